This is an optimization exercise on Yosys and OpenROAD, whose aim is small area, not a production implementation. RTL that was checked went through simulation tests only; none was proved equivalent to the original. Runs are listed by start time; runs that overlapped did not see each other's results, and the first one shown may already differ from the original design. Some runs may be left out. An edit can pass the tests and still lose a function that they never use. The RTL of runs 1, 4 and 5 was laid out without a check of its function. No activity file was given, so power comes from the tool's default toggle rates.

### design/flow/design.v
module sdx_core #(
    parameter TS_W          = 16,    
    parameter RX_DEPTH      = 64,    
    parameter RX_AW         = 6,     
    parameter T_SETTLE      = 5,
    parameter T_STEP_LOW    = 3,
    parameter BASE_PERIOD   = 20,
    parameter DIV_PIVOT     = 3,
    parameter T_TRIG        = 10,
    parameter RANGE_PERIOD  = 250,
    parameter CTRL_PERIOD   = 40,
    parameter FIRE_DURATION = 100,
    parameter WALL_LIMIT    = 600
) (
    input  wire       CLK,
    input  wire       RST,
    input  wire       RX_VALID,
    input  wire [7:0] RX_BYTE,
    input  wire [4:0] ECHO,
    output reg  [4:0] TRIG,
    output wire [1:0] M_EN,
    output wire [1:0] M_DIR,
    output wire [1:0] M_STEP,
    output reg        GUN
);
    localparam CENTER = 2;
    localparam [7:0] CH_W = 8'h77, CH_S = 8'h73, CH_A = 8'h61, CH_D = 8'h64,
                     CH_F = 8'h66, CH_R = 8'h72;    
    localparam [2:0] ST_STOP = 3'd0, ST_FWD = 3'd1, ST_LEFT = 3'd2, ST_RIGHT = 3'd3,
                     ST_REV = 3'd4, ST_NONE = 3'd7;
    localparam [1:0] CU_READY = 2'd0, CU_SLEEP = 2'd1, CU_FIRING = 2'd2;
    localparam [TS_W-1:0] ONE = {{(TS_W-1){1'b0}}, 1'b1};
    reg [TS_W-1:0] ts;
    always @(posedge CLK) begin
        if (RST) ts <= {TS_W{1'b0}};
        else     ts <= ts + ONE;
    end
    reg [4:0] sync1, sync2, echo_q;
    always @(posedge CLK) begin
        if (RST) begin
            sync1  <= ECHO;
            sync2  <= ECHO;
            echo_q <= ECHO;
        end else begin
            sync1  <= ECHO;
            sync2  <= sync1;
            echo_q <= sync2;
        end
    end
    wire [TS_W-1:0] lrt [0:4];
    genvar gi;
    generate
        for (gi = 0; gi < 5; gi = gi + 1) begin : g_cap
            reg [TS_W-1:0] let_q;    
            reg [TS_W-1:0] lrt_q;    
            always @(posedge CLK) begin
                if (RST) begin
                    let_q <= {TS_W{1'b0}};
                    lrt_q <= {TS_W{1'b0}};
                end else if (sync2[gi] != echo_q[gi]) begin
                    if (sync2[gi]) let_q <= ts;
                    else           lrt_q <= ts - let_q;
                end
            end
            assign lrt[gi] = lrt_q;
        end
    endgenerate
    reg            tseq_high;    
    reg [2:0]      tseq_ch;
    reg [TS_W-1:0] tseq_e;       
    always @(posedge CLK) begin
        if (RST) begin
            TRIG      <= 5'b00000;
            tseq_high <= 1'b0;
            tseq_ch   <= 3'd0;
            tseq_e    <= {TS_W{1'b1}};           
        end else if (!tseq_high) begin
            if (tseq_e >= RANGE_PERIOD) begin
                TRIG      <= 5'b00001;
                tseq_high <= 1'b1;
                tseq_ch   <= 3'd0;
                tseq_e    <= ONE;
            end else if (tseq_e != {TS_W{1'b1}}) begin
                tseq_e <= tseq_e + ONE;
            end
        end else begin
            if (tseq_e >= T_TRIG) begin
                tseq_e <= ONE;
                if (tseq_ch == 3'd4) begin
                    TRIG      <= 5'b00000;
                    tseq_high <= 1'b0;
                end else begin
                    TRIG    <= TRIG << 1;
                    tseq_ch <= tseq_ch + 3'd1;
                end
            end else if (tseq_e != {TS_W{1'b1}}) begin
                tseq_e <= tseq_e + ONE;
            end
        end
    end
    reg [7:0]       rxq_mem [0:RX_DEPTH-1];
    reg [RX_AW-1:0] rxq_wp, rxq_rp;
    reg [RX_AW:0]   rxq_count;
    wire       rxq_push = RX_VALID && (rxq_count < RX_DEPTH);
    wire       rxq_pop;
    wire [7:0] rxq_head = rxq_mem[rxq_rp];
    always @(posedge CLK) begin
        if (rxq_push) rxq_mem[rxq_wp] <= RX_BYTE;
    end
    always @(posedge CLK) begin
        if (RST) begin
            rxq_wp    <= {RX_AW{1'b0}};
            rxq_rp    <= {RX_AW{1'b0}};
            rxq_count <= {(RX_AW+1){1'b0}};
        end else begin
            if (rxq_push) rxq_wp <= rxq_wp + 1'b1;
            if (rxq_pop)  rxq_rp <= rxq_rp + 1'b1;
            case ({rxq_push, rxq_pop})
                2'b10:   rxq_count <= rxq_count + 1'b1;
                2'b01:   rxq_count <= rxq_count - 1'b1;
                default: rxq_count <= rxq_count;
            endcase
        end
    end
    reg            fire_busy;
    reg [TS_W-1:0] fire_e;
    wire           fire_end = fire_busy && (fire_e >= FIRE_DURATION);
    reg [1:0]      cu_ph;
    reg [TS_W-1:0] cu_e;
    reg            mode;         
    reg [2:0]      steer;
    reg            last_valid;
    reg [7:0]      last_char;
    wire cu_tick  = (cu_ph == CU_READY) ||
                    ((cu_ph == CU_SLEEP) && (cu_e >= CTRL_PERIOD));
    wire cu_have  = cu_tick && (rxq_count != 0);
    wire cu_accept = cu_have && !(last_valid && (rxq_head == last_char));
    assign rxq_pop = cu_have;
    wire [2:0] rm_decision = (lrt[CENTER] < WALL_LIMIT) ? ST_RIGHT : ST_FWD;
    reg       act_valid;     
    reg [2:0] act_code;      
    reg       act_fire;      
    reg       n_mode;
    reg [2:0] n_steer;
    always @* begin
        act_valid = 1'b0;
        act_code  = ST_STOP;
        act_fire  = 1'b0;
        n_mode    = mode;
        n_steer   = steer;
        if (cu_accept) begin
            if (rxq_head != CH_R) n_mode = 1'b0;
            case (rxq_head)
                CH_W: begin n_steer = ST_REV;   act_valid = 1'b1; act_code = ST_REV;   end
                CH_S: begin n_steer = ST_FWD;   act_valid = 1'b1; act_code = ST_FWD;   end
                CH_A: begin n_steer = ST_LEFT;  act_valid = 1'b1; act_code = ST_LEFT;  end
                CH_D: begin n_steer = ST_RIGHT; act_valid = 1'b1; act_code = ST_RIGHT; end
                CH_F: act_fire = !fire_busy;
                CH_R: begin n_mode = 1'b1; n_steer = ST_NONE; end
                default: begin n_steer = ST_STOP; act_valid = 1'b1; act_code = ST_STOP; end
            endcase
        end
        if (cu_tick && !act_fire && n_mode) begin
            if (rm_decision != n_steer) begin
                act_valid = 1'b1;
                act_code  = rm_decision;
                n_steer   = rm_decision;
            end
        end
    end
    reg       act_run;
    reg       act_hold;
    reg [1:0] act_dir;
    reg       act_div;
    always @* begin
        act_run  = 1'b0;
        act_hold = act_fire;
        act_dir  = 2'b00;
        act_div  = 1'b0;
        if (act_valid) begin
            case (act_code)
                ST_FWD:   begin act_run = 1'b1; act_dir = 2'b11; act_div = 1'b0; end
                ST_REV:   begin act_run = 1'b1; act_dir = 2'b00; act_div = 1'b0; end
                ST_LEFT:  begin act_run = 1'b1; act_dir = 2'b10; act_div = 1'b1; end
                ST_RIGHT: begin act_run = 1'b1; act_dir = 2'b01; act_div = 1'b1; end
                default:  act_hold = 1'b1;
            endcase
        end
    end
    always @(posedge CLK) begin
        if (RST) begin
            cu_ph      <= CU_READY;
            cu_e       <= ONE;
            mode       <= 1'b0;
            steer      <= ST_NONE;
            last_valid <= 1'b0;
            last_char  <= 8'h00;
        end else begin
            if (cu_tick) begin
                mode  <= n_mode;
                steer <= n_steer;
                if (cu_accept) begin
                    last_valid <= 1'b1;
                    last_char  <= rxq_head;
                end
                cu_ph <= act_fire ? CU_FIRING : CU_SLEEP;
                cu_e  <= ONE;
            end else if ((cu_ph == CU_FIRING) && fire_end) begin
                cu_ph <= CU_SLEEP;
                cu_e  <= ONE;
            end else if (cu_e != {TS_W{1'b1}}) begin
                cu_e <= cu_e + ONE;
            end
        end
    end
    always @(posedge CLK) begin
        if (RST) begin
            GUN       <= 1'b0;
            fire_busy <= 1'b0;
            fire_e    <= ONE;
        end else begin
            if (act_fire) begin
                GUN       <= 1'b1;
                fire_busy <= 1'b1;
                fire_e    <= ONE;
            end else begin
                if (fire_end) begin
                    GUN       <= 1'b0;
                    fire_busy <= 1'b0;
                end
                if (fire_e != {TS_W{1'b1}}) fire_e <= fire_e + ONE;
            end
        end
    end
    generate
        for (gi = 0; gi < 2; gi = gi + 1) begin : g_mot
            reg            en, dir, divsel, run, step, pg_low;
            reg [TS_W-1:0] settle_e;     
            reg [TS_W-1:0] step_e;       
            reg [TS_W-1:0] low_e;        
            wire [TS_W-1:0] period = divsel ? (BASE_PERIOD * DIV_PIVOT) : BASE_PERIOD;
            wire settled  = (settle_e >= T_SETTLE);
            wire pg_fall  = run && !pg_low && settled && (step_e >= period);
            wire pg_rise  = pg_low && settled && (low_e >= T_STEP_LOW);
            always @(posedge CLK) begin
                if (RST) begin
                    en       <= 1'b0;
                    dir      <= 1'b0;
                    divsel   <= 1'b0;
                    run      <= 1'b0;
                    step     <= 1'b0;
                    pg_low   <= 1'b0;
                    settle_e <= ONE;
                    step_e   <= ONE;
                    low_e    <= ONE;
                end else begin
                    if (pg_fall) begin
                        step   <= 1'b0;
                        pg_low <= 1'b1;
                        low_e  <= ONE;
                    end else if (low_e != {TS_W{1'b1}}) begin
                        low_e <= low_e + ONE;
                    end
                    if (pg_rise) begin
                        step   <= 1'b1;
                        pg_low <= 1'b0;
                        step_e <= ONE;
                    end else if (step_e != {TS_W{1'b1}}) begin
                        step_e <= step_e + ONE;
                    end
                    if (act_run) begin
                        en       <= 1'b1;
                        dir      <= act_dir[gi];
                        divsel   <= act_div;
                        run      <= 1'b1;
                        settle_e <= ONE;
                    end else begin
                        if (act_hold) begin
                            en  <= 1'b0;
                            run <= 1'b0;
                        end
                        if (settle_e != {TS_W{1'b1}}) settle_e <= settle_e + ONE;
                    end
                end
            end
            assign M_EN[gi]   = en;
            assign M_DIR[gi]  = dir;
            assign M_STEP[gi] = step;
        end
    endgenerate
endmodule
### design/flow/run.sh
#!/bin/bash
# synth_recipe.tcl (not shown) runs the flow's synth.tcl, then flattens the netlist and writes it again
# the make line also repeats each setting of config.mk as NAME=value (left out here)
make -C /OpenROAD-flow-scripts/flow DESIGN_CONFIG=/design/flow/config.mk WORK_HOME=/design/flow/orfs CLKGATE_MAP_FILE= SYNTH_SCRIPT=/design/flow/synth_recipe.tcl finish
### design/flow/config.mk
export PLATFORM = sky130hd
export DESIGN_NAME = sdx_core
export DESIGN_NICKNAME = sdx_core
export VERILOG_FILES = /design/flow/design.v
export SDC_FILE = /design/flow/constraint.sdc
export NUM_CORES = 4
export LEC_CHECK = 0
export CAP_MARGIN = 20
export CORE_MARGIN = 2
export CORE_UTILIZATION = 40
export PLACE_DENSITY = 0.6
export SLEW_MARGIN = 20
### design/flow/constraint.sdc
create_clock -name core_clock -period 10.0 [get_ports {CLK}]
set_input_delay 2.0000 -clock core_clock [delete_from_list [all_inputs] [get_ports {CLK}]]
set_output_delay 2.0000 -clock core_clock [all_outputs]
set_load 0.01 [all_outputs]
==> impl_metrics.xml, run 1 <==
<?xml version="1.0" encoding="UTF-8"?>
<metrics>
  <group name="clock_tree">
    <metric name="cts_hold_repair.buffers" unit="">0</metric>
    <metric name="cts.sink_count" unit="">762</metric>
    <metric name="tritoncts" unit="">built</metric>
    <metric name="clk_latency" unit="ns">0.65</metric>
    <metric name="post_cts.repair.setup_buffers" unit="">0</metric>
    <metric name="root_buffer_selected_by_cts" unit="">sky130_fd_sc_hd__clkbuf_16</metric>
    <metric name="clk_pin_slew_worst_paths" unit="ns">0.06</metric>
    <metric name="cts-resized-gates" unit="">0</metric>
    <metric name="tritoncts.num_buffers" unit="">82</metric>
    <metric name="cts_buffer_depth" unit="">3</metric>
    <metric name="htreeDepth" unit="">3</metric>
  </group>
  <group name="route">
    <metric name="wire_per_inst" unit="µm">20.2</metric>
    <metric name="vias_per_instance" unit="">5.48</metric>
    <metric name="postRouteAntennaNets" unit="">0</metric>
    <metric name="drt_wl_total" unit="mm">71.2</metric>
    <metric name="vias" unit="">19300</metric>
    <metric name="drt_first_pass_iters" unit="">6</metric>
    <metric name="post-route-drc-count" unit="">0</metric>
    <metric name="drtIter0Drc" unit="">1665</metric>
  </group>
  <group name="cells_and_area">
    <metric name="area.growth.synth_to_final" unit="%">11.5</metric>
    <metric name="layout-drive-gt1-share" unit="">0.132</metric>
    <metric name="layout.area.seq" unit="µm²">20400</metric>
    <metric name="num_antenna_cells" unit="">0</metric>
    <metric name="filler_cell_count" unit="">7171</metric>
    <metric name="postLayoutCellArea" unit="µm²">36000</metric>
    <metric name="multi_input_comb_area" unit="µm²">11000</metric>
    <metric name="layout.nets" unit="">2462</metric>
  </group>
  <group name="global_routing">
    <metric name="global_route.usage.total" unit="">0.171</metric>
    <metric name="grt_antenna_before_repair" unit="">0</metric>
    <metric name="via_count_of_the_first_global_routing_pass" unit="">19000</metric>
    <metric name="grt_max_degree" unit="">88</metric>
    <metric name="grt_overflow" unit="">0</metric>
    <metric name="grt_first_pass_wirelength" unit="mm">109</metric>
  </group>
  <group name="sta">
    <metric name="grt_setup_unrepaired" unit="">no</metric>
    <metric name="period_needed" unit="ns">5.81</metric>
    <metric name="fin_skew" unit="ns">0.0329</metric>
    <metric name="max-slew-margin-rel" unit="">0.269</metric>
    <metric name="clock.fmax" unit="MHz">172</metric>
    <metric name="setup_tns" unit="ns">0</metric>
    <metric name="period_share" unit="">0.581</metric>
    <metric name="report.final.setup_viol" unit="">0</metric>
    <metric name="finalHoldViolCount" unit="">0</metric>
    <metric name="slew_viol_final" unit="">0</metric>
    <metric name="timing_worst_slew_pin_value" unit="ns">1.09</metric>
  </group>
  <group name="power">
    <metric name="report.power.total" unit="mW">7.77</metric>
    <metric name="power.density" unit="nW/µm²">216</metric>
    <metric name="maximum_resistive_drop_on_vdd" unit="mV">0.154</metric>
    <metric name="leakagePower" unit="nW">11.6</metric>
  </group>
  <group name="setup_path">
    <metric name="crit_slowest_cell" unit="">sky130_fd_sc_hd__o41ai_4</metric>
    <metric name="worstPathCellList" unit="">buf_4, mux4_2, mux2i_1, a2111oi_0, a31oi_2, xnor2_1, o41ai_4, nor3_2, or3_1, a21oi_2, o211ai_2, buf_4, a2111oi_2</metric>
    <metric name="critical_path.most_common_cell" unit="">sky130_fd_sc_hd__buf_4</metric>
    <metric name="setup.worst_path.class" unit="">flop to flop</metric>
    <metric name="timing.critical_path.to_type" unit="">flop</metric>
    <metric name="worst_path_max_stage_delay" unit="ns">0.73</metric>
    <metric name="timing.critical_path.required" unit="ns">10.52</metric>
    <metric name="critical_path_arrival" unit="ns">6.33</metric>
    <metric name="worstPathMaxFanout" unit="">39</metric>
    <metric name="crit_path_start_kind" unit="">flop</metric>
  </group>
  <group name="floorplanning">
    <metric name="initial_utilization" unit="">0.402</metric>
    <metric name="placeableCoreArea" unit="µm²">80200</metric>
    <metric name="die_w" unit="µm">288</metric>
    <metric name="top_level_ports" unit="">28</metric>
    <metric name="placementRows" unit="">104</metric>
    <metric name="floorplan.die_area" unit="µm²">82900</metric>
    <metric name="die_h" unit="µm">288</metric>
  </group>
  <group name="synthesis">
    <metric name="syn_nets" unit="">2459</metric>
    <metric name="combined_area_of_all_synthesized_cells" unit="µm²">32300</metric>
    <metric name="postSynthAreaPerCell" unit="µm²">13.5</metric>
    <metric name="seq_area_frac_synth" unit="">0.632</metric>
    <metric name="synth.largest_area_cell" unit="">sky130_fd_sc_hd__edfxtp_1</metric>
    <metric name="synthesis.instances" unit="">2395</metric>
    <metric name="netlist_top_cells_area" unit="">sky130_fd_sc_hd__edfxtp_1, sky130_fd_sc_hd__dfxtp_1, sky130_fd_sc_hd__mux4_2, sky130_fd_sc_hd__nor2_1, sky130_fd_sc_hd__xor2_1</metric>
    <metric name="post-synth-top-area-fraction" unit="">0.477</metric>
    <metric name="yosysWarnings" unit="">1</metric>
    <metric name="synth.cells.most_frequent" unit="">sky130_fd_sc_hd__edfxtp_1, sky130_fd_sc_hd__dfxtp_1, sky130_fd_sc_hd__nor2_1, sky130_fd_sc_hd__nand2_1, sky130_fd_sc_hd__mux4_2</metric>
    <metric name="synth-seq-cells" unit="">762</metric>
    <metric name="yosys_most_used_dff" unit="">sky130_fd_sc_hd__edfxtp_1</metric>
    <metric name="number_of_enable_type_register_cells_in_the_synthesized_netlist" unit="">512</metric>
    <metric name="synthMostInstantiatedCell" unit="">sky130_fd_sc_hd__edfxtp_1</metric>
    <metric name="ys_async_sr_fraction" unit="">0</metric>
    <metric name="synth.distinct_cells" unit="">88</metric>
  </group>
  <group name="job">
    <metric name="max_cap_violations" unit="">0</metric>
  </group>
  <group name="place">
    <metric name="placement.cell_area" unit="µm²">33200</metric>
    <metric name="detailed_place_hpwl" unit="mm">44.9</metric>
    <metric name="port_buffers" unit="">23</metric>
    <metric name="place.gp.congestion" unit="">0.836</metric>
  </group>
  <group name="status">
    <metric name="run_status" unit="">no timing/DRC/antenna violations</metric>
  </group>
  <group name="hold_path">
    <metric name="hp-class" unit="">flop to flop</metric>
  </group>
</metrics>
flip-flops by register name (all words and copies together) (netlist names), 6 cells and up, named ones only:
name and flops:
rxq_mem 512, rxq_rp 6, last_char 8, rxq_wp 6
g_mot.settle_e 32, g_mot.low_e 32, cu_e 16, ts 16
tseq_e 16, g_mot.step_e 32, rxq_count 7, fire_e 16
g_cap.lrt_q 13, g_cap.let_q 16
per-layer routing:
metal	GRT usage	routed length, µm	vias to the layer above
met3	0.0309	4270	116
met4	0.0553	1870	0
met5	0	0	-
met1	0.231	31000	9684
li1	-	-	8983
met2	0.280	34100	563
through the flow:
| stage | std cells | utilization | hold WS [ns] | worst slack (ns) |
|---|---|---|---|---|
| floorplan | 2395 | - | 0.415 | 5.56 |
| detailed placement | 3372 | 0.414 | 0.447 | 3.91 |
| global route | 3528 | 0.449 | 0.468 | 3.78 |
| CTS | 3526 | 0.448 | 0.455 | 3.90 |
| global placement | 3372 | 0.414 | 0.417 | 3.99 |
| finish | 3528 | 0.449 | 0.450 | 4.19 |
cells in the final DEF (no fill, tap or decap), drive strengths merged, types with 9 or more instances in the layout:
cell | Yosys | layout
buf | 59 | 26
dfxtp | 250 | 250
nand3 | 85 | 85
clkbuf | 62 | 97
nand2 | 158 | 158
nor2b | 26 | 26
clkinv | 3 | 43
clkdlybuf4s50 | 0 | 14
nor3 | 60 | 60
xor2 | 89 | 89
o21ai | 48 | 48
nor2 | 249 | 249
and4 | 9 | 9
nand2b | 21 | 21
a22oi | 13 | 13
mux2 | 11 | 11
or2 | 15 | 15
ha | 47 | 47
a31oi | 15 | 15
edfxtp | 512 | 512
inv | 51 | 54
or3 | 28 | 28
nor4 | 31 | 31
o22ai | 15 | 15
a21oi | 110 | 110
a211oi | 17 | 17
xnor2 | 45 | 45
nand4 | 42 | 42
nor3b | 11 | 11
mux2i | 56 | 56
nand3b | 14 | 14
and3 | 26 | 26
mux4 | 116 | 116
a21o | 14 | 14
layout make-up:
cell class                 instances  share of cell area
sequential                       762               0.567
clock buffer                      97              0.0592
multi-input combinational       1458               0.304
inverter                          54             0.00563
tap                             1060              0.0369
timing repair buffer              40             0.00963
clock inverter                    57              0.0174
cell families after synthesis:
logic type                 count (synthesis)  share of synthesized area
AOI/OAI and AO/OA                        297                     0.0592
DFF                                      762                      0.632
adders and majority gates                 48                     0.0189
xor gates and xnor gates                 134                     0.0364
and+or+nand+nor                          796                      0.122
muxes                                    183                      0.103
buffers and inverters                    175                     0.0292
power breakdown:
group          internal [mW]  switching, mW
Combinational          0.478          0.676
Clock                   1.76           1.30
Sequential              3.45          0.109
path summary, 6_finish.rpt:
path	startpoint	to	slack [ns]	cells past startpoint
worst max-delay path	flop	g_mot[1].settle_e[14]$_SDFFE_PP0P_	4.19	13
worst min-delay path	g_cap[2].lrt_q[6]$_SDFFE_PP0P_	g_cap[2].lrt_q[6]$_SDFFE_PP0P_	0.45	2
worst max register to register	flop	g_mot[1].settle_e[14]$_SDFFE_PP0P_	4.19	13
worst min register to register	g_cap[2].lrt_q[6]$_SDFFE_PP0P_	g_cap[2].lrt_q[6]$_SDFFE_PP0P_	0.45	2
critical path: cells and delay by family (launching register included):
family | cells | cell delay [ns]
simple gates | 2 | 0.55
compound gates | 6 | 2.24
buf+inv | 2 | 0.95
mux | 2 | 0.98
flops | 1 | 0.71
xor+xnor | 1 | 0.21
==> run 2: changes to the inputs <==
==> design/flow/design.v (replaced) <==
module sdx_core (
    input  wire       CLK,
    input  wire       RST,
    input  wire       RX_VALID,
    input  wire [7:0] RX_BYTE,
    input  wire [4:0] ECHO,
    output reg  [4:0] TRIG,
    output wire [1:0] M_EN,
    output wire [1:0] M_DIR,
    output wire [1:0] M_STEP,
    output reg        GUN
);
    localparam [2:0] C_OTH = 3'b000, C_F = 3'b001, C_R = 3'b010, C_NONE = 3'b011;
    reg [3:0] lo;
    reg [4:0] hi;
    wire lo_wrap = (lo == 4'd9);
    wire grid    = lo_wrap & hi[0];
    always @(posedge CLK) begin
        if (RST) begin
            lo   <= 4'd9;
            hi   <= 5'd29;
            TRIG <= 5'b00000;
        end else begin
            lo <= lo_wrap ? 4'd0 : lo + 4'd1;
            if (lo_wrap) begin
                hi   <= (hi == 5'd29) ? 5'd0 : hi + 5'd1;
                TRIG <= {TRIG[3:0], (hi == 5'd29)};
            end
        end
    end
    reg        s1, s2, eq;
    reg [15:0] ecnt;
    reg        near;             
    always @(posedge CLK) begin
        if (RST) begin
            s1   <= ECHO[2];
            s2   <= ECHO[2];
            eq   <= ECHO[2];
            ecnt <= 16'd0;
            near <= 1'b1;
        end else begin
            s1 <= ECHO[2];
            s2 <= s1;
            eq <= s2;
            if (s2 & ~eq) ecnt <= 16'd1;
            else          ecnt <= ecnt + 16'd1;
            if (~s2 & eq) near <= (ecnt < 16'd600);
        end
    end
    reg [2:0] mem [1:64];
    reg [6:0] cnt;
    wire push = RX_VALID & ~cnt[6];
    reg [2:0] cls;
    always @* begin
        case (RX_BYTE)
            8'h77:   cls = 3'b100;   
            8'h73:   cls = 3'b111;   
            8'h61:   cls = 3'b110;   
            8'h64:   cls = 3'b101;   
            8'h66:   cls = C_F;
            8'h72:   cls = C_R;
            default: cls = C_OTH;
        endcase
    end
    integer i;
    always @(posedge CLK) begin
        if (push) begin
            mem[1] <= cls;
            for (i = 2; i <= 64; i = i + 1) mem[i] <= mem[i-1];
        end
    end
    reg [2:0] head;
    always @* begin
        head = mem[64];
        for (i = 1; i <= 63; i = i + 1)
            if (cnt[5:0] == i) head = mem[i];
    end
    reg [2:0] last;
    reg [2:0] u;
    reg       en;
    reg [1:0] dir;
    reg       rf;                
    wire tick    = grid & ~GUN & u[0];
    wire have    = cnt != 7'd0;
    wire pop     = tick & have;
    wire accept  = pop & (head != last);
    wire [2:0] last_n = pop ? head : last;
    wire acc_r   = accept & (head == C_R);
    wire acc_run = accept & head[2];
    wire acc_hld = accept & ~head[2] & ~head[1];     
    wire fire    = accept & (head == C_F);
    wire roam    = tick & (last_n == C_R) & (acc_r | (near == dir[1]));
    wire run_op  = acc_run | roam;
    always @(posedge CLK) begin
        if (RST) begin
            cnt <= 7'd0;
        end else begin
            case ({push, pop})
                2'b10:   cnt <= cnt + 7'd1;
                2'b01:   cnt <= cnt - 7'd1;
                default: cnt <= cnt;
            endcase
        end
    end
    always @(posedge CLK) begin
        if (RST) begin
            last <= C_NONE;
            GUN  <= 1'b0;
            u    <= 3'd1;
            en   <= 1'b0;
            dir  <= 2'b00;
            rf   <= 1'b0;
        end else begin
            if (pop) last <= head;
            if (grid) begin
                if (GUN) begin
                    if (u[2]) begin
                        GUN <= 1'b0;
                        u   <= 3'd0;
                    end else begin
                        u <= u + 3'd1;
                    end
                end else if (u[0]) begin
                    u <= 3'd0;
                    if (fire) GUN <= 1'b1;
                end else begin
                    u <= 3'd1;
                end
            end
            if (run_op) begin
                en  <= 1'b1;
                dir <= roam ? {~near, 1'b1} : head[1:0];
                rf  <= 1'b1;
            end else begin
                if (acc_hld) en <= 1'b0;
                if (lo == 4'd3) rf <= 1'b0;
            end
        end
    end
    reg       step, low;
    reg [5:0] pc;
    wire pivot   = dir[0] ^ dir[1];
    wire per_ok  = pivot ? (pc >= 6'd60) : (pc >= 6'd20);
    wire pg_fall = en & ~low & ~rf & per_ok;
    wire pg_rise = low & ~rf & (pc >= 6'd3);
    always @(posedge CLK) begin
        if (RST) begin
            step <= 1'b0;
            low  <= 1'b0;
            pc   <= 6'd1;
        end else begin
            if (pg_fall) begin
                step <= 1'b0;
                low  <= 1'b1;
            end else if (pg_rise) begin
                step <= 1'b1;
                low  <= 1'b0;
            end
            if (pg_fall | pg_rise) pc <= 6'd1;
            else if (pc != 6'd63)  pc <= pc + 6'd1;
        end
    end
    assign M_EN   = {en, en};
    assign M_DIR  = dir;
    assign M_STEP = {step, step};
endmodule
==> impl_metrics.xml, run 2 <==
<?xml version="1.0" encoding="UTF-8"?>
<metrics>
  <group name="route">
    <metric name="wire_per_inst" unit="µm">20.5</metric>
    <metric name="drtIter0Drc" unit="">841</metric>
    <metric name="drt_first_pass_iters" unit="">5</metric>
    <metric name="drt_wl_total" unit="mm">27.7</metric>
    <metric name="post-route-drc-count" unit="">0</metric>
    <metric name="postRouteAntennaNets" unit="">0</metric>
    <metric name="vias" unit="">7971</metric>
    <metric name="vias_per_instance" unit="">5.88</metric>
  </group>
  <group name="synthesis">
    <metric name="seq_area_frac_synth" unit="">0.611</metric>
    <metric name="synth.largest_area_cell" unit="">sky130_fd_sc_hd__edfxtp_1</metric>
    <metric name="synth.distinct_cells" unit="">80</metric>
    <metric name="netlist_top_cells_area" unit="">sky130_fd_sc_hd__edfxtp_1, sky130_fd_sc_hd__dfxtp_1, sky130_fd_sc_hd__a21oi_1, sky130_fd_sc_hd__nor2_1, sky130_fd_sc_hd__nand2_1</metric>
    <metric name="yosysWarnings" unit="">2</metric>
    <metric name="ys_async_sr_fraction" unit="">0</metric>
    <metric name="syn_nets" unit="">991</metric>
    <metric name="synth-seq-cells" unit="">252</metric>
    <metric name="yosys_most_used_dff" unit="">sky130_fd_sc_hd__edfxtp_1</metric>
    <metric name="post-synth-top-area-fraction" unit="">0.505</metric>
    <metric name="synthMostInstantiatedCell" unit="">sky130_fd_sc_hd__edfxtp_1</metric>
    <metric name="combined_area_of_all_synthesized_cells" unit="µm²">11400</metric>
    <metric name="number_of_enable_type_register_cells_in_the_synthesized_netlist" unit="">192</metric>
    <metric name="synthesis.instances" unit="">960</metric>
    <metric name="synth.cells.most_frequent" unit="">sky130_fd_sc_hd__edfxtp_1, sky130_fd_sc_hd__nor2_1, sky130_fd_sc_hd__nand2_1, sky130_fd_sc_hd__a21oi_1, sky130_fd_sc_hd__dfxtp_1</metric>
    <metric name="postSynthAreaPerCell" unit="µm²">11.9</metric>
  </group>
  <group name="cells_and_area">
    <metric name="layout.nets" unit="">991</metric>
    <metric name="layout.area.seq" unit="µm²">6970</metric>
    <metric name="largest_register_ff_count" unit="">192</metric>
    <metric name="layout-drive-gt1-share" unit="">0.0736</metric>
    <metric name="most_common_library_cell_in_the_layout_ignoring_fill_and_taps" unit="">sky130_fd_sc_hd__edfxtp_1</metric>
    <metric name="top_register" unit="">mem</metric>
    <metric name="largestRegisters" unit="">mem: 192 flops, ecnt: 16 flops, cnt: 7 flops</metric>
    <metric name="fin_cells" unit="">1356</metric>
    <metric name="area.growth.synth_to_final" unit="%">11.4</metric>
    <metric name="final_core_utilization" unit="">0.455</metric>
    <metric name="filler_cell_count" unit="">2584</metric>
    <metric name="multi_input_comb_area" unit="µm²">4070</metric>
    <metric name="layout_common_cells" unit="">sky130_fd_sc_hd__edfxtp_1, sky130_fd_sc_hd__nor2_1, sky130_fd_sc_hd__nand2_1</metric>
    <metric name="num_antenna_cells" unit="">0</metric>
  </group>
  <group name="global_routing">
    <metric name="via_count_of_the_first_global_routing_pass" unit="">7650</metric>
    <metric name="grt_overflow" unit="">0</metric>
    <metric name="global_route.usage.total" unit="">0.182</metric>
    <metric name="grt_max_degree" unit="">111</metric>
    <metric name="grt_first_pass_wirelength" unit="mm">43.7</metric>
    <metric name="grt_antenna_before_repair" unit="">0</metric>
  </group>
  <group name="clock_tree">
    <metric name="htreeDepth" unit="">1</metric>
    <metric name="cts_buffer_depth" unit="">3</metric>
    <metric name="cts-resized-gates" unit="">0</metric>
    <metric name="tritoncts.num_buffers" unit="">27</metric>
    <metric name="clk_latency" unit="ns">0.53</metric>
    <metric name="tritoncts" unit="">built</metric>
    <metric name="root_buffer_selected_by_cts" unit="">sky130_fd_sc_hd__clkbuf_16</metric>
    <metric name="post_cts.repair.setup_buffers" unit="">0</metric>
    <metric name="cts_hold_repair.buffers" unit="">0</metric>
    <metric name="cts.sink_count" unit="">252</metric>
    <metric name="clk_pin_slew_worst_paths" unit="ns">0.06</metric>
  </group>
  <group name="floorplanning">
    <metric name="die_h" unit="µm">173</metric>
    <metric name="floorplan.die_area" unit="µm²">29900</metric>
    <metric name="placementRows" unit="">61</metric>
    <metric name="initial_utilization" unit="">0.408</metric>
    <metric name="die_w" unit="µm">173</metric>
    <metric name="placeableCoreArea" unit="µm²">27900</metric>
    <metric name="top_level_ports" unit="">28</metric>
  </group>
  <group name="sta">
    <metric name="report.final.setup_viol" unit="">0</metric>
    <metric name="period_needed" unit="ns">4.59</metric>
    <metric name="period_share" unit="">0.459</metric>
    <metric name="clock.fmax" unit="MHz">218</metric>
    <metric name="slew_viol_final" unit="">0</metric>
    <metric name="setup_tns" unit="ns">0</metric>
    <metric name="max-slew-margin-rel" unit="">0.287</metric>
    <metric name="grt_setup_unrepaired" unit="">no</metric>
    <metric name="timing_worst_slew_pin_value" unit="ns">1.07</metric>
    <metric name="fin_skew" unit="ns">0.0102</metric>
    <metric name="finalHoldViolCount" unit="">0</metric>
  </group>
  <group name="place">
    <metric name="placedCellCount" unit="">1309</metric>
    <metric name="port_buffers" unit="">23</metric>
    <metric name="place.gp.congestion" unit="">0.835</metric>
    <metric name="detailed_place_hpwl" unit="mm">17.4</metric>
  </group>
  <group name="setup_path">
    <metric name="setup.worst_path.class" unit="">flop to flop</metric>
    <metric name="worstPathMaxFanout" unit="">12</metric>
    <metric name="timing.critical_path.to_type" unit="">flop</metric>
    <metric name="timing.critical_path.required" unit="ns">10.46</metric>
    <metric name="crit_path_start_kind" unit="">flop</metric>
    <metric name="critical_path_arrival" unit="ns">5.05</metric>
  </group>
  <group name="power">
    <metric name="maximum_resistive_drop_on_vdd" unit="mV">0.182</metric>
    <metric name="leakagePower" unit="nW">4.24</metric>
    <metric name="power.density" unit="nW/µm²">259</metric>
  </group>
  <group name="job">
    <metric name="max_cap_violations" unit="">0</metric>
  </group>
  <group name="hold_path">
    <metric name="hp-class" unit="">flop to flop</metric>
  </group>
  <group name="status">
    <metric name="run_status" unit="">no timing/DRC/antenna violations</metric>
  </group>
</metrics>
run 2: cells by family (layout without fill, tap and decap cells):
kind of cell             count (synthesis)  after routing  synth area share
AND/OR/NAND/NOR                        285            285             0.124
flip-flops                             252            252             0.611
adder cells (fa/ha/maj)                 15             15            0.0171
buffers and inverters                   82            100            0.0327
AO/OA/AOI/OAI                          267            267             0.161
multiplexers                            33             33            0.0343
XOR/XNOR                                26             26            0.0200
run 2: critical path: stages (launching register included):
cell	delay [ns]
sky130_fd_sc_hd__dfxtp_1	0.37
sky130_fd_sc_hd__ha_1	0.18
sky130_fd_sc_hd__nand2_1	0.07
sky130_fd_sc_hd__nor2_1	0.57
sky130_fd_sc_hd__nand2_1	0.30
sky130_fd_sc_hd__nor3b_1	0.58
sky130_fd_sc_hd__o41ai_2	0.33
sky130_fd_sc_hd__inv_1	0.19
sky130_fd_sc_hd__ha_1	0.30
sky130_fd_sc_hd__inv_1	0.12
sky130_fd_sc_hd__fa_1	0.39
sky130_fd_sc_hd__nor2b_1	0.16
sky130_fd_sc_hd__o21ai_0	0.09
sky130_fd_sc_hd__nand2b_1	0.11
sky130_fd_sc_hd__a21o_1	0.12
sky130_fd_sc_hd__a21oi_1	0.07
sky130_fd_sc_hd__xnor2_1	0.13
sky130_fd_sc_hd__or3_1	0.30
sky130_fd_sc_hd__a21oi_1	0.13
run 2: through the flow:
stage	setup slack [ns]	total power [mW]	hold WS (ns)	instance area [µm²]
2_1_floorplan	3.66	2.08	0.415	11400
4_1_cts	5.30	3.31	0.437	12700
6_report	5.41	3.30	0.435	12700
5_1_grt	4.76	3.45	0.449	12700
3_3_place_gp	5.22	2.36	0.422	11900
3_5_place_dp	5.20	2.36	0.429	11900
run 2: worst paths after layout:
kind	from	end	slack, ns	depth (start not counted)
setup / recovery	lo[0]$_SDFF_PP1_	cnt[6]$_SDFFE_PP0P_	5.41	18
hold / removal	s1$_DFF_P_	s2$_DFF_P_	0.44	2
setup reg to reg	lo[0]$_SDFF_PP1_	cnt[6]$_SDFFE_PP0P_	5.41	18
hold reg to reg	s1$_DFF_P_	s2$_DFF_P_	0.44	2
run 2: per-layer routing:
layer | track usage | share of wire
met3 | 0.0314 | 0.078
met4 | 0.0593 | 0.024
met5 | 0 | 0
met1 | 0.264 | 0.46
met2 | 0.277 | 0.44
run 2: cell type report:
cell class,instances,area share
sequential,252,0.549
clock inverter,9,0.00709
inverter,20,0.00630
multi-input combinational,626,0.320
tap,378,0.0372
clock buffer,38,0.0564
timing repair buffer,33,0.0240
run 2: power breakdown:
group | internal [mW] | switching (mW) | leakage (nW)
clock | 0.546 | 0.391 | 0.392
sequential | 1.29 | 0.129 | 2.37
combinational | 0.329 | 0.615 | 1.47
==> run 3: changes to the inputs <==
--- a/design/flow/design.v
+++ b/design/flow/design.v
@@ -48,5 +48,5 @@
         end
     end
-    reg [2:0] mem [1:64];
+    reg [2:0] mem [0:63];
     reg [6:0] cnt;
     wire push = RX_VALID & ~cnt[6];
@@ -67,13 +67,39 @@
         if (push) begin
             mem[1] <= cls;
-            for (i = 2; i <= 64; i = i + 1) mem[i] <= mem[i-1];
+            for (i = 2; i <= 63; i = i + 1) mem[i] <= mem[i-1];
+            mem[0] <= mem[63];
         end
     end
-    reg [2:0] head;
-    always @* begin
-        head = mem[64];
-        for (i = 1; i <= 63; i = i + 1)
-            if (cnt[5:0] == i) head = mem[i];
-    end
+    wire [2:0] head;
+    genvar b, k;
+    generate
+        for (b = 0; b < 3; b = b + 1) begin : g_rd
+            wire [63:0] l0;
+            wire [31:0] l1;
+            wire [15:0] l2;
+            wire [7:0]  l3;
+            wire [3:0]  l4;
+            wire [1:0]  l5;
+            for (k = 0; k < 64; k = k + 1) begin : g0
+                assign l0[k] = mem[k][b];
+            end
+            for (k = 0; k < 32; k = k + 1) begin : g1
+                assign l1[k] = cnt[0] ? l0[2*k+1] : l0[2*k];
+            end
+            for (k = 0; k < 16; k = k + 1) begin : g2
+                assign l2[k] = cnt[1] ? l1[2*k+1] : l1[2*k];
+            end
+            for (k = 0; k < 8; k = k + 1) begin : g3
+                assign l3[k] = cnt[2] ? l2[2*k+1] : l2[2*k];
+            end
+            for (k = 0; k < 4; k = k + 1) begin : g4
+                assign l4[k] = cnt[3] ? l3[2*k+1] : l3[2*k];
+            end
+            for (k = 0; k < 2; k = k + 1) begin : g5
+                assign l5[k] = cnt[4] ? l4[2*k+1] : l4[2*k];
+            end
+            assign head[b] = cnt[5] ? l5[1] : l5[0];
+        end
+    endgenerate
     reg [2:0] last;
     reg [2:0] u;
==> impl_metrics.xml, run 3 <==
<?xml version="1.0" encoding="UTF-8"?>
<metrics>
  <group name="synthesis">
    <metric name="post-synth-top-area-fraction" unit="">0.544</metric>
    <metric name="yosysWarnings" unit="">2</metric>
    <metric name="syn_nets" unit="">736</metric>
    <metric name="combined_area_of_all_synthesized_cells" unit="µm²">10600</metric>
    <metric name="netlist_top_cells_area" unit="">sky130_fd_sc_hd__edfxtp_1, sky130_fd_sc_hd__dfxtp_1, sky130_fd_sc_hd__mux4_2, sky130_fd_sc_hd__nand2_1, sky130_fd_sc_hd__a21oi_1</metric>
    <metric name="synth.distinct_cells" unit="">74</metric>
    <metric name="synth.cells.most_frequent" unit="">sky130_fd_sc_hd__edfxtp_1, sky130_fd_sc_hd__nand2_1, sky130_fd_sc_hd__dfxtp_1, sky130_fd_sc_hd__nor2_1, sky130_fd_sc_hd__mux4_2</metric>
    <metric name="synth-seq-cells" unit="">252</metric>
    <metric name="seq_area_frac_synth" unit="">0.658</metric>
    <metric name="postSynthAreaPerCell" unit="µm²">14.9</metric>
    <metric name="number_of_enable_type_register_cells_in_the_synthesized_netlist" unit="">192</metric>
    <metric name="synthMostInstantiatedCell" unit="">sky130_fd_sc_hd__edfxtp_1</metric>
    <metric name="ys_async_sr_fraction" unit="">0</metric>
    <metric name="synthesis.instances" unit="">709</metric>
    <metric name="yosys_most_used_dff" unit="">sky130_fd_sc_hd__edfxtp_1</metric>
    <metric name="synth.largest_area_cell" unit="">sky130_fd_sc_hd__edfxtp_1</metric>
  </group>
  <group name="global_routing">
    <metric name="use_met3" unit="">0.0235</metric>
    <metric name="grt_max_degree" unit="">111</metric>
    <metric name="grt_antenna_before_repair" unit="">0</metric>
    <metric name="grt_first_pass_wirelength" unit="mm">31.6</metric>
    <metric name="global_route.usage.total" unit="">0.138</metric>
    <metric name="top_usage_layer" unit="">met2</metric>
    <metric name="gr_layer_usage_met1" unit="">0.197</metric>
    <metric name="grt_overflow" unit="">0</metric>
    <metric name="via_count_of_the_first_global_routing_pass" unit="">5956</metric>
    <metric name="grt_util_met2" unit="">0.219</metric>
  </group>
  <group name="setup_path">
    <metric name="crit_reg_reg_startpoint" unit="">cnt[2]$_SDFFE_PP0P_</metric>
    <metric name="worst-r2r-cell-count" unit="">15</metric>
    <metric name="crit_path_start" unit="">RX_VALID</metric>
    <metric name="worst-r2r-setup-slack" unit="ns">5.76</metric>
    <metric name="crit_path_start_kind" unit="">input port</metric>
    <metric name="regToRegEndpoint" unit="">cnt[6]$_SDFFE_PP0P_</metric>
    <metric name="endpoint" unit="">cnt[6]$_SDFFE_PP0P_</metric>
    <metric name="timing.critical_path.required" unit="ns">10.45</metric>
    <metric name="setup.worst_path.class" unit="">input port to flop</metric>
    <metric name="worstPathMaxFanout" unit="">17</metric>
    <metric name="timing.critical_path.to_type" unit="">flop</metric>
    <metric name="critical_path_arrival" unit="ns">5.12</metric>
  </group>
  <group name="cells_and_area">
    <metric name="filler_cell_count" unit="">2248</metric>
    <metric name="layout.nets" unit="">759</metric>
    <metric name="layout-drive-gt1-share" unit="">0.142</metric>
    <metric name="top_register" unit="">mem</metric>
    <metric name="largest_register_ff_count" unit="">192</metric>
    <metric name="num_antenna_cells" unit="">0</metric>
    <metric name="largestRegisters" unit="">mem: 192 flops, ecnt: 16 flops, cnt: 7 flops</metric>
    <metric name="layout_common_cells" unit="">sky130_fd_sc_hd__edfxtp_1, sky130_fd_sc_hd__nand2_1, sky130_fd_sc_hd__dfxtp_1</metric>
    <metric name="area.growth.synth_to_final" unit="%">11.9</metric>
    <metric name="most_common_library_cell_in_the_layout_ignoring_fill_and_taps" unit="">sky130_fd_sc_hd__edfxtp_1</metric>
  </group>
  <group name="sta">
    <metric name="finalHoldViolCount" unit="">0</metric>
    <metric name="hold_slack" unit="ns">0.434</metric>
    <metric name="setup_tns" unit="ns">0</metric>
    <metric name="max-slew-margin-rel" unit="">0.323</metric>
    <metric name="grt_setup_unrepaired" unit="">no</metric>
    <metric name="clock.fmax" unit="MHz">214</metric>
    <metric name="slew_viol_final" unit="">0</metric>
    <metric name="fin_skew" unit="ns">0.0146</metric>
    <metric name="timing_worst_slew_pin_value" unit="ns">1.02</metric>
    <metric name="report.final.setup_viol" unit="">0</metric>
    <metric name="period_needed" unit="ns">4.67</metric>
    <metric name="period_share" unit="">0.467</metric>
  </group>
  <group name="route">
    <metric name="vias_per_instance" unit="">5.46</metric>
    <metric name="drt_first_pass_iters" unit="">5</metric>
    <metric name="postRouteAntennaNets" unit="">0</metric>
    <metric name="wire_per_inst" unit="µm">17.6</metric>
    <metric name="drt_wl_total" unit="mm">19.1</metric>
    <metric name="post-route-drc-count" unit="">0</metric>
    <metric name="drtIter0Drc" unit="">499</metric>
    <metric name="vias" unit="">5939</metric>
  </group>
  <group name="clock_tree">
    <metric name="root_buffer_selected_by_cts" unit="">sky130_fd_sc_hd__clkbuf_16</metric>
    <metric name="cts_buffer_depth" unit="">3</metric>
    <metric name="tritoncts" unit="">built</metric>
    <metric name="clk_pin_slew_worst_paths" unit="ns">0.06</metric>
    <metric name="post_cts.repair.setup_buffers" unit="">0</metric>
    <metric name="cts-resized-gates" unit="">0</metric>
    <metric name="cts.sink_count" unit="">252</metric>
    <metric name="tritoncts.num_buffers" unit="">26</metric>
    <metric name="htreeDepth" unit="">1</metric>
    <metric name="cts_hold_repair.buffers" unit="">0</metric>
    <metric name="clk_latency" unit="ns">0.52</metric>
  </group>
  <group name="floorplanning">
    <metric name="top_level_ports" unit="">28</metric>
    <metric name="placementRows" unit="">59</metric>
    <metric name="initial_utilization" unit="">0.406</metric>
    <metric name="floorplan.die_area" unit="µm²">27800</metric>
    <metric name="die_h" unit="µm">167</metric>
    <metric name="placeableCoreArea" unit="µm²">26100</metric>
    <metric name="die_w" unit="µm">167</metric>
  </group>
  <group name="hold_path">
    <metric name="hp-class" unit="">flop to flop</metric>
  </group>
  <group name="power">
    <metric name="power.density" unit="nW/µm²">252</metric>
    <metric name="maximum_resistive_drop_on_vdd" unit="mV">0.141</metric>
    <metric name="leakagePower" unit="nW">3.94</metric>
  </group>
  <group name="status">
    <metric name="run_status" unit="">no timing/DRC/antenna violations</metric>
  </group>
  <group name="place">
    <metric name="detailed_place_hpwl" unit="mm">11.4</metric>
    <metric name="place.gp.congestion" unit="">0.737</metric>
    <metric name="port_buffers" unit="">23</metric>
  </group>
  <group name="job">
    <metric name="max_cap_violations" unit="">0</metric>
  </group>
</metrics>
[run 3: changes by cell type after synthesis, sizes merged, moves of 11 or more]
cell | before | now
a31oi | 18 | 7
nor2 | 73 | 42
o21ai | 47 | 17
clkbuf | 30 | 11
o22ai | 12 | 1
nor3 | 26 | 15
mux4 | 4 | 40
nand2b | 16 | 3
nand3 | 30 | 18
a21oi | 61 | 35
[run 3: metal layers]
metal  vias to the layer above  routed length (µm)
met5                         -                   0
met4                         0                 446
met3                        34                 827
met2                       127                8930
met1                      2996                8890
li1                       2782                   -
[run 3: how the worst min path moves through the flow]
stage                                     from                    to  slack, ns  cells after the start
after detailed placement  mem[16][0]$_DFFE_PP_  mem[17][0]$_DFFE_PP_       0.43                      0
after global routing      mem[23][2]$_DFFE_PP_  mem[24][2]$_DFFE_PP_       0.45                      0
after CTS                 mem[24][0]$_DFFE_PP_  mem[25][0]$_DFFE_PP_       0.44                      0
after floorplan                     s1$_DFF_P_            s2$_DFF_P_       0.42                      2
after global placement    mem[14][0]$_DFFE_PP_  mem[15][0]$_DFFE_PP_       0.43                      0
final                     mem[24][0]$_DFFE_PP_  mem[25][0]$_DFFE_PP_       0.43                      0
[run 3: cell families after synthesis]
kind of cell,share of synthesized area
AO/OA/AOI/OAI,0.0742
XOR/XNOR,0.0222
adder cells (fa/ha/maj),0.0130
buffers and inverters,0.0292
flip-flops,0.658
multiplexers,0.114
AND/OR/NAND/NOR,0.0900
[run 3: cell type report]
type	count	area (µm²)	share of cell area
Multi-Input combinational cell	406	3310	0.280
Clock inverter	16	96.3	0.00813
Clock buffer	32	694	0.0586
Sequential cell	252	6970	0.588
Tap cell	335	419	0.0354
Inverter	15	61.3	0.00518
Timing Repair Buffer	31	290	0.0245
[run 3: per-stage QoR]
step           worst slack [ns]  instances   util  cell area (µm²)  power [mW]
2_1_floorplan              3.65        709      -            10600        1.96
3_3_place_gp               4.85       1039  0.424            11100        2.08
3_5_place_dp               4.82       1039  0.424            11100        2.10
4_1_cts                    5.36       1087  0.455            11800        3.02
5_1_grt                    5.00       1087  0.455            11800        3.14
6_report                   5.33       1087  0.455            11800        2.98
[run 3: power breakdown]
part / switching (mW) / leakage [nW] / internal, mW / total (mW)
Sequential: 0.0785 / 2.37 / 1.28 / 1.36
Clock: 0.385 / 0.387 / 0.516 / 0.901
Combinational: 0.396 / 1.18 / 0.323 / 0.718
Total: 0.859 / 3.94 / 2.12 / 2.98
[run 3: critical path, stage by stage]
cell	delay, ns
sky130_fd_sc_hd__clkdlybuf4s50_1	0.44
sky130_fd_sc_hd__nand2b_1	0.21
sky130_fd_sc_hd__ha_1	0.58
sky130_fd_sc_hd__xor2_1	0.14
sky130_fd_sc_hd__ha_1	0.22
sky130_fd_sc_hd__a21oi_1	0.24
sky130_fd_sc_hd__o31ai_1	0.10
sky130_fd_sc_hd__a221oi_1	0.45
sky130_fd_sc_hd__nand2_1	0.10
sky130_fd_sc_hd__nand2_1	0.08
sky130_fd_sc_hd__a31oi_1	0.09
sky130_fd_sc_hd__or3_1	0.32
sky130_fd_sc_hd__a21oi_1	0.14
==> run 4: changes to the inputs <==
--- a/design/flow/design.v
+++ b/design/flow/design.v
@@ -122,9 +122,5 @@
             cnt <= 7'd0;
         end else begin
-            case ({push, pop})
-                2'b10:   cnt <= cnt + 7'd1;
-                2'b01:   cnt <= cnt - 7'd1;
-                default: cnt <= cnt;
-            endcase
+            cnt <= cnt + {{6{pop & ~push}}, push ^ pop};
         end
     end
@@ -167,5 +163,7 @@
     reg [5:0] pc;
     wire pivot   = dir[0] ^ dir[1];
-    wire per_ok  = pivot ? (pc >= 6'd60) : (pc >= 6'd20);
+    wire ge60    = &pc[5:2];
+    wire ge20    = pc[5] | (pc[4] & (pc[3] | pc[2]));
+    wire per_ok  = pivot ? ge60 : ge20;
     wire pg_fall = en & ~low & ~rf & per_ok;
     wire pg_rise = low & ~rf & (pc >= 6'd3);
@@ -184,5 +182,5 @@
             end
             if (pg_fall | pg_rise) pc <= 6'd1;
-            else if (pc != 6'd63)  pc <= pc + 6'd1;
+            else if (!ge60)        pc <= pc + 6'd1;
         end
     end
--- a/design/flow/config.mk
+++ b/design/flow/config.mk
@@ -8,5 +8,8 @@
 export CAP_MARGIN = 20
 export CORE_MARGIN = 2
-export CORE_UTILIZATION = 40
-export PLACE_DENSITY = 0.6
+export CORE_UTILIZATION = 65
+export CTS_BUF_LIST = sky130_fd_sc_hd__clkbuf_8
+export CTS_CLUSTER_DIAMETER = 50
+export CTS_CLUSTER_SIZE = 20
+export PLACE_DENSITY = 0.75
 export SLEW_MARGIN = 20
==> impl_metrics.xml, run 4 <==
<?xml version="1.0" encoding="UTF-8"?>
<metrics>
  <group name="synthesis">
    <metric name="netlist_top_cells_area" unit="">sky130_fd_sc_hd__edfxtp_1, sky130_fd_sc_hd__dfxtp_1, sky130_fd_sc_hd__mux4_2, sky130_fd_sc_hd__mux2i_1, sky130_fd_sc_hd__nand2_1</metric>
    <metric name="synth.cells.most_frequent" unit="">sky130_fd_sc_hd__edfxtp_1, sky130_fd_sc_hd__dfxtp_1, sky130_fd_sc_hd__nand2_1, sky130_fd_sc_hd__mux2i_1, sky130_fd_sc_hd__a21oi_1</metric>
    <metric name="synthesis.instances" unit="">729</metric>
    <metric name="synthMostInstantiatedCell" unit="">sky130_fd_sc_hd__edfxtp_1</metric>
    <metric name="yosysWarnings" unit="">2</metric>
    <metric name="synth-seq-cells" unit="">252</metric>
    <metric name="postSynthAreaPerCell" unit="µm²">14.4</metric>
    <metric name="syn_nets" unit="">756</metric>
    <metric name="synth.largest_area_cell" unit="">sky130_fd_sc_hd__edfxtp_1</metric>
    <metric name="combined_area_of_all_synthesized_cells" unit="µm²">10500</metric>
    <metric name="synth.distinct_cells" unit="">59</metric>
    <metric name="ys_async_sr_fraction" unit="">0</metric>
    <metric name="number_of_enable_type_register_cells_in_the_synthesized_netlist" unit="">192</metric>
    <metric name="post-synth-top-area-fraction" unit="">0.549</metric>
    <metric name="yosys_most_used_dff" unit="">sky130_fd_sc_hd__edfxtp_1</metric>
    <metric name="seq_area_frac_synth" unit="">0.663</metric>
  </group>
  <group name="setup_path">
    <metric name="critical_path_arrival" unit="ns">4.75</metric>
    <metric name="timing.critical_path.to_type" unit="">flop</metric>
    <metric name="crit_slowest_cell" unit="">sky130_fd_sc_hd__nor3_1</metric>
    <metric name="setup.worst_path.class" unit="">flop to flop</metric>
    <metric name="crit_reg_reg_startpoint" unit="">lo[0]$_SDFF_PP1_</metric>
    <metric name="worst_path_max_stage_delay" unit="ns">0.57</metric>
    <metric name="worst-r2r-setup-slack" unit="ns">5.67</metric>
    <metric name="family_with_the_most_delay_on_the_worst_path" unit="">compound AO/OA/AOI/OAI gates</metric>
    <metric name="cp_num_buf_inv" unit="">1</metric>
    <metric name="regToRegEndpoint" unit="">cnt[6]$_SDFF_PP0_</metric>
    <metric name="worst-r2r-cell-count" unit="">15</metric>
    <metric name="timing.critical_path.required" unit="ns">10.42</metric>
    <metric name="worstPathCellList" unit="">ha_1, nand3b_1, nor3_1, o21ai_0, inv_1, ha_1, xor2_1, ha_1, a21oi_1, o22ai_1, mux2i_1, o22ai_1, a22oi_1, xor2_1, nor2_1</metric>
    <metric name="critical_path.most_common_cell" unit="">sky130_fd_sc_hd__ha_1</metric>
    <metric name="worstPathMaxFanout" unit="">13</metric>
    <metric name="crit_path_start_kind" unit="">flop</metric>
  </group>
  <group name="global_routing">
    <metric name="via_count_of_the_first_global_routing_pass" unit="">5952</metric>
    <metric name="grt_first_pass_wirelength" unit="mm">30.0</metric>
    <metric name="grt_max_degree" unit="">104</metric>
    <metric name="top_usage_layer" unit="">met2</metric>
    <metric name="grt_antenna_before_repair" unit="">0</metric>
    <metric name="global_route.usage.total" unit="">0.212</metric>
    <metric name="gr_layer_usage_met1" unit="">0.313</metric>
    <metric name="grt_overflow" unit="">0</metric>
    <metric name="grt_util_met2" unit="">0.338</metric>
    <metric name="use_met3" unit="">0.0324</metric>
  </group>
  <group name="clock_tree">
    <metric name="cts_buffer_depth" unit="">3</metric>
    <metric name="clk_pin_slew_worst_paths" unit="ns">0.11</metric>
    <metric name="root_buffer_selected_by_cts" unit="">sky130_fd_sc_hd__clkbuf_8</metric>
    <metric name="cts_hold_repair.buffers" unit="">0</metric>
    <metric name="cts-resized-gates" unit="">0</metric>
    <metric name="tritoncts.num_buffers" unit="">21</metric>
    <metric name="htreeDepth" unit="">1</metric>
    <metric name="post_cts.repair.setup_buffers" unit="">0</metric>
    <metric name="tritoncts" unit="">built</metric>
    <metric name="clk_latency" unit="ns">0.53</metric>
    <metric name="cts.sink_count" unit="">252</metric>
  </group>
  <group name="sta">
    <metric name="period_share" unit="">0.433</metric>
    <metric name="report.final.setup_viol" unit="">0</metric>
    <metric name="timing_worst_slew_pin_value" unit="ns">1.07</metric>
    <metric name="slew_viol_final" unit="">0</metric>
    <metric name="setup_tns" unit="ns">0</metric>
    <metric name="fin_skew" unit="ns">0.0174</metric>
    <metric name="max-slew-margin-rel" unit="">0.285</metric>
    <metric name="hold_slack" unit="ns">0.446</metric>
    <metric name="finalHoldViolCount" unit="">0</metric>
    <metric name="grt_setup_unrepaired" unit="">no</metric>
    <metric name="clock.fmax" unit="MHz">231</metric>
    <metric name="period_needed" unit="ns">4.33</metric>
  </group>
  <group name="power">
    <metric name="leakagePower" unit="nW">3.71</metric>
    <metric name="power.density" unit="nW/µm²">272</metric>
    <metric name="report.power.total" unit="mW">3.07</metric>
    <metric name="maximum_resistive_drop_on_vdd" unit="mV">0.178</metric>
  </group>
  <group name="cells_and_area">
    <metric name="most_common_library_cell_in_the_layout_ignoring_fill_and_taps" unit="">sky130_fd_sc_hd__edfxtp_1</metric>
    <metric name="largest_register_ff_count" unit="">192</metric>
    <metric name="layout_common_cells" unit="">sky130_fd_sc_hd__edfxtp_1, sky130_fd_sc_hd__nand2_1, sky130_fd_sc_hd__dfxtp_1</metric>
    <metric name="largestRegisters" unit="">mem: 192 flops, ecnt: 16 flops, cnt: 7 flops</metric>
    <metric name="area.growth.synth_to_final" unit="%">7.57</metric>
    <metric name="top_register" unit="">mem</metric>
    <metric name="layout.nets" unit="">773</metric>
    <metric name="filler_cell_count" unit="">1046</metric>
    <metric name="layout-drive-gt1-share" unit="">0.105</metric>
    <metric name="num_antenna_cells" unit="">0</metric>
  </group>
  <group name="hold_path">
    <metric name="worst_hold_path_depth" unit="">0</metric>
    <metric name="timing.hold.worst.start" unit="">mem[62][0]$_DFFE_PP_</metric>
    <metric name="min_to" unit="">mem[63][0]$_DFFE_PP_</metric>
    <metric name="hp-class" unit="">flop to flop</metric>
  </group>
  <group name="job">
    <metric name="max_cap_violations" unit="">0</metric>
  </group>
  <group name="route">
    <metric name="drt_wl_total" unit="mm">18.1</metric>
    <metric name="wire_per_inst" unit="µm">18.6</metric>
    <metric name="vias_per_instance" unit="">6.16</metric>
    <metric name="drt_first_pass_iters" unit="">5</metric>
    <metric name="drtIter0Drc" unit="">509</metric>
    <metric name="postRouteAntennaNets" unit="">0</metric>
    <metric name="post-route-drc-count" unit="">0</metric>
    <metric name="vias" unit="">6016</metric>
  </group>
  <group name="floorplanning">
    <metric name="top_level_ports" unit="">28</metric>
    <metric name="initial_utilization" unit="">0.664</metric>
    <metric name="placeableCoreArea" unit="µm²">15800</metric>
    <metric name="die_w" unit="µm">131</metric>
    <metric name="placementRows" unit="">46</metric>
    <metric name="die_h" unit="µm">131</metric>
    <metric name="floorplan.die_area" unit="µm²">17200</metric>
  </group>
  <group name="status">
    <metric name="run_status" unit="">no timing/DRC/antenna violations</metric>
  </group>
  <group name="place">
    <metric name="place.gp.congestion" unit="">0.807</metric>
    <metric name="port_buffers" unit="">23</metric>
    <metric name="detailed_place_hpwl" unit="mm">11.5</metric>
  </group>
</metrics>
## run 4: cell types whose count changed after synthesis, moves of 4 or more
cell,previous run,this run
sky130_fd_sc_hd__mux2_1,4,0
sky130_fd_sc_hd__o21ai_0,15,21
sky130_fd_sc_hd__o22ai_1,1,7
sky130_fd_sc_hd__a22oi_1,4,25
sky130_fd_sc_hd__nor2_1,42,38
sky130_fd_sc_hd__a21oi_1,35,39
sky130_fd_sc_hd__inv_1,14,19
sky130_fd_sc_hd__mux4_2,38,25
sky130_fd_sc_hd__nand2b_1,3,8
sky130_fd_sc_hd__mux2i_1,17,55
## run 4: cell type report
class                           instances  area (µm²)  area share
Clock inverter                         16         178      0.0157
Inverter                               20        80.1     0.00709
Timing Repair Buffer                   28         268      0.0237
Multi-Input combinational cell        423        3250       0.287
Clock buffer                           21         289      0.0256
Sequential cell                       252        6970       0.617
Tap cell                              216         270      0.0239
## run 4: cell families after synthesis
kind of cell,share of synthesized area
AOI/OAI and AO/OA,0.0793
buffers and inverters,0.0279
muxes,0.115
adders and majority gates,0.0131
xor gates and xnor gates,0.0208
DFF,0.663
and+or+nand+nor,0.0804
## run 4: metal layers
layer / part of all wire / vias up
li1: - / 2814
met5: 0 / -
met2: 0.48 / 143
met4: 0.019 / 0
met3: 0.046 / 25
met1: 0.46 / 3034
## run 4: through the flow
stage | instances | worst slack (ns) | util | area (µm²)
2_1_floorplan | 729 | 3.65 | - | 10500
3_3_place_gp | 939 | 5.28 | 0.685 | 10800
3_5_place_dp | 939 | 5.14 | 0.685 | 10800
4_1_cts | 976 | 5.68 | 0.714 | 11300
5_1_grt | 976 | 5.25 | 0.714 | 11300
6_report | 976 | 5.67 | 0.714 | 11300
## run 4: worst max-delay path by stage
stage,start,to,slack (ns),depth (start not counted)
after floorplan,RX_VALID,mem[0][0]$_DFFE_PP_,3.65,2
after global placement,RX_VALID,cnt[6]$_SDFF_PP0_,5.28,12
after detailed placement,RX_VALID,cnt[6]$_SDFF_PP0_,5.14,12
after CTS,lo[0]$_SDFF_PP1_,cnt[6]$_SDFF_PP0_,5.68,15
after global routing,lo[0]$_SDFF_PP1_,cnt[6]$_SDFF_PP0_,5.25,15
final,lo[0]$_SDFF_PP1_,cnt[6]$_SDFF_PP0_,5.67,15
## run 4: where the power goes
group	internal, mW	switching, mW	total, mW	leakage (nW)
combinational	0.379	0.428	0.807	1.13
sequential	1.45	0.201	1.65	2.36
clock	0.248	0.368	0.615	0.229
total	2.07	0.997	3.07	3.71
==> run 5: changes to the inputs <==
--- a/design/flow/config.mk
+++ b/design/flow/config.mk
@@ -9,7 +9,7 @@
 export CORE_MARGIN = 2
 export CORE_UTILIZATION = 65
-export CTS_BUF_LIST = sky130_fd_sc_hd__clkbuf_8
-export CTS_CLUSTER_DIAMETER = 50
-export CTS_CLUSTER_SIZE = 20
+export CTS_BUF_LIST = sky130_fd_sc_hd__clkbuf_8 sky130_fd_sc_hd__clkbuf_16
+export CTS_CLUSTER_DIAMETER = 60
+export CTS_CLUSTER_SIZE = 30
 export PLACE_DENSITY = 0.75
 export SLEW_MARGIN = 20
==> impl_metrics.xml, run 5 <==
<?xml version="1.0" encoding="UTF-8"?>
<metrics>
  <group name="synthesis">
    <metric name="synth.largest_area_cell" unit="">sky130_fd_sc_hd__edfxtp_1</metric>
    <metric name="yosys_most_used_dff" unit="">sky130_fd_sc_hd__edfxtp_1</metric>
    <metric name="post-synth-top-area-fraction" unit="">0.549</metric>
    <metric name="synth.distinct_cells" unit="">59</metric>
    <metric name="synth.cells.most_frequent" unit="">sky130_fd_sc_hd__edfxtp_1, sky130_fd_sc_hd__dfxtp_1, sky130_fd_sc_hd__nand2_1, sky130_fd_sc_hd__mux2i_1, sky130_fd_sc_hd__a21oi_1</metric>
    <metric name="postSynthAreaPerCell" unit="µm²">14.4</metric>
    <metric name="seq_area_frac_synth" unit="">0.663</metric>
    <metric name="yosysWarnings" unit="">2</metric>
    <metric name="synthesis.instances" unit="">729</metric>
    <metric name="syn_nets" unit="">756</metric>
    <metric name="synth-seq-cells" unit="">252</metric>
    <metric name="netlist_top_cells_area" unit="">sky130_fd_sc_hd__edfxtp_1, sky130_fd_sc_hd__dfxtp_1, sky130_fd_sc_hd__mux4_2, sky130_fd_sc_hd__mux2i_1, sky130_fd_sc_hd__nand2_1</metric>
    <metric name="synthMostInstantiatedCell" unit="">sky130_fd_sc_hd__edfxtp_1</metric>
    <metric name="combined_area_of_all_synthesized_cells" unit="µm²">10500</metric>
    <metric name="ys_async_sr_fraction" unit="">0</metric>
    <metric name="number_of_enable_type_register_cells_in_the_synthesized_netlist" unit="">192</metric>
  </group>
  <group name="power">
    <metric name="power.switching" unit="µW">997</metric>
    <metric name="leakagePower" unit="nW">3.78</metric>
    <metric name="internal_power" unit="mW">2.21</metric>
    <metric name="power.clock.fraction" unit="">0.232</metric>
    <metric name="power.density" unit="nW/µm²">280</metric>
    <metric name="switching_share" unit="">0.311</metric>
    <metric name="power.sequential.fraction" unit="">0.514</metric>
    <metric name="maximum_resistive_drop_on_vdd" unit="mV">0.214</metric>
    <metric name="pwr-share-comb" unit="">0.253</metric>
  </group>
  <group name="setup_path">
    <metric name="regToRegEndpoint" unit="">cnt[6]$_SDFF_PP0_</metric>
    <metric name="worst-r2r-cell-count" unit="">15</metric>
    <metric name="endpoint" unit="">cnt[6]$_SDFF_PP0_</metric>
    <metric name="crit_reg_reg_startpoint" unit="">lo[0]$_SDFF_PP1_</metric>
    <metric name="worst-r2r-setup-slack" unit="ns">5.63</metric>
    <metric name="timing.critical_path.required" unit="ns">10.37</metric>
    <metric name="timing.critical_path.to_type" unit="">flop</metric>
    <metric name="setup.worst_path.class" unit="">input port to flop</metric>
    <metric name="worstPathMaxFanout" unit="">9</metric>
    <metric name="crit_path_start_kind" unit="">input port</metric>
    <metric name="critical_path_arrival" unit="ns">4.79</metric>
    <metric name="crit_path_start" unit="">RX_VALID</metric>
  </group>
  <group name="clock_tree">
    <metric name="post_cts.repair.setup_buffers" unit="">0</metric>
    <metric name="root_buffer_selected_by_cts" unit="">sky130_fd_sc_hd__clkbuf_16</metric>
    <metric name="clk_latency" unit="ns">0.51</metric>
    <metric name="htreeDepth" unit="">1</metric>
    <metric name="cts-resized-gates" unit="">0</metric>
    <metric name="cts.sink_count" unit="">252</metric>
    <metric name="tritoncts" unit="">built</metric>
    <metric name="clk_pin_slew_worst_paths" unit="ns">0.11</metric>
    <metric name="cts_buffer_depth" unit="">3</metric>
    <metric name="tritoncts.num_buffers" unit="">16</metric>
    <metric name="cts_hold_repair.buffers" unit="">0</metric>
  </group>
  <group name="route">
    <metric name="vias_per_instance" unit="">6.18</metric>
    <metric name="postRouteAntennaNets" unit="">0</metric>
    <metric name="drtIter0Drc" unit="">590</metric>
    <metric name="drt_first_pass_iters" unit="">5</metric>
    <metric name="wire_per_inst" unit="µm">18.9</metric>
    <metric name="drt_wl_total" unit="mm">18.2</metric>
    <metric name="vias" unit="">5976</metric>
    <metric name="post-route-drc-count" unit="">0</metric>
  </group>
  <group name="cells_and_area">
    <metric name="num_antenna_cells" unit="">0</metric>
    <metric name="layout_common_cells" unit="">sky130_fd_sc_hd__edfxtp_1, sky130_fd_sc_hd__nand2_1, sky130_fd_sc_hd__dfxtp_1</metric>
    <metric name="layout.nets" unit="">768</metric>
    <metric name="area.growth.synth_to_final" unit="%">8.79</metric>
    <metric name="largest_register_ff_count" unit="">192</metric>
    <metric name="fin_cells" unit="">967</metric>
    <metric name="filler_cell_count" unit="">1035</metric>
    <metric name="top_register" unit="">mem</metric>
    <metric name="most_common_library_cell_in_the_layout_ignoring_fill_and_taps" unit="">sky130_fd_sc_hd__edfxtp_1</metric>
    <metric name="final_core_utilization" unit="">0.722</metric>
    <metric name="postLayoutCellArea" unit="µm²">11400</metric>
    <metric name="largestRegisters" unit="">mem: 192 flops, ecnt: 16 flops, cnt: 7 flops</metric>
    <metric name="layout-drive-gt1-share" unit="">0.0945</metric>
  </group>
  <group name="sta">
    <metric name="clock.fmax" unit="MHz">227</metric>
    <metric name="max-slew-margin-rel" unit="">0.283</metric>
    <metric name="hold_slack" unit="ns">0.441</metric>
    <metric name="period_needed" unit="ns">4.41</metric>
    <metric name="grt_setup_unrepaired" unit="">no</metric>
    <metric name="finalHoldViolCount" unit="">0</metric>
    <metric name="slew_viol_final" unit="">0</metric>
    <metric name="report.final.setup_viol" unit="">0</metric>
    <metric name="period_share" unit="">0.441</metric>
    <metric name="timing_worst_slew_pin_value" unit="ns">1.08</metric>
    <metric name="fin_skew" unit="ns">0.0316</metric>
    <metric name="setup_tns" unit="ns">0</metric>
  </group>
  <group name="floorplanning">
    <metric name="top_level_ports" unit="">28</metric>
    <metric name="initial_utilization" unit="">0.664</metric>
    <metric name="floorplan.die_area" unit="µm²">17200</metric>
    <metric name="die_w" unit="µm">131</metric>
    <metric name="placementRows" unit="">46</metric>
    <metric name="placeableCoreArea" unit="µm²">15800</metric>
    <metric name="die_h" unit="µm">131</metric>
  </group>
  <group name="job">
    <metric name="max_cap_violations" unit="">0</metric>
  </group>
  <group name="status">
    <metric name="run_status" unit="">no timing/DRC/antenna violations</metric>
  </group>
  <group name="place">
    <metric name="placedCellCount" unit="">939</metric>
    <metric name="detailed_place_hpwl" unit="mm">11.5</metric>
    <metric name="port_buffers" unit="">23</metric>
    <metric name="place.gp.congestion" unit="">0.807</metric>
    <metric name="placement.cell_area" unit="µm²">10800</metric>
  </group>
  <group name="global_routing">
    <metric name="grt_first_pass_wirelength" unit="mm">30.3</metric>
    <metric name="grt_overflow" unit="">0</metric>
    <metric name="grt_max_degree" unit="">104</metric>
    <metric name="via_count_of_the_first_global_routing_pass" unit="">5979</metric>
    <metric name="grt_antenna_before_repair" unit="">0</metric>
    <metric name="global_route.usage.total" unit="">0.215</metric>
  </group>
  <group name="hold_path">
    <metric name="hp-class" unit="">flop to flop</metric>
  </group>
</metrics>
## run 5: kinds of logic (layout without fill, tap and decap cells)
family,after synthesis,in the layout,share of synthesized area
AOI/OAI and AO/OA,125,125,0.0793
xor gates and xnor gates,25,25,0.0208
adders and majority gates,11,11,0.0131
buffers and inverters,54,76,0.0279
DFF,252,252,0.663
muxes,86,86,0.115
and+or+nand+nor,176,176,0.0804
## run 5: final cells by class
type	instances	area, µm²	area share
Clock buffer	17	425	0.0372
Clock inverter	11	169	0.0148
Inverter	20	80.1	0.00701
Multi-Input combinational cell	423	3250	0.284
Sequential cell	252	6970	0.610
Tap cell	216	270	0.0236
Timing Repair Buffer	28	268	0.0234
## run 5: through the flow
stage | setup WS (ns) | power, mW
CTS | 5.64 | 3.23
detailed placement | 5.14 | 2.47
global placement | 5.28 | 2.43
floorplan | 3.65 | 2.27
global route | 5.25 | 3.37
finish | 5.59 | 3.20
## run 5: power by group through the flow
stage | logic, mW | registers [mW] | clock network [mW]
2_1_floorplan | 0.706 | 1.57 | 0
3_3_place_gp | 0.780 | 1.65 | 0
3_5_place_dp | 0.806 | 1.67 | 0
4_1_cts | 0.813 | 1.65 | 0.767
5_1_grt | 0.887 | 1.69 | 0.799
6_report | 0.811 | 1.65 | 0.745
## run 5: metal layers
metal,routed length (µm),track usage
met5,0,0
met4,351,0.0495
met3,791,0.0328
met2,8810,0.349
met1,8280,0.314
## run 5: worst max-delay path: stages
cell and delay [ns]:
sky130_fd_sc_hd__clkdlybuf4s50_1 0.45, sky130_fd_sc_hd__nand2b_1 0.22, sky130_fd_sc_hd__ha_1 0.44, sky130_fd_sc_hd__xor2_1 0.19, sky130_fd_sc_hd__ha_1 0.21, sky130_fd_sc_hd__a21oi_1 0.08
sky130_fd_sc_hd__o22ai_1 0.33, sky130_fd_sc_hd__mux2i_1 0.25, sky130_fd_sc_hd__o22ai_1 0.11, sky130_fd_sc_hd__a22oi_1 0.28, sky130_fd_sc_hd__xor2_1 0.18, sky130_fd_sc_hd__nor2_1 0.05
## run 5: how the worst min path moves through the flow
stage | slack (ns) | to | depth (start not counted) | start
6_report | 0.44 | mem[24][1]$_DFFE_PP_ | 0 | mem[23][1]$_DFFE_PP_
3_5_place_dp | 0.43 | mem[63][0]$_DFFE_PP_ | 0 | mem[62][0]$_DFFE_PP_
5_1_grt | 0.46 | mem[15][2]$_DFFE_PP_ | 0 | mem[14][2]$_DFFE_PP_
4_1_cts | 0.45 | mem[59][1]$_DFFE_PP_ | 0 | mem[58][1]$_DFFE_PP_
3_3_place_gp | 0.42 | mem[58][0]$_DFFE_PP_ | 0 | mem[57][0]$_DFFE_PP_
2_1_floorplan | 0.42 | s2$_DFF_P_ | 2 | s1$_DFF_P_
==> run 6: changes to the inputs <==
--- a/design/flow/design.v
+++ b/design/flow/design.v
@@ -30,20 +30,27 @@
     end
     reg        s1, s2, eq;
-    reg [15:0] ecnt;
+    reg [15:0] ecnt;             
+    reg        lt;               
     reg        near;             
-    always @(posedge CLK) begin
-        if (RST) begin
-            s1   <= ECHO[2];
+    wire rise = s2 & ~eq;
+    wire fall = ~s2 & eq;
+    wire ez   = ~|ecnt[14:0];
+    wire efb  = ecnt[15] ^ ecnt[14] ^ ecnt[12] ^ ecnt[3] ^ ez;
+    wire e599 = (ecnt == 16'h8161);                  
+    wire emax = ecnt[15] & ez;                       
+    always @(posedge CLK) begin
+        s1 <= ECHO[2];
+        if (RST) begin
             s2   <= ECHO[2];
             eq   <= ECHO[2];
             ecnt <= 16'd0;
+            lt   <= 1'b1;
             near <= 1'b1;
         end else begin
-            s1 <= ECHO[2];
             s2 <= s1;
             eq <= s2;
-            if (s2 & ~eq) ecnt <= 16'd1;
-            else          ecnt <= ecnt + 16'd1;
-            if (~s2 & eq) near <= (ecnt < 16'd600);
+            ecnt <= rise ? 16'd1 : {ecnt[14:0], efb};
+            lt   <= rise | emax | (lt & ~e599);
+            if (fall) near <= lt;
         end
     end
@@ -118,9 +125,21 @@
     wire roam    = tick & (last_n == C_R) & (acc_r | (near == dir[1]));
     wire run_op  = acc_run | roam;
+    reg [6:0] cnt_t;
+    reg       cu, cd;
+    integer   j;
+    always @* begin
+        cu = push & ~pop;
+        cd = pop & ~push;
+        for (j = 0; j < 7; j = j + 1) begin
+            cnt_t[j] = cu | cd;
+            cu = cu & cnt[j];
+            cd = cd & ~cnt[j];
+        end
+    end
     always @(posedge CLK) begin
         if (RST) begin
             cnt <= 7'd0;
         end else begin
-            cnt <= cnt + {{6{pop & ~push}}, push ^ pop};
+            cnt <= cnt ^ cnt_t;
         end
     end
@@ -168,4 +187,14 @@
     wire pg_fall = en & ~low & ~rf & per_ok;
     wire pg_rise = low & ~rf & (pc >= 6'd3);
+    reg [5:0] pc_t;
+    reg       pcc;
+    integer   m;
+    always @* begin
+        pcc = ~ge60;
+        for (m = 0; m < 6; m = m + 1) begin
+            pc_t[m] = pcc;
+            pcc = pcc & pc[m];
+        end
+    end
     always @(posedge CLK) begin
         if (RST) begin
@@ -182,5 +211,5 @@
             end
             if (pg_fall | pg_rise) pc <= 6'd1;
-            else if (!ge60)        pc <= pc + 6'd1;
+            else                   pc <= pc ^ pc_t;
         end
     end
--- a/design/flow/config.mk
+++ b/design/flow/config.mk
@@ -9,7 +9,7 @@
 export CORE_MARGIN = 2
 export CORE_UTILIZATION = 65
-export CTS_BUF_LIST = sky130_fd_sc_hd__clkbuf_8 sky130_fd_sc_hd__clkbuf_16
-export CTS_CLUSTER_DIAMETER = 60
-export CTS_CLUSTER_SIZE = 30
+export CTS_BUF_LIST = sky130_fd_sc_hd__clkbuf_8
+export CTS_CLUSTER_DIAMETER = 50
+export CTS_CLUSTER_SIZE = 20
 export PLACE_DENSITY = 0.75
 export SLEW_MARGIN = 20
==> impl_metrics.xml, run 6 <==
<?xml version="1.0" encoding="UTF-8"?>
<metrics>
  <group name="job">
    <metric name="max_cap_violations" unit="">0</metric>
  </group>
  <group name="power">
    <metric name="maximum_resistive_drop_on_vdd" unit="mV">0.161</metric>
    <metric name="power.sequential.fraction" unit="">0.521</metric>
    <metric name="power.switching" unit="µW">861</metric>
    <metric name="internal_power" unit="mW">1.88</metric>
    <metric name="power.clock.fraction" unit="">0.224</metric>
    <metric name="pwr-share-comb" unit="">0.255</metric>
    <metric name="leakagePower" unit="nW">3.75</metric>
    <metric name="switching_share" unit="">0.314</metric>
    <metric name="power.density" unit="nW/µm²">249</metric>
  </group>
  <group name="synthesis">
    <metric name="post-synth-top-area-fraction" unit="">0.567</metric>
    <metric name="yosys_most_used_dff" unit="">sky130_fd_sc_hd__edfxtp_1</metric>
    <metric name="synth.largest_area_cell" unit="">sky130_fd_sc_hd__edfxtp_1</metric>
    <metric name="synthesis.instances" unit="">659</metric>
    <metric name="number_of_enable_type_register_cells_in_the_synthesized_netlist" unit="">192</metric>
    <metric name="synth.distinct_cells" unit="">62</metric>
    <metric name="postSynthAreaPerCell" unit="µm²">15.4</metric>
    <metric name="yosysWarnings" unit="">2</metric>
    <metric name="combined_area_of_all_synthesized_cells" unit="µm²">10200</metric>
    <metric name="netlist_top_cells_area" unit="">sky130_fd_sc_hd__edfxtp_1, sky130_fd_sc_hd__dfxtp_1, sky130_fd_sc_hd__mux4_2, sky130_fd_sc_hd__mux2i_1, sky130_fd_sc_hd__nand2_1</metric>
    <metric name="synth.cells.most_frequent" unit="">sky130_fd_sc_hd__edfxtp_1, sky130_fd_sc_hd__dfxtp_1, sky130_fd_sc_hd__nand2_1, sky130_fd_sc_hd__mux2i_1, sky130_fd_sc_hd__mux4_2</metric>
    <metric name="synth-seq-cells" unit="">253</metric>
    <metric name="ys_async_sr_fraction" unit="">0</metric>
    <metric name="synthMostInstantiatedCell" unit="">sky130_fd_sc_hd__edfxtp_1</metric>
    <metric name="seq_area_frac_synth" unit="">0.687</metric>
    <metric name="syn_nets" unit="">688</metric>
  </group>
  <group name="route">
    <metric name="vias_per_instance" unit="">6.19</metric>
    <metric name="drtIter0Drc" unit="">575</metric>
    <metric name="drt_first_pass_iters" unit="">5</metric>
    <metric name="postRouteAntennaNets" unit="">0</metric>
    <metric name="drt_wl_total" unit="mm">17.5</metric>
    <metric name="wire_per_inst" unit="µm">19.4</metric>
    <metric name="post-route-drc-count" unit="">0</metric>
    <metric name="vias" unit="">5599</metric>
  </group>
  <group name="cells_and_area">
    <metric name="layout-drive-gt1-share" unit="">0.130</metric>
    <metric name="largest_register_ff_count" unit="">192</metric>
    <metric name="area.growth.synth_to_final" unit="%">8.11</metric>
    <metric name="postLayoutCellArea" unit="µm²">11000</metric>
    <metric name="top_register" unit="">mem</metric>
    <metric name="most_common_library_cell_in_the_layout_ignoring_fill_and_taps" unit="">sky130_fd_sc_hd__edfxtp_1</metric>
    <metric name="final_core_utilization" unit="">0.721</metric>
    <metric name="fin_cells" unit="">905</metric>
    <metric name="largestRegisters" unit="">mem: 192 flops, ecnt: 16 flops, cnt: 7 flops</metric>
    <metric name="layout.nets" unit="">708</metric>
    <metric name="num_antenna_cells" unit="">0</metric>
    <metric name="layout_common_cells" unit="">sky130_fd_sc_hd__edfxtp_1, sky130_fd_sc_hd__dfxtp_1, sky130_fd_sc_hd__nand2_1</metric>
  </group>
  <group name="clock_tree">
    <metric name="htreeDepth" unit="">1</metric>
    <metric name="root_buffer_selected_by_cts" unit="">sky130_fd_sc_hd__clkbuf_8</metric>
    <metric name="tritoncts.num_buffers" unit="">21</metric>
    <metric name="clk_latency" unit="ns">0.53</metric>
    <metric name="cts_buffer_depth" unit="">3</metric>
    <metric name="tritoncts" unit="">built</metric>
    <metric name="cts.sink_count" unit="">253</metric>
    <metric name="clk_pin_slew_worst_paths" unit="ns">0.11</metric>
    <metric name="cts_hold_repair.buffers" unit="">0</metric>
    <metric name="cts-resized-gates" unit="">0</metric>
    <metric name="post_cts.repair.setup_buffers" unit="">0</metric>
  </group>
  <group name="global_routing">
    <metric name="via_count_of_the_first_global_routing_pass" unit="">5547</metric>
    <metric name="grt_overflow" unit="">0</metric>
    <metric name="global_route.usage.total" unit="">0.218</metric>
    <metric name="grt_antenna_before_repair" unit="">0</metric>
    <metric name="grt_max_degree" unit="">123</metric>
    <metric name="grt_first_pass_wirelength" unit="mm">28.5</metric>
  </group>
  <group name="setup_path">
    <metric name="worst_path_max_stage_delay" unit="ns">0.84</metric>
    <metric name="worstPathCellList" unit="">clkdlybuf4s50_1, nand2b_1, inv_6, buf_4</metric>
    <metric name="crit_path_start" unit="">RX_VALID</metric>
    <metric name="crit_slowest_cell" unit="">sky130_fd_sc_hd__buf_4</metric>
    <metric name="crit_reg_reg_startpoint" unit="">cnt[0]$_SDFF_PP0_</metric>
    <metric name="timing.critical_path.to_type" unit="">flop</metric>
    <metric name="timing.critical_path.required" unit="ns">10.16</metric>
    <metric name="worstPathMaxFanout" unit="">122</metric>
    <metric name="critical_path_arrival" unit="ns">4.32</metric>
    <metric name="setup.worst_path.class" unit="">input port to flop</metric>
    <metric name="crit_path_start_kind" unit="">input port</metric>
  </group>
  <group name="place">
    <metric name="detailed_place_hpwl" unit="mm">10.9</metric>
    <metric name="port_buffers" unit="">23</metric>
    <metric name="place.gp.congestion" unit="">0.738</metric>
    <metric name="placedCellCount" unit="">867</metric>
    <metric name="placement.cell_area" unit="µm²">10500</metric>
  </group>
  <group name="sta">
    <metric name="report.final.setup_viol" unit="">0</metric>
    <metric name="finalHoldViolCount" unit="">0</metric>
    <metric name="max-slew-margin-rel" unit="">0.290</metric>
    <metric name="fin_skew" unit="ns">0.0179</metric>
    <metric name="hold_slack" unit="ns">0.450</metric>
    <metric name="clock.fmax" unit="MHz">241</metric>
    <metric name="setup_tns" unit="ns">0</metric>
    <metric name="period_needed" unit="ns">4.16</metric>
    <metric name="grt_setup_unrepaired" unit="">no</metric>
    <metric name="slew_viol_final" unit="">0</metric>
    <metric name="timing_worst_slew_pin_value" unit="ns">1.07</metric>
    <metric name="period_share" unit="">0.416</metric>
  </group>
  <group name="status">
    <metric name="run_status" unit="">no timing/DRC/antenna violations</metric>
  </group>
  <group name="floorplanning">
    <metric name="placementRows" unit="">45</metric>
    <metric name="top_level_ports" unit="">28</metric>
    <metric name="placeableCoreArea" unit="µm²">15300</metric>
    <metric name="floorplan.die_area" unit="µm²">16700</metric>
    <metric name="initial_utilization" unit="">0.667</metric>
    <metric name="die_h" unit="µm">129</metric>
    <metric name="die_w" unit="µm">129</metric>
  </group>
  <group name="hold_path">
    <metric name="timing.hold.worst.start" unit="">mem[33][0]$_DFFE_PP_</metric>
    <metric name="hp-class" unit="">flop to flop</metric>
  </group>
</metrics>
[run 6: changes by cell type after synthesis, sizes merged, moves of 6 or more]
| cell | delta |
|---|---|
| inv | -6 |
| nor2 | -8 |
| a22oi | -12 |
| o21ai | -6 |
| mux4 | +7 |
| a21oi | -17 |
| and2 | +17 |
| mux2i | -23 |
| nand2 | -13 |
[run 6: final timing paths]
check	end	slack [ns]	cells after the start
worst min-delay path	mem[34][0]$_DFFE_PP_	0.45	0
worst min register to register	mem[34][0]$_DFFE_PP_	0.45	0
worst max-delay path	mem[54][0]$_DFFE_PP_	5.84	4
worst max register to register	dir[1]$_SDFFE_PP0P_	6.79	9
[run 6: kinds of logic (layout without fill, tap and decap cells)]
family                   Yosys count  in the layout  share of synthesized area
flip-flops                       253            253                      0.687
multiplexers                      67             67                      0.109
buffers and inverters             44             79                     0.0223
AND/OR/NAND/NOR                  173            173                     0.0872
adder cells (fa/ha/maj)           13             13                     0.0160
XOR/XNOR                          18             18                     0.0162
AO/OA/AOI/OAI                     91             91                     0.0625
[run 6: per-layer routing]
metal  share of wire  track usage  vias to the layer above
met5               0            0                        -
met4           0.016       0.0607                        0
met3           0.056       0.0359                       25
met2            0.47        0.340                      157
met1            0.46        0.326                     2838
li1                -            -                     2579
[run 6: power by group through the flow]
stage / clock network, mW / registers [mW] / logic (mW)
final: 0.613 / 1.43 / 0.699
after global routing: 0.666 / 1.45 / 0.763
after CTS: 0.631 / 1.43 / 0.703
after detailed placement: 0 / 1.45 / 0.699
after global placement: 0 / 1.44 / 0.678
after floorplan: 0 / 1.42 / 0.570
[run 6: area by class of cell]
cell class / count / area [µm²]
Inverter: 13 / 53.8
Multi-Input combinational cell: 362 / 2960
Timing Repair Buffer: 28 / 268
Clock buffer: 21 / 289
Clock inverter: 17 / 174
Tap cell: 211 / 264
Sequential cell: 253 / 6990
Fill cell: 999 / 4260
[run 6: worst max-delay path, delay by kind of cell]
| family | cells | cell delay [ns] |
|---|---|---|
| buffers and inverters | 3 | 2.05 |
| AND/OR/NAND/NOR | 1 | 0.14 |
[run 6: stage by stage]
stage	setup WS [ns]	total power, mW
after floorplan	2.90	1.99
after global placement	5.40	2.12
after detailed placement	5.29	2.15
after CTS	5.89	2.76
after global routing	5.70	2.88
final	5.84	2.74
==> run 7: changes to the inputs <==
==> design/flow/flow/run.sh (new file) <==
#!/bin/bash
# The standard ORFS layout (standard.sh, unchanged synthesis, floorplan, power grid,
# placement and routing) with two settings changed:
#  - port buffers use sky130_fd_sc_hd__buf_1 instead of the default buffer cell;
#  - clock tree synthesis uses clkbuf_8 buffers in clusters of at most 20 sinks and
#    inserts no dummy load cells.
set -euo pipefail
export BUFFER_PORTS_ARGS="-buffer_cell sky130_fd_sc_hd__buf_1"
export CTS_ARGS="-sink_clustering_enable -repair_clock_nets -dont_use_dummy_load -buf_list sky130_fd_sc_hd__clkbuf_8 -sink_clustering_size 20 -sink_clustering_max_diameter 50"
bash standard.sh finish > standard_flow.log 2>&1
==> design/flow/standard.sh (new file) <==
#!/bin/bash
# synth_recipe.tcl (not shown) runs the flow's synth.tcl, then flattens the netlist and writes it again
# the make line also repeats each setting of config.mk as NAME=value (left out here)
make -C /OpenROAD-flow-scripts/flow DESIGN_CONFIG=/design/flow/config.mk WORK_HOME=/design/flow/orfs CLKGATE_MAP_FILE= SYNTH_SCRIPT=/design/flow/synth_recipe.tcl "${@:-finish}"
removed: design/flow/run.sh
==> impl_metrics.xml, run 7 <==
<?xml version="1.0" encoding="UTF-8"?>
<metrics>
  <group name="setup_path">
    <metric name="timing.critical_path.to_type" unit="">flop</metric>
    <metric name="worst-r2r-setup-slack" unit="ns">6.71</metric>
    <metric name="timing.critical_path.required" unit="ns">10.13</metric>
    <metric name="critical_path_arrival" unit="ns">3.70</metric>
    <metric name="crit_path_start_kind" unit="">input port</metric>
    <metric name="worstPathMaxFanout" unit="">98</metric>
    <metric name="setup.worst_path.class" unit="">input port to flop</metric>
  </group>
  <group name="route">
    <metric name="postRouteAntennaNets" unit="">0</metric>
    <metric name="vias_per_instance" unit="">6.18</metric>
    <metric name="vias" unit="">5481</metric>
    <metric name="drt_wl_total" unit="mm">17.2</metric>
    <metric name="drtIter0Drc" unit="">495</metric>
    <metric name="post-route-drc-count" unit="">0</metric>
    <metric name="wire_per_inst" unit="µm">19.4</metric>
    <metric name="drt_first_pass_iters" unit="">5</metric>
  </group>
  <group name="clock_tree">
    <metric name="cts_hold_repair.buffers" unit="">0</metric>
    <metric name="cts_buffer_depth" unit="">3</metric>
    <metric name="cts-resized-gates" unit="">0</metric>
    <metric name="htreeDepth" unit="">1</metric>
    <metric name="tritoncts.num_buffers" unit="">20</metric>
    <metric name="post_cts.repair.setup_buffers" unit="">0</metric>
    <metric name="tritoncts" unit="">built</metric>
    <metric name="clk_pin_slew_worst_paths" unit="ns">0.11</metric>
    <metric name="root_buffer_selected_by_cts" unit="">sky130_fd_sc_hd__clkbuf_8</metric>
    <metric name="cts.sink_count" unit="">253</metric>
    <metric name="clk_latency" unit="ns">0.53</metric>
  </group>
  <group name="synthesis">
    <metric name="synth.distinct_cells" unit="">62</metric>
    <metric name="ys_async_sr_fraction" unit="">0</metric>
    <metric name="synth.largest_area_cell" unit="">sky130_fd_sc_hd__edfxtp_1</metric>
    <metric name="synth.cells.most_frequent" unit="">sky130_fd_sc_hd__edfxtp_1, sky130_fd_sc_hd__dfxtp_1, sky130_fd_sc_hd__nand2_1, sky130_fd_sc_hd__mux2i_1, sky130_fd_sc_hd__mux4_2</metric>
    <metric name="netlist_top_cells_area" unit="">sky130_fd_sc_hd__edfxtp_1, sky130_fd_sc_hd__dfxtp_1, sky130_fd_sc_hd__mux4_2, sky130_fd_sc_hd__mux2i_1, sky130_fd_sc_hd__nand2_1</metric>
    <metric name="synthMostInstantiatedCell" unit="">sky130_fd_sc_hd__edfxtp_1</metric>
    <metric name="seq_area_frac_synth" unit="">0.687</metric>
    <metric name="number_of_enable_type_register_cells_in_the_synthesized_netlist" unit="">192</metric>
    <metric name="yosysWarnings" unit="">2</metric>
    <metric name="combined_area_of_all_synthesized_cells" unit="µm²">10200</metric>
    <metric name="syn_nets" unit="">688</metric>
    <metric name="postSynthAreaPerCell" unit="µm²">15.4</metric>
    <metric name="post-synth-top-area-fraction" unit="">0.567</metric>
    <metric name="yosys_most_used_dff" unit="">sky130_fd_sc_hd__edfxtp_1</metric>
    <metric name="synth-seq-cells" unit="">253</metric>
    <metric name="synthesis.instances" unit="">659</metric>
  </group>
  <group name="sta">
    <metric name="setup_tns" unit="ns">0</metric>
    <metric name="grt_setup_unrepaired" unit="">no</metric>
    <metric name="report.final.setup_viol" unit="">0</metric>
    <metric name="clock.fmax" unit="MHz">280</metric>
    <metric name="fin_skew" unit="ns">0.0481</metric>
    <metric name="timing_worst_slew_pin_value" unit="ns">0.859</metric>
    <metric name="slew_viol_final" unit="">0</metric>
    <metric name="period_share" unit="">0.357</metric>
    <metric name="finalHoldViolCount" unit="">0</metric>
    <metric name="period_needed" unit="ns">3.57</metric>
    <metric name="timing.final.ws_setup" unit="ns">6.43</metric>
    <metric name="max-slew-margin-rel" unit="">0.427</metric>
  </group>
  <group name="floorplanning">
    <metric name="die_w" unit="µm">129</metric>
    <metric name="initial_utilization" unit="">0.667</metric>
    <metric name="placementRows" unit="">45</metric>
    <metric name="floorplan.die_area" unit="µm²">16700</metric>
    <metric name="top_level_ports" unit="">28</metric>
    <metric name="placeableCoreArea" unit="µm²">15300</metric>
    <metric name="die_h" unit="µm">129</metric>
  </group>
  <group name="power">
    <metric name="report.power.total" unit="mW">2.59</metric>
    <metric name="leakagePower" unit="nW">3.60</metric>
    <metric name="maximum_resistive_drop_on_vdd" unit="mV">0.208</metric>
    <metric name="power.density" unit="nW/µm²">243</metric>
  </group>
  <group name="cells_and_area">
    <metric name="area.growth.synth_to_final" unit="%">4.88</metric>
    <metric name="layout.nets" unit="">707</metric>
    <metric name="largest_register_ff_count" unit="">192</metric>
    <metric name="layout_common_cells" unit="">sky130_fd_sc_hd__edfxtp_1, sky130_fd_sc_hd__dfxtp_1, sky130_fd_sc_hd__nand2_1</metric>
    <metric name="largestRegisters" unit="">mem: 192 flops, ecnt: 16 flops, cnt: 7 flops</metric>
    <metric name="top_register" unit="">mem</metric>
    <metric name="most_common_library_cell_in_the_layout_ignoring_fill_and_taps" unit="">sky130_fd_sc_hd__edfxtp_1</metric>
    <metric name="num_antenna_cells" unit="">0</metric>
    <metric name="layout-drive-gt1-share" unit="">0.108</metric>
  </group>
  <group name="global_routing">
    <metric name="global_route.usage.total" unit="">0.211</metric>
    <metric name="grt_max_degree" unit="">99</metric>
    <metric name="gr_layer_usage_met1" unit="">0.314</metric>
    <metric name="top_usage_layer" unit="">met2</metric>
    <metric name="grt_first_pass_wirelength" unit="mm">27.7</metric>
    <metric name="grt_util_met2" unit="">0.329</metric>
    <metric name="via_count_of_the_first_global_routing_pass" unit="">5410</metric>
    <metric name="grt_antenna_before_repair" unit="">0</metric>
    <metric name="grt_overflow" unit="">0</metric>
    <metric name="use_met3" unit="">0.0372</metric>
  </group>
  <group name="place">
    <metric name="detailedPlace.worstSlack" unit="ns">5.59</metric>
    <metric name="detailed_place_hpwl" unit="mm">10.8</metric>
    <metric name="port_buffers" unit="">23</metric>
    <metric name="place.gp.congestion" unit="">0.756</metric>
  </group>
  <group name="job">
    <metric name="max_cap_violations" unit="">0</metric>
  </group>
  <group name="status">
    <metric name="run_status" unit="">no timing/DRC/antenna violations</metric>
  </group>
  <group name="hold_path">
    <metric name="hp-class" unit="">flop to flop</metric>
  </group>
</metrics>
==> run 7: layout make-up <==
type	count	area, µm²
fill	959	4590
clock buffer	20	275
tap	211	264
timing repair buffer	28	128
multi-input combinational	362	2960
inverter	13	53.8
sequential	253	6990
==> run 7: logic make-up after synthesis <==
kind of cell | after synthesis | synth area share
AO/OA/AOI/OAI | 91 | 0.0625
buffers and inverters | 44 | 0.0223
adder cells (fa/ha/maj) | 13 | 0.0160
flip-flops | 253 | 0.687
multiplexers | 67 | 0.109
AND/OR/NAND/NOR | 173 | 0.0872
XOR/XNOR | 18 | 0.0162
==> run 7: final timing paths <==
check	from	to	cells past startpoint
min reg2reg	mem[47][1]$_DFFE_PP_	mem[48][1]$_DFFE_PP_	0
min	mem[47][1]$_DFFE_PP_	mem[48][1]$_DFFE_PP_	0
max reg2reg	cnt[0]$_SDFF_PP0_	dir[1]$_SDFFE_PP0P_	9
max	RX_VALID	mem[0][0]$_DFFE_PP_	4
==> run 7: metrics by stage <==
step	hold slack (ns)	area (µm²)	util	std cells
after floorplan	0.415	10200	-	659
after global placement	0.424	10400	0.681	867
after detailed placement	0.427	10400	0.681	867
after CTS	0.415	10700	0.699	887
after global routing	0.414	10700	0.699	887
final	0.411	10700	0.699	887
==> run 7: worst max-delay path: stages <==
cell	delay [ns]
sky130_fd_sc_hd__buf_1	0.09
sky130_fd_sc_hd__nand2b_1	0.14
sky130_fd_sc_hd__inv_6	0.64
sky130_fd_sc_hd__buf_6	0.71
==> run 7: power breakdown <==
group,total [mW],leakage [nW],switching [mW],internal [mW]
Clock,0.478,0.144,0.298,0.180
Combinational,0.686,1.08,0.391,0.295
Sequential,1.43,2.38,0.104,1.32
Total,2.59,3.60,0.792,1.80
==> run 7: layer usage <==
layer  wire, µm  vias up
met5          0        -
met1       7890     2744
li1           -     2553
met4        363        0
met3        890       27
met2       8040      157
==> run 8: changes to the inputs <==
--- a/design/flow/flow/run.sh
+++ b/design/flow/flow/run.sh
@@ -8,3 +8,4 @@
 export BUFFER_PORTS_ARGS="-buffer_cell sky130_fd_sc_hd__buf_1"
 export CTS_ARGS="-sink_clustering_enable -repair_clock_nets -dont_use_dummy_load -buf_list sky130_fd_sc_hd__clkbuf_8 -sink_clustering_size 20 -sink_clustering_max_diameter 50"
+export RECOVER_POWER=100
 bash standard.sh finish > standard_flow.log 2>&1
==> impl_metrics.xml, run 8 <==
<?xml version="1.0" encoding="UTF-8"?>
<metrics>
  <group name="status">
    <metric name="run_status" unit="">finished with violations</metric>
    <metric name="so_faults" unit="">capacitance limit, slew limit</metric>
  </group>
  <group name="synthesis">
    <metric name="synthesis.instances" unit="">659</metric>
    <metric name="ys_async_sr_fraction" unit="">0</metric>
    <metric name="synth.distinct_cells" unit="">62</metric>
    <metric name="netlist_top_cells_area" unit="">sky130_fd_sc_hd__edfxtp_1, sky130_fd_sc_hd__dfxtp_1, sky130_fd_sc_hd__mux4_2, sky130_fd_sc_hd__mux2i_1, sky130_fd_sc_hd__nand2_1</metric>
    <metric name="synth.cells.most_frequent" unit="">sky130_fd_sc_hd__edfxtp_1, sky130_fd_sc_hd__dfxtp_1, sky130_fd_sc_hd__nand2_1, sky130_fd_sc_hd__mux2i_1, sky130_fd_sc_hd__mux4_2</metric>
    <metric name="synth.largest_area_cell" unit="">sky130_fd_sc_hd__edfxtp_1</metric>
    <metric name="seq_area_frac_synth" unit="">0.687</metric>
    <metric name="yosysWarnings" unit="">2</metric>
    <metric name="syn_nets" unit="">688</metric>
    <metric name="synthMostInstantiatedCell" unit="">sky130_fd_sc_hd__edfxtp_1</metric>
    <metric name="combined_area_of_all_synthesized_cells" unit="µm²">10200</metric>
    <metric name="postSynthAreaPerCell" unit="µm²">15.4</metric>
    <metric name="yosys_most_used_dff" unit="">sky130_fd_sc_hd__edfxtp_1</metric>
    <metric name="synth-seq-cells" unit="">253</metric>
    <metric name="number_of_enable_type_register_cells_in_the_synthesized_netlist" unit="">192</metric>
    <metric name="post-synth-top-area-fraction" unit="">0.567</metric>
  </group>
  <group name="sta">
    <metric name="slew_viol_final" unit="">79</metric>
    <metric name="clock.fmax" unit="MHz">174</metric>
    <metric name="max-slew-margin-rel" unit="">-1.26</metric>
    <metric name="timing_worst_slew_pin_value" unit="ns">3.39</metric>
    <metric name="finalHoldViolCount" unit="">0</metric>
    <metric name="period_needed" unit="ns">5.74</metric>
    <metric name="report.final.setup_viol" unit="">0</metric>
    <metric name="period_share" unit="">0.574</metric>
    <metric name="setup_tns" unit="ns">0</metric>
    <metric name="fin_skew" unit="ns">0.0461</metric>
    <metric name="grt_setup_unrepaired" unit="">no</metric>
  </group>
  <group name="route">
    <metric name="postRouteAntennaNets" unit="">0</metric>
    <metric name="drt_first_pass_iters" unit="">5</metric>
    <metric name="post-route-drc-count" unit="">0</metric>
    <metric name="drtIter0Drc" unit="">464</metric>
    <metric name="vias_per_instance" unit="">6.17</metric>
    <metric name="wire_per_inst" unit="µm">19.4</metric>
    <metric name="drt_wl_total" unit="mm">17.2</metric>
    <metric name="vias" unit="">5477</metric>
  </group>
  <group name="global_routing">
    <metric name="grt_max_degree" unit="">99</metric>
    <metric name="grt_overflow" unit="">0</metric>
    <metric name="grt_first_pass_wirelength" unit="mm">27.7</metric>
    <metric name="global_route.usage.total" unit="">0.211</metric>
    <metric name="via_count_of_the_first_global_routing_pass" unit="">5410</metric>
    <metric name="grt_antenna_before_repair" unit="">0</metric>
  </group>
  <group name="cells_and_area">
    <metric name="multi_input_comb_area" unit="µm²">2940</metric>
    <metric name="largest_register_ff_count" unit="">192</metric>
    <metric name="most_common_library_cell_in_the_layout_ignoring_fill_and_taps" unit="">sky130_fd_sc_hd__edfxtp_1</metric>
    <metric name="layout-drive-gt1-share" unit="">0.0991</metric>
    <metric name="area.growth.synth_to_final" unit="%">4.61</metric>
    <metric name="num_antenna_cells" unit="">0</metric>
    <metric name="filler_cell_count" unit="">967</metric>
    <metric name="largestRegisters" unit="">mem: 192 flops, ecnt: 16 flops, cnt: 7 flops</metric>
    <metric name="layout.area.seq" unit="µm²">6990</metric>
    <metric name="layout_common_cells" unit="">sky130_fd_sc_hd__edfxtp_1, sky130_fd_sc_hd__dfxtp_1, sky130_fd_sc_hd__nand2_1</metric>
    <metric name="top_register" unit="">mem</metric>
    <metric name="layout.nets" unit="">707</metric>
  </group>
  <group name="setup_path">
    <metric name="worst-r2r-cell-count" unit="">9</metric>
    <metric name="worstPathMaxFanout" unit="">43</metric>
    <metric name="timing.critical_path.to_type" unit="">flop</metric>
    <metric name="critical_path_arrival" unit="ns">6.12</metric>
    <metric name="crit_path_start_kind" unit="">flop</metric>
    <metric name="setup.worst_path.class" unit="">flop to flop</metric>
    <metric name="worst-r2r-setup-slack" unit="ns">4.26</metric>
    <metric name="crit_reg_reg_startpoint" unit="">cnt[0]$_SDFF_PP0_</metric>
    <metric name="timing.critical_path.required" unit="ns">10.38</metric>
    <metric name="regToRegEndpoint" unit="">en$_SDFFE_PP0P_</metric>
  </group>
  <group name="hold_path">
    <metric name="hp-class" unit="">flop to flop</metric>
    <metric name="timing.hold.worst.start" unit="">mem[47][1]$_DFFE_PP_</metric>
    <metric name="worst_hold_path_depth" unit="">0</metric>
    <metric name="min_to" unit="">mem[48][1]$_DFFE_PP_</metric>
  </group>
  <group name="power">
    <metric name="internal_power" unit="mW">1.80</metric>
    <metric name="power.switching" unit="µW">789</metric>
    <metric name="maximum_resistive_drop_on_vdd" unit="mV">0.209</metric>
    <metric name="power.clock.fraction" unit="">0.184</metric>
    <metric name="leakagePower" unit="nW">3.58</metric>
    <metric name="switching_share" unit="">0.304</metric>
    <metric name="report.power.total" unit="mW">2.59</metric>
    <metric name="power.density" unit="nW/µm²">244</metric>
    <metric name="pwr-share-comb" unit="">0.266</metric>
    <metric name="power.sequential.fraction" unit="">0.550</metric>
  </group>
  <group name="clock_tree">
    <metric name="cts.sink_count" unit="">253</metric>
    <metric name="cts_buffer_depth" unit="">3</metric>
    <metric name="clk_latency" unit="ns">0.53</metric>
    <metric name="root_buffer_selected_by_cts" unit="">sky130_fd_sc_hd__clkbuf_8</metric>
    <metric name="tritoncts" unit="">built</metric>
    <metric name="tritoncts.num_buffers" unit="">20</metric>
    <metric name="cts-resized-gates" unit="">0</metric>
    <metric name="cts_hold_repair.buffers" unit="">0</metric>
    <metric name="post_cts.repair.setup_buffers" unit="">0</metric>
    <metric name="clk_pin_slew_worst_paths" unit="ns">0.12</metric>
    <metric name="htreeDepth" unit="">1</metric>
  </group>
  <group name="place">
    <metric name="port_buffers" unit="">23</metric>
    <metric name="place.gp.congestion" unit="">0.756</metric>
    <metric name="detailed_place_hpwl" unit="mm">10.8</metric>
  </group>
  <group name="floorplanning">
    <metric name="die_h" unit="µm">129</metric>
    <metric name="floorplan.die_area" unit="µm²">16700</metric>
    <metric name="initial_utilization" unit="">0.667</metric>
    <metric name="placementRows" unit="">45</metric>
    <metric name="placeableCoreArea" unit="µm²">15300</metric>
    <metric name="top_level_ports" unit="">28</metric>
    <metric name="die_w" unit="µm">129</metric>
  </group>
  <group name="job">
    <metric name="max_cap_violations" unit="">2</metric>
  </group>
</metrics>
-- run 8: area by class of cell --
type,instances,area share
inverter,13,0.00506
multi-input combinational,362,0.276
tap,211,0.0248
sequential,253,0.657
timing repair buffer,28,0.0113
clock buffer,20,0.0259
-- run 8: stage by stage --
| step | worst slack, ns | instances | hold WS [ns] | instance area, µm² | util |
|---|---|---|---|---|---|
| 5_1_grt | 3.63 | 887 | 0.414 | 10600 | 0.697 |
| 3_5_place_dp | 5.59 | 867 | 0.427 | 10400 | 0.681 |
| 4_1_cts | 6.17 | 887 | 0.415 | 10700 | 0.699 |
| 2_1_floorplan | 2.90 | 659 | 0.415 | 10200 | - |
| 3_3_place_gp | 5.69 | 867 | 0.424 | 10400 | 0.681 |
| 6_report | 4.26 | 887 | 0.414 | 10600 | 0.697 |
-- run 8: critical path, cell delays in order, from the launching register on --
cell and delay, ns:
sky130_fd_sc_hd__dfxtp_1 0.33, sky130_fd_sc_hd__clkbuf_1 2.39, sky130_fd_sc_hd__nor2_1 0.82, sky130_fd_sc_hd__a22o_1 0.45, sky130_fd_sc_hd__o311ai_1 0.30, sky130_fd_sc_hd__o211ai_1 0.30, sky130_fd_sc_hd__nor2b_1 0.26, sky130_fd_sc_hd__a31oi_1 0.38
sky130_fd_sc_hd__a21oi_1 0.11, sky130_fd_sc_hd__a31o_1 0.25
-- run 8: worst max path at each step --
| stage | from | endpoint | slack [ns] | depth (start not counted) |
|---|---|---|---|---|
| 3_5_place_dp | RX_VALID | mem[13][0]$_DFFE_PP_ | 5.59 | 4 |
| 6_report | cnt[0]$_SDFF_PP0_ | en$_SDFFE_PP0P_ | 4.26 | 9 |
| 3_3_place_gp | RX_VALID | mem[12][0]$_DFFE_PP_ | 5.69 | 4 |
| 2_1_floorplan | RX_VALID | cnt[5]$_SDFF_PP0_ | 2.90 | 7 |
| 4_1_cts | RX_VALID | mem[37][0]$_DFFE_PP_ | 6.17 | 4 |
| 5_1_grt | cnt[0]$_SDFF_PP0_ | en$_SDFFE_PP0P_ | 3.63 | 9 |
-- run 8: routing by layer --
| metal | vias up | GRT usage | part of all wire | wire length (µm) |
|---|---|---|---|---|
| li1 | 2549 | - | - | - |
| met1 | 2762 | 0.314 | 0.46 | 7920 |
| met2 | 142 | 0.329 | 0.47 | 8070 |
| met3 | 24 | 0.0372 | 0.053 | 908 |
| met4 | 0 | 0.0595 | 0.019 | 327 |
| met5 | - | 0 | 0 | 0 |
-- run 8: cells by family after synthesis --
logic type | Yosys count | share of synthesized area
DFF | 253 | 0.687
and+or+nand+nor | 173 | 0.0872
xor gates and xnor gates | 18 | 0.0162
muxes | 67 | 0.109
adders and majority gates | 13 | 0.0160
buffers and inverters | 44 | 0.0223
AOI/OAI and AO/OA | 91 | 0.0625
-- run 8: power groups by stage --
| stage | clock network (mW) | registers [mW] | logic [mW] |
|---|---|---|---|
| 2_1_floorplan | 0 | 1.42 | 0.570 |
| 3_3_place_gp | 0 | 1.44 | 0.671 |
| 3_5_place_dp | 0 | 1.45 | 0.688 |
| 4_1_cts | 0.494 | 1.43 | 0.689 |
| 5_1_grt | 0.522 | 1.45 | 0.757 |
| 6_report | 0.478 | 1.43 | 0.689 |
==> run 9: changes to the inputs <==
--- a/design/flow/flow/run.sh
+++ b/design/flow/flow/run.sh
@@ -7,5 +7,5 @@
 set -euo pipefail
 export BUFFER_PORTS_ARGS="-buffer_cell sky130_fd_sc_hd__buf_1"
-export CTS_ARGS="-sink_clustering_enable -repair_clock_nets -dont_use_dummy_load -buf_list sky130_fd_sc_hd__clkbuf_8 -sink_clustering_size 20 -sink_clustering_max_diameter 50"
+export CTS_ARGS="-sink_clustering_enable -repair_clock_nets -dont_use_dummy_load -buf_list {sky130_fd_sc_hd__clkbuf_4 sky130_fd_sc_hd__clkbuf_8} -sink_clustering_size 12 -sink_clustering_max_diameter 40"
 export RECOVER_POWER=100
 bash standard.sh finish > standard_flow.log 2>&1
==> impl_metrics.xml, run 9 <==
<?xml version="1.0" encoding="UTF-8"?>
<metrics>
  <group name="setup_path">
    <metric name="setup.worst_path.class" unit="">flop to flop</metric>
    <metric name="timing.critical_path.required" unit="ns">10.37</metric>
    <metric name="worst_path_max_stage_delay" unit="ns">2.36</metric>
    <metric name="crit_slowest_cell" unit="">sky130_fd_sc_hd__clkbuf_1</metric>
    <metric name="critical_path_arrival" unit="ns">6.00</metric>
    <metric name="crit_path_start_kind" unit="">flop</metric>
    <metric name="worstPathMaxFanout" unit="">43</metric>
    <metric name="timing.critical_path.to_type" unit="">flop</metric>
    <metric name="worstPathCellList" unit="">clkbuf_1, nor2_1, a22o_1, o311ai_1, o211ai_1, nor2b_1, a31oi_2, a21oi_1, a31o_1</metric>
  </group>
  <group name="synthesis">
    <metric name="ys_async_sr_fraction" unit="">0</metric>
    <metric name="yosys_most_used_dff" unit="">sky130_fd_sc_hd__edfxtp_1</metric>
    <metric name="netlist_top_cells_area" unit="">sky130_fd_sc_hd__edfxtp_1, sky130_fd_sc_hd__dfxtp_1, sky130_fd_sc_hd__mux4_2, sky130_fd_sc_hd__mux2i_1, sky130_fd_sc_hd__nand2_1</metric>
    <metric name="synth.distinct_cells" unit="">62</metric>
    <metric name="syn_nets" unit="">688</metric>
    <metric name="synth.cells.most_frequent" unit="">sky130_fd_sc_hd__edfxtp_1, sky130_fd_sc_hd__dfxtp_1, sky130_fd_sc_hd__nand2_1, sky130_fd_sc_hd__mux2i_1, sky130_fd_sc_hd__mux4_2</metric>
    <metric name="yosysWarnings" unit="">2</metric>
    <metric name="synth.largest_area_cell" unit="">sky130_fd_sc_hd__edfxtp_1</metric>
    <metric name="postSynthAreaPerCell" unit="µm²">15.4</metric>
    <metric name="post-synth-top-area-fraction" unit="">0.567</metric>
    <metric name="combined_area_of_all_synthesized_cells" unit="µm²">10200</metric>
    <metric name="synthesis.instances" unit="">659</metric>
    <metric name="number_of_enable_type_register_cells_in_the_synthesized_netlist" unit="">192</metric>
    <metric name="synth-seq-cells" unit="">253</metric>
    <metric name="seq_area_frac_synth" unit="">0.687</metric>
    <metric name="synthMostInstantiatedCell" unit="">sky130_fd_sc_hd__edfxtp_1</metric>
  </group>
  <group name="cells_and_area">
    <metric name="top_register" unit="">mem</metric>
    <metric name="area.growth.synth_to_final" unit="%">6.59</metric>
    <metric name="filler_cell_count" unit="">956</metric>
    <metric name="layout-drive-gt1-share" unit="">0.119</metric>
    <metric name="fin_cells" unit="">901</metric>
    <metric name="largestRegisters" unit="">mem: 192 flops, ecnt: 16 flops, cnt: 7 flops</metric>
    <metric name="postLayoutCellArea" unit="µm²">10800</metric>
    <metric name="layout.nets" unit="">721</metric>
    <metric name="largest_register_ff_count" unit="">192</metric>
    <metric name="num_antenna_cells" unit="">0</metric>
    <metric name="layout_common_cells" unit="">sky130_fd_sc_hd__edfxtp_1, sky130_fd_sc_hd__dfxtp_1, sky130_fd_sc_hd__nand2_1</metric>
    <metric name="most_common_library_cell_in_the_layout_ignoring_fill_and_taps" unit="">sky130_fd_sc_hd__edfxtp_1</metric>
  </group>
  <group name="floorplanning">
    <metric name="placementRows" unit="">45</metric>
    <metric name="floorplan.die_area" unit="µm²">16700</metric>
    <metric name="initial_utilization" unit="">0.667</metric>
    <metric name="top_level_ports" unit="">28</metric>
    <metric name="die_h" unit="µm">129</metric>
    <metric name="placeableCoreArea" unit="µm²">15300</metric>
    <metric name="die_w" unit="µm">129</metric>
  </group>
  <group name="status">
    <metric name="run_status" unit="">finished with violations</metric>
    <metric name="so_faults" unit="">capacitance limit, slew limit</metric>
  </group>
  <group name="clock_tree">
    <metric name="tritoncts.num_buffers" unit="">34</metric>
    <metric name="cts_hold_repair.buffers" unit="">0</metric>
    <metric name="tritoncts" unit="">built</metric>
    <metric name="root_buffer_selected_by_cts" unit="">sky130_fd_sc_hd__clkbuf_8</metric>
    <metric name="cts.sink_count" unit="">253</metric>
    <metric name="cts_buffer_depth" unit="">3</metric>
    <metric name="htreeDepth" unit="">2</metric>
    <metric name="post_cts.repair.setup_buffers" unit="">0</metric>
    <metric name="clk_latency" unit="ns">0.52</metric>
    <metric name="cts-resized-gates" unit="">0</metric>
    <metric name="clk_pin_slew_worst_paths" unit="ns">0.07</metric>
  </group>
  <group name="place">
    <metric name="port_buffers" unit="">23</metric>
    <metric name="detailed_place_hpwl" unit="mm">10.8</metric>
    <metric name="place.gp.congestion" unit="">0.756</metric>
    <metric name="detailedPlace.worstSlack" unit="ns">5.59</metric>
    <metric name="placedCellCount" unit="">867</metric>
    <metric name="placement.cell_area" unit="µm²">10400</metric>
  </group>
  <group name="job">
    <metric name="max_cap_violations" unit="">2</metric>
  </group>
  <group name="route">
    <metric name="post-route-drc-count" unit="">0</metric>
    <metric name="wire_per_inst" unit="µm">19.7</metric>
    <metric name="drtIter0Drc" unit="">438</metric>
    <metric name="drt_wl_total" unit="mm">17.7</metric>
    <metric name="vias_per_instance" unit="">6.23</metric>
    <metric name="drt_first_pass_iters" unit="">5</metric>
    <metric name="vias" unit="">5609</metric>
    <metric name="postRouteAntennaNets" unit="">0</metric>
  </group>
  <group name="global_routing">
    <metric name="global_route.usage.total" unit="">0.220</metric>
    <metric name="grt_overflow" unit="">0</metric>
    <metric name="via_count_of_the_first_global_routing_pass" unit="">5526</metric>
    <metric name="grt_max_degree" unit="">99</metric>
    <metric name="grt_first_pass_wirelength" unit="mm">28.4</metric>
    <metric name="grt_antenna_before_repair" unit="">0</metric>
  </group>
  <group name="hold_path">
    <metric name="hp-class" unit="">flop to flop</metric>
  </group>
  <group name="sta">
    <metric name="timing.final.ws_setup" unit="ns">4.37</metric>
    <metric name="period_needed" unit="ns">5.63</metric>
    <metric name="max-slew-margin-rel" unit="">-1.23</metric>
    <metric name="finalHoldViolCount" unit="">0</metric>
    <metric name="slew_viol_final" unit="">79</metric>
    <metric name="fin_skew" unit="ns">0.0417</metric>
    <metric name="timing_worst_slew_pin_value" unit="ns">3.35</metric>
    <metric name="report.final.setup_viol" unit="">0</metric>
    <metric name="clock.fmax" unit="MHz">178</metric>
    <metric name="grt_setup_unrepaired" unit="">no</metric>
    <metric name="setup_tns" unit="ns">0</metric>
    <metric name="period_share" unit="">0.563</metric>
  </group>
  <group name="power">
    <metric name="maximum_resistive_drop_on_vdd" unit="mV">0.134</metric>
    <metric name="report.power.total" unit="mW">2.76</metric>
    <metric name="leakagePower" unit="nW">3.68</metric>
    <metric name="power.density" unit="nW/µm²">254</metric>
  </group>
</metrics>
run 9: worst paths after layout:
kind / startpoint / depth (start not counted) / slack, ns / end
max: cnt[0]$_SDFF_PP0_ / 9 / 4.37 / en$_SDFFE_PP0P_
min: mem[8][0]$_DFFE_PP_ / 0 / 0.43 / mem[9][0]$_DFFE_PP_
max reg2reg: cnt[0]$_SDFF_PP0_ / 9 / 4.37 / en$_SDFFE_PP0P_
min reg2reg: mem[8][0]$_DFFE_PP_ / 0 / 0.43 / mem[9][0]$_DFFE_PP_
run 9: cells by family after synthesis:
kind of cell             synth area share
AND/OR/NAND/NOR                    0.0872
XOR/XNOR                           0.0162
flip-flops                          0.687
multiplexers                        0.109
adder cells (fa/ha/maj)            0.0160
AO/OA/AOI/OAI                      0.0625
buffers and inverters              0.0223
run 9: per-layer routing:
metal  wire length, µm  track usage  up-vias
met5                 0            0        -
met1              8090        0.322     2834
met2              8300        0.333      164
met3               943       0.0467       29
li1                  -            -     2582
met4               376       0.0844        0
run 9: stage by stage:
| stage | utilization | hold slack, ns |
|---|---|---|
| after floorplan | - | 0.415 |
| after global placement | 0.681 | 0.424 |
| after detailed placement | 0.681 | 0.427 |
| after CTS | 0.712 | 0.433 |
| after global routing | 0.711 | 0.436 |
| final | 0.711 | 0.429 |
run 9: report_power, final:
| group | internal [mW] | total (mW) | switching [mW] |
|---|---|---|---|
| combinational | 0.301 | 0.690 | 0.389 |
| clock | 0.302 | 0.637 | 0.335 |
| sequential | 1.33 | 1.43 | 0.104 |
run 9: area by class of cell:
| class | count | area [µm²] | area share |
|---|---|---|---|
| Sequential cell | 253 | 6990 | 0.644 |
| Multi-Input combinational cell | 362 | 2950 | 0.272 |
| Clock buffer | 34 | 468 | 0.0432 |
| Tap cell | 211 | 264 | 0.0243 |
| Timing Repair Buffer | 28 | 120 | 0.0111 |
| Inverter | 13 | 53.8 | 0.00496 |
run 9: worst max-delay path, delay by kind of cell, from the launching register on:
family          cells  cell delay, ns
flops               1            0.31
buf+inv             1            2.36
compound gates      6            1.72
simple gates        2            1.10
==> run 10: changes to the inputs <==
==> design/flow/flow/run.sh (replaced) <==
#!/bin/bash
# The standard ORFS layout (standard.sh: unchanged synthesis, floorplan, power grid,
# placement and routing) with these changes:
#  - after the floorplan, OpenROAD's restructure re-maps the combinational logic for
#    area (flow/restructure.tcl); registers are untouched;
#  - port buffers use sky130_fd_sc_hd__buf_1 instead of the default buffer cell;
#  - clock tree synthesis uses clkbuf_8 buffers in clusters of at most 20 sinks and
#    inserts no dummy load cells.
set -euo pipefail
export BUFFER_PORTS_ARGS="-buffer_cell sky130_fd_sc_hd__buf_1"
export CTS_ARGS="-sink_clustering_enable -repair_clock_nets -dont_use_dummy_load -buf_list sky130_fd_sc_hd__clkbuf_8 -sink_clustering_size 20 -sink_clustering_max_diameter 50"
bash standard.sh floorplan > standard_floorplan.log 2>&1
openroad -no_init -exit flow/restructure.tcl > restructure.log 2>&1
bash standard.sh finish > standard_finish.log 2>&1
==> design/flow/flow/restructure.tcl (new file) <==
# Area-driven re-mapping of the combinational logic of the floorplanned design
# (OpenROAD restructure, which runs ABC on the logic between registers).
# Registers, ports, tap cells and the power grid are left as they are.
set platform $::env(FLOW_HOME)/platforms/$::env(FLOW_PLATFORM)
set lib $platform/lib/sky130_fd_sc_hd__tt_025C_1v80.lib
set res orfs/results/$::env(FLOW_PLATFORM)/sdx_core/base
read_lef $platform/lef/sky130_fd_sc_hd.tlef
read_lef $platform/lef/sky130_fd_sc_hd_merged.lef
read_liberty $lib
read_db $res/2_floorplan.odb
read_sdc $res/2_floorplan.sdc
set_dont_use [get_lib_cells {*probe* *lpflow*}]
proc core_area {} {
  set a 0
  foreach i [[ord::get_db_block] getInsts] {
    set m [$i getMaster]
    if {[$m getType] eq "CORE"} { set a [expr {$a + [$m getWidth] * [$m getHeight]}] }
  }
  return [expr {$a / 1e6}]
}
puts "cell area before restructure: [core_area]"
file mkdir orfs/restructure
restructure -target area -liberty_file $lib \
  -tielo_port sky130_fd_sc_hd__conb_1/LO -tiehi_port sky130_fd_sc_hd__conb_1/HI \
  -work_dir orfs/restructure -abc_logfile orfs/restructure/abc.log
puts "cell area after restructure: [core_area]"
write_db $res/2_floorplan.odb
==> impl_metrics.xml, run 10 <==
<?xml version="1.0" encoding="UTF-8"?>
<metrics>
  <group name="setup_path">
    <metric name="worstPathMaxFanout" unit="">22</metric>
    <metric name="critical_path_arrival" unit="ns">4.44</metric>
    <metric name="crit_slowest_cell" unit="">sky130_fd_sc_hd__o311ai_1</metric>
    <metric name="worstPathCellList" unit="">clkinv_1, buf_4, a221o_1, a31o_1, o221a_1, o311ai_1, clkinv_1, a31oi_1, nor2_1, o21a_1, a31o_1</metric>
    <metric name="crit_path_start_kind" unit="">flop</metric>
    <metric name="timing.critical_path.to_type" unit="">flop</metric>
    <metric name="setup.worst_path.class" unit="">flop to flop</metric>
    <metric name="timing.critical_path.required" unit="ns">10.43</metric>
    <metric name="worst_path_max_stage_delay" unit="ns">0.74</metric>
  </group>
  <group name="power">
    <metric name="power.switching" unit="µW">710</metric>
    <metric name="power.sequential.fraction" unit="">0.579</metric>
    <metric name="power.clock.fraction" unit="">0.208</metric>
    <metric name="switching_share" unit="">0.300</metric>
    <metric name="maximum_resistive_drop_on_vdd" unit="mV">0.134</metric>
    <metric name="internal_power" unit="mW">1.66</metric>
    <metric name="pwr-share-comb" unit="">0.213</metric>
    <metric name="leakagePower" unit="nW">3.26</metric>
    <metric name="power.density" unit="nW/µm²">225</metric>
  </group>
  <group name="global_routing">
    <metric name="global_route.usage.total" unit="">0.241</metric>
    <metric name="grt_antenna_before_repair" unit="">0</metric>
    <metric name="grt_first_pass_wirelength" unit="mm">31.7</metric>
    <metric name="grt_max_degree" unit="">126</metric>
    <metric name="via_count_of_the_first_global_routing_pass" unit="">6131</metric>
    <metric name="grt_overflow" unit="">0</metric>
  </group>
  <group name="floorplanning">
    <metric name="die_h" unit="µm">129</metric>
    <metric name="placeableCoreArea" unit="µm²">15300</metric>
    <metric name="die_w" unit="µm">129</metric>
    <metric name="initial_utilization" unit="">0.667</metric>
    <metric name="placementRows" unit="">45</metric>
    <metric name="top_level_ports" unit="">28</metric>
    <metric name="floorplan.die_area" unit="µm²">16700</metric>
  </group>
  <group name="route">
    <metric name="drt_wl_total" unit="mm">19.9</metric>
    <metric name="postRouteAntennaNets" unit="">0</metric>
    <metric name="drtIter0Drc" unit="">697</metric>
    <metric name="vias" unit="">6319</metric>
    <metric name="drt_first_pass_iters" unit="">5</metric>
    <metric name="wire_per_inst" unit="µm">21.0</metric>
    <metric name="vias_per_instance" unit="">6.69</metric>
    <metric name="post-route-drc-count" unit="">0</metric>
  </group>
  <group name="cells_and_area">
    <metric name="multi_input_comb_area" unit="µm²">2570</metric>
    <metric name="filler_cell_count" unit="">1073</metric>
    <metric name="most_common_library_cell_in_the_layout_ignoring_fill_and_taps" unit="">sky130_fd_sc_hd__edfxtp_1</metric>
    <metric name="top_register" unit="">mem</metric>
    <metric name="largestRegisters" unit="">mem: 192 flops, ecnt: 16 flops, cnt: 7 flops</metric>
    <metric name="layout.area.seq" unit="µm²">6990</metric>
    <metric name="largest_register_ff_count" unit="">192</metric>
    <metric name="final_core_utilization" unit="">0.689</metric>
    <metric name="num_antenna_cells" unit="">0</metric>
    <metric name="layout-drive-gt1-share" unit="">0.0464</metric>
    <metric name="area.growth.synth_to_final" unit="%">3.38</metric>
    <metric name="layout_common_cells" unit="">sky130_fd_sc_hd__edfxtp_1, sky130_fd_sc_hd__nor2_1, sky130_fd_sc_hd__dfxtp_1</metric>
    <metric name="layout.nets" unit="">751</metric>
  </group>
  <group name="sta">
    <metric name="slew_viol_final" unit="">0</metric>
    <metric name="setup_tns" unit="ns">0</metric>
    <metric name="period_share" unit="">0.402</metric>
    <metric name="report.final.setup_viol" unit="">0</metric>
    <metric name="grt_setup_unrepaired" unit="">no</metric>
    <metric name="max-slew-margin-rel" unit="">0.285</metric>
    <metric name="timing.final.ws_setup" unit="ns">5.98</metric>
    <metric name="timing_worst_slew_pin_value" unit="ns">1.07</metric>
    <metric name="clock.fmax" unit="MHz">249</metric>
    <metric name="period_needed" unit="ns">4.02</metric>
    <metric name="fin_skew" unit="ns">0.0550</metric>
    <metric name="finalHoldViolCount" unit="">0</metric>
  </group>
  <group name="synthesis">
    <metric name="synth.largest_area_cell" unit="">sky130_fd_sc_hd__edfxtp_1</metric>
    <metric name="yosys_most_used_dff" unit="">sky130_fd_sc_hd__edfxtp_1</metric>
    <metric name="combined_area_of_all_synthesized_cells" unit="µm²">10200</metric>
    <metric name="yosysWarnings" unit="">2</metric>
    <metric name="synthMostInstantiatedCell" unit="">sky130_fd_sc_hd__edfxtp_1</metric>
    <metric name="number_of_enable_type_register_cells_in_the_synthesized_netlist" unit="">192</metric>
    <metric name="synth-seq-cells" unit="">253</metric>
    <metric name="synth.distinct_cells" unit="">62</metric>
    <metric name="netlist_top_cells_area" unit="">sky130_fd_sc_hd__edfxtp_1, sky130_fd_sc_hd__dfxtp_1, sky130_fd_sc_hd__mux4_2, sky130_fd_sc_hd__mux2i_1, sky130_fd_sc_hd__nand2_1</metric>
    <metric name="syn_nets" unit="">688</metric>
    <metric name="postSynthAreaPerCell" unit="µm²">15.4</metric>
    <metric name="synth.cells.most_frequent" unit="">sky130_fd_sc_hd__edfxtp_1, sky130_fd_sc_hd__dfxtp_1, sky130_fd_sc_hd__nand2_1, sky130_fd_sc_hd__mux2i_1, sky130_fd_sc_hd__mux4_2</metric>
    <metric name="seq_area_frac_synth" unit="">0.687</metric>
    <metric name="post-synth-top-area-fraction" unit="">0.567</metric>
    <metric name="ys_async_sr_fraction" unit="">0</metric>
    <metric name="synthesis.instances" unit="">659</metric>
  </group>
  <group name="clock_tree">
    <metric name="clk_latency" unit="ns">0.54</metric>
    <metric name="htreeDepth" unit="">1</metric>
    <metric name="tritoncts" unit="">built</metric>
    <metric name="clk_pin_slew_worst_paths" unit="ns">0.10</metric>
    <metric name="cts_hold_repair.buffers" unit="">0</metric>
    <metric name="cts.sink_count" unit="">253</metric>
    <metric name="cts-resized-gates" unit="">0</metric>
    <metric name="cts_buffer_depth" unit="">3</metric>
    <metric name="tritoncts.num_buffers" unit="">21</metric>
    <metric name="post_cts.repair.setup_buffers" unit="">0</metric>
    <metric name="root_buffer_selected_by_cts" unit="">sky130_fd_sc_hd__clkbuf_8</metric>
  </group>
  <group name="status">
    <metric name="run_status" unit="">no timing/DRC/antenna violations</metric>
  </group>
  <group name="place">
    <metric name="detailedPlace.worstSlack" unit="ns">5.71</metric>
    <metric name="detailed_place_hpwl" unit="mm">11.9</metric>
    <metric name="place.gp.congestion" unit="">0.839</metric>
    <metric name="port_buffers" unit="">23</metric>
  </group>
  <group name="hold_path">
    <metric name="hp-class" unit="">flop to flop</metric>
  </group>
  <group name="job">
    <metric name="max_cap_violations" unit="">0</metric>
  </group>
</metrics>
## run 10: cell families (layout without fill, tap and decap cells)
logic type | after synthesis | after routing | share of synthesized area
adder cells (fa/ha/maj) | 13 | 0 | 0.0160
multiplexers | 67 | 0 | 0.109
XOR/XNOR | 18 | 0 | 0.0162
AND/OR/NAND/NOR | 173 | 136 | 0.0872
flip-flops | 253 | 253 | 0.687
AO/OA/AOI/OAI | 91 | 231 | 0.0625
buffers and inverters | 44 | 113 | 0.0223
## run 10: routing by layer
| metal | vias to the layer above | routed length (µm) | share of wire | track usage |
|---|---|---|---|---|
| li1 | 2893 | - | - | - |
| met1 | 3115 | 8670 | 0.44 | 0.345 |
| met2 | 272 | 9270 | 0.47 | 0.383 |
| met3 | 39 | 1470 | 0.074 | 0.0450 |
| met4 | 0 | 449 | 0.023 | 0.0729 |
| met5 | - | 0 | 0 | 0 |
## run 10: worst paths after layout
check | from | to | slack [ns] | depth (start not counted)
setup / recovery | cnt[0]$_SDFF_PP0_ | rf$_SDFFE_PP0P_ | 5.98 | 11
hold / removal | mem[25][2]$_DFFE_PP_ | mem[26][2]$_DFFE_PP_ | 0.42 | 0
setup reg to reg | cnt[0]$_SDFF_PP0_ | rf$_SDFFE_PP0P_ | 5.98 | 11
hold reg to reg | mem[25][2]$_DFFE_PP_ | mem[26][2]$_DFFE_PP_ | 0.42 | 0
## run 10: worst max-delay path, delay by kind of cell, from the launching register on
kind            cells  cell delay (ns)
simple gates        1             0.11
buf+inv             3             1.33
flops               1             0.34
compound gates      7             2.14
## run 10: through the flow
stage / hold WS [ns] / total power, mW / instance area [µm²] / instances
after floorplan: 0.415 / 1.99 / 10200 / 659
after global placement: 0.399 / 1.86 / 10200 / 922
after detailed placement: 0.418 / 1.88 / 10200 / 922
after CTS: 0.418 / 2.37 / 10500 / 943
after global routing: 0.429 / 2.47 / 10500 / 944
final: 0.424 / 2.37 / 10500 / 944
## run 10: power groups by stage
stage          sequential [mW]  clock, mW  combinational [mW]
4_1_cts                   1.37      0.508               0.492
5_1_grt                   1.39      0.538               0.547
3_3_place_gp              1.39          0               0.472
6_report                  1.37      0.492               0.503
2_1_floorplan             1.42          0               0.570
3_5_place_dp              1.39          0               0.490
## run 10: area by class of cell
class / instances / area share
Clock buffer: 21 / 0.0275
Sequential cell: 253 / 0.664
Inverter: 59 / 0.0215
Timing Repair Buffer: 33 / 0.0173
Multi-Input combinational cell: 367 / 0.244
Tap cell: 211 / 0.0251
==> run 11: changes to the inputs <==
--- a/design/flow/design.v
+++ b/design/flow/design.v
@@ -11,5 +11,5 @@
     output reg        GUN
 );
-    localparam [2:0] C_OTH = 3'b000, C_F = 3'b001, C_R = 3'b010, C_NONE = 3'b011;
+    localparam [2:0] C_OTH = 3'b000, C_F = 3'b001, C_R = 3'b010;
     reg [3:0] lo;
     reg [4:0] hi;
@@ -109,5 +109,5 @@
         end
     endgenerate
-    reg [2:0] last;
+    reg       m;
     reg [2:0] u;
     reg       en;
@@ -117,11 +117,11 @@
     wire have    = cnt != 7'd0;
     wire pop     = tick & have;
+    wire [2:0] last = en ? (m ? C_R : {1'b1, dir}) : {2'b00, m};
     wire accept  = pop & (head != last);
-    wire [2:0] last_n = pop ? head : last;
     wire acc_r   = accept & (head == C_R);
     wire acc_run = accept & head[2];
     wire acc_hld = accept & ~head[2] & ~head[1];     
     wire fire    = accept & (head == C_F);
-    wire roam    = tick & (last_n == C_R) & (acc_r | (near == dir[1]));
+    wire roam    = tick & (accept ? acc_r : (en & m)) & (acc_r | (near == dir[1]));
     wire run_op  = acc_run | roam;
     reg [6:0] cnt_t;
@@ -146,5 +146,5 @@
     always @(posedge CLK) begin
         if (RST) begin
-            last <= C_NONE;
+            m    <= 1'b0;
             GUN  <= 1'b0;
             u    <= 3'd1;
@@ -153,5 +153,5 @@
             rf   <= 1'b0;
         end else begin
-            if (pop) last <= head;
+            if (accept) m <= ~head[2] & (head[1] ^ head[0]);
             if (grid) begin
                 if (GUN) begin
@@ -189,10 +189,10 @@
     reg [5:0] pc_t;
     reg       pcc;
-    integer   m;
+    integer   n;
     always @* begin
         pcc = ~ge60;
-        for (m = 0; m < 6; m = m + 1) begin
-            pc_t[m] = pcc;
-            pcc = pcc & pc[m];
+        for (n = 0; n < 6; n = n + 1) begin
+            pc_t[n] = pcc;
+            pcc = pcc & pc[n];
         end
     end
==> design/flow/flow/run.sh (replaced) <==
#!/bin/bash
# The standard ORFS layout (standard.sh: unchanged synthesis, floorplan, power grid,
# placement and routing) with these changes:
#  - after the floorplan, OpenROAD's restructure re-maps the combinational logic for
#    area (flow/restructure.tcl); registers are untouched;
#  - port buffers use sky130_fd_sc_hd__buf_1 instead of the default buffer cell;
#  - clock tree synthesis uses clkbuf_8 buffers in clusters of at most 20 sinks
#    (at most 70 um across) and
#    inserts no dummy load cells.
set -euo pipefail
export BUFFER_PORTS_ARGS="-buffer_cell sky130_fd_sc_hd__buf_1"
export CTS_ARGS="-sink_clustering_enable -repair_clock_nets -dont_use_dummy_load -buf_list sky130_fd_sc_hd__clkbuf_8 -sink_clustering_size 20 -sink_clustering_max_diameter 70"
bash standard.sh floorplan > standard_floorplan.log 2>&1
openroad -no_init -exit flow/restructure.tcl > restructure.log 2>&1
bash standard.sh finish > standard_finish.log 2>&1
==> design/flow/flow/filter_lib.py (new file) <==
#!/usr/bin/env python3
"""Copy a Liberty file without the cells whose names match the given patterns."""
import fnmatch, re, sys
src, dst, pats = sys.argv[1], sys.argv[2], sys.argv[3:]
text = open(src).read()
out = []
pos = 0
for m in re.finditer(r'^\s*cell\s*\(\s*"?([\w$]+)"?\s*\)\s*\{', text, re.M):
    if m.start() < pos:
        continue
    name = m.group(1)
    if not any(fnmatch.fnmatch(name, p) for p in pats):
        continue
    depth, i = 0, m.end() - 1
    while True:
        c = text[i]
        if c == '{':
            depth += 1
        elif c == '}':
            depth -= 1
            if depth == 0:
                break
        i += 1
    out.append(text[pos:m.start()])
    pos = i + 1
out.append(text[pos:])
open(dst, 'w').write(''.join(out))
--- a/design/flow/flow/restructure.tcl
+++ b/design/flow/flow/restructure.tcl
@@ -20,8 +20,17 @@
 }
 puts "cell area before restructure: [core_area]"
+# restructure maps onto every cell of the Liberty file it is given, so give it a copy
+# without the platform's don't-use cells
 file mkdir orfs/restructure
-restructure -target area -liberty_file $lib \
+exec python3 flow/filter_lib.py $lib orfs/restructure/mapping.lib *lpflow* *probe*
+restructure -target area -liberty_file orfs/restructure/mapping.lib \
   -tielo_port sky130_fd_sc_hd__conb_1/LO -tiehi_port sky130_fd_sc_hd__conb_1/HI \
   -work_dir orfs/restructure -abc_logfile orfs/restructure/abc.log
 puts "cell area after restructure: [core_area]"
+foreach i [[ord::get_db_block] getInsts] {
+  set name [[$i getMaster] getName]
+  if {[string match *lpflow* $name] || [string match *probe* $name]} {
+    error "restructure used the don't-use cell $name"
+  }
+}
 write_db $res/2_floorplan.odb
--- a/design/flow/config.mk
+++ b/design/flow/config.mk
@@ -9,7 +9,4 @@
 export CORE_MARGIN = 2
 export CORE_UTILIZATION = 65
-export CTS_BUF_LIST = sky130_fd_sc_hd__clkbuf_8
-export CTS_CLUSTER_DIAMETER = 50
-export CTS_CLUSTER_SIZE = 20
 export PLACE_DENSITY = 0.75
 export SLEW_MARGIN = 20
==> impl_metrics.xml, run 11 <==
<?xml version="1.0" encoding="UTF-8"?>
<metrics>
  <group name="cells_and_area">
    <metric name="largestRegisters" unit="">mem: 192 flops, ecnt: 16 flops, cnt: 7 flops</metric>
    <metric name="num_antenna_cells" unit="">0</metric>
    <metric name="most_common_library_cell_in_the_layout_ignoring_fill_and_taps" unit="">sky130_fd_sc_hd__edfxtp_1</metric>
    <metric name="layout_common_cells" unit="">sky130_fd_sc_hd__edfxtp_1, sky130_fd_sc_hd__dfxtp_1, sky130_fd_sc_hd__clkinv_1</metric>
    <metric name="fin_cells" unit="">934</metric>
    <metric name="filler_cell_count" unit="">1088</metric>
    <metric name="layout.nets" unit="">741</metric>
    <metric name="layout-drive-gt1-share" unit="">0.0415</metric>
    <metric name="top_register" unit="">mem</metric>
    <metric name="largest_register_ff_count" unit="">192</metric>
    <metric name="final_core_utilization" unit="">0.675</metric>
    <metric name="area.growth.synth_to_final" unit="%">0.966</metric>
  </group>
  <group name="sta">
    <metric name="finalHoldViolCount" unit="">0</metric>
    <metric name="fin_skew" unit="ns">0.0415</metric>
    <metric name="slew_viol_final" unit="">0</metric>
    <metric name="grt_setup_unrepaired" unit="">no</metric>
    <metric name="setup_tns" unit="ns">0</metric>
    <metric name="timing_worst_slew_pin_value" unit="ns">1.05</metric>
    <metric name="max-slew-margin-rel" unit="">0.293</metric>
    <metric name="period_needed" unit="ns">5.10</metric>
    <metric name="period_share" unit="">0.510</metric>
    <metric name="report.final.setup_viol" unit="">0</metric>
    <metric name="clock.fmax" unit="MHz">196</metric>
  </group>
  <group name="synthesis">
    <metric name="synth_comb_area_leader" unit="">multiplexers</metric>
    <metric name="post-synth-top-area-fraction" unit="">0.563</metric>
    <metric name="yosysWarnings" unit="">2</metric>
    <metric name="synthMuxAreaShare" unit="">0.128</metric>
    <metric name="seq_area_frac_synth" unit="">0.679</metric>
    <metric name="synth-seq-cells" unit="">251</metric>
    <metric name="synthesis.instances" unit="">637</metric>
    <metric name="postSynthAreaPerCell" unit="µm²">16.1</metric>
    <metric name="synth.distinct_cells" unit="">61</metric>
    <metric name="syn_nets" unit="">668</metric>
    <metric name="number_of_enable_type_register_cells_in_the_synthesized_netlist" unit="">192</metric>
    <metric name="yosys_most_used_dff" unit="">sky130_fd_sc_hd__edfxtp_1</metric>
    <metric name="synth.largest_area_cell" unit="">sky130_fd_sc_hd__edfxtp_1</metric>
    <metric name="synth.cells.most_frequent" unit="">sky130_fd_sc_hd__edfxtp_1, sky130_fd_sc_hd__dfxtp_1, sky130_fd_sc_hd__nand2_1, sky130_fd_sc_hd__nor2_1, sky130_fd_sc_hd__mux4_2</metric>
    <metric name="post_synth_and_or_nand_nor_area_fraction" unit="">0.0801</metric>
    <metric name="ys_async_sr_fraction" unit="">0</metric>
    <metric name="synthesized_area_fraction_occupied_by_ao_oa_aoi_and_oai_cells" unit="">0.0538</metric>
    <metric name="synthMostInstantiatedCell" unit="">sky130_fd_sc_hd__edfxtp_1</metric>
    <metric name="combined_area_of_all_synthesized_cells" unit="µm²">10200</metric>
    <metric name="synth-adder-area-share" unit="">0.0183</metric>
    <metric name="netlist_top_cells_area" unit="">sky130_fd_sc_hd__edfxtp_1, sky130_fd_sc_hd__dfxtp_1, sky130_fd_sc_hd__mux4_2, sky130_fd_sc_hd__mux4_1, sky130_fd_sc_hd__ha_1</metric>
    <metric name="synth-xor-area-share" unit="">0.0137</metric>
  </group>
  <group name="floorplanning">
    <metric name="top_level_ports" unit="">28</metric>
    <metric name="placeableCoreArea" unit="µm²">15300</metric>
    <metric name="die_h" unit="µm">129</metric>
    <metric name="die_w" unit="µm">129</metric>
    <metric name="floorplan.die_area" unit="µm²">16800</metric>
    <metric name="initial_utilization" unit="">0.668</metric>
    <metric name="placementRows" unit="">45</metric>
  </group>
  <group name="job">
    <metric name="max_cap_violations" unit="">0</metric>
  </group>
  <group name="route">
    <metric name="vias" unit="">6270</metric>
    <metric name="wire_per_inst" unit="µm">21.0</metric>
    <metric name="drtIter0Drc" unit="">634</metric>
    <metric name="post-route-drc-count" unit="">0</metric>
    <metric name="postRouteAntennaNets" unit="">0</metric>
    <metric name="drt_first_pass_iters" unit="">7</metric>
    <metric name="vias_per_instance" unit="">6.71</metric>
    <metric name="drt_wl_total" unit="mm">19.6</metric>
  </group>
  <group name="setup_path">
    <metric name="worstPathCellList" unit="">inv_2, buf_4, a221oi_1, o21a_1, or3_1, o22a_1, o21ai_0, clkinv_1, o32ai_1, a31oi_1, nor2_1, clkinv_1, nor3_1, o31a_1</metric>
    <metric name="critical_path_arrival" unit="ns">5.58</metric>
    <metric name="critical_path.most_common_cell" unit="">sky130_fd_sc_hd__clkinv_1</metric>
    <metric name="crit_path_start_kind" unit="">flop</metric>
    <metric name="crit_slowest_cell" unit="">sky130_fd_sc_hd__o21ai_0</metric>
    <metric name="timing.critical_path.to_type" unit="">flop</metric>
    <metric name="timing.critical_path.required" unit="ns">10.48</metric>
    <metric name="family_with_the_most_delay_on_the_worst_path" unit="">compound AO/OA/AOI/OAI gates</metric>
    <metric name="cp_num_buf_inv" unit="">4</metric>
    <metric name="worstPathMaxFanout" unit="">53</metric>
    <metric name="setup.worst_path.class" unit="">flop to flop</metric>
    <metric name="worst_path_max_stage_delay" unit="ns">0.82</metric>
  </group>
  <group name="place">
    <metric name="placedCellCount" unit="">918</metric>
    <metric name="detailed_place_hpwl" unit="mm">11.5</metric>
    <metric name="port_buffers" unit="">23</metric>
    <metric name="place.gp.congestion" unit="">0.887</metric>
  </group>
  <group name="clock_tree">
    <metric name="htreeDepth" unit="">1</metric>
    <metric name="cts_hold_repair.buffers" unit="">0</metric>
    <metric name="post_cts.repair.setup_buffers" unit="">0</metric>
    <metric name="cts-resized-gates" unit="">0</metric>
    <metric name="cts.sink_count" unit="">251</metric>
    <metric name="root_buffer_selected_by_cts" unit="">sky130_fd_sc_hd__clkbuf_8</metric>
    <metric name="clk_latency" unit="ns">0.53</metric>
    <metric name="tritoncts.num_buffers" unit="">16</metric>
    <metric name="cts_buffer_depth" unit="">3</metric>
    <metric name="clk_pin_slew_worst_paths" unit="ns">0.12</metric>
    <metric name="tritoncts" unit="">built</metric>
  </group>
  <group name="global_routing">
    <metric name="via_count_of_the_first_global_routing_pass" unit="">6036</metric>
    <metric name="grt_overflow" unit="">0</metric>
    <metric name="grt_first_pass_wirelength" unit="mm">31.4</metric>
    <metric name="global_route.usage.total" unit="">0.238</metric>
    <metric name="grt_antenna_before_repair" unit="">0</metric>
    <metric name="grt_max_degree" unit="">99</metric>
  </group>
  <group name="power">
    <metric name="leakagePower" unit="nW">3.31</metric>
    <metric name="power.density" unit="nW/µm²">225</metric>
    <metric name="maximum_resistive_drop_on_vdd" unit="mV">0.149</metric>
  </group>
  <group name="hold_path">
    <metric name="hp-class" unit="">flop to flop</metric>
  </group>
  <group name="status">
    <metric name="run_status" unit="">no timing/DRC/antenna violations</metric>
  </group>
</metrics>
## run 11: changes by cell type after synthesis, sizes merged, moves of 4 or more
cell | before | now
o22ai | 6 | 1
mux4 | 34 | 46
xor2 | 8 | 4
mux2i | 32 | 15
inv | 13 | 18
nand3 | 21 | 17
a22oi | 13 | 2
nand2 | 47 | 43
nor2b | 10 | 6
clkbuf | 13 | 17
## run 11: worst paths after layout
check                                  startpoint             endpoint  slack, ns  depth (start not counted)
worst min register to register   lo[0]$_SDFF_PP1_     lo[0]$_SDFF_PP1_       0.44                          1
worst min-delay path             lo[0]$_SDFF_PP1_     lo[0]$_SDFF_PP1_       0.44                          1
worst max register to register  cnt[1]$_SDFF_PP0_  dir[0]$_SDFFE_PP0P_       4.90                         14
worst max-delay path            cnt[1]$_SDFF_PP0_  dir[0]$_SDFFE_PP0P_       4.90                         14
## run 11: cell families (layout without fill, tap and decap cells)
logic type / Yosys count / in the layout
buffers and inverters: 51 / 107
AOI/OAI and AO/OA: 78 / 230
and+or+nand+nor: 161 / 135
adders and majority gates: 15 / 0
DFF: 251 / 251
xor gates and xnor gates: 16 / 0
muxes: 65 / 0
## run 11: layout make-up
cell class	instances	area (µm²)	share of cell area
Clock buffer	16	220	0.0213
Timing Repair Buffer	33	169	0.0163
Multi-Input combinational cell	365	2510	0.243
Tap cell	211	264	0.0256
Inverter	58	218	0.0211
Sequential cell	251	6950	0.673
## run 11: routing by layer
| layer | vias up | share of wire | GRT usage | wire length (µm) |
|---|---|---|---|---|
| met2 | 262 | 0.47 | 0.370 | 9150 |
| met5 | - | 0 | 0 | 0 |
| li1 | 2869 | - | - | - |
| met4 | 0 | 0.014 | 0.0614 | 284 |
| met3 | 22 | 0.064 | 0.0339 | 1250 |
| met1 | 3117 | 0.46 | 0.359 | 8930 |
## run 11: metrics by stage
step           instance area [µm²]  power [mW]  hold slack [ns]  setup slack (ns)
5_1_grt                      10300        2.44            0.453              4.65
6_report                     10300        2.33            0.439              4.90
4_1_cts                      10300        2.34            0.438              5.14
3_3_place_gp                 10100        1.87            0.397              5.46
3_5_place_dp                 10100        1.90            0.409              5.19
2_1_floorplan                10200        2.01            0.415              2.57
## run 11: where the power goes
group	total [mW]	internal, mW	switching (mW)
combinational	0.480	0.166	0.315
sequential	1.41	1.31	0.100
clock	0.436	0.146	0.290
==> run 12: changes to the inputs <==
--- a/design/flow/config.mk
+++ b/design/flow/config.mk
@@ -6,7 +6,7 @@
 export NUM_CORES = 4
 export LEC_CHECK = 0
-export CAP_MARGIN = 20
+export CAP_MARGIN = 5
 export CORE_MARGIN = 2
 export CORE_UTILIZATION = 65
 export PLACE_DENSITY = 0.75
-export SLEW_MARGIN = 20
+export SLEW_MARGIN = 5
==> impl_metrics.xml, run 12 <==
<?xml version="1.0" encoding="UTF-8"?>
<metrics>
  <group name="status">
    <metric name="run_status" unit="">no timing/DRC/antenna violations</metric>
  </group>
  <group name="route">
    <metric name="drt_wl_total" unit="mm">19.6</metric>
    <metric name="wire_per_inst" unit="µm">21.0</metric>
    <metric name="postRouteAntennaNets" unit="">0</metric>
    <metric name="post-route-drc-count" unit="">0</metric>
    <metric name="drt_first_pass_iters" unit="">7</metric>
    <metric name="drtIter0Drc" unit="">636</metric>
    <metric name="vias" unit="">6300</metric>
    <metric name="vias_per_instance" unit="">6.75</metric>
  </group>
  <group name="floorplanning">
    <metric name="die_h" unit="µm">129</metric>
    <metric name="floorplan.die_area" unit="µm²">16800</metric>
    <metric name="top_level_ports" unit="">28</metric>
    <metric name="placeableCoreArea" unit="µm²">15300</metric>
    <metric name="initial_utilization" unit="">0.668</metric>
    <metric name="die_w" unit="µm">129</metric>
    <metric name="placementRows" unit="">45</metric>
  </group>
  <group name="setup_path">
    <metric name="crit_path_start_kind" unit="">flop</metric>
    <metric name="worstPathMaxFanout" unit="">53</metric>
    <metric name="worst-r2r-cell-count" unit="">14</metric>
    <metric name="setup.worst_path.class" unit="">flop to flop</metric>
    <metric name="timing.critical_path.to_type" unit="">flop</metric>
    <metric name="critical_path_arrival" unit="ns">5.51</metric>
    <metric name="timing.critical_path.required" unit="ns">10.48</metric>
  </group>
  <group name="sta">
    <metric name="fin_skew" unit="ns">0.0388</metric>
    <metric name="setup_tns" unit="ns">0</metric>
    <metric name="finalHoldViolCount" unit="">0</metric>
    <metric name="slew_viol_final" unit="">0</metric>
    <metric name="grt_setup_unrepaired" unit="">no</metric>
    <metric name="max-slew-margin-rel" unit="">0.199</metric>
    <metric name="timing_worst_slew_pin_value" unit="ns">1.20</metric>
    <metric name="period_share" unit="">0.503</metric>
    <metric name="timing.final.ws_setup" unit="ns">4.97</metric>
    <metric name="period_needed" unit="ns">5.03</metric>
    <metric name="report.final.setup_viol" unit="">0</metric>
    <metric name="clock.fmax" unit="MHz">199</metric>
  </group>
  <group name="cells_and_area">
    <metric name="fin_cells" unit="">934</metric>
    <metric name="largestRegisters" unit="">mem: 192 flops, ecnt: 16 flops, cnt: 7 flops</metric>
    <metric name="largest_register_ff_count" unit="">192</metric>
    <metric name="num_antenna_cells" unit="">0</metric>
    <metric name="most_common_library_cell_in_the_layout_ignoring_fill_and_taps" unit="">sky130_fd_sc_hd__edfxtp_1</metric>
    <metric name="layout.nets" unit="">741</metric>
    <metric name="filler_cell_count" unit="">1088</metric>
    <metric name="layout-drive-gt1-share" unit="">0.0415</metric>
    <metric name="top_register" unit="">mem</metric>
    <metric name="layout_common_cells" unit="">sky130_fd_sc_hd__edfxtp_1, sky130_fd_sc_hd__dfxtp_1, sky130_fd_sc_hd__clkinv_1</metric>
    <metric name="area.growth.synth_to_final" unit="%">0.893</metric>
  </group>
  <group name="place">
    <metric name="place.gp.congestion" unit="">0.887</metric>
    <metric name="detailedPlace.worstSlack" unit="ns">5.19</metric>
    <metric name="detailed_place_hpwl" unit="mm">11.5</metric>
    <metric name="placedCellCount" unit="">918</metric>
    <metric name="port_buffers" unit="">23</metric>
  </group>
  <group name="synthesis">
    <metric name="synth-seq-cells" unit="">251</metric>
    <metric name="synth.cells.most_frequent" unit="">sky130_fd_sc_hd__edfxtp_1, sky130_fd_sc_hd__dfxtp_1, sky130_fd_sc_hd__nand2_1, sky130_fd_sc_hd__nor2_1, sky130_fd_sc_hd__mux4_2</metric>
    <metric name="seq_area_frac_synth" unit="">0.679</metric>
    <metric name="synthesis.instances" unit="">637</metric>
    <metric name="ys_async_sr_fraction" unit="">0</metric>
    <metric name="netlist_top_cells_area" unit="">sky130_fd_sc_hd__edfxtp_1, sky130_fd_sc_hd__dfxtp_1, sky130_fd_sc_hd__mux4_2, sky130_fd_sc_hd__mux4_1, sky130_fd_sc_hd__ha_1</metric>
    <metric name="number_of_enable_type_register_cells_in_the_synthesized_netlist" unit="">192</metric>
    <metric name="yosysWarnings" unit="">2</metric>
    <metric name="postSynthAreaPerCell" unit="µm²">16.1</metric>
    <metric name="synth.largest_area_cell" unit="">sky130_fd_sc_hd__edfxtp_1</metric>
    <metric name="syn_nets" unit="">668</metric>
    <metric name="yosys_most_used_dff" unit="">sky130_fd_sc_hd__edfxtp_1</metric>
    <metric name="post-synth-top-area-fraction" unit="">0.563</metric>
    <metric name="combined_area_of_all_synthesized_cells" unit="µm²">10200</metric>
    <metric name="synth.distinct_cells" unit="">61</metric>
    <metric name="synthMostInstantiatedCell" unit="">sky130_fd_sc_hd__edfxtp_1</metric>
  </group>
  <group name="power">
    <metric name="leakagePower" unit="nW">3.30</metric>
    <metric name="switching_share" unit="">0.303</metric>
    <metric name="internal_power" unit="mW">1.62</metric>
    <metric name="pwr-share-comb" unit="">0.206</metric>
    <metric name="power.clock.fraction" unit="">0.187</metric>
    <metric name="power.sequential.fraction" unit="">0.607</metric>
    <metric name="power.density" unit="nW/µm²">226</metric>
    <metric name="report.power.total" unit="mW">2.33</metric>
    <metric name="maximum_resistive_drop_on_vdd" unit="mV">0.150</metric>
    <metric name="power.switching" unit="µW">704</metric>
  </group>
  <group name="global_routing">
    <metric name="grt_first_pass_wirelength" unit="mm">31.4</metric>
    <metric name="grt_max_degree" unit="">99</metric>
    <metric name="grt_overflow" unit="">0</metric>
    <metric name="global_route.usage.total" unit="">0.238</metric>
    <metric name="via_count_of_the_first_global_routing_pass" unit="">6036</metric>
    <metric name="grt_antenna_before_repair" unit="">0</metric>
  </group>
  <group name="clock_tree">
    <metric name="cts.sink_count" unit="">251</metric>
    <metric name="clk_latency" unit="ns">0.52</metric>
    <metric name="clk_pin_slew_worst_paths" unit="ns">0.12</metric>
    <metric name="post_cts.repair.setup_buffers" unit="">0</metric>
    <metric name="htreeDepth" unit="">1</metric>
    <metric name="tritoncts.num_buffers" unit="">16</metric>
    <metric name="cts_buffer_depth" unit="">3</metric>
    <metric name="tritoncts" unit="">built</metric>
    <metric name="root_buffer_selected_by_cts" unit="">sky130_fd_sc_hd__clkbuf_8</metric>
    <metric name="cts-resized-gates" unit="">0</metric>
    <metric name="cts_hold_repair.buffers" unit="">0</metric>
  </group>
  <group name="job">
    <metric name="max_cap_violations" unit="">0</metric>
  </group>
  <group name="hold_path">
    <metric name="worst_hold_path_depth" unit="">1</metric>
    <metric name="hp-class" unit="">flop to flop</metric>
  </group>
</metrics>
## run 12: power groups by stage
stage               logic (mW)  registers (mW)  clock network [mW]
floorplan                0.610            1.40                   0
global placement         0.450            1.42                   0
detailed placement       0.470            1.43                   0
CTS                      0.472            1.41               0.451
global route             0.521            1.43               0.485
finish                   0.479            1.41               0.436
## run 12: cells by family after synthesis
group / synth area share
compound gates: 0.0538
xor+xnor: 0.0137
fa+ha+maj: 0.0183
buf+inv: 0.0271
flops: 0.679
mux: 0.128
simple gates: 0.0801
## run 12: path summary, 6_finish.rpt
kind                               to              start  slack (ns)
setup / recovery  dir[0]$_SDFFE_PP0P_  cnt[1]$_SDFF_PP0_        4.97
hold reg to reg      lo[0]$_SDFF_PP1_   lo[0]$_SDFF_PP1_        0.44
hold / removal       lo[0]$_SDFF_PP1_   lo[0]$_SDFF_PP1_        0.44
setup reg to reg  dir[0]$_SDFFE_PP0P_  cnt[1]$_SDFF_PP0_        4.97
## run 12: metal layers
layer	vias up	global-route usage	wire length, µm
li1	2868	-	-
met1	3134	0.359	8960
met2	268	0.370	9110
met3	30	0.0339	1250
met4	0	0.0614	309
met5	-	0	0
## run 12: critical path: stages (launching register included)
cell	delay, ns
sky130_fd_sc_hd__dfxtp_2	0.56
sky130_fd_sc_hd__inv_2	0.58
sky130_fd_sc_hd__buf_4	0.60
sky130_fd_sc_hd__a221oi_1	0.19
sky130_fd_sc_hd__o21a_1	0.22
sky130_fd_sc_hd__or3_1	0.34
sky130_fd_sc_hd__o22a_1	0.18
sky130_fd_sc_hd__o21ai_0	0.78
sky130_fd_sc_hd__clkinv_1	0.31
sky130_fd_sc_hd__o32ai_1	0.22
sky130_fd_sc_hd__a31oi_1	0.11
sky130_fd_sc_hd__nor2_1	0.25
sky130_fd_sc_hd__clkinv_1	0.19
sky130_fd_sc_hd__nor3_1	0.23
sky130_fd_sc_hd__o31a_1	0.18
## run 12: final cells by class
type                       count  area [µm²]  share of cell area
tap                          211         264              0.0256
multi-input combinational    365        2510               0.243
inverter                      58         218              0.0211
timing repair buffer          33         161              0.0156
sequential                   251        6950               0.673
clock buffer                  16         220              0.0213
## run 12: per-stage QoR
step	cell area (µm²)	hold WS, ns	utilization
finish	10300	0.438	0.674
global route	10300	0.453	0.674
CTS	10300	0.438	0.674
detailed placement	10100	0.409	0.660
global placement	10100	0.397	0.660
floorplan	10200	0.415	-
==> run 13: changes to the inputs <==
==> design/flow/flow/run.sh (replaced) <==
#!/bin/bash
# The standard ORFS layout (standard.sh: unchanged synthesis, floorplan, power grid,
# placement and routing) with these changes:
#  - after the floorplan, OpenROAD's restructure re-maps the combinational logic for
#    area (flow/restructure.tcl); registers are untouched;
#  - port buffers use sky130_fd_sc_hd__buf_1 instead of the default buffer cell;
#  - clock tree synthesis uses clkbuf_8 buffers in clusters of at most 19 sinks
#    (at most 70 um across) and
#    inserts no dummy load cells.
set -euo pipefail
export BUFFER_PORTS_ARGS="-buffer_cell sky130_fd_sc_hd__buf_1"
export CTS_ARGS="-sink_clustering_enable -repair_clock_nets -dont_use_dummy_load -buf_list sky130_fd_sc_hd__clkbuf_8 -sink_clustering_size 19 -sink_clustering_max_diameter 70"
bash standard.sh floorplan > standard_floorplan.log 2>&1
openroad -no_init -exit flow/restructure.tcl > restructure.log 2>&1
bash standard.sh finish > standard_finish.log 2>&1
==> design/flow/config.mk (replaced) <==
export PLATFORM = sky130hd
export DESIGN_NAME = sdx_core
export DESIGN_NICKNAME = sdx_core
export VERILOG_FILES = /design/flow/design.v
export SDC_FILE = /design/flow/constraint.sdc
export NUM_CORES = 4
export LEC_CHECK = 0
export CAP_MARGIN = 20
export CORE_MARGIN = 2
export CORE_UTILIZATION = 80
export PLACE_DENSITY = 0.9
export SLEW_MARGIN = 20
==> impl_metrics.xml, run 13 <==
<?xml version="1.0" encoding="UTF-8"?>
<metrics>
  <group name="route">
    <metric name="drtIter0Drc" unit="">824</metric>
    <metric name="vias" unit="">6566</metric>
    <metric name="drt_wl_total" unit="mm">20.5</metric>
    <metric name="vias_per_instance" unit="">7.33</metric>
    <metric name="postRouteAntennaNets" unit="">0</metric>
    <metric name="drt_first_pass_iters" unit="">5</metric>
    <metric name="post-route-drc-count" unit="">0</metric>
    <metric name="wire_per_inst" unit="µm">22.9</metric>
  </group>
  <group name="setup_path">
    <metric name="regToRegEndpoint" unit="">m$_SDFFE_PP0N_</metric>
    <metric name="endpoint" unit="">m$_SDFFE_PP0N_</metric>
    <metric name="worst-r2r-cell-count" unit="">14</metric>
    <metric name="crit_path_start_kind" unit="">flop</metric>
    <metric name="crit_path_start" unit="">cnt[1]$_SDFF_PP0_</metric>
    <metric name="timing.critical_path.to_type" unit="">flop</metric>
    <metric name="critical_path_arrival" unit="ns">5.35</metric>
    <metric name="crit_reg_reg_startpoint" unit="">cnt[1]$_SDFF_PP0_</metric>
    <metric name="worstPathMaxFanout" unit="">78</metric>
    <metric name="worst-r2r-setup-slack" unit="ns">5.03</metric>
    <metric name="timing.critical_path.required" unit="ns">10.38</metric>
    <metric name="setup.worst_path.class" unit="">flop to flop</metric>
  </group>
  <group name="cells_and_area">
    <metric name="num_antenna_cells" unit="">0</metric>
    <metric name="final_core_utilization" unit="">0.819</metric>
    <metric name="area.growth.synth_to_final" unit="%">0.550</metric>
    <metric name="layout-drive-gt1-share" unit="">0.0428</metric>
    <metric name="layout_common_cells" unit="">sky130_fd_sc_hd__edfxtp_1, sky130_fd_sc_hd__dfxtp_1, sky130_fd_sc_hd__clkinv_1</metric>
    <metric name="layout.nets" unit="">742</metric>
    <metric name="largestRegisters" unit="">mem: 192 flops, ecnt: 16 flops, cnt: 7 flops</metric>
    <metric name="largest_register_ff_count" unit="">192</metric>
    <metric name="top_register" unit="">mem</metric>
    <metric name="most_common_library_cell_in_the_layout_ignoring_fill_and_taps" unit="">sky130_fd_sc_hd__edfxtp_1</metric>
  </group>
  <group name="floorplanning">
    <metric name="top_level_ports" unit="">28</metric>
    <metric name="placementRows" unit="">41</metric>
    <metric name="die_w" unit="µm">117</metric>
    <metric name="placeableCoreArea" unit="µm²">12600</metric>
    <metric name="floorplan.die_area" unit="µm²">13700</metric>
    <metric name="initial_utilization" unit="">0.814</metric>
    <metric name="die_h" unit="µm">117</metric>
  </group>
  <group name="synthesis">
    <metric name="postSynthAreaPerCell" unit="µm²">16.1</metric>
    <metric name="synthMostInstantiatedCell" unit="">sky130_fd_sc_hd__edfxtp_1</metric>
    <metric name="synth.cells.most_frequent" unit="">sky130_fd_sc_hd__edfxtp_1, sky130_fd_sc_hd__dfxtp_1, sky130_fd_sc_hd__nand2_1, sky130_fd_sc_hd__nor2_1, sky130_fd_sc_hd__mux4_2</metric>
    <metric name="syn_nets" unit="">668</metric>
    <metric name="ys_async_sr_fraction" unit="">0</metric>
    <metric name="seq_area_frac_synth" unit="">0.679</metric>
    <metric name="netlist_top_cells_area" unit="">sky130_fd_sc_hd__edfxtp_1, sky130_fd_sc_hd__dfxtp_1, sky130_fd_sc_hd__mux4_2, sky130_fd_sc_hd__mux4_1, sky130_fd_sc_hd__ha_1</metric>
    <metric name="synth-seq-cells" unit="">251</metric>
    <metric name="combined_area_of_all_synthesized_cells" unit="µm²">10200</metric>
    <metric name="synth.distinct_cells" unit="">61</metric>
    <metric name="synthesis.instances" unit="">637</metric>
    <metric name="yosysWarnings" unit="">2</metric>
    <metric name="synth.largest_area_cell" unit="">sky130_fd_sc_hd__edfxtp_1</metric>
    <metric name="post-synth-top-area-fraction" unit="">0.563</metric>
    <metric name="number_of_enable_type_register_cells_in_the_synthesized_netlist" unit="">192</metric>
    <metric name="yosys_most_used_dff" unit="">sky130_fd_sc_hd__edfxtp_1</metric>
  </group>
  <group name="status">
    <metric name="run_status" unit="">no timing/DRC/antenna violations</metric>
  </group>
  <group name="power">
    <metric name="power.density" unit="nW/µm²">227</metric>
    <metric name="leakagePower" unit="nW">3.31</metric>
    <metric name="maximum_resistive_drop_on_vdd" unit="mV">0.175</metric>
  </group>
  <group name="clock_tree">
    <metric name="cts.sink_count" unit="">251</metric>
    <metric name="post_cts.repair.setup_buffers" unit="">0</metric>
    <metric name="clk_latency" unit="ns">0.52</metric>
    <metric name="clk_pin_slew_worst_paths" unit="ns">0.11</metric>
    <metric name="tritoncts" unit="">built</metric>
    <metric name="cts-resized-gates" unit="">0</metric>
    <metric name="htreeDepth" unit="">1</metric>
    <metric name="tritoncts.num_buffers" unit="">17</metric>
    <metric name="cts_buffer_depth" unit="">3</metric>
    <metric name="root_buffer_selected_by_cts" unit="">sky130_fd_sc_hd__clkbuf_8</metric>
    <metric name="cts_hold_repair.buffers" unit="">0</metric>
  </group>
  <group name="place">
    <metric name="port_buffers" unit="">23</metric>
    <metric name="detailed_place_hpwl" unit="mm">12.5</metric>
    <metric name="place.gp.congestion" unit="">0.843</metric>
  </group>
  <group name="sta">
    <metric name="period_share" unit="">0.497</metric>
    <metric name="hold_slack" unit="ns">0.404</metric>
    <metric name="finalHoldViolCount" unit="">0</metric>
    <metric name="setup_tns" unit="ns">0</metric>
    <metric name="fin_skew" unit="ns">0.0628</metric>
    <metric name="slew_viol_final" unit="">0</metric>
    <metric name="report.final.setup_viol" unit="">0</metric>
    <metric name="grt_setup_unrepaired" unit="">no</metric>
    <metric name="period_needed" unit="ns">4.97</metric>
    <metric name="max-slew-margin-rel" unit="">0.231</metric>
    <metric name="clock.fmax" unit="MHz">201</metric>
    <metric name="timing_worst_slew_pin_value" unit="ns">1.14</metric>
  </group>
  <group name="global_routing">
    <metric name="grt_antenna_before_repair" unit="">0</metric>
    <metric name="grt_max_degree" unit="">85</metric>
    <metric name="via_count_of_the_first_global_routing_pass" unit="">6280</metric>
    <metric name="grt_first_pass_wirelength" unit="mm">32.1</metric>
    <metric name="global_route.usage.total" unit="">0.303</metric>
    <metric name="grt_overflow" unit="">0</metric>
  </group>
  <group name="hold_path">
    <metric name="hp-class" unit="">flop to flop</metric>
  </group>
  <group name="job">
    <metric name="max_cap_violations" unit="">0</metric>
  </group>
</metrics>
## run 13: worst min path at each step
stage               slack (ns)            startpoint  cells after the start                    to
floorplan                 0.42            s1$_DFF_P_                      2            s2$_DFF_P_
global placement          0.40      lo[0]$_SDFF_PP1_                      1      lo[0]$_SDFF_PP1_
global route              0.42  mem[12][2]$_DFFE_PP_                      0  mem[13][2]$_DFFE_PP_
finish                    0.40  mem[12][2]$_DFFE_PP_                      0  mem[13][2]$_DFFE_PP_
CTS                       0.41  mem[12][2]$_DFFE_PP_                      0  mem[13][2]$_DFFE_PP_
detailed placement        0.41      lo[0]$_SDFF_PP1_                      1      lo[0]$_SDFF_PP1_
## run 13: report_power, final
| group | switching, mW | total [mW] | internal, mW |
|---|---|---|---|
| combinational | 0.323 | 0.488 | 0.165 |
| clock | 0.282 | 0.436 | 0.154 |
| sequential | 0.103 | 1.42 | 1.31 |
| total | 0.708 | 2.34 | 1.63 |
## run 13: cells by family after synthesis
family | synth area share
adder cells (fa/ha/maj) | 0.0183
XOR/XNOR | 0.0137
AND/OR/NAND/NOR | 0.0801
multiplexers | 0.128
AO/OA/AOI/OAI | 0.0538
flip-flops | 0.679
buffers and inverters | 0.0271
## run 13: routing by layer
layer | vias to the layer above | global-route usage | routed length, µm
met3 | 60 | 0.0489 | 1650
met4 | 0 | 0.108 | 618
met2 | 378 | 0.486 | 10200
met1 | 3239 | 0.432 | 8000
met5 | - | 0 | 0
li1 | 2889 | - | -
## run 13: cell type report
type / count / area, µm²
flip-flops and latches: 251 / 6950
multi-input cells: 365 / 2510
fillers: 678 / 2280
clock buffers: 17 / 234
inverters: 58 / 218
well taps: 172 / 215
repair buffers: 33 / 161
## run 13: critical path, stage by stage, from the launching register on
cell                       delay, ns
sky130_fd_sc_hd__dfxtp_2        0.52
sky130_fd_sc_hd__inv_2          0.26
sky130_fd_sc_hd__buf_4          0.69
sky130_fd_sc_hd__a221oi_1       0.29
sky130_fd_sc_hd__o21a_1         0.25
sky130_fd_sc_hd__or3_1          0.31
sky130_fd_sc_hd__o22a_1         0.19
sky130_fd_sc_hd__o21ai_0        0.89
sky130_fd_sc_hd__clkinv_1       0.34
sky130_fd_sc_hd__o32ai_1        0.22
sky130_fd_sc_hd__a31oi_1        0.11
sky130_fd_sc_hd__nor2_1         0.23
sky130_fd_sc_hd__clkinv_1       0.20
sky130_fd_sc_hd__o21ai_0        0.22
sky130_fd_sc_hd__a21oi_1        0.06
## run 13: through the flow
stage / instance area, µm² / cells / total power, mW / setup slack [ns]
floorplan: 10200 / 637 / 2.01 / 2.57
global placement: 10100 / 879 / 1.86 / 5.59
detailed placement: 10100 / 879 / 1.91 / 5.31
CTS: 10300 / 896 / 2.33 / 5.23
global route: 10300 / 896 / 2.43 / 4.84
finish: 10300 / 896 / 2.34 / 5.03
==> run 14: changes to the inputs <==
--- a/design/flow/config.mk
+++ b/design/flow/config.mk
@@ -8,5 +8,5 @@
 export CAP_MARGIN = 20
 export CORE_MARGIN = 2
-export CORE_UTILIZATION = 80
-export PLACE_DENSITY = 0.9
+export CORE_UTILIZATION = 65
+export PLACE_DENSITY = 0.75
 export SLEW_MARGIN = 20
==> impl_metrics.xml, run 14 <==
<?xml version="1.0" encoding="UTF-8"?>
<metrics>
  <group name="floorplanning">
    <metric name="die_w" unit="µm">129</metric>
    <metric name="initial_utilization" unit="">0.668</metric>
    <metric name="placementRows" unit="">45</metric>
    <metric name="placeableCoreArea" unit="µm²">15300</metric>
    <metric name="floorplan.die_area" unit="µm²">16800</metric>
    <metric name="die_h" unit="µm">129</metric>
    <metric name="top_level_ports" unit="">28</metric>
  </group>
  <group name="route">
    <metric name="drtIter0Drc" unit="">722</metric>
    <metric name="postRouteAntennaNets" unit="">0</metric>
    <metric name="vias" unit="">6371</metric>
    <metric name="drt_wl_total" unit="mm">19.7</metric>
    <metric name="vias_per_instance" unit="">6.81</metric>
    <metric name="drt_first_pass_iters" unit="">5</metric>
    <metric name="wire_per_inst" unit="µm">21.0</metric>
    <metric name="post-route-drc-count" unit="">0</metric>
  </group>
  <group name="sta">
    <metric name="fin_skew" unit="ns">0.0381</metric>
    <metric name="period_needed" unit="ns">5.01</metric>
    <metric name="max-slew-margin-rel" unit="">0.320</metric>
    <metric name="period_share" unit="">0.501</metric>
    <metric name="report.final.setup_viol" unit="">0</metric>
    <metric name="timing_worst_slew_pin_value" unit="ns">1.01</metric>
    <metric name="slew_viol_final" unit="">0</metric>
    <metric name="setup_tns" unit="ns">0</metric>
    <metric name="finalHoldViolCount" unit="">0</metric>
    <metric name="grt_setup_unrepaired" unit="">no</metric>
    <metric name="timing.final.ws_setup" unit="ns">4.99</metric>
    <metric name="clock.fmax" unit="MHz">200</metric>
  </group>
  <group name="hold_path">
    <metric name="hp-class" unit="">flop to flop</metric>
  </group>
  <group name="clock_tree">
    <metric name="post_cts.repair.setup_buffers" unit="">0</metric>
    <metric name="clk_latency" unit="ns">0.52</metric>
    <metric name="tritoncts" unit="">built</metric>
    <metric name="htreeDepth" unit="">1</metric>
    <metric name="cts_hold_repair.buffers" unit="">0</metric>
    <metric name="tritoncts.num_buffers" unit="">17</metric>
    <metric name="clk_pin_slew_worst_paths" unit="ns">0.11</metric>
    <metric name="cts.sink_count" unit="">251</metric>
    <metric name="cts_buffer_depth" unit="">3</metric>
    <metric name="cts-resized-gates" unit="">0</metric>
    <metric name="root_buffer_selected_by_cts" unit="">sky130_fd_sc_hd__clkbuf_8</metric>
  </group>
  <group name="place">
    <metric name="detailedPlace.worstSlack" unit="ns">5.19</metric>
    <metric name="detailed_place_hpwl" unit="mm">11.5</metric>
    <metric name="place.gp.congestion" unit="">0.887</metric>
    <metric name="port_buffers" unit="">23</metric>
    <metric name="placement.cell_area" unit="µm²">10100</metric>
  </group>
  <group name="global_routing">
    <metric name="via_count_of_the_first_global_routing_pass" unit="">6022</metric>
    <metric name="grt_max_degree" unit="">99</metric>
    <metric name="grt_overflow" unit="">0</metric>
    <metric name="grt_first_pass_wirelength" unit="mm">31.4</metric>
    <metric name="global_route.usage.total" unit="">0.238</metric>
    <metric name="grt_antenna_before_repair" unit="">0</metric>
  </group>
  <group name="setup_path">
    <metric name="timing.critical_path.required" unit="ns">10.46</metric>
    <metric name="worstPathMaxFanout" unit="">53</metric>
    <metric name="critical_path_arrival" unit="ns">5.47</metric>
    <metric name="setup.worst_path.class" unit="">flop to flop</metric>
    <metric name="timing.critical_path.to_type" unit="">flop</metric>
    <metric name="crit_path_start_kind" unit="">flop</metric>
  </group>
  <group name="synthesis">
    <metric name="synth-seq-cells" unit="">251</metric>
    <metric name="synth.distinct_cells" unit="">61</metric>
    <metric name="postSynthAreaPerCell" unit="µm²">16.1</metric>
    <metric name="synthMostInstantiatedCell" unit="">sky130_fd_sc_hd__edfxtp_1</metric>
    <metric name="ys_async_sr_fraction" unit="">0</metric>
    <metric name="combined_area_of_all_synthesized_cells" unit="µm²">10200</metric>
    <metric name="yosysWarnings" unit="">2</metric>
    <metric name="synthesis.instances" unit="">637</metric>
    <metric name="syn_nets" unit="">668</metric>
    <metric name="synth.largest_area_cell" unit="">sky130_fd_sc_hd__edfxtp_1</metric>
    <metric name="post-synth-top-area-fraction" unit="">0.563</metric>
    <metric name="number_of_enable_type_register_cells_in_the_synthesized_netlist" unit="">192</metric>
    <metric name="yosys_most_used_dff" unit="">sky130_fd_sc_hd__edfxtp_1</metric>
    <metric name="synth.cells.most_frequent" unit="">sky130_fd_sc_hd__edfxtp_1, sky130_fd_sc_hd__dfxtp_1, sky130_fd_sc_hd__nand2_1, sky130_fd_sc_hd__nor2_1, sky130_fd_sc_hd__mux4_2</metric>
    <metric name="netlist_top_cells_area" unit="">sky130_fd_sc_hd__edfxtp_1, sky130_fd_sc_hd__dfxtp_1, sky130_fd_sc_hd__mux4_2, sky130_fd_sc_hd__mux4_1, sky130_fd_sc_hd__ha_1</metric>
    <metric name="seq_area_frac_synth" unit="">0.679</metric>
  </group>
  <group name="power">
    <metric name="power.sequential.fraction" unit="">0.603</metric>
    <metric name="leakagePower" unit="nW">3.31</metric>
    <metric name="internal_power" unit="mW">1.63</metric>
    <metric name="power.switching" unit="µW">708</metric>
    <metric name="report.power.total" unit="mW">2.34</metric>
    <metric name="power.clock.fraction" unit="">0.191</metric>
    <metric name="power.density" unit="nW/µm²">226</metric>
    <metric name="switching_share" unit="">0.303</metric>
    <metric name="pwr-share-comb" unit="">0.206</metric>
    <metric name="maximum_resistive_drop_on_vdd" unit="mV">0.147</metric>
  </group>
  <group name="cells_and_area">
    <metric name="largest_register_ff_count" unit="">192</metric>
    <metric name="postLayoutCellArea" unit="µm²">10300</metric>
    <metric name="layout-drive-gt1-share" unit="">0.0428</metric>
    <metric name="largestRegisters" unit="">mem: 192 flops, ecnt: 16 flops, cnt: 7 flops</metric>
    <metric name="layout.nets" unit="">742</metric>
    <metric name="final_core_utilization" unit="">0.675</metric>
    <metric name="layout_common_cells" unit="">sky130_fd_sc_hd__edfxtp_1, sky130_fd_sc_hd__dfxtp_1, sky130_fd_sc_hd__clkinv_1</metric>
    <metric name="most_common_library_cell_in_the_layout_ignoring_fill_and_taps" unit="">sky130_fd_sc_hd__edfxtp_1</metric>
    <metric name="area.growth.synth_to_final" unit="%">1.10</metric>
    <metric name="top_register" unit="">mem</metric>
    <metric name="num_antenna_cells" unit="">0</metric>
  </group>
  <group name="job">
    <metric name="max_cap_violations" unit="">0</metric>
  </group>
  <group name="status">
    <metric name="run_status" unit="">no timing/DRC/antenna violations</metric>
  </group>
</metrics>
## run 14: changes by cell type in the layout (fill, tap and decap cells not counted)
| cell | delta |
|---|---|
| sky130_fd_sc_hd__buf_4 | -2 |
| sky130_fd_sc_hd__buf_6 | +2 |
## run 14: critical path, stage by stage, from the launching register on
cell and delay (ns):
sky130_fd_sc_hd__dfxtp_2 0.56, sky130_fd_sc_hd__inv_2 0.56, sky130_fd_sc_hd__buf_4 0.59, sky130_fd_sc_hd__a221oi_1 0.20, sky130_fd_sc_hd__o21a_1 0.22, sky130_fd_sc_hd__or3_1 0.34, sky130_fd_sc_hd__o22a_1 0.18, sky130_fd_sc_hd__o21ai_0 0.79
sky130_fd_sc_hd__clkinv_1 0.31, sky130_fd_sc_hd__o32ai_1 0.22, sky130_fd_sc_hd__a31oi_1 0.12, sky130_fd_sc_hd__nor2_1 0.25, sky130_fd_sc_hd__clkinv_1 0.19, sky130_fd_sc_hd__nor3_1 0.21, sky130_fd_sc_hd__o31a_1 0.17
## run 14: cell type report
class,instances,area (µm²)
tap,211,264
timing repair buffer,33,169
fill,1091,4970
clock buffer,17,234
inverter,58,218
sequential,251,6950
multi-input combinational,365,2510
## run 14: cells by family (layout without fill, tap and decap cells)
family	after synthesis	in the layout	share of synthesized area
muxes	65	0	0.128
DFF	251	251	0.679
AOI/OAI and AO/OA	78	230	0.0538
and+or+nand+nor	161	135	0.0801
xor gates and xnor gates	16	0	0.0137
buffers and inverters	51	108	0.0271
adders and majority gates	15	0	0.0183
## run 14: power groups by stage
stage,Clock [mW],Combinational [mW],Sequential (mW)
floorplan,0,0.610,1.40
global placement,0,0.450,1.42
detailed placement,0,0.470,1.43
CTS,0.462,0.472,1.41
global route,0.498,0.522,1.43
finish,0.447,0.481,1.41
## run 14: path summary, 6_finish.rpt
path	start	to	slack, ns	cells past startpoint
max	cnt[1]$_SDFF_PP0_	dir[0]$_SDFFE_PP0P_	4.99	14
max reg2reg	cnt[1]$_SDFF_PP0_	dir[0]$_SDFFE_PP0P_	4.99	14
min reg2reg	mem[21][2]$_DFFE_PP_	mem[22][2]$_DFFE_PP_	0.43	0
min	mem[21][2]$_DFFE_PP_	mem[22][2]$_DFFE_PP_	0.43	0
## run 14: routing by layer
layer | vias to the layer above | wire length [µm] | global-route usage
met5 | - | 0 | 0
met4 | 0 | 349 | 0.0531
met3 | 36 | 1250 | 0.0355
met2 | 290 | 9210 | 0.373
met1 | 3167 | 8870 | 0.360
li1 | 2878 | - | -
## run 14: metrics by stage
step                hold WS, ns  instances
global route              0.437        935
global placement          0.397        918
finish                    0.429        935
CTS                       0.432        935
detailed placement        0.409        918
floorplan                 0.415        637
==> run 15: changes to the inputs <==
--- a/design/flow/design.v
+++ b/design/flow/design.v
@@ -14,5 +14,6 @@
     reg [3:0] lo;
     reg [4:0] hi;
-    wire lo_wrap = (lo == 4'd9);
+    wire lo_wrap = lo[3] & lo[0];           
+    wire hi_wrap = hi[4] & hi[3] & hi[2] & hi[0];    
     wire grid    = lo_wrap & hi[0];
     always @(posedge CLK) begin
@@ -24,6 +25,6 @@
             lo <= lo_wrap ? 4'd0 : lo + 4'd1;
             if (lo_wrap) begin
-                hi   <= (hi == 5'd29) ? 5'd0 : hi + 5'd1;
-                TRIG <= {TRIG[3:0], (hi == 5'd29)};
+                hi   <= hi_wrap ? 5'd0 : hi + 5'd1;
+                TRIG <= {TRIG[3:0], hi_wrap};
             end
         end
@@ -175,5 +176,5 @@
             end else begin
                 if (acc_hld) en <= 1'b0;
-                if (lo == 4'd3) rf <= 1'b0;
+                if (~lo[2] & lo[1] & lo[0]) rf <= 1'b0;
             end
         end
==> impl_metrics.xml, run 15 <==
<?xml version="1.0" encoding="UTF-8"?>
<metrics>
  <group name="global_routing">
    <metric name="global_route.usage.total" unit="">0.233</metric>
    <metric name="grt_max_degree" unit="">93</metric>
    <metric name="grt_overflow" unit="">0</metric>
    <metric name="grt_first_pass_wirelength" unit="mm">30.9</metric>
    <metric name="via_count_of_the_first_global_routing_pass" unit="">5964</metric>
    <metric name="grt_antenna_before_repair" unit="">0</metric>
  </group>
  <group name="floorplanning">
    <metric name="die_w" unit="µm">129</metric>
    <metric name="placeableCoreArea" unit="µm²">15300</metric>
    <metric name="die_h" unit="µm">129</metric>
    <metric name="initial_utilization" unit="">0.668</metric>
    <metric name="floorplan.die_area" unit="µm²">16800</metric>
    <metric name="top_level_ports" unit="">28</metric>
    <metric name="placementRows" unit="">45</metric>
  </group>
  <group name="synthesis">
    <metric name="yosysWarnings" unit="">2</metric>
    <metric name="ys_async_sr_fraction" unit="">0</metric>
    <metric name="number_of_enable_type_register_cells_in_the_synthesized_netlist" unit="">192</metric>
    <metric name="synth.largest_area_cell" unit="">sky130_fd_sc_hd__edfxtp_1</metric>
    <metric name="synth.distinct_cells" unit="">62</metric>
    <metric name="synth-adder-area-share" unit="">0.0159</metric>
    <metric name="seq_area_frac_synth" unit="">0.679</metric>
    <metric name="synth-xor-area-share" unit="">0.0161</metric>
    <metric name="combined_area_of_all_synthesized_cells" unit="µm²">10200</metric>
    <metric name="synthMuxAreaShare" unit="">0.125</metric>
    <metric name="netlist_top_cells_area" unit="">sky130_fd_sc_hd__edfxtp_1, sky130_fd_sc_hd__dfxtp_1, sky130_fd_sc_hd__mux4_1, sky130_fd_sc_hd__mux2i_1, sky130_fd_sc_hd__mux4_2</metric>
    <metric name="synthMostInstantiatedCell" unit="">sky130_fd_sc_hd__edfxtp_1</metric>
    <metric name="synth-seq-cells" unit="">251</metric>
    <metric name="post-synth-top-area-fraction" unit="">0.563</metric>
    <metric name="synth.cells.most_frequent" unit="">sky130_fd_sc_hd__edfxtp_1, sky130_fd_sc_hd__dfxtp_1, sky130_fd_sc_hd__mux2i_1, sky130_fd_sc_hd__nand2_1, sky130_fd_sc_hd__nor2_1</metric>
    <metric name="synthesis.instances" unit="">643</metric>
    <metric name="synth_comb_area_leader" unit="">multiplexers</metric>
    <metric name="postSynthAreaPerCell" unit="µm²">15.9</metric>
    <metric name="post_synth_and_or_nand_nor_area_fraction" unit="">0.0742</metric>
    <metric name="syn_nets" unit="">672</metric>
    <metric name="synthesized_area_fraction_occupied_by_ao_oa_aoi_and_oai_cells" unit="">0.0622</metric>
    <metric name="yosys_most_used_dff" unit="">sky130_fd_sc_hd__edfxtp_1</metric>
  </group>
  <group name="sta">
    <metric name="max-slew-margin-rel" unit="">0.355</metric>
    <metric name="grt_setup_unrepaired" unit="">no</metric>
    <metric name="fin_skew" unit="ns">0.0345</metric>
    <metric name="period_share" unit="">0.491</metric>
    <metric name="slew_viol_final" unit="">0</metric>
    <metric name="report.final.setup_viol" unit="">0</metric>
    <metric name="clock.fmax" unit="MHz">204</metric>
    <metric name="period_needed" unit="ns">4.91</metric>
    <metric name="timing_worst_slew_pin_value" unit="ns">0.965</metric>
    <metric name="finalHoldViolCount" unit="">0</metric>
    <metric name="setup_tns" unit="ns">0</metric>
  </group>
  <group name="setup_path">
    <metric name="setup.worst_path.class" unit="">flop to flop</metric>
    <metric name="crit_path_start" unit="">cnt[1]$_SDFF_PP0_</metric>
    <metric name="crit_path_start_kind" unit="">flop</metric>
    <metric name="critical_path_arrival" unit="ns">5.33</metric>
    <metric name="endpoint" unit="">dir[1]$_SDFFE_PP0P_</metric>
    <metric name="worstPathMaxFanout" unit="">65</metric>
    <metric name="crit_reg_reg_startpoint" unit="">cnt[1]$_SDFF_PP0_</metric>
    <metric name="timing.critical_path.required" unit="ns">10.42</metric>
    <metric name="worst-r2r-setup-slack" unit="ns">5.09</metric>
    <metric name="regToRegEndpoint" unit="">dir[1]$_SDFFE_PP0P_</metric>
    <metric name="worst-r2r-cell-count" unit="">12</metric>
    <metric name="timing.critical_path.to_type" unit="">flop</metric>
  </group>
  <group name="clock_tree">
    <metric name="clk_latency" unit="ns">0.52</metric>
    <metric name="tritoncts.num_buffers" unit="">17</metric>
    <metric name="cts_buffer_depth" unit="">3</metric>
    <metric name="clk_pin_slew_worst_paths" unit="ns">0.12</metric>
    <metric name="tritoncts" unit="">built</metric>
    <metric name="post_cts.repair.setup_buffers" unit="">0</metric>
    <metric name="cts-resized-gates" unit="">0</metric>
    <metric name="cts_hold_repair.buffers" unit="">0</metric>
    <metric name="cts.sink_count" unit="">251</metric>
    <metric name="htreeDepth" unit="">1</metric>
    <metric name="root_buffer_selected_by_cts" unit="">sky130_fd_sc_hd__clkbuf_8</metric>
  </group>
  <group name="cells_and_area">
    <metric name="layout_common_cells" unit="">sky130_fd_sc_hd__edfxtp_1, sky130_fd_sc_hd__dfxtp_1, sky130_fd_sc_hd__clkinv_1</metric>
    <metric name="largestRegisters" unit="">mem: 192 flops, ecnt: 16 flops, cnt: 7 flops</metric>
    <metric name="area.growth.synth_to_final" unit="%">-0.501</metric>
    <metric name="final_core_utilization" unit="">0.665</metric>
    <metric name="num_antenna_cells" unit="">0</metric>
    <metric name="largest_register_ff_count" unit="">192</metric>
    <metric name="top_register" unit="">mem</metric>
    <metric name="layout-drive-gt1-share" unit="">0.0414</metric>
    <metric name="most_common_library_cell_in_the_layout_ignoring_fill_and_taps" unit="">sky130_fd_sc_hd__edfxtp_1</metric>
    <metric name="layout.nets" unit="">719</metric>
  </group>
  <group name="job">
    <metric name="max_cap_violations" unit="">0</metric>
  </group>
  <group name="hold_path">
    <metric name="hp-class" unit="">flop to flop</metric>
  </group>
  <group name="route">
    <metric name="postRouteAntennaNets" unit="">0</metric>
    <metric name="vias" unit="">6143</metric>
    <metric name="drt_first_pass_iters" unit="">5</metric>
    <metric name="drtIter0Drc" unit="">896</metric>
    <metric name="drt_wl_total" unit="mm">19.5</metric>
    <metric name="wire_per_inst" unit="µm">21.4</metric>
    <metric name="post-route-drc-count" unit="">0</metric>
    <metric name="vias_per_instance" unit="">6.74</metric>
  </group>
  <group name="status">
    <metric name="run_status" unit="">no timing/DRC/antenna violations</metric>
  </group>
  <group name="power">
    <metric name="power.density" unit="nW/µm²">245</metric>
    <metric name="maximum_resistive_drop_on_vdd" unit="mV">0.166</metric>
    <metric name="leakagePower" unit="nW">3.27</metric>
    <metric name="report.power.total" unit="mW">2.49</metric>
  </group>
  <group name="place">
    <metric name="port_buffers" unit="">23</metric>
    <metric name="detailed_place_hpwl" unit="mm">11.6</metric>
    <metric name="place.gp.congestion" unit="">0.797</metric>
  </group>
</metrics>
run 15: worst min path at each step:
| stage | from | endpoint | slack [ns] | cells after the start |
|---|---|---|---|---|
| after floorplan | s1$_DFF_P_ | s2$_DFF_P_ | 0.42 | 2 |
| after global placement | lo[0]$_SDFF_PP1_ | lo[0]$_SDFF_PP1_ | 0.42 | 1 |
| after detailed placement | lo[0]$_SDFF_PP1_ | lo[0]$_SDFF_PP1_ | 0.42 | 1 |
| after CTS | mem[3][2]$_DFFE_PP_ | mem[4][2]$_DFFE_PP_ | 0.44 | 0 |
| after global routing | mem[3][2]$_DFFE_PP_ | mem[4][2]$_DFFE_PP_ | 0.45 | 0 |
| final | mem[3][2]$_DFFE_PP_ | mem[4][2]$_DFFE_PP_ | 0.43 | 0 |
run 15: final cells by class:
cell class	count	area, µm²
multi-input cells	346	2370
inverters	55	206
repair buffers	32	158
clock buffers	17	234
flip-flops and latches	251	6950
well taps	211	264
fillers	1099	5130
run 15: power by group:
group	switching (mW)	internal [mW]	total, mW
registers	0.112	1.36	1.47
clock network	0.296	0.155	0.451
logic	0.388	0.182	0.570
total	0.796	1.70	2.49
run 15: cell families (layout without fill, tap and decap cells):
kind of cell | after synthesis | count (layout)
flops | 251 | 251
simple gates | 150 | 126
compound gates | 89 | 219
mux | 77 | 1
buf+inv | 45 | 104
xor+xnor | 18 | 0
fa+ha+maj | 13 | 0
run 15: metrics by stage:
step / cells / area, µm² / worst slack [ns] / hold WS [ns]
after floorplan: 643 / 10200 / 2.83 / 0.415
after global placement: 895 / 9950 / 4.96 / 0.419
after detailed placement: 895 / 9950 / 4.81 / 0.421
after CTS: 912 / 10200 / 5.19 / 0.438
after global routing: 912 / 10200 / 4.87 / 0.451
final: 912 / 10200 / 5.09 / 0.428
run 15: worst max-delay path, stage by stage, from the launching register on:
cell,delay (ns)
sky130_fd_sc_hd__dfxtp_2,0.34
sky130_fd_sc_hd__buf_4,0.55
sky130_fd_sc_hd__nand2_1,0.55
sky130_fd_sc_hd__a221oi_1,0.42
sky130_fd_sc_hd__nor3_1,0.10
sky130_fd_sc_hd__a31o_1,0.23
sky130_fd_sc_hd__o32ai_1,0.67
sky130_fd_sc_hd__clkinv_1,0.36
sky130_fd_sc_hd__o32ai_1,0.36
sky130_fd_sc_hd__o32a_1,0.20
sky130_fd_sc_hd__o21ai_0,0.23
sky130_fd_sc_hd__o22ai_1,0.41
sky130_fd_sc_hd__mux2_1,0.37
run 15: metal layers:
metal | GRT usage | vias to the layer above | share of wire | wire length (µm)
li1 | - | 2799 | - | -
met1 | 0.344 | 3050 | 0.44 | 8540
met2 | 0.367 | 251 | 0.47 | 9230
met3 | 0.0359 | 43 | 0.062 | 1220
met4 | 0.0683 | 0 | 0.028 | 546
met5 | 0 | - | 0 | 0
==> run 16: changes to the inputs <==
==> design/flow/flow/run.sh (replaced) <==
#!/bin/bash
# The standard ORFS layout (standard.sh: unchanged synthesis, floorplan, power grid,
# placement and routing) with these changes:
#  - after the floorplan, OpenROAD's restructure re-maps the combinational logic for
#    area (flow/restructure.tcl); registers are untouched;
#  - port buffers use sky130_fd_sc_hd__buf_1 instead of the default buffer cell;
#  - clock tree synthesis uses clkbuf_8 buffers in clusters of at most 18 sinks
#    (at most 50 um across) and
#    inserts no dummy load cells.
set -euo pipefail
export BUFFER_PORTS_ARGS="-buffer_cell sky130_fd_sc_hd__buf_1"
export CTS_ARGS="-sink_clustering_enable -repair_clock_nets -dont_use_dummy_load -buf_list sky130_fd_sc_hd__clkbuf_8 -sink_clustering_size 18 -sink_clustering_max_diameter 50"
bash standard.sh floorplan > standard_floorplan.log 2>&1
openroad -no_init -exit flow/restructure.tcl > restructure.log 2>&1
bash standard.sh finish > standard_finish.log 2>&1
==> impl_metrics.xml, run 16 <==
<?xml version="1.0" encoding="UTF-8"?>
<metrics>
  <group name="status">
    <metric name="run_status" unit="">no timing/DRC/antenna violations</metric>
  </group>
  <group name="sta">
    <metric name="setup_tns" unit="ns">0</metric>
    <metric name="slew_viol_final" unit="">0</metric>
    <metric name="finalHoldViolCount" unit="">0</metric>
    <metric name="max-slew-margin-rel" unit="">0.342</metric>
    <metric name="timing_worst_slew_pin_value" unit="ns">0.985</metric>
    <metric name="period_needed" unit="ns">4.90</metric>
    <metric name="clock.fmax" unit="MHz">204</metric>
    <metric name="report.final.setup_viol" unit="">0</metric>
    <metric name="period_share" unit="">0.490</metric>
    <metric name="grt_setup_unrepaired" unit="">no</metric>
    <metric name="fin_skew" unit="ns">0.0631</metric>
  </group>
  <group name="route">
    <metric name="drt_wl_total" unit="mm">19.4</metric>
    <metric name="drtIter0Drc" unit="">826</metric>
    <metric name="drt_first_pass_iters" unit="">5</metric>
    <metric name="post-route-drc-count" unit="">0</metric>
    <metric name="postRouteAntennaNets" unit="">0</metric>
    <metric name="wire_per_inst" unit="µm">21.2</metric>
    <metric name="vias" unit="">6174</metric>
    <metric name="vias_per_instance" unit="">6.75</metric>
  </group>
  <group name="job">
    <metric name="max_cap_violations" unit="">0</metric>
  </group>
  <group name="cells_and_area">
    <metric name="top_register" unit="">mem</metric>
    <metric name="num_antenna_cells" unit="">0</metric>
    <metric name="fin_cells" unit="">915</metric>
    <metric name="layout.nets" unit="">722</metric>
    <metric name="area.growth.synth_to_final" unit="%">-0.0979</metric>
    <metric name="layout-drive-gt1-share" unit="">0.0455</metric>
    <metric name="postLayoutCellArea" unit="µm²">10200</metric>
    <metric name="final_core_utilization" unit="">0.668</metric>
    <metric name="layout_common_cells" unit="">sky130_fd_sc_hd__edfxtp_1, sky130_fd_sc_hd__dfxtp_1, sky130_fd_sc_hd__clkinv_1</metric>
    <metric name="largest_register_ff_count" unit="">192</metric>
    <metric name="largestRegisters" unit="">mem: 192 flops, ecnt: 16 flops, cnt: 7 flops</metric>
    <metric name="most_common_library_cell_in_the_layout_ignoring_fill_and_taps" unit="">sky130_fd_sc_hd__edfxtp_1</metric>
  </group>
  <group name="floorplanning">
    <metric name="initial_utilization" unit="">0.668</metric>
    <metric name="floorplan.die_area" unit="µm²">16800</metric>
    <metric name="die_w" unit="µm">129</metric>
    <metric name="die_h" unit="µm">129</metric>
    <metric name="top_level_ports" unit="">28</metric>
    <metric name="placementRows" unit="">45</metric>
    <metric name="placeableCoreArea" unit="µm²">15300</metric>
  </group>
  <group name="synthesis">
    <metric name="yosys_most_used_dff" unit="">sky130_fd_sc_hd__edfxtp_1</metric>
    <metric name="synth-seq-cells" unit="">251</metric>
    <metric name="post-synth-top-area-fraction" unit="">0.563</metric>
    <metric name="synthMostInstantiatedCell" unit="">sky130_fd_sc_hd__edfxtp_1</metric>
    <metric name="yosysWarnings" unit="">2</metric>
    <metric name="synth.cells.most_frequent" unit="">sky130_fd_sc_hd__edfxtp_1, sky130_fd_sc_hd__dfxtp_1, sky130_fd_sc_hd__mux2i_1, sky130_fd_sc_hd__nand2_1, sky130_fd_sc_hd__nor2_1</metric>
    <metric name="netlist_top_cells_area" unit="">sky130_fd_sc_hd__edfxtp_1, sky130_fd_sc_hd__dfxtp_1, sky130_fd_sc_hd__mux4_1, sky130_fd_sc_hd__mux2i_1, sky130_fd_sc_hd__mux4_2</metric>
    <metric name="postSynthAreaPerCell" unit="µm²">15.9</metric>
    <metric name="number_of_enable_type_register_cells_in_the_synthesized_netlist" unit="">192</metric>
    <metric name="seq_area_frac_synth" unit="">0.679</metric>
    <metric name="synthesis.instances" unit="">643</metric>
    <metric name="synth.distinct_cells" unit="">62</metric>
    <metric name="synth.largest_area_cell" unit="">sky130_fd_sc_hd__edfxtp_1</metric>
    <metric name="ys_async_sr_fraction" unit="">0</metric>
    <metric name="combined_area_of_all_synthesized_cells" unit="µm²">10200</metric>
    <metric name="syn_nets" unit="">672</metric>
  </group>
  <group name="clock_tree">
    <metric name="root_buffer_selected_by_cts" unit="">sky130_fd_sc_hd__clkbuf_8</metric>
    <metric name="cts_hold_repair.buffers" unit="">0</metric>
    <metric name="clk_pin_slew_worst_paths" unit="ns">0.11</metric>
    <metric name="clk_latency" unit="ns">0.55</metric>
    <metric name="cts-resized-gates" unit="">0</metric>
    <metric name="tritoncts.num_buffers" unit="">20</metric>
    <metric name="post_cts.repair.setup_buffers" unit="">0</metric>
    <metric name="cts.sink_count" unit="">251</metric>
    <metric name="tritoncts" unit="">built</metric>
    <metric name="htreeDepth" unit="">1</metric>
    <metric name="cts_buffer_depth" unit="">3</metric>
  </group>
  <group name="global_routing">
    <metric name="grt_overflow" unit="">0</metric>
    <metric name="grt_antenna_before_repair" unit="">0</metric>
    <metric name="grt_first_pass_wirelength" unit="mm">30.9</metric>
    <metric name="grt_max_degree" unit="">93</metric>
    <metric name="global_route.usage.total" unit="">0.233</metric>
    <metric name="via_count_of_the_first_global_routing_pass" unit="">5985</metric>
  </group>
  <group name="place">
    <metric name="detailed_place_hpwl" unit="mm">11.6</metric>
    <metric name="port_buffers" unit="">23</metric>
    <metric name="place.gp.congestion" unit="">0.797</metric>
    <metric name="placedCellCount" unit="">895</metric>
    <metric name="placement.cell_area" unit="µm²">9950</metric>
  </group>
  <group name="power">
    <metric name="report.power.total" unit="mW">2.52</metric>
    <metric name="maximum_resistive_drop_on_vdd" unit="mV">0.137</metric>
    <metric name="power.density" unit="nW/µm²">246</metric>
    <metric name="leakagePower" unit="nW">3.29</metric>
  </group>
  <group name="setup_path">
    <metric name="setup.worst_path.class" unit="">flop to flop</metric>
    <metric name="timing.critical_path.to_type" unit="">flop</metric>
    <metric name="worstPathMaxFanout" unit="">50</metric>
    <metric name="timing.critical_path.required" unit="ns">10.37</metric>
    <metric name="critical_path_arrival" unit="ns">5.27</metric>
    <metric name="crit_path_start_kind" unit="">flop</metric>
  </group>
  <group name="hold_path">
    <metric name="hp-class" unit="">flop to flop</metric>
  </group>
</metrics>
[run 16: changes by cell type in the layout (fill, tap and decap cells not counted)]
cell,delta
sky130_fd_sc_hd__clkbuf_8,+3
[run 16: final timing paths]
check	from	endpoint	slack, ns	depth (start not counted)
max	cnt[0]$_SDFF_PP0_	dir[1]$_SDFFE_PP0P_	5.10	13
min	mem[2][0]$_DFFE_PP_	mem[3][0]$_DFFE_PP_	0.39	0
max reg2reg	cnt[0]$_SDFF_PP0_	dir[1]$_SDFFE_PP0P_	5.10	13
min reg2reg	mem[2][0]$_DFFE_PP_	mem[3][0]$_DFFE_PP_	0.39	0
[run 16: layout make-up]
cell class              count  area (µm²)
well taps                 211         264
repair buffers             32         158
fillers                  1090        5090
multi-input cells         346        2370
clock buffers              20         275
inverters                  55         206
flip-flops and latches    251        6950
[run 16: worst max-delay path, stage by stage, from the launching register on]
cell	delay, ns
sky130_fd_sc_hd__dfxtp_2	0.34
sky130_fd_sc_hd__clkinv_1	0.36
sky130_fd_sc_hd__buf_4	0.46
sky130_fd_sc_hd__a221oi_1	0.30
sky130_fd_sc_hd__nor4_1	0.10
sky130_fd_sc_hd__or3_1	0.40
sky130_fd_sc_hd__a31o_1	0.20
sky130_fd_sc_hd__o32ai_1	0.69
sky130_fd_sc_hd__o22ai_1	0.19
sky130_fd_sc_hd__o32a_1	0.32
sky130_fd_sc_hd__o21ai_0	0.50
sky130_fd_sc_hd__clkinv_1	0.14
sky130_fd_sc_hd__o22ai_1	0.32
sky130_fd_sc_hd__mux2_1	0.36
[run 16: layer usage]
layer / global-route usage / up-vias / share of wire
met3: 0.0392 / 49 / 0.068
met1: 0.345 / 3040 / 0.44
met4: 0.0670 / 0 / 0.024
met2: 0.363 / 268 / 0.47
met5: 0 / - / 0
li1: - / 2817 / -
[run 16: kinds of logic (layout without fill, tap and decap cells)]
| group | after synthesis | count (layout) | synth area share |
|---|---|---|---|
| fa+ha+maj | 13 | 0 | 0.0159 |
| xor+xnor | 18 | 0 | 0.0161 |
| simple gates | 150 | 126 | 0.0742 |
| flops | 251 | 251 | 0.679 |
| compound gates | 89 | 219 | 0.0622 |
| buf+inv | 45 | 107 | 0.0281 |
| mux | 77 | 1 | 0.125 |
[run 16: power breakdown]
group	switching, mW	internal, mW
registers	0.113	1.36
logic	0.382	0.182
clock network	0.298	0.180
[run 16: stage by stage]
stage                     hold slack, ns  worst slack [ns]
final                              0.393              5.10
after global routing               0.419              4.81
after CTS                          0.403              5.17
after detailed placement           0.421              4.81
after global placement             0.419              4.96
after floorplan                    0.415              2.83
==> run 17: changes to the inputs <==
==> design/flow/flow/run.sh (replaced) <==
#!/bin/bash
# The standard ORFS layout (standard.sh: unchanged synthesis, floorplan, power grid,
# placement and routing) with these changes:
#  - after the floorplan, OpenROAD's restructure re-maps the combinational logic for
#    area (flow/restructure.tcl); registers are untouched;
#  - port buffers use sky130_fd_sc_hd__buf_1 instead of the default buffer cell;
#  - clock tree synthesis uses clkbuf_8 buffers in clusters of at most 16 sinks
#    (at most 60 um across) and
#    inserts no dummy load cells.
set -euo pipefail
export BUFFER_PORTS_ARGS="-buffer_cell sky130_fd_sc_hd__buf_1"
export CTS_ARGS="-sink_clustering_enable -repair_clock_nets -dont_use_dummy_load -buf_list sky130_fd_sc_hd__clkbuf_8 -sink_clustering_size 16 -sink_clustering_max_diameter 60"
bash standard.sh floorplan > standard_floorplan.log 2>&1
openroad -no_init -exit flow/restructure.tcl > restructure.log 2>&1
bash standard.sh finish > standard_finish.log 2>&1
==> impl_metrics.xml, run 17 <==
<?xml version="1.0" encoding="UTF-8"?>
<metrics>
  <group name="status">
    <metric name="run_status" unit="">no timing/DRC/antenna violations</metric>
  </group>
  <group name="synthesis">
    <metric name="synth.largest_area_cell" unit="">sky130_fd_sc_hd__edfxtp_1</metric>
    <metric name="seq_area_frac_synth" unit="">0.679</metric>
    <metric name="synth.cells.most_frequent" unit="">sky130_fd_sc_hd__edfxtp_1, sky130_fd_sc_hd__dfxtp_1, sky130_fd_sc_hd__mux2i_1, sky130_fd_sc_hd__nand2_1, sky130_fd_sc_hd__nor2_1</metric>
    <metric name="yosys_most_used_dff" unit="">sky130_fd_sc_hd__edfxtp_1</metric>
    <metric name="post-synth-top-area-fraction" unit="">0.563</metric>
    <metric name="postSynthAreaPerCell" unit="µm²">15.9</metric>
    <metric name="yosysWarnings" unit="">2</metric>
    <metric name="combined_area_of_all_synthesized_cells" unit="µm²">10200</metric>
    <metric name="synthMostInstantiatedCell" unit="">sky130_fd_sc_hd__edfxtp_1</metric>
    <metric name="synthesis.instances" unit="">643</metric>
    <metric name="synth.distinct_cells" unit="">62</metric>
    <metric name="synth-seq-cells" unit="">251</metric>
    <metric name="ys_async_sr_fraction" unit="">0</metric>
    <metric name="number_of_enable_type_register_cells_in_the_synthesized_netlist" unit="">192</metric>
    <metric name="netlist_top_cells_area" unit="">sky130_fd_sc_hd__edfxtp_1, sky130_fd_sc_hd__dfxtp_1, sky130_fd_sc_hd__mux4_1, sky130_fd_sc_hd__mux2i_1, sky130_fd_sc_hd__mux4_2</metric>
    <metric name="syn_nets" unit="">672</metric>
  </group>
  <group name="floorplanning">
    <metric name="top_level_ports" unit="">28</metric>
    <metric name="floorplan.die_area" unit="µm²">16800</metric>
    <metric name="die_h" unit="µm">129</metric>
    <metric name="placeableCoreArea" unit="µm²">15300</metric>
    <metric name="placementRows" unit="">45</metric>
    <metric name="die_w" unit="µm">129</metric>
    <metric name="initial_utilization" unit="">0.668</metric>
  </group>
  <group name="power">
    <metric name="internal_power" unit="mW">1.72</metric>
    <metric name="report.power.total" unit="mW">2.51</metric>
    <metric name="power.density" unit="nW/µm²">246</metric>
    <metric name="switching_share" unit="">0.316</metric>
    <metric name="pwr-share-comb" unit="">0.226</metric>
    <metric name="power.clock.fraction" unit="">0.186</metric>
    <metric name="maximum_resistive_drop_on_vdd" unit="mV">0.129</metric>
    <metric name="leakagePower" unit="nW">3.29</metric>
    <metric name="power.sequential.fraction" unit="">0.588</metric>
    <metric name="power.switching" unit="µW">792</metric>
  </group>
  <group name="setup_path">
    <metric name="timing.critical_path.to_type" unit="">flop</metric>
    <metric name="timing.critical_path.required" unit="ns">10.42</metric>
    <metric name="setup.worst_path.class" unit="">flop to flop</metric>
    <metric name="crit_path_start_kind" unit="">flop</metric>
    <metric name="worstPathMaxFanout" unit="">65</metric>
    <metric name="critical_path_arrival" unit="ns">5.31</metric>
  </group>
  <group name="cells_and_area">
    <metric name="largestRegisters" unit="">mem: 192 flops, ecnt: 16 flops, cnt: 7 flops</metric>
    <metric name="num_antenna_cells" unit="">0</metric>
    <metric name="final_core_utilization" unit="">0.667</metric>
    <metric name="largest_register_ff_count" unit="">192</metric>
    <metric name="top_register" unit="">mem</metric>
    <metric name="area.growth.synth_to_final" unit="%">-0.233</metric>
    <metric name="layout.nets" unit="">721</metric>
    <metric name="fin_cells" unit="">914</metric>
    <metric name="layout_common_cells" unit="">sky130_fd_sc_hd__edfxtp_1, sky130_fd_sc_hd__dfxtp_1, sky130_fd_sc_hd__clkinv_1</metric>
    <metric name="most_common_library_cell_in_the_layout_ignoring_fill_and_taps" unit="">sky130_fd_sc_hd__edfxtp_1</metric>
    <metric name="layout-drive-gt1-share" unit="">0.0441</metric>
  </group>
  <group name="clock_tree">
    <metric name="root_buffer_selected_by_cts" unit="">sky130_fd_sc_hd__clkbuf_8</metric>
    <metric name="clk_pin_slew_worst_paths" unit="ns">0.11</metric>
    <metric name="cts_hold_repair.buffers" unit="">0</metric>
    <metric name="cts-resized-gates" unit="">0</metric>
    <metric name="clk_latency" unit="ns">0.53</metric>
    <metric name="htreeDepth" unit="">1</metric>
    <metric name="tritoncts.num_buffers" unit="">19</metric>
    <metric name="cts_buffer_depth" unit="">3</metric>
    <metric name="post_cts.repair.setup_buffers" unit="">0</metric>
    <metric name="cts.sink_count" unit="">251</metric>
    <metric name="tritoncts" unit="">built</metric>
  </group>
  <group name="sta">
    <metric name="grt_setup_unrepaired" unit="">no</metric>
    <metric name="period_share" unit="">0.489</metric>
    <metric name="period_needed" unit="ns">4.89</metric>
    <metric name="clock.fmax" unit="MHz">204</metric>
    <metric name="setup_tns" unit="ns">0</metric>
    <metric name="slew_viol_final" unit="">0</metric>
    <metric name="fin_skew" unit="ns">0.0479</metric>
    <metric name="timing_worst_slew_pin_value" unit="ns">0.990</metric>
    <metric name="max-slew-margin-rel" unit="">0.339</metric>
    <metric name="report.final.setup_viol" unit="">0</metric>
    <metric name="finalHoldViolCount" unit="">0</metric>
    <metric name="hold_slack" unit="ns">0.433</metric>
  </group>
  <group name="place">
    <metric name="place.gp.congestion" unit="">0.797</metric>
    <metric name="placedCellCount" unit="">895</metric>
    <metric name="detailed_place_hpwl" unit="mm">11.6</metric>
    <metric name="port_buffers" unit="">23</metric>
  </group>
  <group name="route">
    <metric name="vias_per_instance" unit="">6.78</metric>
    <metric name="postRouteAntennaNets" unit="">0</metric>
    <metric name="wire_per_inst" unit="µm">21.1</metric>
    <metric name="drt_first_pass_iters" unit="">6</metric>
    <metric name="drtIter0Drc" unit="">804</metric>
    <metric name="post-route-drc-count" unit="">0</metric>
    <metric name="drt_wl_total" unit="mm">19.3</metric>
    <metric name="vias" unit="">6197</metric>
  </group>
  <group name="global_routing">
    <metric name="via_count_of_the_first_global_routing_pass" unit="">5939</metric>
    <metric name="grt_first_pass_wirelength" unit="mm">30.9</metric>
    <metric name="grt_overflow" unit="">0</metric>
    <metric name="global_route.usage.total" unit="">0.234</metric>
    <metric name="grt_max_degree" unit="">93</metric>
    <metric name="grt_antenna_before_repair" unit="">0</metric>
  </group>
  <group name="job">
    <metric name="max_cap_violations" unit="">0</metric>
  </group>
  <group name="hold_path">
    <metric name="hp-class" unit="">flop to flop</metric>
  </group>
</metrics>
run 17: power groups by stage:
| stage | sequential, mW | clock, mW | combinational, mW |
|---|---|---|---|
| 2_1_floorplan | 1.41 | 0 | 0.640 |
| 3_3_place_gp | 1.48 | 0 | 0.536 |
| 3_5_place_dp | 1.49 | 0 | 0.553 |
| 4_1_cts | 1.48 | 0.484 | 0.555 |
| 5_1_grt | 1.50 | 0.517 | 0.614 |
| 6_report | 1.47 | 0.467 | 0.567 |
run 17: cell families (layout without fill, tap and decap cells):
kind of cell / after synthesis / after routing / synth area share
AO/OA/AOI/OAI: 89 / 219 / 0.0622
XOR/XNOR: 18 / 0 / 0.0161
adder cells (fa/ha/maj): 13 / 0 / 0.0159
buffers and inverters: 45 / 106 / 0.0281
flip-flops: 251 / 251 / 0.679
multiplexers: 77 / 1 / 0.125
AND/OR/NAND/NOR: 150 / 126 / 0.0742
run 17: through the flow:
stage | worst slack (ns) | instance area, µm²
finish | 5.11 | 10200
global route | 4.88 | 10200
CTS | 5.22 | 10200
detailed placement | 4.81 | 9950
global placement | 4.96 | 9950
floorplan | 2.83 | 10200
run 17: worst paths after layout:
path                                            from                    to  slack [ns]  depth (start not counted)
worst min register to register  mem[45][0]$_DFFE_PP_  mem[46][0]$_DFFE_PP_        0.43                          0
worst min-delay path            mem[45][0]$_DFFE_PP_  mem[46][0]$_DFFE_PP_        0.43                          0
worst max register to register     cnt[1]$_SDFF_PP0_   dir[1]$_SDFFE_PP0P_        5.11                         12
worst max-delay path               cnt[1]$_SDFF_PP0_   dir[1]$_SDFFE_PP0P_        5.11                         12
run 17: area by class of cell:
type / instances / area, µm²
Sequential cell: 251 / 6950
Fill cell: 1089 / 5100
Multi-Input combinational cell: 346 / 2370
Tap cell: 211 / 264
Clock buffer: 19 / 262
Inverter: 55 / 206
Timing Repair Buffer: 32 / 158
run 17: worst max-delay path: stages (launching register included):
cell	delay (ns)
sky130_fd_sc_hd__dfxtp_2	0.34
sky130_fd_sc_hd__buf_4	0.55
sky130_fd_sc_hd__nand2_1	0.54
sky130_fd_sc_hd__a221oi_1	0.45
sky130_fd_sc_hd__nor3_1	0.10
sky130_fd_sc_hd__a31o_1	0.23
sky130_fd_sc_hd__o32ai_1	0.71
sky130_fd_sc_hd__o22ai_1	0.19
sky130_fd_sc_hd__o32a_1	0.33
sky130_fd_sc_hd__o21ai_0	0.50
sky130_fd_sc_hd__clkinv_1	0.14
sky130_fd_sc_hd__o22ai_1	0.32
sky130_fd_sc_hd__mux2_1	0.36
run 17: per-layer routing:
| metal | vias up | track usage | wire length (µm) |
|---|---|---|---|
| met2 | 226 | 0.369 | 9180 |
| met5 | - | 0 | 0 |
| li1 | 2816 | - | - |
| met3 | 35 | 0.0442 | 1250 |
| met1 | 3120 | 0.343 | 8530 |
| met4 | 0 | 0.0563 | 348 |
==> run 18: changes to the inputs <==
--- a/design/flow/config.mk
+++ b/design/flow/config.mk
@@ -8,5 +8,7 @@
 export CAP_MARGIN = 20
 export CORE_MARGIN = 2
-export CORE_UTILIZATION = 65
-export PLACE_DENSITY = 0.75
+export CORE_UTILIZATION = 75
+export GPL_ROUTABILITY_DRIVEN = 0
+export GPL_TIMING_DRIVEN = 0
+export PLACE_DENSITY = 0.85
 export SLEW_MARGIN = 20
==> impl_metrics.xml, run 18 <==
<?xml version="1.0" encoding="UTF-8"?>
<metrics>
  <group name="sta">
    <metric name="max-slew-margin-rel" unit="">0.338</metric>
    <metric name="report.final.setup_viol" unit="">0</metric>
    <metric name="period_share" unit="">0.583</metric>
    <metric name="timing.final.ws_setup" unit="ns">4.17</metric>
    <metric name="slew_viol_final" unit="">0</metric>
    <metric name="fin_skew" unit="ns">0.0492</metric>
    <metric name="setup_tns" unit="ns">0</metric>
    <metric name="timing_worst_slew_pin_value" unit="ns">0.986</metric>
    <metric name="grt_setup_unrepaired" unit="">no</metric>
    <metric name="period_needed" unit="ns">5.83</metric>
    <metric name="finalHoldViolCount" unit="">0</metric>
    <metric name="clock.fmax" unit="MHz">172</metric>
  </group>
  <group name="floorplanning">
    <metric name="placementRows" unit="">42</metric>
    <metric name="placeableCoreArea" unit="µm²">13300</metric>
    <metric name="floorplan.die_area" unit="µm²">14600</metric>
    <metric name="top_level_ports" unit="">28</metric>
    <metric name="initial_utilization" unit="">0.770</metric>
    <metric name="die_h" unit="µm">121</metric>
    <metric name="die_w" unit="µm">121</metric>
  </group>
  <group name="route">
    <metric name="drt_first_pass_iters" unit="">5</metric>
    <metric name="drt_wl_total" unit="mm">19.8</metric>
    <metric name="wire_per_inst" unit="µm">22.5</metric>
    <metric name="vias_per_instance" unit="">7.19</metric>
    <metric name="post-route-drc-count" unit="">0</metric>
    <metric name="postRouteAntennaNets" unit="">0</metric>
    <metric name="drtIter0Drc" unit="">902</metric>
    <metric name="vias" unit="">6345</metric>
  </group>
  <group name="clock_tree">
    <metric name="tritoncts.num_buffers" unit="">19</metric>
    <metric name="tritoncts" unit="">built</metric>
    <metric name="htreeDepth" unit="">1</metric>
    <metric name="cts.sink_count" unit="">251</metric>
    <metric name="clk_pin_slew_worst_paths" unit="ns">0.10</metric>
    <metric name="cts_hold_repair.buffers" unit="">0</metric>
    <metric name="cts_buffer_depth" unit="">3</metric>
    <metric name="cts-resized-gates" unit="">0</metric>
    <metric name="root_buffer_selected_by_cts" unit="">sky130_fd_sc_hd__clkbuf_8</metric>
    <metric name="post_cts.repair.setup_buffers" unit="">0</metric>
    <metric name="clk_latency" unit="ns">0.53</metric>
  </group>
  <group name="synthesis">
    <metric name="yosysWarnings" unit="">2</metric>
    <metric name="seq_area_frac_synth" unit="">0.679</metric>
    <metric name="synthMostInstantiatedCell" unit="">sky130_fd_sc_hd__edfxtp_1</metric>
    <metric name="synth.cells.most_frequent" unit="">sky130_fd_sc_hd__edfxtp_1, sky130_fd_sc_hd__dfxtp_1, sky130_fd_sc_hd__mux2i_1, sky130_fd_sc_hd__nand2_1, sky130_fd_sc_hd__nor2_1</metric>
    <metric name="synth-adder-area-share" unit="">0.0159</metric>
    <metric name="synth.distinct_cells" unit="">62</metric>
    <metric name="synthesis.instances" unit="">643</metric>
    <metric name="synthesized_area_fraction_occupied_by_ao_oa_aoi_and_oai_cells" unit="">0.0622</metric>
    <metric name="number_of_enable_type_register_cells_in_the_synthesized_netlist" unit="">192</metric>
    <metric name="syn_nets" unit="">672</metric>
    <metric name="netlist_top_cells_area" unit="">sky130_fd_sc_hd__edfxtp_1, sky130_fd_sc_hd__dfxtp_1, sky130_fd_sc_hd__mux4_1, sky130_fd_sc_hd__mux2i_1, sky130_fd_sc_hd__mux4_2</metric>
    <metric name="synth_comb_area_leader" unit="">multiplexers</metric>
    <metric name="ys_async_sr_fraction" unit="">0</metric>
    <metric name="synthMuxAreaShare" unit="">0.125</metric>
    <metric name="synth-seq-cells" unit="">251</metric>
    <metric name="post-synth-top-area-fraction" unit="">0.563</metric>
    <metric name="post_synth_and_or_nand_nor_area_fraction" unit="">0.0742</metric>
    <metric name="yosys_most_used_dff" unit="">sky130_fd_sc_hd__edfxtp_1</metric>
    <metric name="synth-xor-area-share" unit="">0.0161</metric>
    <metric name="combined_area_of_all_synthesized_cells" unit="µm²">10200</metric>
    <metric name="postSynthAreaPerCell" unit="µm²">15.9</metric>
    <metric name="synth.largest_area_cell" unit="">sky130_fd_sc_hd__edfxtp_1</metric>
  </group>
  <group name="hold_path">
    <metric name="worst_hold_path_depth" unit="">0</metric>
    <metric name="timing.hold.worst.start" unit="">mem[47][1]$_DFFE_PP_</metric>
    <metric name="hp-class" unit="">flop to flop</metric>
    <metric name="min_to" unit="">mem[48][1]$_DFFE_PP_</metric>
  </group>
  <group name="power">
    <metric name="maximum_resistive_drop_on_vdd" unit="mV">0.166</metric>
    <metric name="leakagePower" unit="nW">3.34</metric>
    <metric name="internal_power" unit="mW">1.74</metric>
    <metric name="power.clock.fraction" unit="">0.182</metric>
    <metric name="switching_share" unit="">0.316</metric>
    <metric name="power.switching" unit="µW">803</metric>
    <metric name="power.density" unit="nW/µm²">246</metric>
    <metric name="pwr-share-comb" unit="">0.217</metric>
    <metric name="power.sequential.fraction" unit="">0.602</metric>
    <metric name="report.power.total" unit="mW">2.54</metric>
  </group>
  <group name="global_routing">
    <metric name="top_usage_layer" unit="">met2</metric>
    <metric name="grt_util_met2" unit="">0.440</metric>
    <metric name="grt_first_pass_wirelength" unit="mm">31.5</metric>
    <metric name="use_met3" unit="">0.0458</metric>
    <metric name="via_count_of_the_first_global_routing_pass" unit="">6133</metric>
    <metric name="grt_overflow" unit="">0</metric>
    <metric name="grt_max_degree" unit="">67</metric>
    <metric name="global_route.usage.total" unit="">0.276</metric>
    <metric name="grt_antenna_before_repair" unit="">0</metric>
    <metric name="gr_layer_usage_met1" unit="">0.402</metric>
  </group>
  <group name="setup_path">
    <metric name="regToRegEndpoint" unit="">dir[1]$_SDFFE_PP0P_</metric>
    <metric name="family_with_the_most_delay_on_the_worst_path" unit="">compound AO/OA/AOI/OAI gates</metric>
    <metric name="worstPathCellList" unit="">clkinv_1, nand2_1, a221oi_1, o41ai_1, o2111a_1, o32ai_1, clkinv_1, o22ai_1, o32a_1, o21ai_0, clkinv_1, o22ai_1, mux2_1</metric>
    <metric name="cp_num_buf_inv" unit="">3</metric>
    <metric name="worst-r2r-cell-count" unit="">13</metric>
    <metric name="critical_path_arrival" unit="ns">6.21</metric>
    <metric name="critical_path.most_common_cell" unit="">sky130_fd_sc_hd__clkinv_1</metric>
    <metric name="crit_path_start_kind" unit="">flop</metric>
    <metric name="worstPathMaxFanout" unit="">23</metric>
    <metric name="timing.critical_path.to_type" unit="">flop</metric>
    <metric name="crit_reg_reg_startpoint" unit="">cnt[2]$_SDFF_PP0_</metric>
    <metric name="timing.critical_path.required" unit="ns">10.38</metric>
    <metric name="worst-r2r-setup-slack" unit="ns">4.17</metric>
    <metric name="worst_path_max_stage_delay" unit="ns">0.97</metric>
    <metric name="crit_slowest_cell" unit="">sky130_fd_sc_hd__dfxtp_1</metric>
    <metric name="setup.worst_path.class" unit="">flop to flop</metric>
  </group>
  <group name="place">
    <metric name="placement.cell_area" unit="µm²">10100</metric>
    <metric name="detailed_place_hpwl" unit="mm">12.6</metric>
    <metric name="detailedPlace.worstSlack" unit="ns">4.49</metric>
    <metric name="port_buffers" unit="">23</metric>
    <metric name="placedCellCount" unit="">864</metric>
  </group>
  <group name="cells_and_area">
    <metric name="largestRegisters" unit="">mem: 192 flops, ecnt: 16 flops, cnt: 7 flops</metric>
    <metric name="area.growth.synth_to_final" unit="%">0.843</metric>
    <metric name="filler_cell_count" unit="">736</metric>
    <metric name="multi_input_comb_area" unit="µm²">2370</metric>
    <metric name="most_common_library_cell_in_the_layout_ignoring_fill_and_taps" unit="">sky130_fd_sc_hd__edfxtp_1</metric>
    <metric name="num_antenna_cells" unit="">0</metric>
    <metric name="top_register" unit="">mem</metric>
    <metric name="fin_cells" unit="">883</metric>
    <metric name="layout.nets" unit="">725</metric>
    <metric name="largest_register_ff_count" unit="">192</metric>
    <metric name="postLayoutCellArea" unit="µm²">10300</metric>
    <metric name="layout_common_cells" unit="">sky130_fd_sc_hd__edfxtp_1, sky130_fd_sc_hd__dfxtp_1, sky130_fd_sc_hd__clkinv_1</metric>
    <metric name="layout.area.seq" unit="µm²">6950</metric>
    <metric name="layout-drive-gt1-share" unit="">0.0467</metric>
  </group>
  <group name="job">
    <metric name="max_cap_violations" unit="">0</metric>
  </group>
  <group name="status">
    <metric name="run_status" unit="">no timing/DRC/antenna violations</metric>
  </group>
</metrics>
run 18: worst max-delay path by stage:
stage | startpoint | to | slack, ns | cells past startpoint
2_1_floorplan | RX_VALID | cnt[4]$_SDFF_PP0_ | 2.83 | 7
3_3_place_gp | RX_VALID | cnt[6]$_SDFF_PP0_ | -4.76 | 12
3_5_place_dp | cnt[2]$_SDFF_PP0_ | dir[1]$_SDFFE_PP0P_ | 4.49 | 11
4_1_cts | cnt[2]$_SDFF_PP0_ | dir[1]$_SDFFE_PP0P_ | 4.41 | 13
5_1_grt | cnt[2]$_SDFF_PP0_ | dir[1]$_SDFFE_PP0P_ | 3.99 | 13
6_report | cnt[2]$_SDFF_PP0_ | dir[1]$_SDFFE_PP0P_ | 4.17 | 13
run 18: routing by layer:
metal / share of wire / vias to the layer above / wire length, µm
li1: - / 2817 / -
met1: 0.41 / 3123 / 8170
met2: 0.48 / 351 / 9520
met3: 0.082 / 54 / 1630
met4: 0.025 / 0 / 497
met5: 0 / - / 0
run 18: worst reg2reg max path: cells and delay by family, from the launching register on:
family | cells | cell delay, ns
flops | 1 | 0.97
compound gates | 8 | 2.49
simple gates | 1 | 0.72
buf+inv | 3 | 1.15
mux | 1 | 0.36
run 18: cells by family (layout without fill, tap and decap cells):
| family | after synthesis | after routing |
|---|---|---|
| buffers and inverters | 45 | 110 |
| flip-flops | 251 | 251 |
| XOR/XNOR | 18 | 0 |
| AO/OA/AOI/OAI | 89 | 219 |
| AND/OR/NAND/NOR | 150 | 126 |
| multiplexers | 77 | 1 |
| adder cells (fa/ha/maj) | 13 | 0 |
run 18: cell type report:
type / instances / share of cell area
plain buffers: 4 / 0.00145
well taps: 176 / 0.0213
flip-flops and latches: 251 / 0.674
repair buffers: 32 / 0.0280
inverters: 55 / 0.0202
clock buffers: 19 / 0.0253
multi-input cells: 346 / 0.230
run 18: power groups by stage:
stage	Combinational (mW)	Clock (mW)	Sequential, mW
final	0.551	0.463	1.53
after CTS	0.537	0.473	1.53
after floorplan	0.640	0	1.41
after detailed placement	0.533	0	1.55
after global placement	0.469	0	1.58
after global routing	0.593	0.506	1.55
run 18: through the flow:
step,hold slack (ns),utilization
floorplan,0.415,-
global placement,0.418,0.740
detailed placement,0.432,0.757
CTS,0.420,0.776
global route,0.451,0.776
finish,0.422,0.776
==> run 19: changes to the inputs <==
--- a/design/flow/config.mk
+++ b/design/flow/config.mk
@@ -8,7 +8,6 @@
 export CAP_MARGIN = 20
 export CORE_MARGIN = 2
-export CORE_UTILIZATION = 75
-export GPL_ROUTABILITY_DRIVEN = 0
+export CORE_UTILIZATION = 65
 export GPL_TIMING_DRIVEN = 0
-export PLACE_DENSITY = 0.85
+export PLACE_DENSITY = 0.75
 export SLEW_MARGIN = 20
==> impl_metrics.xml, run 19 <==
<?xml version="1.0" encoding="UTF-8"?>
<metrics>
  <group name="status">
    <metric name="run_status" unit="">no timing/DRC/antenna violations</metric>
  </group>
  <group name="cells_and_area">
    <metric name="area.growth.synth_to_final" unit="%">1.34</metric>
    <metric name="top_register" unit="">mem</metric>
    <metric name="largest_register_ff_count" unit="">192</metric>
    <metric name="largestRegisters" unit="">mem: 192 flops, ecnt: 16 flops, cnt: 7 flops</metric>
    <metric name="layout-drive-gt1-share" unit="">0.0467</metric>
    <metric name="multi_input_comb_area" unit="µm²">2370</metric>
    <metric name="most_common_library_cell_in_the_layout_ignoring_fill_and_taps" unit="">sky130_fd_sc_hd__edfxtp_1</metric>
    <metric name="filler_cell_count" unit="">1089</metric>
    <metric name="layout.nets" unit="">725</metric>
    <metric name="layout_common_cells" unit="">sky130_fd_sc_hd__edfxtp_1, sky130_fd_sc_hd__dfxtp_1, sky130_fd_sc_hd__clkinv_1</metric>
    <metric name="layout.area.seq" unit="µm²">6950</metric>
    <metric name="num_antenna_cells" unit="">0</metric>
    <metric name="final_core_utilization" unit="">0.677</metric>
    <metric name="fin_cells" unit="">918</metric>
  </group>
  <group name="place">
    <metric name="place.gp.congestion" unit="">0.839</metric>
    <metric name="detailed_place_hpwl" unit="mm">12.0</metric>
    <metric name="placedCellCount" unit="">899</metric>
    <metric name="port_buffers" unit="">23</metric>
    <metric name="detailedPlace.worstSlack" unit="ns">4.47</metric>
  </group>
  <group name="route">
    <metric name="vias" unit="">6223</metric>
    <metric name="drtIter0Drc" unit="">854</metric>
    <metric name="drt_first_pass_iters" unit="">5</metric>
    <metric name="vias_per_instance" unit="">6.78</metric>
    <metric name="post-route-drc-count" unit="">0</metric>
    <metric name="postRouteAntennaNets" unit="">0</metric>
    <metric name="wire_per_inst" unit="µm">21.2</metric>
    <metric name="drt_wl_total" unit="mm">19.5</metric>
  </group>
  <group name="clock_tree">
    <metric name="htreeDepth" unit="">1</metric>
    <metric name="cts-resized-gates" unit="">0</metric>
    <metric name="tritoncts.num_buffers" unit="">19</metric>
    <metric name="tritoncts" unit="">built</metric>
    <metric name="cts.sink_count" unit="">251</metric>
    <metric name="cts_buffer_depth" unit="">3</metric>
    <metric name="clk_pin_slew_worst_paths" unit="ns">0.10</metric>
    <metric name="post_cts.repair.setup_buffers" unit="">0</metric>
    <metric name="clk_latency" unit="ns">0.52</metric>
    <metric name="cts_hold_repair.buffers" unit="">0</metric>
    <metric name="root_buffer_selected_by_cts" unit="">sky130_fd_sc_hd__clkbuf_8</metric>
  </group>
  <group name="setup_path">
    <metric name="timing.critical_path.required" unit="ns">10.41</metric>
    <metric name="setup.worst_path.class" unit="">flop to flop</metric>
    <metric name="critical_path_arrival" unit="ns">6.06</metric>
    <metric name="worstPathMaxFanout" unit="">23</metric>
    <metric name="crit_path_start_kind" unit="">flop</metric>
    <metric name="timing.critical_path.to_type" unit="">flop</metric>
  </group>
  <group name="sta">
    <metric name="period_needed" unit="ns">5.65</metric>
    <metric name="max-slew-margin-rel" unit="">0.319</metric>
    <metric name="finalHoldViolCount" unit="">0</metric>
    <metric name="slew_viol_final" unit="">0</metric>
    <metric name="timing.final.ws_setup" unit="ns">4.35</metric>
    <metric name="setup_tns" unit="ns">0</metric>
    <metric name="report.final.setup_viol" unit="">0</metric>
    <metric name="fin_skew" unit="ns">0.0336</metric>
    <metric name="timing_worst_slew_pin_value" unit="ns">1.01</metric>
    <metric name="grt_setup_unrepaired" unit="">no</metric>
    <metric name="clock.fmax" unit="MHz">177</metric>
    <metric name="period_share" unit="">0.565</metric>
  </group>
  <group name="synthesis">
    <metric name="synth-seq-cells" unit="">251</metric>
    <metric name="synthesis.instances" unit="">643</metric>
    <metric name="yosysWarnings" unit="">2</metric>
    <metric name="combined_area_of_all_synthesized_cells" unit="µm²">10200</metric>
    <metric name="yosys_most_used_dff" unit="">sky130_fd_sc_hd__edfxtp_1</metric>
    <metric name="synth.largest_area_cell" unit="">sky130_fd_sc_hd__edfxtp_1</metric>
    <metric name="synth.distinct_cells" unit="">62</metric>
    <metric name="synthMostInstantiatedCell" unit="">sky130_fd_sc_hd__edfxtp_1</metric>
    <metric name="netlist_top_cells_area" unit="">sky130_fd_sc_hd__edfxtp_1, sky130_fd_sc_hd__dfxtp_1, sky130_fd_sc_hd__mux4_1, sky130_fd_sc_hd__mux2i_1, sky130_fd_sc_hd__mux4_2</metric>
    <metric name="syn_nets" unit="">672</metric>
    <metric name="postSynthAreaPerCell" unit="µm²">15.9</metric>
    <metric name="synth.cells.most_frequent" unit="">sky130_fd_sc_hd__edfxtp_1, sky130_fd_sc_hd__dfxtp_1, sky130_fd_sc_hd__mux2i_1, sky130_fd_sc_hd__nand2_1, sky130_fd_sc_hd__nor2_1</metric>
    <metric name="number_of_enable_type_register_cells_in_the_synthesized_netlist" unit="">192</metric>
    <metric name="seq_area_frac_synth" unit="">0.679</metric>
    <metric name="ys_async_sr_fraction" unit="">0</metric>
    <metric name="post-synth-top-area-fraction" unit="">0.563</metric>
  </group>
  <group name="power">
    <metric name="leakagePower" unit="nW">3.35</metric>
    <metric name="maximum_resistive_drop_on_vdd" unit="mV">0.151</metric>
    <metric name="power.density" unit="nW/µm²">245</metric>
    <metric name="report.power.total" unit="mW">2.55</metric>
  </group>
  <group name="global_routing">
    <metric name="gr_layer_usage_met1" unit="">0.350</metric>
    <metric name="top_usage_layer" unit="">met2</metric>
    <metric name="grt_first_pass_wirelength" unit="mm">31.1</metric>
    <metric name="grt_max_degree" unit="">67</metric>
    <metric name="global_route.usage.total" unit="">0.236</metric>
    <metric name="grt_antenna_before_repair" unit="">0</metric>
    <metric name="grt_util_met2" unit="">0.367</metric>
    <metric name="use_met3" unit="">0.0343</metric>
    <metric name="grt_overflow" unit="">0</metric>
    <metric name="via_count_of_the_first_global_routing_pass" unit="">5949</metric>
  </group>
  <group name="floorplanning">
    <metric name="initial_utilization" unit="">0.668</metric>
    <metric name="floorplan.die_area" unit="µm²">16800</metric>
    <metric name="placeableCoreArea" unit="µm²">15300</metric>
    <metric name="placementRows" unit="">45</metric>
    <metric name="die_w" unit="µm">129</metric>
    <metric name="die_h" unit="µm">129</metric>
    <metric name="top_level_ports" unit="">28</metric>
  </group>
  <group name="hold_path">
    <metric name="hp-class" unit="">flop to flop</metric>
  </group>
  <group name="job">
    <metric name="max_cap_violations" unit="">0</metric>
  </group>
</metrics>
## run 19: cell type report
class                   count  area share
plain buffers               4     0.00145
clock buffers              19      0.0252
inverters                  55      0.0201
multi-input cells         346       0.229
flip-flops and latches    251       0.670
well taps                 211      0.0255
repair buffers             32      0.0286
## run 19: power breakdown
part	internal [mW]	switching [mW]	total, mW	leakage [nW]
Clock	0.172	0.296	0.468	0.137
Sequential	1.36	0.169	1.53	2.36
Combinational	0.208	0.340	0.548	0.854
Total	1.74	0.805	2.55	3.35
## run 19: stage by stage
stage                     cell area, µm²  hold slack [ns]
after global placement              9880            0.418
final                              10400            0.445
after floorplan                    10200            0.415
after global routing               10400            0.441
after CTS                          10400            0.434
after detailed placement           10100            0.424
## run 19: worst paths after layout
path,cells past startpoint,from,to,slack (ns)
setup / recovery,11,cnt[2]$_SDFF_PP0_,dir[1]$_SDFFE_PP0P_,4.35
hold / removal,2,ecnt[5]$_SDFF_PP0_,ecnt[6]$_SDFF_PP0_,0.44
setup reg to reg,11,cnt[2]$_SDFF_PP0_,dir[1]$_SDFFE_PP0P_,4.35
hold reg to reg,2,ecnt[5]$_SDFF_PP0_,ecnt[6]$_SDFF_PP0_,0.44
## run 19: kinds of logic after synthesis
| group | share of synthesized area |
|---|---|
| flip-flops | 0.679 |
| AO/OA/AOI/OAI | 0.0622 |
| multiplexers | 0.125 |
| buffers and inverters | 0.0281 |
| AND/OR/NAND/NOR | 0.0742 |
| XOR/XNOR | 0.0161 |
| adder cells (fa/ha/maj) | 0.0159 |
## run 19: per-layer routing
metal  share of wire  up-vias  routed length (µm)
met5               0        -                   0
met3           0.066       39                1280
met2            0.46      282                8980
li1                -     2805                   -
met4           0.028        0                 552
met1            0.44     3097                8650
## run 19: worst max-delay path, cell delays in order, from the launching register on
cell and delay, ns:
sky130_fd_sc_hd__dfxtp_1 0.99, sky130_fd_sc_hd__clkinv_1 0.90, sky130_fd_sc_hd__nand2_1 0.71, sky130_fd_sc_hd__a221oi_1 0.15, sky130_fd_sc_hd__o41a_1 0.42, sky130_fd_sc_hd__nor4_1 0.46, sky130_fd_sc_hd__clkinv_1 0.26, sky130_fd_sc_hd__o32a_1 0.38
sky130_fd_sc_hd__o21ai_0 0.43, sky130_fd_sc_hd__clkinv_1 0.14, sky130_fd_sc_hd__o22ai_1 0.33, sky130_fd_sc_hd__mux2_1 0.35

[what the ideal ports hide]
In the flow no input, the clock included, has a driving cell. The finished layouts below were timed again as built, in two steps.
Step 1 sets driving cells, clkbuf_16 on the clock port and buf_2 on the other inputs (assumed; they add their load-dependent delay and slew).
Step 2 moves the port delays by t, midway between the first and last clock arrival at a register: inputs arrive t later, outputs are due t later. That takes back most of the time a late clock gives input paths.
a / b / c = ideal / step 1 / step 2; a / b = the first two.
run | shift t [ns] | slack for setup (ns) | clock arrival spread, ns | worst data-port slew with drivers (ns) | cell pins on the clock port's net
run 1 | 0.692 | 4.191 / 4.191 / 3.797 | 0.033 / 0.033 | 0.07 | 1
run 2 | 0.571 | 5.407 / 5.407 / 5.171 | 0.012 / 0.011 | 0.04 | 1
run 3 | 0.561 | 5.330 / 5.351 / 4.789 | 0.015 / 0.015 | 0.03 | 1
run 4 | 0.562 | 5.668 / 5.668 / 5.131 | 0.024 / 0.023 | 0.03 | 1
run 5 | 0.536 | 5.586 / 5.610 / 5.074 | 0.032 / 0.032 | 0.03 | 1
run 6 | 0.564 | 5.842 / 5.853 / 5.290 | 0.019 / 0.019 | 0.03 | 1
run 7 | 0.544 | 6.428 / 6.438 / 5.894 | 0.049 / 0.048 | 0.04 | 1
run 8 | 0.543 | 4.263 / 4.263 / 4.263 | 0.046 / 0.046 | 0.04 | 1
run 9 | 0.535 | 4.372 / 4.372 / 4.372 | 0.046 / 0.046 | 0.04 | 1
run 10 | 0.547 | 5.985 / 5.985 / 5.781 | 0.061 / 0.061 | 0.06 | 1
run 11 | 0.545 | 4.896 / 4.896 / 4.896 | 0.042 / 0.042 | 0.04 | 1
run 12 | 0.544 | 4.965 / 4.965 / 4.965 | 0.039 / 0.039 | 0.04 | 1
run 13 | 0.530 | 5.026 / 5.026 / 5.026 | 0.062 / 0.063 | 0.03 | 1
run 14 | 0.538 | 4.994 / 4.994 / 4.994 | 0.039 / 0.039 | 0.04 | 1
run 15 | 0.539 | 5.089 / 5.089 / 5.089 | 0.036 / 0.036 | 0.04 | 1
run 16 | 0.550 | 5.100 / 5.100 / 5.096 | 0.063 / 0.063 | 0.04 | 1
run 17 | 0.546 | 5.109 / 5.109 / 5.057 | 0.050 / 0.050 | 0.04 | 1
run 18 | 0.545 | 4.175 / 4.175 / 4.175 | 0.049 / 0.049 | 0.04 | 1
run 19 | 0.548 | 4.348 / 4.348 / 4.348 | 0.035 / 0.035 | 0.03 | 1
The setup slack of run 6, which loses most, moves by +0.011 ns with the drivers and by -0.552 ns with both steps.
